From an optimization exercise on the open Yosys and OpenROAD flow, aimed at small area, a short achievable clock period and few clock cycles per item; shortcuts taken in it are not production practice.
RTL that was checked went through simulation tests only; none was proved equivalent to the original.
Order is by start time. A run may have started before the one above it ended, and the first run may already hold edits.
Some runs may be left out. An edit can pass the tests and still lose a function that they never use.
Function not checked in runs 3, 6, 7 and 9 to 17: the RTL went through the layout flow alone.

`design.v`:
```
module fce_tx (
    input  wire        clk,
    input  wire        rst,
    input  wire        reg_wr,
    input  wire [4:0]  reg_addr,
    input  wire [31:0] reg_wdata,
    output reg  [31:0] reg_rdata,
    output wire        busy,
    output reg         mem_en,
    output reg  [3:0]  mem_we,
    output reg  [9:0]  mem_addr,
    output reg  [31:0] mem_wdata,
    input  wire [31:0] mem_rdata
);
    localparam [17:0] BUF_BYTES = 18'd2048;
    localparam [7:0] OP_NOP     = 8'h00;
    localparam [7:0] OP_ETH_ADD = 8'h01;
    localparam [7:0] OP_IP_ADD  = 8'h02;
    localparam [7:0] OP_UDP_ADD = 8'h03;
    localparam [7:0] OP_TCP_ADD = 8'h04;
    localparam [7:0] OP_CSUM    = 8'h08;
    localparam [7:0] E_OK       = 8'h00;
    localparam [7:0] E_ILLEGAL  = 8'h01;
    localparam [7:0] E_RESERVED = 8'h02;
    localparam [7:0] E_RANGE    = 8'h03;
    localparam [7:0] E_LENGTH   = 8'h04;
    localparam [4:0] R_CMD      = 5'h00;
    localparam [4:0] R_STATUS   = 5'h01;
    localparam [4:0] R_RESULT   = 5'h02;
    localparam [4:0] R_A0       = 5'h08;
    localparam [4:0] R_A1       = 5'h09;
    localparam [4:0] R_A2       = 5'h0A;
    localparam [4:0] R_A3       = 5'h0B;
    localparam [4:0] R_A4       = 5'h0C;
    localparam [4:0] R_A5       = 5'h0D;
    localparam [4:0] R_MAC_HI   = 5'h10;
    localparam [4:0] R_MAC_LO   = 5'h11;
    localparam [4:0] R_IP_ADDR  = 5'h12;
    localparam [4:0] R_IP_IDENT = 5'h13;
    localparam [4:0] R_IP_TTL   = 5'h14;
    localparam [4:0] R_TCP_MSS  = 5'h15;
    localparam [2:0] S_IDLE = 3'd0;
    localparam [2:0] S_DEC  = 3'd1;
    localparam [2:0] S_HSUM = 3'd2;
    localparam [2:0] S_MSUM = 3'd3;
    localparam [2:0] S_FIN  = 3'd4;
    localparam [2:0] S_WR   = 3'd5;
    reg [31:0] cmd_q;
    reg [7:0]  errcode;
    reg        sticky;
    reg [31:0] result;
    reg [31:0] a0, a1, a2, a3, a4, a5;
    reg [31:0] mac_hi;
    reg [15:0] mac_lo;
    reg [31:0] ip_addr;
    reg [15:0] ip_ident;
    reg [7:0]  ip_ttl;
    reg [15:0] tcp_mss;
    reg [2:0]   state;
    reg [287:0] hb;         
    reg [5:0]   hk;         
    reg [5:0]   hend;       
    reg [15:0]  csum;       
    reg [15:0]  mptr;       
    reg [15:0]  mreq;       
    reg [15:0]  mcons;      
    reg         rvalid;     
    reg [1:0]   rlane;      
    reg         par;        
    reg [7:0]   hi_byte;
    reg [4:0]   wj;         
    reg [4:0]   hlen_q;     
    assign busy = (state != S_IDLE);
    wire [7:0]  op   = cmd_q[7:0];
    wire        bsel = cmd_q[8];
    wire [15:0] off  = cmd_q[31:16];
    wire is_nop  = (op == OP_NOP);
    wire is_eth  = (op == OP_ETH_ADD);
    wire is_ip   = (op == OP_IP_ADD);
    wire is_udp  = (op == OP_UDP_ADD);
    wire is_tcp  = (op == OP_TCP_ADD);
    wire is_csum = (op == OP_CSUM);
    wire legal   = is_nop | is_eth | is_ip | is_udp | is_tcp | is_csum;
    wire rsv_bad = is_nop  ? (cmd_q[31:8] != 24'd0) :
                   is_csum ? (cmd_q[15:9] != 7'd0)  :
                             (cmd_q[15:8] != 8'd0);
    wire        syn     = a4[1];
    wire [4:0]  tcp_hl  = syn ? 5'd24 : 5'd20;
    wire [15:0] ip_dlen  = a1[31:16];
    wire [15:0] udp_dlen = a2[15:0];
    wire [15:0] tcp_dlen = a5[15:0];
    wire [15:0] csum_len = a1[15:0];
    wire [4:0] hlen = is_eth ? 5'd14 :
                      is_ip  ? 5'd20 :
                      is_udp ? 5'd8  : tcp_hl;
    wire len_bad = (is_ip  && (ip_dlen  > 16'd65515)) ||
                   (is_udp && (udp_dlen > 16'd65527)) ||
                   (is_tcp && ({12'd0, tcp_hl} + {1'b0, tcp_dlen} > 17'h0FFFF));
    wire [17:0] off18 = {2'b00, off};
    wire [17:0] end_eth  = off18 + 18'd14;
    wire [17:0] end_ip   = off18 + 18'd20;
    wire [17:0] end_udp  = off18 + 18'd8 + {2'b00, udp_dlen};
    wire [17:0] end_tcp  = off18 + {13'd0, tcp_hl} + {2'b00, tcp_dlen};
    wire [17:0] end_csum = off18 + {2'b00, csum_len};
    wire range_bad = (is_eth  && (end_eth  > BUF_BYTES)) ||
                     (is_ip   && (end_ip   > BUF_BYTES)) ||
                     (is_udp  && (end_udp  > BUF_BYTES)) ||
                     (is_tcp  && (end_tcp  > BUF_BYTES)) ||
                     (is_csum && (end_csum > BUF_BYTES));
    wire [7:0] dec_err = !legal    ? E_ILLEGAL  :
                         rsv_bad   ? E_RESERVED :
                         len_bad   ? E_LENGTH   :
                         range_bad ? E_RANGE    : E_OK;
    wire [7:0]  l4_proto  = is_udp ? 8'd17 : 8'd6;
    wire [15:0] l4_seglen = is_udp ? (16'd8 + udp_dlen) : ({11'd0, tcp_hl} + tcp_dlen);
    wire [95:0] pseudo    = {ip_addr, a0, 8'h00, l4_proto, l4_seglen};
    wire [191:0] h_eth = {a0, a1[15:0], mac_hi, mac_lo, a1[31:16], 80'd0};
    wire [191:0] h_ip  = {8'h45, 8'h00, 16'd20 + ip_dlen, ip_ident, 16'h0000,
                          ip_ttl, a1[7:0], 16'h0000, ip_addr, a0, 32'd0};
    wire [191:0] h_udp = {a1[15:0], a1[31:16], 16'd8 + udp_dlen, 16'h0000, 128'd0};
    wire [191:0] h_tcp = {a1[15:0], a1[31:16], a2, a3, (syn ? 8'h60 : 8'h50), a4[7:0],
                          a4[31:16], 16'h0000, 16'h0000,
                          (syn ? {8'h02, 8'h04, tcp_mss} : 32'd0)};
    wire [191:0] hdr = is_eth ? h_eth :
                       is_ip  ? h_ip  :
                       is_udp ? h_udp : h_tcp;
    reg  [15:0] add_w;
    wire [16:0] add_t = {1'b0, csum} + {1'b0, add_w};
    wire [15:0] add_s = add_t[15:0] + {15'd0, add_t[16]};
    wire [15:0] hword    = hb[8*(34 - hk) +: 16];
    wire [7:0]  rd_byte  = mem_rdata[8*rlane +: 8];
    wire [15:0] fin_sum  = add_s;    
    always @* begin
        case (state)
            S_HSUM:  add_w = hword;
            S_MSUM:  add_w = {hi_byte, rd_byte};
            S_FIN:   add_w = par ? {hi_byte, 8'h00} : 16'h0000;
            default: add_w = 16'h0000;
        endcase
    end
    wire [15:0] wr_addr = off + {11'd0, wj};
    wire [7:0]  wr_byte = hb[8*(23 - wj) +: 8];
    always @* begin
        mem_en    = 1'b0;
        mem_we    = 4'b0000;
        mem_addr  = {bsel & is_csum, mptr[10:2]};
        mem_wdata = 32'd0;
        if (state == S_MSUM && mreq != 16'd0) begin
            mem_en = 1'b1;
        end else if (state == S_WR) begin
            mem_en    = 1'b1;
            mem_we    = 4'b0001 << wr_addr[1:0];
            mem_addr  = {1'b0, wr_addr[10:2]};
            mem_wdata = {4{wr_byte}};
        end
    end
    always @* begin
        case (reg_addr)
            R_CMD:      reg_rdata = cmd_q;
            R_STATUS:   reg_rdata = {23'd0, sticky, errcode};
            R_RESULT:   reg_rdata = result;
            R_A0:       reg_rdata = a0;
            R_A1:       reg_rdata = a1;
            R_A2:       reg_rdata = a2;
            R_A3:       reg_rdata = a3;
            R_A4:       reg_rdata = a4;
            R_A5:       reg_rdata = a5;
            R_MAC_HI:   reg_rdata = mac_hi;
            R_MAC_LO:   reg_rdata = {16'd0, mac_lo};
            R_IP_ADDR:  reg_rdata = ip_addr;
            R_IP_IDENT: reg_rdata = {16'd0, ip_ident};
            R_IP_TTL:   reg_rdata = {24'd0, ip_ttl};
            R_TCP_MSS:  reg_rdata = {16'd0, tcp_mss};
            default:    reg_rdata = 32'd0;
        endcase
    end
    always @(posedge clk) begin
        if (rst) begin
            cmd_q    <= 32'd0;
            errcode  <= 8'd0;
            sticky   <= 1'b0;
            result   <= 32'd0;
            a0       <= 32'd0;
            a1       <= 32'd0;
            a2       <= 32'd0;
            a3       <= 32'd0;
            a4       <= 32'd0;
            a5       <= 32'd0;
            mac_hi   <= 32'd0;
            mac_lo   <= 16'd0;
            ip_addr  <= 32'd0;
            ip_ident <= 16'd0;
            ip_ttl   <= 8'h40;
            tcp_mss  <= 16'h05B4;
            state    <= S_IDLE;
            rvalid   <= 1'b0;
        end else begin
            case (state)
                S_IDLE: begin
                    if (reg_wr) begin
                        case (reg_addr)
                            R_CMD: begin
                                cmd_q <= reg_wdata;
                                state <= S_DEC;
                            end
                            R_STATUS:   if (reg_wdata[8]) sticky <= 1'b0;
                            R_A0:       a0 <= reg_wdata;
                            R_A1:       a1 <= reg_wdata;
                            R_A2:       a2 <= reg_wdata;
                            R_A3:       a3 <= reg_wdata;
                            R_A4:       a4 <= reg_wdata;
                            R_A5:       a5 <= reg_wdata;
                            R_MAC_HI:   mac_hi <= reg_wdata;
                            R_MAC_LO:   mac_lo <= reg_wdata[15:0];
                            R_IP_ADDR:  ip_addr <= reg_wdata;
                            R_IP_IDENT: ip_ident <= reg_wdata[15:0];
                            R_IP_TTL:   ip_ttl <= reg_wdata[7:0];
                            R_TCP_MSS:  tcp_mss <= reg_wdata[15:0];
                            default: ;
                        endcase
                    end
                end
                S_DEC: begin
                    hb      <= {pseudo, hdr};
                    hlen_q  <= hlen;
                    wj      <= 5'd0;
                    par     <= 1'b0;
                    rvalid  <= 1'b0;
                    if (dec_err != E_OK) begin
                        errcode <= dec_err;
                        sticky  <= 1'b1;
                        result  <= 32'd0;
                        state   <= S_IDLE;
                    end else if (is_nop) begin
                        errcode <= E_OK;
                        result  <= 32'd0;
                        state   <= S_IDLE;
                    end else if (is_eth) begin
                        state <= S_WR;
                    end else if (is_csum) begin
                        csum  <= a0[15:0];
                        mptr  <= off;
                        mreq  <= csum_len;
                        mcons <= csum_len;
                        state <= S_MSUM;
                    end else begin
                        csum  <= 16'd0;
                        hk    <= is_ip ? 6'd12 : 6'd0;
                        hend  <= is_ip ? 6'd32 : (6'd12 + {1'b0, hlen});
                        mptr  <= off + {11'd0, hlen};
                        mreq  <= is_ip ? 16'd0 : (is_udp ? udp_dlen : tcp_dlen);
                        mcons <= is_ip ? 16'd0 : (is_udp ? udp_dlen : tcp_dlen);
                        state <= S_HSUM;
                    end
                end
                S_HSUM: begin
                    csum <= add_s;
                    hk   <= hk + 6'd2;
                    if (hk + 6'd2 == hend)
                        state <= S_MSUM;
                end
                S_MSUM: begin
                    if (mreq != 16'd0) begin
                        mptr <= mptr + 16'd1;
                        mreq <= mreq - 16'd1;
                    end
                    rvalid <= (mreq != 16'd0);
                    rlane  <= mptr[1:0];
                    if (rvalid) begin
                        mcons <= mcons - 16'd1;
                        if (!par) begin
                            hi_byte <= rd_byte;
                            par     <= 1'b1;
                        end else begin
                            csum <= add_s;
                            par  <= 1'b0;
                        end
                    end
                    if (mcons == 16'd0)
                        state <= S_FIN;
                end
                S_FIN: begin
                    if (is_csum) begin
                        errcode <= E_OK;
                        result  <= {16'd0, fin_sum};
                        state   <= S_IDLE;
                    end else begin
                        if (is_ip)
                            hb[8*(22 - 10) +: 16] <= ~fin_sum;
                        else if (is_udp)
                            hb[8*(22 - 6) +: 16]  <= ~fin_sum;
                        else
                            hb[8*(22 - 16) +: 16] <= ~fin_sum;
                        state <= S_WR;
                    end
                end
                S_WR: begin
                    wj <= wj + 5'd1;
                    if (wj + 5'd1 == hlen_q) begin
                        errcode <= E_OK;
                        result  <= {27'd0, hlen_q};
                        if (is_ip)
                            ip_ident <= ip_ident + 16'd1;
                        state <= S_IDLE;
                    end
                end
                default: state <= S_IDLE;
            endcase
        end
    end
endmodule
```
`run.sh`:
```
#!/bin/bash
# synth_recipe.tcl (not shown) runs the flow's synth.tcl, then flattens the netlist and writes it again
# the make line also repeats each setting of config.mk as NAME=value (left out here)
make -C /OpenROAD-flow-scripts/flow DESIGN_CONFIG=/design/flow/config.mk WORK_HOME=/design/flow/orfs CLKGATE_MAP_FILE= SYNTH_SCRIPT=/design/flow/synth_recipe.tcl finish
```
`config.mk`:
```
export PLATFORM = sky130hd
export DESIGN_NAME = fce_tx
export DESIGN_NICKNAME = fce_tx
export VERILOG_FILES = /design/flow/design.v
export SDC_FILE = /design/flow/constraint.sdc
export NUM_CORES = 4
export LEC_CHECK = 0
export CAP_MARGIN = 20
export CORE_MARGIN = 2
export CORE_UTILIZATION = 30
export PLACE_DENSITY = 0.45
export SLEW_MARGIN = 20
```
`constraint.sdc`:
```
create_clock -name core_clock -period 6.5 [get_ports {clk}]
set_input_delay 1.3000 -clock core_clock [delete_from_list [all_inputs] [get_ports {clk}]]
set_output_delay 1.3000 -clock core_clock [all_outputs]
set_load 0.01 [all_outputs]
```
==> results of run 1 <==
-- cell usage in the layout (no fill, tap or decap), types with 38 or more instances in the layout --
cell type / netlist / layout
a21oi_1: 443 / 442
a221oi_1: 98 / 96
a222oi_1: 38 / 38
a22o_1: 72 / 72
a22oi_1: 76 / 76
and3_1: 50 / 48
buf_4: 24 / 212
clkbuf_16: 0 / 90
clkdlybuf4s50_1: 0 / 150
dfxtp_1: 368 / 368
edfxtp_1: 348 / 348
ha_1: 123 / 122
inv_1: 53 / 52
mux2i_1: 70 / 70
mux4_2: 96 / 96
nand2_1: 982 / 978
nand3_1: 124 / 123
nor2_1: 220 / 216
nor3_1: 52 / 49
o21ai_0: 216 / 214
xnor2_1: 86 / 86
xor2_1: 71 / 69
-- kinds of logic after synthesis --
family                     count (synthesis)  synth area share, %
buffers and inverters                    451                 4.44
and+or+nand+nor                         1629                 17.1
xor gates and xnor gates                 157                 3.34
AOI/OAI and AO/OA                       1219                 19.5
DFF                                      716                 43.3
adders and majority gates                132                 4.18
muxes                                    210                 8.16
-- sequential cells by signal, summed over array words and instances, names as in the netlist, 32 cells and up --
name	flops
a4	32
a2	32
mac_hi	32
a0	32
ip_addr	32
cmd_q	32
a3	32
a5	32
a1	32
hb	259
-- final cells by class --
type / instances / share of cell area (%)
clock buffers: 124 / 5.16
flip-flops and latches: 716 / 36.9
multi-input cells: 3347 / 44.9
clock inverters: 43 / 0.933
repair buffers: 378 / 6.98
diodes: 3 / 0.0156
well taps: 1781 / 4.62
inverters: 56 / 0.443
-- path summary, 6_finish.rpt --
check	startpoint	to	slack [ns]	cells past startpoint
setup / recovery	hk[2]	result[8]	0.35	25
hold / removal	a4[11]	a4[11]	0.46	2
setup reg to reg	hk[2]	result[8]	0.35	25
hold reg to reg	a4[11]	a4[11]	0.46	2
-- per-stage QoR --
stage                     setup WS (ns)  util (%)
after floorplan                  0.0703         -
after global placement           0.0901      33.3
after detailed placement          0.102      33.3
after CTS                         0.244      35.5
after global routing             0.0365      35.5
final                             0.350      35.5
-- worst max-delay path, delay by kind of cell (launching register included) --
kind | cells | cell delay (ns)
xor gates and xnor gates | 1 | 0.29
DFF | 1 | 0.35
muxes | 3 | 1.26
AOI/OAI and AO/OA | 10 | 1.82
and+or+nand+nor | 4 | 0.39
buffers and inverters | 3 | 0.83
adders and majority gates | 4 | 1.06
-- layer usage --
| metal | part of all wire [%] | up-vias |
|---|---|---|
| li1 | - | 16700 |
| met1 | 42 | 19300 |
| met2 | 41 | 2362 |
| met3 | 11 | 487 |
| met4 | 6.2 | 14 |
| met5 | 0.043 | - |
-- timing repair --
| item | in CTS | in global routing |
|---|---|---|
| resized for setup | 0 | 3 |
| endpoints found under the setup margin | 0 | 12 |
| hold endpoints to repair | 0 | 0 |
==> flow_summary_export.csv, run 1 <==
group,metric,value,unit
run_status,status,"complete, no violations",
place,io_buffers,151,
routing,firstDrtPassIters,9,
timing,worst_slew_pin_slew,1.41,ns
timing,setup_viol,0,
clock_network,cts_max_level,3,
worst_setup_path,end_kind,"flip-flop",
floorplanning,initial_core_util,30.3,%
routing,drt_iter0_markers,6216,
synth,syn_inst,4514,
clock_network,insertion_delay,0.75,ns
clock_network,cts_tree,"done",
timing,rsz0062_at_grt,"no",
timing,slew_headroom,6.09,%
timing,finalSetupTns,0,ns
synth,synth-edff-count,348,
global_routing,grt_start_max_net_pins,192,
global_routing,grt-busiest-layer,"met2",
floorplanning,die_h,374,um
worst_setup_path,cp_max_fo,41,
floorplanning,rows,135,
synth,ys_types,91,
worst_setup_path,cp.arrival,6.74,ns
synth,synthTopCellsByCount,"982 x nand2_1, 443 x a21oi_1, 368 x dfxtp_1",
worst_setup_path,startpoint_type,"flip-flop",
synth,yosysSeqAreaShare,43.3,%
synth,synth_async_sr_flop_share,0,%
synth,netlist.area_leader.share,25.4,%
synth,ys.flop_type,"dfxtp_1",
routing,final_antenna_net_count,0,
layout,ff_latch_area,17800,um^2
timing,final-hold-violation-count,0,
synth,synth.ff_latch_count,716,
global_routing,grt.total_usage,30.2,%
clock_network,clockRootBuffer,"clkbuf_16",
synth,synth_top_area_cell,"edfxtp_1",
layout,area_delta_synth_final,17.3,%
clock_network,cts_made_buffers,89,
synth,synth_area,41200,um^2
routing,via_per_inst,6.02,
floorplanning,dieWidth,374,um
clock_network,clock_sinks,716,
routing,avgRoutedWirePerCell,33.8,um
layout,final_cells,6448,
layout,layout-drive-gt1-share,12.0,%
layout,layout.nets,4792,
timing,drv_slew,0,
timing,clock_skew,0.0519,ns
floorplanning,pin_count,152,
global_routing,grtUsageMet3,7.59,%
flow_run,max_cap_violations,0,
worst_setup_path,critical_path_required,7.09,ns
synth,ys_warn_count,1,
layout,stdcell_area,48300,um^2
timing,max_freq,163,MHz
place,place_hpwl,161000,um
worst_hold_path,min_path_type,"reg2reg",
clock_network,cts_setup_buffers,0,
clock_network,path_clk_slew,0.06,ns
clock_network,clock_path_buffers,3,
timing,period_share,94.6,%
timing,fin_crit,6.15,ns
timing,timing.hold.ws,0.461,ns
global_routing,grt_pass1_vias,35700,
floorplanning,coreArea,136000,um^2
worst_setup_path,cpPeakStageDelay,0.54,ns
routing,routed_wl,218000,um
global_routing,antenna_found_initial,17,
place,gp_congestion,0.993,
layout,fillCellCount,14000,
global_routing,use_met2,42.8,%
layout,multi_input_area,21700,um^2
worst_setup_path,cp_slowest_cell,"mux4_2",
synth,yosysMostFrequentCell,"nand2_1",
place,place_inst,6275,
place,placed_area,45300,um^2
clock_network,hold_buffers,0,
routing,route.detailed.drc,0,
routing,vias,38800,
global_routing,grt_pass1_wl,298000,um
synth,synth_fp_nets,4718,
worst_setup_path,crit_type,"reg2reg",
synth,syn_avg_cell_area,9.12,um^2
global_routing,grt-ovfl-total,0,
floorplanning,dieArea,140000,um^2
global_routing,grt_use_met1,42.0,%
synth,ys_top_cells_by_area,"edfxtp_1 25%, dfxtp_1 18%, nand2_1 9.0%",
Testbench counts, summed over its fixed seeds: cycles 155,016, commands 908.
Power of run 1 is not shown: the default activity estimate is doubtful for this run.
==> run 2, diff against run 1 <==
==> design.v (replaced) <==
module fce_tx (
    input  wire        clk,
    input  wire        rst,
    input  wire        reg_wr,
    input  wire [4:0]  reg_addr,
    input  wire [31:0] reg_wdata,
    output reg  [31:0] reg_rdata,
    output wire        busy,
    output reg         mem_en,
    output reg  [3:0]  mem_we,
    output reg  [9:0]  mem_addr,
    output reg  [31:0] mem_wdata,
    input  wire [31:0] mem_rdata
);
    localparam [7:0] OP_NOP     = 8'h00;
    localparam [7:0] OP_ETH_ADD = 8'h01;
    localparam [7:0] OP_IP_ADD  = 8'h02;
    localparam [7:0] OP_UDP_ADD = 8'h03;
    localparam [7:0] OP_TCP_ADD = 8'h04;
    localparam [7:0] OP_CSUM    = 8'h08;
    localparam [4:0] R_CMD      = 5'h00;
    localparam [4:0] R_STATUS   = 5'h01;
    localparam [4:0] R_RESULT   = 5'h02;
    localparam [4:0] R_A0       = 5'h08;
    localparam [4:0] R_A1       = 5'h09;
    localparam [4:0] R_A2       = 5'h0A;
    localparam [4:0] R_A3       = 5'h0B;
    localparam [4:0] R_A4       = 5'h0C;
    localparam [4:0] R_A5       = 5'h0D;
    localparam [4:0] R_MAC_HI   = 5'h10;
    localparam [4:0] R_MAC_LO   = 5'h11;
    localparam [4:0] R_IP_ADDR  = 5'h12;
    localparam [4:0] R_IP_IDENT = 5'h13;
    localparam [4:0] R_IP_TTL   = 5'h14;
    localparam [4:0] R_TCP_MSS  = 5'h15;
    reg [31:0] cmd_q;
    reg [2:0]  errcode;     
    reg        sticky;
    reg [15:0] result;      
    reg [31:0] a0, a1, a2, a3, a4, a5;
    reg [31:0] mac_hi;
    reg [15:0] mac_lo;
    reg [31:0] ip_addr;
    reg [15:0] ip_ident;
    reg [7:0]  ip_ttl;
    reg [15:0] tcp_mss;
    reg        run;                                
    reg        t_eth, t_ip, t_udp, t_tcp, t_csum;  
    reg        rd_act;      
    reg        rfirst;      
    reg [8:0]  rptr;        
    reg [8:0]  rend;        
    reg [1:0]  elane;       
    reg        rv;          
    reg [3:0]  mask_q;      
    reg [15:0] acc;         
    reg [1:0]  ac;          
    reg        tact;        
    reg [2:0]  ti;          
    reg [15:0] tacc;        
    reg [1:0]  tc;          
    reg        crdy;        
    reg [15:0] csum_q;      
    reg        hph;         
    reg [2:0]  hj;          
    assign busy = run;
    wire        bsel = cmd_q[8];
    wire [15:0] off  = cmd_q[31:16];
    wire [1:0]  al   = cmd_q[17:16];
    wire        syn  = a4[1];
    wire [7:0]  w_op  = reg_wdata[7:0];
    wire [15:0] w_off = reg_wdata[31:16];
    wire w_nop  = (w_op == OP_NOP);
    wire w_eth  = (w_op == OP_ETH_ADD);
    wire w_ip   = (w_op == OP_IP_ADD);
    wire w_udp  = (w_op == OP_UDP_ADD);
    wire w_tcp  = (w_op == OP_TCP_ADD);
    wire w_csum = (w_op == OP_CSUM);
    wire w_legal = w_nop | w_eth | w_ip | w_udp | w_tcp | w_csum;
    wire w_rsv = w_nop  ? (reg_wdata[31:8] != 24'd0) :
                 w_csum ? (reg_wdata[15:9] != 7'd0)  :
                          (reg_wdata[15:8] != 8'd0);
    wire [4:0]  tcp_hl   = syn ? 5'd24 : 5'd20;
    wire [15:0] ip_dlen  = a1[31:16];
    wire [15:0] udp_dlen = a2[15:0];
    wire [15:0] tcp_dlen = a5[15:0];
    wire [15:0] csum_len = a1[15:0];
    wire ip_lbad  = (ip_dlen  > 16'd65515);
    wire udp_lbad = (udp_dlen > 16'd65527);
    wire tcp_lbad = ({12'd0, tcp_hl} + {1'b0, tcp_dlen} > 17'h0FFFF);
    wire [16:0] udp_rel  = 17'd8 + {1'b0, udp_dlen};
    wire [16:0] tcp_rel  = {12'd0, tcp_hl} + {1'b0, tcp_dlen};
    wire [16:0] csum_rel = {1'b0, csum_len};
    wire [11:0] udp_lim  = 12'd2048 - udp_rel[11:0];
    wire [11:0] tcp_lim  = 12'd2048 - tcp_rel[11:0];
    wire [11:0] csum_lim = 12'd2048 - csum_rel[11:0];
    wire        w_hi     = (w_off[15:12] != 4'd0);
    wire udp_rbad  = (udp_rel  > 17'd2048) | w_hi | (w_off[11:0] > udp_lim);
    wire tcp_rbad  = (tcp_rel  > 17'd2048) | w_hi | (w_off[11:0] > tcp_lim);
    wire csum_rbad = (csum_rel > 17'd2048) | w_hi | (w_off[11:0] > csum_lim);
    wire eth_rbad  = w_hi | (w_off[11:0] > 12'd2034);
    wire ip_rbad   = w_hi | (w_off[11:0] > 12'd2028);
    wire w_lbad = (w_ip & ip_lbad) | (w_udp & udp_lbad) | (w_tcp & tcp_lbad);
    wire w_rbad = (w_eth & eth_rbad) | (w_ip & ip_rbad) | (w_udp & udp_rbad) |
                  (w_tcp & tcp_rbad) | (w_csum & csum_rbad);
    wire [2:0] w_err = !w_legal ? 3'd1 :
                       w_rsv    ? 3'd2 :
                       w_lbad   ? 3'd4 :
                       w_rbad   ? 3'd3 : 3'd0;
    wire        w_hasrd = (w_udp & (udp_dlen != 16'd0)) | (w_tcp & (tcp_dlen != 16'd0)) |
                          (w_csum & (csum_len != 16'd0));
    wire [8:0]  w_rskip = w_udp ? 9'd2 : w_tcp ? (syn ? 9'd6 : 9'd5) : 9'd0;
    wire [10:0] w_relm1 = w_udp ? (udp_rel[10:0] - 11'd1) :
                          w_tcp ? (tcp_rel[10:0] - 11'd1) : (csum_len[10:0] - 11'd1);
    wire [10:0] w_last  = w_off[10:0] + w_relm1;
    wire cmd_wr = !run && reg_wr && (reg_addr == R_CMD);
    wire [15:0] len_d = t_ip ? ip_dlen : t_udp ? udp_dlen : tcp_dlen;
    wire [15:0] len_k = t_ip ? 16'd20  : t_udp ? 16'd8    : {11'd0, tcp_hl};
    wire [15:0] lenf  = len_d + len_k;
    wire [7:0] hl_byte = syn ? 8'h60 : 8'h50;
    reg [31:0] term;
    always @* begin
        case (ti)
            3'd0:    term = t_csum ? {a0[15:0], 16'h0000} : ip_addr;
            3'd1:    term = a0;
            3'd2:    term = {(t_ip ? 16'h4500 : t_udp ? 16'd17 : 16'd6), lenf};
            3'd3:    term = t_ip ? {ip_ident, ip_ttl, a1[7:0]} : a1;
            3'd4:    term = t_udp ? {lenf, 16'h0000} : a2;
            3'd5:    term = a3;
            3'd6:    term = {hl_byte, a4[7:0], a4[31:16]};
            default: term = syn ? {16'h0204, tcp_mss} : 32'd0;
        endcase
    end
    wire [2:0] ti_last = t_csum ? 3'd0 : t_ip ? 3'd3 : t_udp ? 3'd4 : 3'd7;
    wire [31:0] mx = mem_rdata & {{8{mask_q[3]}}, {8{mask_q[2]}}, {8{mask_q[1]}}, {8{mask_q[0]}}};
    wire [17:0] acc_n  = {2'b00, acc}  + {16'd0, ac} + {2'b00, mx[31:16]}   + {2'b00, mx[15:0]};
    wire [17:0] tacc_n = {2'b00, tacc} + {16'd0, tc} + {2'b00, term[31:16]} + {2'b00, term[15:0]};
    wire [15:0] acc_rel = off[0] ? acc : {acc[7:0], acc[15:8]};
    wire [15:0] ac_rel  = off[0] ? {14'd0, ac} : {6'd0, ac, 8'd0};
    wire [17:0] tot     = {2'b00, tacc} + {16'd0, tc} + {2'b00, acc_rel} + {2'b00, ac_rel};
    wire [16:0] f1      = {1'b0, tot[15:0]} + {15'd0, tot[17:16]};
    wire [15:0] fold    = f1[15:0] + {15'd0, f1[16]};
    wire fin = !rd_act && !rv && !tact;
    wire [4:0] hlen  = t_eth ? 5'd14 : t_ip ? 5'd20 : t_udp ? 5'd8 : tcp_hl;
    wire [4:0] fo    = t_ip ? 5'd10 : t_udp ? 5'd6 : 5'd16;
    wire [5:0] hw_m1 = ({4'd0, al} + {1'b0, hlen} - 6'd1);    
    wire [2:0] hlast = hw_m1[4:2];                            
    wire [1:0] helane = hw_m1[1:0];
    wire [5:0] cpos  = {4'd0, al} + {1'b0, fo};
    wire [2:0] c0    = t_eth ? 3'd7 : cpos[4:2];
    wire [5:0] cpos1 = cpos + 6'd1;
    wire [2:0] c1    = cpos1[4:2];
    wire [2:0] hj1   = hj + 3'd1;
    wire [2:0] hj_nx = (hj1 == c0) ? (c1 + 3'd1) : hj1;      
    wire       h0_end = (hj == hlast) || (hj_nx > hlast) || (hj1 == 3'd0);
    function [31:0] hgroup(input [2:0] g);
        begin
            hgroup = 32'd0;
            if (t_eth) begin
                case (g)
                    3'd0: hgroup = a0;
                    3'd1: hgroup = {a1[15:0], mac_hi[31:16]};
                    3'd2: hgroup = {mac_hi[15:0], mac_lo};
                    default: hgroup = {a1[31:16], 16'h0000};
                endcase
            end else if (t_ip) begin
                case (g)
                    3'd0: hgroup = {16'h4500, lenf};
                    3'd1: hgroup = {ip_ident, 16'h0000};
                    3'd2: hgroup = {ip_ttl, a1[7:0], csum_q};
                    3'd3: hgroup = ip_addr;
                    default: hgroup = a0;
                endcase
            end else if (t_udp) begin
                case (g)
                    3'd0: hgroup = {a1[15:0], a1[31:16]};
                    default: hgroup = {lenf, csum_q};
                endcase
            end else begin
                case (g)
                    3'd0: hgroup = {a1[15:0], a1[31:16]};
                    3'd1: hgroup = a2;
                    3'd2: hgroup = a3;
                    3'd3: hgroup = {hl_byte, a4[7:0], a4[31:16]};
                    3'd4: hgroup = {csum_q, 16'h0000};
                    default: hgroup = {16'h0204, tcp_mss};
                endcase
            end
        end
    endfunction
    wire [31:0] g_cur  = hgroup(hj);
    wire [31:0] g_prev = hgroup(hj - 3'd1);
    wire [63:0] win    = {g_prev, g_cur};
    reg  [31:0] hword;      
    always @* begin
        case (al)
            2'd0: hword = {win[7:0],   win[15:8],  win[23:16], win[31:24]};
            2'd1: hword = {win[15:8],  win[23:16], win[31:24], win[39:32]};
            2'd2: hword = {win[23:16], win[31:24], win[39:32], win[47:40]};
            default: hword = {win[31:24], win[39:32], win[47:40], win[55:48]};
        endcase
    end
    wire [3:0] lo_m  = 4'b1111 << al;
    wire [3:0] hi_m  = 4'b1111 >> (2'd3 - helane);
    wire [3:0] hwe   = ((hj == 3'd0) ? lo_m : 4'b1111) & ((hj == hlast) ? hi_m : 4'b1111);
    wire hdr_go = !rd_act && !t_csum && (!hph || crdy);
    always @* begin
        mem_en    = 1'b0;
        mem_we    = 4'b0000;
        mem_addr  = {bsel & t_csum, rptr};
        mem_wdata = hword;
        if (run) begin
            if (rd_act) begin
                mem_en = 1'b1;
            end else if (hdr_go) begin
                mem_en   = 1'b1;
                mem_we   = hwe;
                mem_addr = {1'b0, off[10:2] + {6'd0, hj}};
            end
        end
    end
    always @* begin
        case (reg_addr)
            R_CMD:      reg_rdata = cmd_q;
            R_STATUS:   reg_rdata = {23'd0, sticky, 5'd0, errcode};
            R_RESULT:   reg_rdata = {16'd0, result};
            R_A0:       reg_rdata = a0;
            R_A1:       reg_rdata = a1;
            R_A2:       reg_rdata = a2;
            R_A3:       reg_rdata = a3;
            R_A4:       reg_rdata = a4;
            R_A5:       reg_rdata = a5;
            R_MAC_HI:   reg_rdata = mac_hi;
            R_MAC_LO:   reg_rdata = {16'd0, mac_lo};
            R_IP_ADDR:  reg_rdata = ip_addr;
            R_IP_IDENT: reg_rdata = {16'd0, ip_ident};
            R_IP_TTL:   reg_rdata = {24'd0, ip_ttl};
            R_TCP_MSS:  reg_rdata = {16'd0, tcp_mss};
            default:    reg_rdata = 32'd0;
        endcase
    end
    always @(posedge clk) begin
        if (rst) begin
            cmd_q    <= 32'd0;
            errcode  <= 3'd0;
            sticky   <= 1'b0;
            result   <= 16'd0;
            a0       <= 32'd0;
            a1       <= 32'd0;
            a2       <= 32'd0;
            a3       <= 32'd0;
            a4       <= 32'd0;
            a5       <= 32'd0;
            mac_hi   <= 32'd0;
            mac_lo   <= 16'd0;
            ip_addr  <= 32'd0;
            ip_ident <= 16'd0;
            ip_ttl   <= 8'h40;
            tcp_mss  <= 16'h05B4;
            run      <= 1'b0;
        end else if (!run) begin
            if (reg_wr) begin
                case (reg_addr)
                    R_CMD: begin
                        cmd_q <= reg_wdata;
                        if (w_err != 3'd0) begin
                            errcode <= w_err;
                            sticky  <= 1'b1;
                            result  <= 16'd0;
                        end else begin
                            errcode <= 3'd0;
                            result  <= w_eth ? 16'd14 : w_ip ? 16'd20 : w_udp ? 16'd8 :
                                       w_tcp ? {11'd0, tcp_hl} : 16'd0;
                            run     <= !w_nop;
                        end
                    end
                    R_STATUS:   if (reg_wdata[8]) sticky <= 1'b0;
                    R_A0:       a0 <= reg_wdata;
                    R_A1:       a1 <= reg_wdata;
                    R_A2:       a2 <= reg_wdata;
                    R_A3:       a3 <= reg_wdata;
                    R_A4:       a4 <= reg_wdata;
                    R_A5:       a5 <= reg_wdata;
                    R_MAC_HI:   mac_hi <= reg_wdata;
                    R_MAC_LO:   mac_lo <= reg_wdata[15:0];
                    R_IP_ADDR:  ip_addr <= reg_wdata;
                    R_IP_IDENT: ip_ident <= reg_wdata[15:0];
                    R_IP_TTL:   ip_ttl <= reg_wdata[7:0];
                    R_TCP_MSS:  tcp_mss <= reg_wdata[15:0];
                    default: ;
                endcase
            end
        end else begin
            if (t_csum) begin
                if (fin) begin
                    result <= fold;
                    run    <= 1'b0;
                end
            end else if (hdr_go) begin
                if (t_eth ? h0_end : (hph && hj == c1)) begin
                    run <= 1'b0;
                    if (t_ip)
                        ip_ident <= ip_ident + 16'd1;
                end
            end
        end
    end
    always @(posedge clk) begin
        if (cmd_wr) begin
            t_eth  <= w_eth;
            t_ip   <= w_ip;
            t_udp  <= w_udp;
            t_tcp  <= w_tcp;
            t_csum <= w_csum;
            rd_act <= w_hasrd;
            rfirst <= 1'b1;
            rptr   <= w_off[10:2] + w_rskip;
            rend   <= w_last[10:2];
            elane  <= w_last[1:0];
            rv     <= 1'b0;
            mask_q <= 4'b0000;
            acc    <= 16'd0;
            ac     <= 2'd0;
            tact   <= !w_eth;
            ti     <= 3'd0;
            tacc   <= 16'd0;
            tc     <= 2'd0;
            crdy   <= 1'b0;
            hph    <= 1'b0;
            hj     <= 3'd0;
        end else begin
            rv <= rd_act;
            if (rd_act) begin
                rptr   <= rptr + 9'd1;
                rfirst <= 1'b0;
                mask_q <= (rfirst ? (4'b1111 << al) : 4'b1111) &
                          ((rptr == rend) ? (4'b1111 >> (2'd3 - elane)) : 4'b1111);
                if (rptr == rend)
                    rd_act <= 1'b0;
            end else begin
                mask_q <= 4'b0000;
            end
            {ac, acc} <= acc_n;
            if (tact) begin
                {tc, tacc} <= tacc_n;
                ti <= ti + 3'd1;
                if (ti == ti_last)
                    tact <= 1'b0;
            end
            csum_q <= ~fold;
            crdy   <= fin;
            if (hdr_go) begin
                if (!hph) begin
                    if (h0_end) begin
                        hph <= 1'b1;
                        hj  <= c0;
                    end else begin
                        hj <= hj_nx;
                    end
                end else begin
                    hj <= hj1;
                end
            end
        end
    end
endmodule
==> run 2 against run 1 <==
Critical path type is now reg2out. First-iteration DRC count increased by 8.2%. Setup slack got worse by 0.40 ns. Via count increased by 11%. Sequential share of layout area decreased by 15 points. The layout now fails its checks (setup timing). Clock skew increased by 0.025 ns. Fmax decreased by 6.1%. Core utilization increased by 1.5 points. Count of clock-buffer cells in the layout decreased by 43.
==> flow_summary_export.csv, run 2 <==
group,metric,value,unit
worst_setup_path,cp_slowest_cell,"o41ai_1",
worst_setup_path,end_kind,"primary output",
synth,syn_avg_cell_area,7.45,um^2
worst_hold_path,hp-start,"a4[15]",
timing,layout_setup_ws,-0.0471,ns
routing,drt_iter0_markers,6727,
global_routing,grt_pass1_vias,39600,
worst_setup_path,crit_type,"reg2out",
floorplanning,initial_core_util,30.2,%
clock_network,hold_buffers,0,
floorplanning,coreArea,120000,um^2
clock_network,cts_max_level,2,
global_routing,antenna_found_initial,27,
floorplanning,dieWidth,352,um
global_routing,grt.total_usage,38.4,%
synth,netlist.area_leader.share,23.0,%
clock_network,path_clk_slew,0.06,ns
clock_network,insertion_delay,0.73,ns
synth,yosysSeqAreaShare,26.4,%
global_routing,grt_start_max_net_pins,153,
routing,route.detailed.drc,0,
worst_setup_path,startpoint_type,"flip-flop",
worst_setup_path,cpPeakStageDelay,0.60,ns
place,place_inst,6624,
timing,drv_slew,0,
routing,routed_wl,246000,um
synth,ys.flop_type,"dfxtp_1",
worst_setup_path,path_delay_family,"buffers and inverters",
layout,layout_common_cells,"997 x nand2_1, 600 x a21oi_1, 435 x buf_4",
synth,yosysMostFrequentCell,"nand2_1",
place,gp_congestion,1.05,
worst_hold_path,min_path_type,"reg2reg",
worst_setup_path,critical_path_required,5.20,ns
clock_network,clockRootBuffer,"clkbuf_16",
timing,setup_viol,2,
synth,ys_top_cells_by_area,"dfxtp_1 23%, nand2_1 10%, a21oi_1 8.4%",
floorplanning,rows,127,
place,place_hpwl,181000,um
synth,synth_async_sr_flop_share,0,%
synth,synth.ff_latch_count,457,
clock_network,clock_path_buffers,3,
floorplanning,pin_count,152,
routing,firstDrtPassIters,12,
routing,via_per_inst,6.38,
global_routing,grt_pass1_wl,331000,um
routing,final_antenna_net_count,0,
worst_setup_path,cp_common_cell,"buf_4",
timing,period_share,101,%
floorplanning,dieArea,124000,um^2
timing,fin_crit,6.55,ns
routing,avgRoutedWirePerCell,36.4,um
layout,fillCellCount,12600,
worst_setup_path,r2r-start,"tacc[1]",
timing,worst_slew_pin_slew,1.26,ns
worst_setup_path,timing.rr.end,"csum_q[14]",
synth,ys_warn_count,1,
worst_hold_path,hold_end,"a4[15]",
layout,layout.nets,5378,
worst_setup_path,r2r_setup_slack,0.20,ns
layout,layout-drive-gt1-share,15.1,%
place,pre_cts_ws,-0.314,ns
worst_setup_path,cp_max_fo,14,
timing,slew_headroom,15.5,%
place,io_buffers,151,
flow_run,max_cap_violations,0,
clock_network,cts_tree,"done",
worst_setup_path,rr_worst_depth,32,
synth,synthTopCellsByCount,"1000 x nand2_1, 608 x a21oi_1, 417 x dfxtp_1",
timing,final-hold-violation-count,0,
synth,synth_top_area_cell,"dfxtp_1",
floorplanning,die_h,352,um
layout,final_common_cell,"nand2_1",
global_routing,grt-ovfl-total,0,
run_status,so_faults,"setup timing",
worst_setup_path,path_cells,"buf_4, mux2i_1, o21ai_0, ha_1, a21o_1, nand2_1, nor3_2, xnor2_2, o41ai_1, buf_4, nand2_1, o21ai_0, buf_4, mux2i_1, clkdlybuf4s50_1",
timing,max_freq,153,MHz
synth,ys_types,94,
worst_setup_path,cp_num_buf_inv,4,
clock_network,cts_made_buffers,59,
layout,ff_latch_area,9560,um^2
timing,clock_skew,0.0770,ns
synth,synth-edff-count,40,
worst_setup_path,cp.arrival,5.25,ns
layout,area_delta_synth_final,22.5,%
layout,multi_input_area,25100,um^2
run_status,status,"complete, but fails checks",
clock_network,clock_sinks,457,
synth,synth_area,36200,um^2
routing,vias,43200,
worst_hold_path,hold_depth,2,
layout,final_cells,6759,
synth,synth_fp_nets,5154,
synth,syn_inst,4863,
[run 2: cell families after synthesis]
| family | after synthesis | synth area share, % |
|---|---|---|
| flip-flops | 457 | 26.4 |
| buffers and inverters | 574 | 6.00 |
| multiplexers | 146 | 4.32 |
| AND/OR/NAND/NOR | 1720 | 21.0 |
| AO/OA/AOI/OAI | 1561 | 29.2 |
| XOR/XNOR | 186 | 4.56 |
| adder cells (fa/ha/maj) | 219 | 8.56 |
[run 2: how the worst max path moves through the flow]
| stage | slack, ns | cells past startpoint | from | endpoint |
|---|---|---|---|---|
| 4_1_cts | -0.04 | 32 | tc[0] | csum_q[14] |
| 2_1_floorplan | 0.02 | 27 | cmd_q[16] | csum_q[14] |
| 3_5_place_dp | -0.31 | 32 | tacc[0] | csum_q[14] |
| 5_1_grt | -0.07 | 32 | tc[1] | csum_q[14] |
| 6_report | -0.05 | 15 | t_udp | mem_wdata[15] |
| 3_3_place_gp | -0.28 | 32 | tacc[0] | csum_q[14] |
[run 2: repair_timing]
item                       4_1_cts  5_1_grt
gates cloned                     1        0
pin swaps                        8       31
resized for setup               28       59
setup endpoints to repair       30       40
setup buffers                    5        8
[run 2: worst register-to-register path, delay by kind of cell, from the launching register on]
kind                     cells  cell delay [ns]
XOR/XNOR                     3             0.44
flip-flops                   1             0.31
AND/OR/NAND/NOR             11             1.77
AO/OA/AOI/OAI                8             1.27
buffers and inverters        3             0.39
adder cells (fa/ha/maj)      7             1.85
[run 2: area by class of cell]
cell class,count,area share (%)
clock buffers,81,3.77
diodes,11,0.0620
multi-input cells,3833,56.5
well taps,1612,4.55
flip-flops and latches,457,21.5
repair buffers,610,11.8
clock inverters,29,0.660
inverters,126,1.07
[run 2: metrics by stage]
step,cell area [um^2],hold WS (ns),setup TNS [ns],utilization [%]
CTS,44000,0.455,-0.0478,36.7
finish,44400,0.456,-0.0876,37.0
global route,44300,0.470,-0.170,37.0
global placement,41900,0.443,-1.40,34.9
floorplan,36200,0.436,0,-
detailed placement,41900,0.447,-1.59,34.9
[run 2: routing by layer]
metal / global-route usage, % / part of all wire, % / vias to the layer above
met2: 54.2 / 40 / 2928
li1: - / - / 18200
met3: 11.6 / 12 / 830
met1: 49.3 / 40 / 21100
met5: 0.0785 / 0.033 / -
met4: 27.5 / 8.5 / 12
Testbench counts for the RTL of run 2, summed over its fixed seeds: cycles 40,779, commands 908.
Power of run 2 is not shown: the default activity estimate is doubtful for this run.
==> run 3, diff against run 2 <==
--- a/design.v
+++ b/design.v
@@ -53,14 +53,17 @@
     reg [1:0]  elane;       
-    reg        rv;          
     reg [3:0]  mask_q;      
-    reg [15:0] acc;         
+    reg [31:0] acc;         
     reg [1:0]  ac;          
     reg        tact;        
-    reg [2:0]  ti;          
-    reg [15:0] tacc;        
-    reg [1:0]  tc;          
+    reg [3:0]  ti;          
     reg        crdy;        
     reg [15:0] csum_q;      
-    reg        hph;         
+    reg [15:0] lenf;        
     reg [2:0]  hj;          
+    reg [8:0]  waddr;       
+    reg [31:0] wq;          
+    reg [3:0]  weq;         
+    reg [3:0]  ovh, ovl;    
+    reg        wlast;       
+    reg [23:0] gq;          
     assign busy = run;
@@ -116,41 +119,22 @@
     wire cmd_wr = !run && reg_wr && (reg_addr == R_CMD);
-    wire [15:0] len_d = t_ip ? ip_dlen : t_udp ? udp_dlen : tcp_dlen;
-    wire [15:0] len_k = t_ip ? 16'd20  : t_udp ? 16'd8    : {11'd0, tcp_hl};
-    wire [15:0] lenf  = len_d + len_k;
+    wire [15:0] w_lenf = w_ip  ? (ip_dlen  + 16'd20) :
+                         w_udp ? (udp_dlen + 16'd8)  : (tcp_dlen + {11'd0, tcp_hl});
     wire [7:0] hl_byte = syn ? 8'h60 : 8'h50;
-    reg [31:0] term;
-    always @* begin
-        case (ti)
-            3'd0:    term = t_csum ? {a0[15:0], 16'h0000} : ip_addr;
-            3'd1:    term = a0;
-            3'd2:    term = {(t_ip ? 16'h4500 : t_udp ? 16'd17 : 16'd6), lenf};
-            3'd3:    term = t_ip ? {ip_ident, ip_ttl, a1[7:0]} : a1;
-            3'd4:    term = t_udp ? {lenf, 16'h0000} : a2;
-            3'd5:    term = a3;
-            3'd6:    term = {hl_byte, a4[7:0], a4[31:16]};
-            default: term = syn ? {16'h0204, tcp_mss} : 32'd0;
-        endcase
-    end
-    wire [2:0] ti_last = t_csum ? 3'd0 : t_ip ? 3'd3 : t_udp ? 3'd4 : 3'd7;
-    wire [31:0] mx = mem_rdata & {{8{mask_q[3]}}, {8{mask_q[2]}}, {8{mask_q[1]}}, {8{mask_q[0]}}};
-    wire [17:0] acc_n  = {2'b00, acc}  + {16'd0, ac} + {2'b00, mx[31:16]}   + {2'b00, mx[15:0]};
-    wire [17:0] tacc_n = {2'b00, tacc} + {16'd0, tc} + {2'b00, term[31:16]} + {2'b00, term[15:0]};
-    wire [15:0] acc_rel = off[0] ? acc : {acc[7:0], acc[15:8]};
-    wire [15:0] ac_rel  = off[0] ? {14'd0, ac} : {6'd0, ac, 8'd0};
-    wire [17:0] tot     = {2'b00, tacc} + {16'd0, tc} + {2'b00, acc_rel} + {2'b00, ac_rel};
-    wire [16:0] f1      = {1'b0, tot[15:0]} + {15'd0, tot[17:16]};
-    wire [15:0] fold    = f1[15:0] + {15'd0, f1[16]};
-    wire fin = !rd_act && !rv && !tact;
-    wire [4:0] hlen  = t_eth ? 5'd14 : t_ip ? 5'd20 : t_udp ? 5'd8 : tcp_hl;
-    wire [4:0] fo    = t_ip ? 5'd10 : t_udp ? 5'd6 : 5'd16;
-    wire [5:0] hw_m1 = ({4'd0, al} + {1'b0, hlen} - 6'd1);    
-    wire [2:0] hlast = hw_m1[4:2];                            
-    wire [1:0] helane = hw_m1[1:0];
-    wire [5:0] cpos  = {4'd0, al} + {1'b0, fo};
-    wire [2:0] c0    = t_eth ? 3'd7 : cpos[4:2];
-    wire [5:0] cpos1 = cpos + 6'd1;
-    wire [2:0] c1    = cpos1[4:2];
-    wire [2:0] hj1   = hj + 3'd1;
-    wire [2:0] hj_nx = (hj1 == c0) ? (c1 + 3'd1) : hj1;      
-    wire       h0_end = (hj == hlast) || (hj_nx > hlast) || (hj1 == 3'd0);
+    function [12:0] hgeom(input e, input i, input u, input [1:0] a, input s, input [2:0] k);
+        reg [4:0] hlen, fo;
+        reg [5:0] m1, cp, cp1;
+        reg [3:0] we, oh, ol;
+        begin
+            hlen = e ? 5'd14 : i ? 5'd20 : u ? 5'd8 : (s ? 5'd24 : 5'd20);
+            fo   = i ? 5'd10 : u ? 5'd6 : 5'd16;
+            m1   = {4'd0, a} + {1'b0, hlen} - 6'd1;
+            cp   = {4'd0, a} + {1'b0, fo};
+            cp1  = cp + 6'd1;
+            we   = ((k == 3'd0) ? (4'b1111 << a) : 4'b1111) &
+                   ((k == m1[4:2]) ? (4'b1111 >> (2'd3 - m1[1:0])) : 4'b1111);
+            oh   = (!e && k == cp[4:2])  ? (4'b0001 << cp[1:0])  : 4'b0000;
+            ol   = (!e && k == cp1[4:2]) ? (4'b0001 << cp1[1:0]) : 4'b0000;
+            hgeom = {we, oh, ol, (k == m1[4:2])};
+        end
+    endfunction
     function [31:0] hgroup(input [2:0] g);
@@ -169,3 +153,3 @@
                     3'd1: hgroup = {ip_ident, 16'h0000};
-                    3'd2: hgroup = {ip_ttl, a1[7:0], csum_q};
+                    3'd2: hgroup = {ip_ttl, a1[7:0], 16'h0000};
                     3'd3: hgroup = ip_addr;
@@ -176,3 +160,3 @@
                     3'd0: hgroup = {a1[15:0], a1[31:16]};
-                    default: hgroup = {lenf, csum_q};
+                    default: hgroup = {lenf, 16'h0000};
                 endcase
@@ -184,3 +168,3 @@
                     3'd3: hgroup = {hl_byte, a4[7:0], a4[31:16]};
-                    3'd4: hgroup = {csum_q, 16'h0000};
+                    3'd4: hgroup = 32'd0;
                     default: hgroup = {16'h0204, tcp_mss};
@@ -190,31 +174,59 @@
     endfunction
-    wire [31:0] g_cur  = hgroup(hj);
-    wire [31:0] g_prev = hgroup(hj - 3'd1);
-    wire [63:0] win    = {g_prev, g_cur};
-    reg  [31:0] hword;      
+    function [31:0] hrot(input [55:0] w, input [1:0] a);
+        begin
+            case (a)
+                2'd0: hrot = {w[7:0],   w[15:8],  w[23:16], w[31:24]};
+                2'd1: hrot = {w[15:8],  w[23:16], w[31:24], w[39:32]};
+                2'd2: hrot = {w[23:16], w[31:24], w[39:32], w[47:40]};
+                default: hrot = {w[31:24], w[39:32], w[47:40], w[55:48]};
+            endcase
+        end
+    endfunction
+    wire        gsum  = tact && !t_ip;
+    wire [3:0]  tig   = ti - 4'd3;
+    wire [2:0]  hj1   = hj + 3'd1;
+    wire [31:0] g_cur = hgroup(gsum ? tig[2:0] : hj1);
+    wire [31:0] w_next = hrot({gq, g_cur}, al);
+    wire [12:0] geo_next = hgeom(t_eth, t_ip, t_udp, al, syn, hj1);
+    wire [31:0] w_g0  = w_eth ? a0 : w_ip ? {16'h4500, ip_dlen + 16'd20} : {a1[15:0], a1[31:16]};
+    wire [31:0] w_w0  = hrot({w_g0[23:0], w_g0}, w_off[1:0]);
+    wire [12:0] w_geo = hgeom(w_eth, w_ip, w_udp, w_off[1:0], syn, 3'd0);
+    reg [31:0] term;
     always @* begin
-        case (al)
-            2'd0: hword = {win[7:0],   win[15:8],  win[23:16], win[31:24]};
-            2'd1: hword = {win[15:8],  win[23:16], win[31:24], win[39:32]};
-            2'd2: hword = {win[23:16], win[31:24], win[39:32], win[47:40]};
-            default: hword = {win[31:24], win[39:32], win[47:40], win[55:48]};
+        case (ti)
+            4'd0:    term = t_csum ? {a0[15:0], 16'h0000} : t_ip ? {16'h4500, lenf} : ip_addr;
+            4'd1:    term = t_ip ? {ip_ident, ip_ttl, a1[7:0]} : a0;
+            4'd2:    term = {(t_udp ? 16'd17 : 16'd6), lenf};
+            default: term = g_cur;
         endcase
     end
-    wire [3:0] lo_m  = 4'b1111 << al;
-    wire [3:0] hi_m  = 4'b1111 >> (2'd3 - helane);
-    wire [3:0] hwe   = ((hj == 3'd0) ? lo_m : 4'b1111) & ((hj == hlast) ? hi_m : 4'b1111);
-    wire hdr_go = !rd_act && !t_csum && (!hph || crdy);
+    wire [31:0] term2   = (ti[0] ? a0 : ip_addr) & {32{t_ip & tact}};
+    wire [3:0]  ti_last = t_csum ? 4'd0 : t_ip ? 4'd1 : t_udp ? 4'd4 : (syn ? 4'd8 : 4'd7);
+    wire        sw     = !off[0] && !t_ip;
+    wire [31:0] term_r = !tact ? 32'd0 : sw ? {term[23:0], term[31:24]} : term;
+    wire [31:0] mx = (mem_rdata & {{8{mask_q[3]}}, {8{mask_q[2]}}, {8{mask_q[1]}}, {8{mask_q[0]}}}) | term2;
+    wire [33:0] acc_n = {2'b00, acc} + {2'b00, mx} + {2'b00, term_r} + {32'd0, ac};
+    wire [17:0] tot  = {2'b00, acc[31:16]} + {2'b00, acc[15:0]} + {16'd0, ac};
+    wire [16:0] f1   = {1'b0, tot[15:0]} + {15'd0, tot[17:16]};
+    wire [15:0] f2   = f1[15:0] + {15'd0, f1[16]};
+    wire [15:0] fold = sw ? {f2[7:0], f2[15:8]} : f2;
+    wire fin = !rd_act && (mask_q == 4'b0000) && !tact;
+    wire hdr_go = !t_csum && !rd_act && !gsum && (((ovh | ovl) == 4'b0000) || crdy);
+    wire [31:0] csum_ov;
+    genvar gl;
+    generate
+        for (gl = 0; gl < 4; gl = gl + 1) begin : g_ov
+            assign csum_ov[8*gl +: 8] = (csum_q[15:8] & {8{ovh[gl]}}) | (csum_q[7:0] & {8{ovl[gl]}});
+        end
+    endgenerate
     always @* begin
-        mem_en    = 1'b0;
-        mem_we    = 4'b0000;
-        mem_addr  = {bsel & t_csum, rptr};
-        mem_wdata = hword;
+        mem_wdata = wq | csum_ov;
         if (run) begin
-            if (rd_act) begin
-                mem_en = 1'b1;
-            end else if (hdr_go) begin
-                mem_en   = 1'b1;
-                mem_we   = hwe;
-                mem_addr = {1'b0, off[10:2] + {6'd0, hj}};
-            end
+            mem_en   = rd_act | hdr_go;
+            mem_we   = rd_act ? 4'b0000 : (hdr_go ? weq : 4'b0000);
+            mem_addr = rd_act ? {bsel & t_csum, rptr} : {1'b0, waddr};
+        end else begin
+            mem_en   = reg_wr && (reg_addr == R_CMD);
+            mem_we   = 4'b0000;
+            mem_addr = {reg_wdata[8], reg_wdata[26:18]};
         end
@@ -298,8 +310,6 @@
                 end
-            end else if (hdr_go) begin
-                if (t_eth ? h0_end : (hph && hj == c1)) begin
-                    run <= 1'b0;
-                    if (t_ip)
-                        ip_ident <= ip_ident + 16'd1;
-                end
+            end else if (hdr_go && wlast) begin
+                run <= 1'b0;
+                if (t_ip)
+                    ip_ident <= ip_ident + 16'd1;
             end
@@ -307,2 +317,3 @@
     end
+    wire        w_single = (w_last[10:2] == w_off[10:2]);
     always @(posedge clk) begin
@@ -314,20 +325,29 @@
             t_csum <= w_csum;
-            rd_act <= w_hasrd;
-            rfirst <= 1'b1;
-            rptr   <= w_off[10:2] + w_rskip;
+            if (w_csum) begin
+                rd_act <= w_hasrd && !w_single;
+                rfirst <= 1'b0;
+                rptr   <= w_off[10:2] + 9'd1;
+                mask_q <= w_hasrd ? ((4'b1111 << w_off[1:0]) &
+                                     (w_single ? (4'b1111 >> (2'd3 - w_last[1:0])) : 4'b1111))
+                                  : 4'b0000;
+            end else begin
+                rd_act <= w_hasrd;
+                rfirst <= 1'b1;
+                rptr   <= w_off[10:2] + w_rskip;
+                mask_q <= 4'b0000;
+            end
             rend   <= w_last[10:2];
             elane  <= w_last[1:0];
-            rv     <= 1'b0;
-            mask_q <= 4'b0000;
-            acc    <= 16'd0;
+            acc    <= 32'd0;
             ac     <= 2'd0;
             tact   <= !w_eth;
-            ti     <= 3'd0;
-            tacc   <= 16'd0;
-            tc     <= 2'd0;
+            ti     <= 4'd0;
             crdy   <= 1'b0;
-            hph    <= 1'b0;
+            lenf   <= w_lenf;
             hj     <= 3'd0;
+            waddr  <= w_off[10:2];
+            wq     <= w_w0;
+            gq     <= w_g0[23:0];
+            {weq, ovh, ovl, wlast} <= w_geo;
         end else begin
-            rv <= rd_act;
             if (rd_act) begin
@@ -344,4 +364,3 @@
             if (tact) begin
-                {tc, tacc} <= tacc_n;
-                ti <= ti + 3'd1;
+                ti <= ti + 4'd1;
                 if (ti == ti_last)
@@ -349,15 +368,12 @@
             end
-            csum_q <= ~fold;
-            crdy   <= fin;
+            if (fin && !crdy) begin
+                csum_q <= ~fold;
+                crdy   <= 1'b1;
+            end
             if (hdr_go) begin
-                if (!hph) begin
-                    if (h0_end) begin
-                        hph <= 1'b1;
-                        hj  <= c0;
-                    end else begin
-                        hj <= hj_nx;
-                    end
-                end else begin
-                    hj <= hj1;
-                end
+                hj    <= hj1;
+                waddr <= waddr + 9'd1;
+                wq    <= w_next;
+                gq    <= g_cur[23:0];
+                {weq, ovh, ovl, wlast} <= geo_next;
             end
--- a/config.mk
+++ b/config.mk
@@ -7,6 +7,8 @@
 export LEC_CHECK = 0
+export ABC_CLOCK_PERIOD_IN_PS = 3600
 export CAP_MARGIN = 20
 export CORE_MARGIN = 2
-export CORE_UTILIZATION = 30
-export PLACE_DENSITY = 0.45
+export CORE_UTILIZATION = 45
+export PLACE_DENSITY = 0.6
+export SETUP_SLACK_MARGIN = 2.6
 export SLEW_MARGIN = 20
==> run 3 against run 2 <==
The run now finishes clean. Synthesized cell count grew 7.4%. Worst hold slack gained 0.0042 ns. Core utilization up 21 points. Register-to-register slack better by 0.06 ns. Count of clock-buffer cells in the layout is 5 higher. Via count rose by 7.0%. Critical path type is now reg2reg. Die area down 26%. Wire length decreased by 2.2%. Area after synthesis increased by 10%. Global-route usage increased by 12 points. Setup slack better by 0.31 ns.
==> flow_summary_export.csv, run 3 <==
group,metric,value,unit
synth,ys_warn_count,1,
layout,layout.nets,5885,
place,gp_congestion,1.09,
clock_network,cts_tree,"done",
timing,slew_headroom,17.0,%
place,place_hpwl,175000,um
timing,rsz0062_at_grt,"yes",
timing,setup_viol,0,
synth,synth_async_sr_flop_share,0,%
synth,syn_inst,5225,
global_routing,antenna_found_initial,20,
synth,ys.flop_type,"dfxtp_1",
clock_network,path_clk_slew,0.06,ns
synth,synth-edff-count,135,
worst_setup_path,cp.arrival,6.69,ns
worst_hold_path,min_path_type,"reg2reg",
synth,ys_top_cells_by_area,"dfxtp_1 21%, edfxtp_1 10%, nand2_1 10%",
global_routing,grt.total_usage,50.8,%
routing,final_antenna_net_count,0,
worst_setup_path,startpoint_type,"flip-flop",
routing,via_per_inst,6.77,
clock_network,clockRootBuffer,"clkbuf_16",
timing,final-hold-violation-count,0,
floorplanning,rows,109,
timing,worst_slew_pin_slew,1.25,ns
global_routing,grt_pass1_vias,41000,
synth,netlist.area_leader.share,20.7,%
global_routing,grt_pass1_wl,325000,um
worst_setup_path,cp_slowest_cell,"fa_2",
timing,clock_skew,0.0336,ns
clock_network,clock_path_buffers,3,
clock_network,insertion_delay,0.72,ns
clock_network,clock_sinks,548,
routing,routed_wl,240000,um
clock_network,cts_made_buffers,61,
worst_setup_path,cp_max_fo,5,
layout,layout-drive-gt1-share,21.9,%
routing,route.detailed.drc,0,
floorplanning,initial_core_util,45.3,%
timing,fin_crit,6.24,ns
synth,syn_avg_cell_area,7.65,um^2
floorplanning,coreArea,88200,um^2
layout,area_delta_synth_final,28.7,%
worst_setup_path,critical_path_required,6.95,ns
floorplanning,dieWidth,302,um
floorplanning,die_h,302,um
synth,synth_top_area_cell,"dfxtp_1",
timing,drv_slew,0,
layout,utilization,58.3,%
timing,period_share,96.0,%
timing,max_freq,160,MHz
routing,vias,46200,
worst_setup_path,crit_type,"reg2reg",
synth,synth_area,40000,um^2
synth,yosysMostFrequentCell,"nand2_1",
routing,firstDrtPassIters,11,
worst_setup_path,end_kind,"flip-flop",
synth,synth.ff_latch_count,548,
layout,layout_common_cells,"1044 x nand2_1, 571 x a21oi_1, 495 x buf_4",
routing,avgRoutedWirePerCell,35.2,um
global_routing,grt-ovfl-total,0,
synth,ys_types,100,
global_routing,grt_start_max_net_pins,216,
worst_setup_path,cpPeakStageDelay,0.46,ns
run_status,status,"complete, no violations",
flow_run,max_cap_violations,0,
synth,synth_fp_nets,5522,
floorplanning,pin_count,152,
floorplanning,dieArea,91200,um^2
layout,final_common_cell,"nand2_1",
clock_network,hold_buffers,0,
synth,synthTopCellsByCount,"1062 x nand2_1, 635 x a21oi_1, 413 x dfxtp_1",
synth,yosysSeqAreaShare,30.8,%
place,io_buffers,151,
clock_network,cts_max_level,2,
routing,drt_iter0_markers,7869,
-- run 3: changes by cell type after synthesis, moves of 50 or more --
cell,before,now
o21ai_0,157,207
a222oi_1,92,38
nand2_1,1000,1062
edfxtp_1,40,135
mux2i_1,64,130
a22oi_1,146,88
nor2_1,213,394
inv_1,116,172
-- run 3: kinds of logic after synthesis --
logic type / share of synthesized area (%)
AO/OA/AOI/OAI: 24.9
XOR/XNOR: 4.19
adder cells (fa/ha/maj): 7.88
buffers and inverters: 6.23
flip-flops: 30.8
multiplexers: 5.34
AND/OR/NAND/NOR: 20.6
-- run 3: worst paths after layout --
path         startpoint    endpoint  slack (ns)  cells after the start
max reg2reg     acc[17]  csum_q[14]        0.26                     28
min              a5[16]      a5[16]        0.46                      2
min reg2reg      a5[16]      a5[16]        0.46                      2
max             acc[17]  csum_q[14]        0.26                     28
-- run 3: through the flow --
step	instance area [um^2]	setup slack, ns	hold slack (ns)	cells	setup TNS (ns)
after detailed placement	45100	-0.156	0.447	6486	-0.417
final	51400	0.259	0.460	6819	0
after floorplan	40900	0.502	0.431	5225	0
after CTS	49700	0.138	0.457	6722	0
after global placement	45100	0.0518	0.443	6485	0
after global routing	51400	0.0320	0.477	6806	0
-- run 3: timing repair --
item / 4_1_cts / 5_1_grt
resized for setup: 310 / 272
hold endpoints to repair: 0 / 0
setup buffers: 115 / 79
gates cloned: 7 / 3
setup endpoints to repair: 289 / 197
pin swaps: 117 / 155
-- run 3: layout make-up --
cell class | count | area [um^2]
Clock buffer | 86 | 1760
Tap cell | 1165 | 1460
Clock inverter | 28 | 403
Inverter | 179 | 702
Fill cell | 7971 | 36800
Antenna cell | 15 | 37.5
Sequential cell | 548 | 12300
Multi-Input combinational cell | 4037 | 27700
Timing Repair Buffer | 761 | 6990
-- run 3: per-layer routing --
metal  up-vias  part of all wire, %  global-route usage, %
li1      19500                    -                      -
met4        18                   11                   42.8
met3      1038                   13                   16.7
met5         -                 0.11                   1.09
met1     21900                   36                   62.7
met2      3775                   40                   71.3
-- run 3: worst max-delay path, delay by kind of cell, from the launching register on --
family / cells / cell delay [ns]
buf+inv: 1 / 0.19
compound gates: 11 / 2.20
fa+ha+maj: 6 / 1.45
flops: 1 / 0.39
xor+xnor: 2 / 0.39
simple gates: 8 / 1.32
Power of run 3 is not shown: the default activity estimate is doubtful for this run.
==> run 4, diff against run 3 <==
--- a/design.v
+++ b/design.v
@@ -51,9 +51,9 @@
     reg [8:0]  rptr;        
-    reg [8:0]  rend;        
-    reg [1:0]  elane;       
     reg [3:0]  mask_q;      
-    reg [31:0] acc;         
-    reg [1:0]  ac;          
+    reg [15:0] acc;         
+    reg [2:0]  ac;          
     reg        tact;        
     reg [3:0]  ti;          
+    reg [31:0] term_q;      
+    reg        tq_v;        
     reg        crdy;        
@@ -92,15 +92,17 @@
     wire udp_lbad = (udp_dlen > 16'd65527);
-    wire tcp_lbad = ({12'd0, tcp_hl} + {1'b0, tcp_dlen} > 17'h0FFFF);
-    wire [16:0] udp_rel  = 17'd8 + {1'b0, udp_dlen};
-    wire [16:0] tcp_rel  = {12'd0, tcp_hl} + {1'b0, tcp_dlen};
-    wire [16:0] csum_rel = {1'b0, csum_len};
-    wire [11:0] udp_lim  = 12'd2048 - udp_rel[11:0];
-    wire [11:0] tcp_lim  = 12'd2048 - tcp_rel[11:0];
-    wire [11:0] csum_lim = 12'd2048 - csum_rel[11:0];
+    wire tcp_lbad = (tcp_dlen > (syn ? 16'd65511 : 16'd65515));
+    wire [11:0] udp_lim  = 12'd2040 - udp_dlen[11:0];
+    wire [11:0] tcp_lim  = (syn ? 12'd2024 : 12'd2028) - tcp_dlen[11:0];
+    wire [11:0] csum_lim = 12'd2048 - csum_len[11:0];
+    wire        udp_big  = (udp_dlen > 16'd2040);
+    wire        tcp_big  = (tcp_dlen > (syn ? 16'd2024 : 16'd2028));
+    wire        csum_big = (csum_len > 16'd2048);
     wire        w_hi     = (w_off[15:12] != 4'd0);
-    wire udp_rbad  = (udp_rel  > 17'd2048) | w_hi | (w_off[11:0] > udp_lim);
-    wire tcp_rbad  = (tcp_rel  > 17'd2048) | w_hi | (w_off[11:0] > tcp_lim);
-    wire csum_rbad = (csum_rel > 17'd2048) | w_hi | (w_off[11:0] > csum_lim);
+    wire udp_rbad  = udp_big  | w_hi | (w_off[11:0] > udp_lim);
+    wire tcp_rbad  = tcp_big  | w_hi | (w_off[11:0] > tcp_lim);
+    wire csum_rbad = csum_big | w_hi | (w_off[11:0] > csum_lim);
     wire eth_rbad  = w_hi | (w_off[11:0] > 12'd2034);
     wire ip_rbad   = w_hi | (w_off[11:0] > 12'd2028);
+    wire [16:0] udp_rel  = 17'd8 + {1'b0, udp_dlen};
+    wire [16:0] tcp_rel  = {12'd0, tcp_hl} + {1'b0, tcp_dlen};
     wire w_lbad = (w_ip & ip_lbad) | (w_udp & udp_lbad) | (w_tcp & tcp_lbad);
@@ -115,5 +117,4 @@
     wire [8:0]  w_rskip = w_udp ? 9'd2 : w_tcp ? (syn ? 9'd6 : 9'd5) : 9'd0;
-    wire [10:0] w_relm1 = w_udp ? (udp_rel[10:0] - 11'd1) :
-                          w_tcp ? (tcp_rel[10:0] - 11'd1) : (csum_len[10:0] - 11'd1);
-    wire [10:0] w_last  = w_off[10:0] + w_relm1;
+    wire        w_single = ({14'd0, w_off[1:0]} + {1'b0, csum_len}) <= 17'd4;
+    wire [1:0]  w_elane  = w_off[1:0] + csum_len[1:0] - 2'd1;
     wire cmd_wr = !run && reg_wr && (reg_addr == R_CMD);
@@ -139,6 +140,6 @@
     endfunction
-    function [31:0] hgroup(input [2:0] g);
+    function [31:0] hgroup(input e, input i, input u, input [15:0] lf, input [2:0] g);
         begin
             hgroup = 32'd0;
-            if (t_eth) begin
+            if (e) begin
                 case (g)
@@ -149,5 +150,5 @@
                 endcase
-            end else if (t_ip) begin
+            end else if (i) begin
                 case (g)
-                    3'd0: hgroup = {16'h4500, lenf};
+                    3'd0: hgroup = {16'h4500, lf};
                     3'd1: hgroup = {ip_ident, 16'h0000};
@@ -157,6 +158,6 @@
                 endcase
-            end else if (t_udp) begin
+            end else if (u) begin
                 case (g)
                     3'd0: hgroup = {a1[15:0], a1[31:16]};
-                    default: hgroup = {lenf, 16'h0000};
+                    default: hgroup = {lf, 16'h0000};
                 endcase
@@ -184,31 +185,56 @@
     endfunction
-    wire        gsum  = tact && !t_ip;
-    wire [3:0]  tig   = ti - 4'd3;
+    wire        gsum  = tact && !ti[3];
     wire [2:0]  hj1   = hj + 3'd1;
-    wire [31:0] g_cur = hgroup(gsum ? tig[2:0] : hj1);
-    wire [31:0] w_next = hrot({gq, g_cur}, al);
-    wire [12:0] geo_next = hgeom(t_eth, t_ip, t_udp, al, syn, hj1);
-    wire [31:0] w_g0  = w_eth ? a0 : w_ip ? {16'h4500, ip_dlen + 16'd20} : {a1[15:0], a1[31:16]};
-    wire [31:0] w_w0  = hrot({w_g0[23:0], w_g0}, w_off[1:0]);
-    wire [12:0] w_geo = hgeom(w_eth, w_ip, w_udp, w_off[1:0], syn, 3'd0);
+    wire        e_eth = run ? t_eth : w_eth;
+    wire        e_ip  = run ? t_ip  : w_ip;
+    wire        e_udp = run ? t_udp : w_udp;
+    wire [15:0] e_lf  = run ? lenf  : w_lenf;
+    wire [1:0]  e_al  = run ? al    : w_off[1:0];
+    wire [2:0]  e_k   = !run ? 3'd0 : gsum ? ti[2:0] : hj1;
+    wire [31:0] g_cur = hgroup(e_eth, e_ip, e_udp, e_lf, e_k);
+    wire [31:0] w_next = hrot({gq, g_cur}, e_al);
+    wire [12:0] geo_next = hgeom(e_eth, e_ip, e_udp, e_al, syn, e_k);
     reg [31:0] term;
     always @* begin
-        case (ti)
-            4'd0:    term = t_csum ? {a0[15:0], 16'h0000} : t_ip ? {16'h4500, lenf} : ip_addr;
-            4'd1:    term = t_ip ? {ip_ident, ip_ttl, a1[7:0]} : a0;
-            4'd2:    term = {(t_udp ? 16'd17 : 16'd6), lenf};
-            default: term = g_cur;
+        if (!ti[3])
+            term = g_cur;
+        else case (ti[1:0])
+            2'd0:    term = t_ip ? {16'h4500, lenf} : ip_addr;
+            2'd1:    term = t_ip ? {ip_ident, ip_ttl, a1[7:0]} : a0;
+            default: term = {(t_udp ? 16'd17 : 16'd6), lenf};
         endcase
     end
+    wire [3:0]  ti_glast = t_udp ? 4'd1 : (syn ? 4'd5 : 4'd4);
+    wire [3:0]  ti_last  = t_ip ? 4'd9 : 4'd10;
+    wire [3:0]  ti_nx    = (ti == ti_glast) ? 4'd8 : (ti + 4'd1);
     wire [31:0] term2   = (ti[0] ? a0 : ip_addr) & {32{t_ip & tact}};
-    wire [3:0]  ti_last = t_csum ? 4'd0 : t_ip ? 4'd1 : t_udp ? 4'd4 : (syn ? 4'd8 : 4'd7);
-    wire        sw     = !off[0] && !t_ip;
-    wire [31:0] term_r = !tact ? 32'd0 : sw ? {term[23:0], term[31:24]} : term;
+    wire        sw      = !off[0] && !t_ip;
+    wire [31:0] term_s  = sw ? {term[23:16], term[31:24], term[7:0], term[15:8]} : term;
+    wire [31:0] term_n  = tact ? term_s : 32'd0;
     wire [31:0] mx = (mem_rdata & {{8{mask_q[3]}}, {8{mask_q[2]}}, {8{mask_q[1]}}, {8{mask_q[0]}}}) | term2;
-    wire [33:0] acc_n = {2'b00, acc} + {2'b00, mx} + {2'b00, term_r} + {32'd0, ac};
-    wire [17:0] tot  = {2'b00, acc[31:16]} + {2'b00, acc[15:0]} + {16'd0, ac};
-    wire [16:0] f1   = {1'b0, tot[15:0]} + {15'd0, tot[17:16]};
-    wire [15:0] f2   = f1[15:0] + {15'd0, f1[16]};
+    function [18:0] csa_s(input [18:0] x, input [18:0] y, input [18:0] z);
+        csa_s = x ^ y ^ z;
+    endfunction
+    function [18:0] csa_c(input [18:0] x, input [18:0] y, input [18:0] z);
+        csa_c = {((x[17:0] & y[17:0]) | (x[17:0] & z[17:0]) | (y[17:0] & z[17:0])), 1'b0};
+    endfunction
+    wire [18:0] o_a  = {3'd0, acc};
+    wire [18:0] o_e  = {16'd0, ac};
+    wire [18:0] o_th = {3'd0, term_q[31:16]};
+    wire [18:0] o_tl = {3'd0, term_q[15:0]};
+    wire [18:0] o_mh = {3'd0, mx[31:16]};
+    wire [18:0] o_ml = {3'd0, mx[15:0]};
+    wire [18:0] r_s  = csa_s(o_a, o_th, o_tl);
+    wire [18:0] r_c  = csa_c(o_a, o_th, o_tl);
+    wire [18:0] q_s  = csa_s(r_s, r_c, o_e);
+    wire [18:0] q_c  = csa_c(r_s, r_c, o_e);
+    wire [18:0] m_s  = csa_s(o_mh, o_ml, q_s);
+    wire [18:0] m_c  = csa_c(o_mh, o_ml, q_s);
+    wire [18:0] n_s  = csa_s(m_s, m_c, q_c);
+    wire [18:0] n_c  = csa_c(m_s, m_c, q_c);
+    wire [18:0] acc_n = n_s + n_c;
+    wire [16:0] tot  = {1'b0, acc} + {14'd0, ac};
+    wire [15:0] f2   = tot[16] ? (tot[15:0] + 16'd1) : tot[15:0];
     wire [15:0] fold = sw ? {f2[7:0], f2[15:8]} : f2;
-    wire fin = !rd_act && (mask_q == 4'b0000) && !tact;
+    wire fin = !rd_act && (mask_q == 4'b0000) && !tact && !tq_v;
     wire hdr_go = !t_csum && !rd_act && !gsum && (((ovh | ovl) == 4'b0000) || crdy);
@@ -317,3 +343,7 @@
     end
-    wire        w_single = (w_last[10:2] == w_off[10:2]);
+    wire [10:0] relm1 = t_udp ? (udp_rel[10:0] - 11'd1) :
+                        t_tcp ? (tcp_rel[10:0] - 11'd1) : (csum_len[10:0] - 11'd1);
+    wire [10:0] rlast = off[10:0] + relm1;
+    wire [8:0]  rend  = rlast[10:2];
+    wire [1:0]  elane = rlast[1:0];
     always @(posedge clk) begin
@@ -330,3 +360,3 @@
                 mask_q <= w_hasrd ? ((4'b1111 << w_off[1:0]) &
-                                     (w_single ? (4'b1111 >> (2'd3 - w_last[1:0])) : 4'b1111))
+                                     (w_single ? (4'b1111 >> (2'd3 - w_elane)) : 4'b1111))
                                   : 4'b0000;
@@ -338,8 +368,8 @@
             end
-            rend   <= w_last[10:2];
-            elane  <= w_last[1:0];
-            acc    <= 32'd0;
-            ac     <= 2'd0;
-            tact   <= !w_eth;
-            ti     <= 4'd0;
+            acc    <= !w_csum ? 16'd0 : w_off[0] ? a0[15:0] : {a0[7:0], a0[15:8]};
+            ac     <= 3'd0;
+            tact   <= !w_eth && !w_csum;
+            term_q <= 32'd0;
+            tq_v   <= 1'b0;
+            ti     <= w_ip ? 4'd8 : 4'd0;
             crdy   <= 1'b0;
@@ -348,5 +378,5 @@
             waddr  <= w_off[10:2];
-            wq     <= w_w0;
-            gq     <= w_g0[23:0];
-            {weq, ovh, ovl, wlast} <= w_geo;
+            wq     <= w_next;
+            gq     <= g_cur[23:0];
+            {weq, ovh, ovl, wlast} <= geo_next;
         end else begin
@@ -363,4 +393,6 @@
             {ac, acc} <= acc_n;
+            term_q <= term_n;
+            tq_v   <= tact;
             if (tact) begin
-                ti <= ti + 4'd1;
+                ti <= ti_nx;
                 if (ti == ti_last)
--- a/config.mk
+++ b/config.mk
@@ -7,3 +7,2 @@
 export LEC_CHECK = 0
-export ABC_CLOCK_PERIOD_IN_PS = 3600
 export CAP_MARGIN = 20
@@ -12,3 +11,2 @@
 export PLACE_DENSITY = 0.6
-export SETUP_SLACK_MARGIN = 2.6
 export SLEW_MARGIN = 20
==> run 4 against run 3 <==
Largest cell class unchanged. Die area shrank 7.3%. Non-clock buffer count shrank 387. Core utilization shrank 6.3 points. Synthesized cell count shrank 10%. Sequential cell count grew 8. Cell area shrank 17%. Clock skew grew 0.0034 ns. Fmax grew 7.0%. Global-route usage shrank 0.15 points. Via count shrank 12%. Highest routed layer unchanged. Wire length shrank 7.7%.
==> flow_summary_export.csv, run 4 <==
group,metric,value,unit
worst_setup_path,path_cells,"clkdlybuf4s50_1, nor2_1, and3_1, and2_1, buf_4, a22oi_1, nand4_1, clkdlybuf4s50_1",
timing,period_share,89.8,%
global_routing,antenna_found_initial,23,
worst_setup_path,end_kind,"primary output",
synth,netlist.area_leader.share,23.1,%
routing,routed_wl,222000,um
timing,finalSetupTns,0,ns
global_routing,grt_pass1_wl,300000,um
timing,max_freq,171,MHz
worst_setup_path,cpPeakStageDelay,0.76,ns
synth,ys_top_cells_by_area,"dfxtp_1 23%, edfxtp_1 10%, nand2_1 9.6%",
routing,wl_met2,87200,um
worst_setup_path,startpoint_type,"input pin",
global_routing,grt-ovfl-total,0,
worst_hold_path,min_path_type,"reg2reg",
synth,ys_types,98,
worst_setup_path,cp_slowest_cell,"and2_1",
floorplanning,initial_core_util,45.3,%
floorplanning,rows,105,
worst_setup_path,cp-endpoint,"reg_rdata[14]",
timing,setup_viol,0,
synth,syn_inst,4684,
place,placed_area,40000,um^2
floorplanning,dieWidth,291,um
worst_setup_path,timing.rr.end,"mask_q[3]",
synth,synth_area,37000,um^2
synth,yosysSeqAreaShare,33.6,%
synth,yosysMostFrequentCell,"nand2_1",
floorplanning,dieArea,84600,um^2
clock_network,clockRootBuffer,"clkbuf_16",
routing,wl_met1,80800,um
worst_setup_path,r2r_setup_slack,0.90,ns
synth,synth-edff-count,129,
global_routing,grt_start_max_net_pins,178,
routing,top_layer,"met5",
routing,dr_wl_met3,33200,um
layout,layout.nets,4948,
clock_network,clock_path_buffers,3,
clock_network,cts_tree,"done",
floorplanning,pin_count,152,
global_routing,grt.total_usage,50.7,%
clock_network,hold_buffers,0,
layout,final_common_cell,"nand2_1",
routing,final_antenna_net_count,0,
timing,drv_slew,0,
synth,synth_async_sr_flop_share,0,%
timing,worst_slew_pin_slew,1.38,ns
clock_network,clock_sinks,556,
worst_setup_path,crit_type,"in2out",
clock_network,cts_max_level,3,
clock_network,cts.repair.resized,0,
clock_network,cts_setup_buffers,0,
timing,fin_crit,5.84,ns
worst_setup_path,cp.arrival,4.54,ns
routing,via_per_inst,6.93,
worst_setup_path,rr_worst_depth,17,
synth,synth_fp_nets,4935,
synth,synth_top_area_cell,"dfxtp_1",
layout,area_delta_synth_final,14.8,%
clock_network,path_clk_slew,0.05,ns
layout,layout-drive-gt1-share,9.30,%
routing,vias,40500,
run_status,status,"complete, no violations",
place,gp_congestion,1.13,
layout,layout_common_cells,"938 x nand2_1, 511 x a21oi_1, 424 x dfxtp_1",
clock_network,insertion_delay,0.64,ns
synth,synth.ff_latch_count,556,
timing,final-hold-violation-count,0,
worst_setup_path,r2r-start,"a5[2]",
synth,syn_avg_cell_area,7.90,um^2
worst_setup_path,crit_start,"reg_addr[4]",
synth,synthTopCellsByCount,"942 x nand2_1, 511 x a21oi_1, 427 x dfxtp_1",
worst_setup_path,cp_common_cell,"clkdlybuf4s50_1",
routing,route.detailed.drc,0,
routing,firstDrtPassIters,12,
timing,slew_headroom,7.75,%
place,io_buffers,151,
routing,drt_iter0_markers,7101,
routing,avgRoutedWirePerCell,38.0,um
flow_run,max_cap_violations,0,
worst_setup_path,critical_path_required,5.20,ns
floorplanning,die_h,291,um
worst_setup_path,cp_max_fo,15,
timing,rsz0062_at_grt,"no",
layout,fillCellCount,7972,
synth,ys.flop_type,"dfxtp_1",
clock_network,cts_made_buffers,69,
floorplanning,coreArea,81700,um^2
global_routing,grt_pass1_vias,36700,
timing,clock_skew,0.0370,ns
place,place_hpwl,164000,um
layout,stdcell_area,42500,um^2
synth,ys_warn_count,1,
==> run 4: cell types whose count changed in the layout (fill, tap and decap cells not counted), moves of 25 or more <==
cell,before,now
nor2_1,363,248
o22ai_1,29,71
buf_4,495,216
nand2_1,1044,938
o21ai_2,29,1
a21oi_1,571,511
buf_12,35,6
a21oi_2,56,0
a221oi_2,27,2
ha_4,31,0
fa_1,33,58
buf_6,67,0
a22o_1,53,18
==> run 4: through the flow <==
| stage | instances | hold WS (ns) | utilization [%] | setup slack (ns) |
|---|---|---|---|---|
| final | 5835 | 0.458 | 52.0 | 0.665 |
| after global routing | 5826 | 0.475 | 52.0 | 0.612 |
| after CTS | 5822 | 0.456 | 51.9 | 0.793 |
| after detailed placement | 5695 | 0.448 | 49.0 | 0.797 |
| after global placement | 5695 | 0.444 | 48.9 | 0.847 |
| after floorplan | 4684 | 0.436 | - | 1.76 |
==> run 4: logic make-up (layout without fill, tap and decap cells) <==
logic type	Yosys count	after routing	synth area share [%]
and+or+nand+nor	1645	1645	19.5
AOI/OAI and AO/OA	1383	1383	24.7
buffers and inverters	577	646	6.10
DFF	556	556	33.6
muxes	183	183	5.09
adders and majority gates	180	180	7.25
xor gates and xnor gates	160	160	3.79
other	0	12	0
==> run 4: layer usage <==
metal / vias to the layer above / global-route usage [%]
met3: 839 / 21.2
met1: 19500 / 62.1
li1: 16900 / -
met2: 3193 / 70.7
met4: 16 / 37.5
met5: - / 0
==> run 4: layout make-up <==
class / instances / area [um^2] / share of cell area (%)
flip-flops and latches: 556 / 12400 / 29.2
inverters: 145 / 547 / 1.29
well taps: 1070 / 1340 / 3.15
diodes: 12 / 30.0 / 0.0707
clock buffers: 93 / 1960 / 4.61
repair buffers: 374 / 3260 / 7.67
clock inverters: 34 / 474 / 1.12
multi-input cells: 3551 / 22500 / 52.8
==> run 4: worst min-delay path by stage <==
stage          startpoint   endpoint  slack, ns  cells past startpoint
5_1_grt            a5[28]     a5[28]       0.48                      2
4_1_cts            a5[22]     a5[22]       0.46                      2
3_5_place_dp       a5[22]     a5[22]       0.45                      2
3_3_place_gp       a5[21]     a5[21]       0.44                      2
2_1_floorplan   cmd_q[15]  cmd_q[15]       0.44                      2
6_report           a5[22]     a5[22]       0.46                      2
==> run 4: critical path: cells and delay by family <==
| family | cells | cell delay (ns) |
|---|---|---|
| buffers and inverters | 3 | 1.52 |
| and+or+nand+nor | 4 | 1.58 |
| AOI/OAI and AO/OA | 1 | 0.13 |
Testbench counts for the RTL of run 4, summed over its fixed seeds: cycles 40,687, commands 908.
Power of run 4 is not shown: the default activity estimate is doubtful for this run.
==> run 5, diff against run 4 <==
--- a/config.mk
+++ b/config.mk
@@ -11,2 +11,3 @@
 export PLACE_DENSITY = 0.6
+export SETUP_SLACK_MARGIN = 2.4
 export SLEW_MARGIN = 20
==> run 5 against run 4 <==
Still clean on timing, DRC and antenna. Register-to-register slack improved by 1.3 ns. Via count rose by 5.5%. Core utilization increased by 4.1 points. Critical path depth grew 1. Cell count increased by 3.0%. Wire length grew 6.3%. Setup slack gained 1.4 ns. Sequential share of layout area fell by 2.0 points. First-iteration DRC count rose by 9.6%. Worst hold slack got worse by 0.0039 ns. Sequential cell count is the same. Critical path type unchanged. Highest routed layer unchanged.
==> flow_summary_export.csv, run 5 <==
group,metric,value,unit
synth,synth.ff_latch_count,556,
place,io_buffers,151,
timing,final-hold-violation-count,0,
synth,yosysMostFrequentCell,"nand2_1",
worst_setup_path,cp_slowest_cell,"a222oi_1",
global_routing,antenna_found_initial,26,
worst_setup_path,cp_max_fo,4,
global_routing,grt.total_usage,53.7,%
timing,drv_slew,0,
layout,area_delta_synth_final,23.8,%
routing,route.detailed.drc,0,
synth,yosysSeqAreaShare,33.6,%
worst_setup_path,crit_start,"reg_addr[3]",
clock_network,clock_sinks,556,
worst_setup_path,r2r_setup_slack,2.19,ns
timing,timing.hold.ws,0.454,ns
worst_hold_path,hold_depth,2,
layout,final_common_cell,"nand2_1",
synth,synth_async_sr_flop_share,0,%
routing,via_per_inst,7.10,
layout,final_cells,6008,
synth,ys_types,98,
layout,utilization,56.1,%
timing,fin_crit,4.40,ns
synth,synth_top_area_cell,"dfxtp_1",
global_routing,grt-ovfl-total,0,
synth,synth-edff-count,129,
clock_network,cts_tree,"done",
worst_hold_path,min_path_type,"reg2reg",
worst_setup_path,critical_path_required,5.20,ns
layout,layout.nets,5118,
global_routing,grt_pass1_vias,38600,
synth,netlist.area_leader.share,23.1,%
synth,ys_warn_count,1,
place,gp_congestion,1.13,
worst_setup_path,path_cells,"buf_12, or3_4, nor3_4, buf_4, buf_6, a222oi_1, and3_1, nand3_2, buf_6",
place,place_hpwl,168000,um
flow_run,max_cap_violations,0,
timing,setup_viol,0,
floorplanning,die_h,291,um
routing,avgRoutedWirePerCell,39.3,um
synth,synthTopCellsByCount,"942 x nand2_1, 511 x a21oi_1, 427 x dfxtp_1",
clock_network,cts_max_level,3,
timing,period_share,67.6,%
worst_setup_path,cp_common_cell,"buf_6",
worst_setup_path,cpPeakStageDelay,0.64,ns
synth,ys.flop_type,"dfxtp_1",
synth,syn_avg_cell_area,7.90,um^2
floorplanning,initial_core_util,45.3,%
routing,firstDrtPassIters,9,
clock_network,clock_path_buffers,3,
routing,vias,42700,
timing,worst_slew_pin_slew,1.36,ns
worst_setup_path,cp-endpoint,"reg_rdata[10]",
place,place_inst,5701,
synth,ys_top_cells_by_area,"dfxtp_1 23%, edfxtp_1 10%, nand2_1 9.6%",
floorplanning,dieWidth,291,um
timing,clock_skew,0.0290,ns
layout,layout-drive-gt1-share,18.1,%
timing,finalSetupTns,0,ns
floorplanning,pin_count,152,
layout,layout_common_cells,"927 x nand2_1, 485 x a21oi_1, 409 x dfxtp_1",
synth,syn_inst,4684,
floorplanning,coreArea,81700,um^2
run_status,status,"complete, no violations",
clock_network,insertion_delay,0.65,ns
worst_setup_path,startpoint_type,"input pin",
worst_setup_path,cp.arrival,3.10,ns
worst_setup_path,rr_worst_depth,17,
routing,final_antenna_net_count,0,
worst_setup_path,crit_type,"in2out",
floorplanning,dieArea,84600,um^2
worst_setup_path,timing.rr.end,"ac[0]",
clock_network,cts_made_buffers,68,
worst_setup_path,end_kind,"primary output",
timing,max_freq,227,MHz
floorplanning,rows,105,
synth,synth_area,37000,um^2
clock_network,hold_buffers,0,
layout,fillCellCount,7603,
timing,slew_headroom,8.34,%
worst_setup_path,r2r-start,"term_q[2]",
global_routing,grt_pass1_wl,316000,um
timing,rsz0062_at_grt,"yes",
synth,synth_fp_nets,4935,
clock_network,clockRootBuffer,"clkbuf_16",
clock_network,path_clk_slew,0.06,ns
global_routing,grt_start_max_net_pins,156,
routing,drt_iter0_markers,7782,
routing,routed_wl,236000,um
[run 5: changes by cell type in the layout (fill, tap and decap cells not counted), sizes merged, moves of 3 or more]
cell / previous run / this run
clkbuf: 93 / 96
buf: 227 / 431
clkdlybuf4s15: 0 / 3
diode: 12 / 17
clkdlybuf4s50: 147 / 92
dlygate4sd2: 0 / 7
[run 5: critical path, delay by kind of cell]
kind                   cells  cell delay [ns]
buffers and inverters      4             0.51
AOI/OAI and AO/OA          1             0.64
and+or+nand+nor            4             0.63
[run 5: metrics by stage]
step | instance area [um^2] | worst slack [ns]
after CTS | 44700 | 2.18
after detailed placement | 40200 | 0.762
after global placement | 40200 | 0.799
final | 45800 | 2.10
after floorplan | 37300 | 2.09
after global routing | 45800 | 2.02
[run 5: layout make-up]
| type | count | area [um^2] | share of cell area [%] |
|---|---|---|---|
| multi-input cells | 3552 | 23900 | 52.1 |
| flip-flops and latches | 556 | 12500 | 27.2 |
| repair buffers | 544 | 5160 | 11.3 |
| clock buffers | 89 | 1910 | 4.18 |
| well taps | 1070 | 1340 | 2.92 |
| inverters | 145 | 567 | 1.24 |
| clock inverters | 35 | 454 | 0.992 |
| diodes | 17 | 42.5 | 0.0929 |
[run 5: cell families after synthesis]
logic type      count (synthesis)  share of synthesized area [%]
simple gates                 1645                           19.5
compound gates               1383                           24.7
buf+inv                       577                           6.10
flops                         556                           33.6
mux                           183                           5.09
fa+ha+maj                     180                           7.25
xor+xnor                      160                           3.79
[run 5: metal layers]
metal  global-route usage, %  up-vias  part of all wire (%)
met5                   0.510        -                  0.17
met4                    45.2       25                    11
met3                    23.2     1125                    15
met2                    73.1     3834                    38
met1                    64.6    20400                    36
li1                        -    17300                     -
[run 5: repair_timing]
action                     in CTS  in global routing
cloned                          6                  4
gates resized for setup       458                162
setup endpoints to repair     266                133
pin swaps                     118                 96
hold endpoints to repair        0                  0
setup buffers                 120                 36
[run 5: how the worst min path moves through the flow]
stage,end,startpoint,slack [ns]
after global placement,a0[26],a0[26],0.44
final,a0[26],a0[26],0.45
after CTS,a0[26],a0[26],0.46
after global routing,a5[28],a5[28],0.48
after detailed placement,a1[13],a1[13],0.45
after floorplan,cmd_q[15],cmd_q[15],0.44
Power of run 5 is not shown: the default activity estimate is doubtful for this run.
==> run 6, diff against run 5 <==
--- a/design.v
+++ b/design.v
@@ -47,2 +47,3 @@
     reg        run;                                
+    reg        chk;                                
     reg        t_eth, t_ip, t_udp, t_tcp, t_csum;  
@@ -51,2 +52,4 @@
     reg [8:0]  rptr;        
+    reg [9:0]  rrem;        
+    reg [1:0]  elane;       
     reg [3:0]  mask_q;      
@@ -56,10 +59,8 @@
     reg [3:0]  ti;          
-    reg [31:0] term_q;      
     reg        tq_v;        
     reg        crdy;        
-    reg [15:0] csum_q;      
-    reg [15:0] lenf;        
     reg [2:0]  hj;          
     reg [8:0]  waddr;       
-    reg [31:0] wq;          
+    reg [31:0] xq;          
+    reg        xw;          
     reg [3:0]  weq;         
@@ -90,22 +91,6 @@
     wire [15:0] csum_len = a1[15:0];
-    wire ip_lbad  = (ip_dlen  > 16'd65515);
-    wire udp_lbad = (udp_dlen > 16'd65527);
-    wire tcp_lbad = (tcp_dlen > (syn ? 16'd65511 : 16'd65515));
-    wire [11:0] udp_lim  = 12'd2040 - udp_dlen[11:0];
-    wire [11:0] tcp_lim  = (syn ? 12'd2024 : 12'd2028) - tcp_dlen[11:0];
-    wire [11:0] csum_lim = 12'd2048 - csum_len[11:0];
-    wire        udp_big  = (udp_dlen > 16'd2040);
-    wire        tcp_big  = (tcp_dlen > (syn ? 16'd2024 : 16'd2028));
-    wire        csum_big = (csum_len > 16'd2048);
-    wire        w_hi     = (w_off[15:12] != 4'd0);
-    wire udp_rbad  = udp_big  | w_hi | (w_off[11:0] > udp_lim);
-    wire tcp_rbad  = tcp_big  | w_hi | (w_off[11:0] > tcp_lim);
-    wire csum_rbad = csum_big | w_hi | (w_off[11:0] > csum_lim);
-    wire eth_rbad  = w_hi | (w_off[11:0] > 12'd2034);
-    wire ip_rbad   = w_hi | (w_off[11:0] > 12'd2028);
-    wire [16:0] udp_rel  = 17'd8 + {1'b0, udp_dlen};
-    wire [16:0] tcp_rel  = {12'd0, tcp_hl} + {1'b0, tcp_dlen};
-    wire w_lbad = (w_ip & ip_lbad) | (w_udp & udp_lbad) | (w_tcp & tcp_lbad);
-    wire w_rbad = (w_eth & eth_rbad) | (w_ip & ip_rbad) | (w_udp & udp_rbad) |
-                  (w_tcp & tcp_rbad) | (w_csum & csum_rbad);
+    wire        w_hi    = (w_off[15:12] != 4'd0);
+    wire        w_bad   = (w_eth & (w_hi | (w_off[11:0] > 12'd2034))) |
+                          (w_ip  & (w_hi | (w_off[11:0] > 12'd2028)));
+    wire        w_lbad  = w_ip & (ip_dlen > 16'd65515);
     wire [2:0] w_err = !w_legal ? 3'd1 :
@@ -113,11 +98,16 @@
                        w_lbad   ? 3'd4 :
-                       w_rbad   ? 3'd3 : 3'd0;
-    wire        w_hasrd = (w_udp & (udp_dlen != 16'd0)) | (w_tcp & (tcp_dlen != 16'd0)) |
-                          (w_csum & (csum_len != 16'd0));
-    wire [8:0]  w_rskip = w_udp ? 9'd2 : w_tcp ? (syn ? 9'd6 : 9'd5) : 9'd0;
-    wire        w_single = ({14'd0, w_off[1:0]} + {1'b0, csum_len}) <= 17'd4;
-    wire [1:0]  w_elane  = w_off[1:0] + csum_len[1:0] - 2'd1;
+                       w_bad    ? 3'd3 : 3'd0;
+    wire [15:0] n_len   = t_udp ? udp_dlen : t_tcp ? tcp_dlen : csum_len;
+    wire [4:0]  n_h     = t_udp ? 5'd8 : t_tcp ? tcp_hl : 5'd0;
+    wire [17:0] n_end   = {2'b00, off} + {2'b00, n_len} + {13'd0, n_h};
+    wire        c_lbad  = (t_udp & (udp_dlen > 16'd65527)) |
+                          (t_tcp & (tcp_dlen > (syn ? 16'd65511 : 16'd65515)));
+    wire        c_rbad  = (n_end > 18'd2048);
+    wire        c_bad   = chk & (c_lbad | c_rbad);
+    wire [15:0] w_n     = w_udp ? udp_dlen : w_tcp ? tcp_dlen : csum_len;
+    wire        w_hasrd = (w_udp | w_tcp | w_csum) && (w_n != 16'd0);
+    wire [13:0] w_span  = {12'd0, w_off[1:0]} + {2'b00, w_n[11:0]} + (w_csum ? 14'h3FFB : 14'h3FFF);
+    wire        w_more  = !w_span[13];                   
+    wire [8:0]  w_rskip = w_udp ? 9'd2 : w_tcp ? (syn ? 9'd6 : 9'd5) : 9'd1;
     wire cmd_wr = !run && reg_wr && (reg_addr == R_CMD);
-    wire [15:0] w_lenf = w_ip  ? (ip_dlen  + 16'd20) :
-                         w_udp ? (udp_dlen + 16'd8)  : (tcp_dlen + {11'd0, tcp_hl});
     wire [7:0] hl_byte = syn ? 8'h60 : 8'h50;
@@ -190,8 +180,9 @@
     wire        e_udp = run ? t_udp : w_udp;
-    wire [15:0] e_lf  = run ? lenf  : w_lenf;
+    wire [15:0] lenf  = e_ip  ? (ip_dlen  + 16'd20) :
+                        e_udp ? (udp_dlen + 16'd8)  : (tcp_dlen + {11'd0, tcp_hl});
     wire [1:0]  e_al  = run ? al    : w_off[1:0];
-    wire [2:0]  e_k   = !run ? 3'd0 : gsum ? ti[2:0] : hj1;
-    wire [31:0] g_cur = hgroup(e_eth, e_ip, e_udp, e_lf, e_k);
-    wire [31:0] w_next = hrot({gq, g_cur}, e_al);
-    wire [12:0] geo_next = hgeom(e_eth, e_ip, e_udp, e_al, syn, e_k);
+    wire [2:0]  e_k   = !run ? 3'd0 : gsum ? ti[2:0] : xw ? hj1 : hj;
+    wire [31:0] g_cur = hgroup(e_eth, e_ip, e_udp, lenf, e_k);
+    wire [12:0] geo_next = hgeom(e_eth, e_ip, e_udp, e_al, syn, hj1);
+    wire [12:0] geo_0    = hgeom(e_eth, e_ip, e_udp, e_al, syn, 3'd0);
     reg [31:0] term;
@@ -201,4 +192,4 @@
         else case (ti[1:0])
-            2'd0:    term = t_ip ? {16'h4500, lenf} : ip_addr;
-            2'd1:    term = t_ip ? {ip_ident, ip_ttl, a1[7:0]} : a0;
+            2'd0:    term = ip_addr;
+            2'd1:    term = a0;
             default: term = {(t_udp ? 16'd17 : 16'd6), lenf};
@@ -209,6 +200,8 @@
     wire [3:0]  ti_nx    = (ti == ti_glast) ? 4'd8 : (ti + 4'd1);
-    wire [31:0] term2   = (ti[0] ? a0 : ip_addr) & {32{t_ip & tact}};
+    wire        ip_t     = t_ip & tact;
+    wire [31:0] ip_ta    = {ip_ident, ip_ttl, a1[7:0]} & {32{ip_t & ti[0]}};
+    wire [31:0] term2    = (ti[0] ? a0 : ip_addr) & {32{ip_t}};
     wire        sw      = !off[0] && !t_ip;
     wire [31:0] term_s  = sw ? {term[23:16], term[31:24], term[7:0], term[15:8]} : term;
-    wire [31:0] term_n  = tact ? term_s : 32'd0;
+    wire [31:0] term_q  = (xq & {32{tq_v}}) | ip_ta;
     wire [31:0] mx = (mem_rdata & {{8{mask_q[3]}}, {8{mask_q[2]}}, {8{mask_q[1]}}, {8{mask_q[0]}}}) | term2;
@@ -228,14 +221,16 @@
     wire [18:0] r_c  = csa_c(o_a, o_th, o_tl);
-    wire [18:0] q_s  = csa_s(r_s, r_c, o_e);
-    wire [18:0] q_c  = csa_c(r_s, r_c, o_e);
-    wire [18:0] m_s  = csa_s(o_mh, o_ml, q_s);
-    wire [18:0] m_c  = csa_c(o_mh, o_ml, q_s);
-    wire [18:0] n_s  = csa_s(m_s, m_c, q_c);
-    wire [18:0] n_c  = csa_c(m_s, m_c, q_c);
+    wire [18:0] m_s  = csa_s(o_mh, o_ml, o_e);
+    wire [18:0] m_c  = csa_c(o_mh, o_ml, o_e);
+    wire [18:0] q_s  = csa_s(r_s, r_c, m_s);
+    wire [18:0] q_c  = csa_c(r_s, r_c, m_s);
+    wire [18:0] n_s  = csa_s(q_s, q_c, m_c);
+    wire [18:0] n_c  = csa_c(q_s, q_c, m_c);
     wire [18:0] acc_n = n_s + n_c;
     wire [16:0] tot  = {1'b0, acc} + {14'd0, ac};
-    wire [15:0] f2   = tot[16] ? (tot[15:0] + 16'd1) : tot[15:0];
+    wire [15:0] f2   = tot[16] ? {13'd0, tot[2:0] + 3'd1} : tot[15:0];
     wire [15:0] fold = sw ? {f2[7:0], f2[15:8]} : f2;
     wire fin = !rd_act && (mask_q == 4'b0000) && !tact && !tq_v;
-    wire hdr_go = !t_csum && !rd_act && !gsum && (((ovh | ovl) == 4'b0000) || crdy);
+    wire done_csum = t_csum && fin;
+    wire hdr_go = !t_csum && !rd_act && xw && !(tact && !t_ip) && (((ovh | ovl) == 4'b0000) || crdy);
+    wire done_hdr = hdr_go && wlast;
     wire [31:0] csum_ov;
@@ -244,3 +239,3 @@
         for (gl = 0; gl < 4; gl = gl + 1) begin : g_ov
-            assign csum_ov[8*gl +: 8] = (csum_q[15:8] & {8{ovh[gl]}}) | (csum_q[7:0] & {8{ovl[gl]}});
+            assign csum_ov[8*gl +: 8] = (result[15:8] & {8{ovh[gl]}}) | (result[7:0] & {8{ovl[gl]}});
         end
@@ -248,3 +243,3 @@
     always @* begin
-        mem_wdata = wq | csum_ov;
+        mem_wdata = hrot({gq, xq}, al) | csum_ov;
         if (run) begin
@@ -309,4 +304,3 @@
                             errcode <= 3'd0;
-                            result  <= w_eth ? 16'd14 : w_ip ? 16'd20 : w_udp ? 16'd8 :
-                                       w_tcp ? {11'd0, tcp_hl} : 16'd0;
+                            result  <= 16'd0;
                             run     <= !w_nop;
@@ -331,19 +325,20 @@
         end else begin
-            if (t_csum) begin
-                if (fin) begin
-                    result <= fold;
-                    run    <= 1'b0;
-                end
-            end else if (hdr_go && wlast) begin
-                run <= 1'b0;
-                if (t_ip)
-                    ip_ident <= ip_ident + 16'd1;
+            if (c_bad) begin
+                errcode <= c_lbad ? 3'd4 : 3'd3;
+                sticky  <= 1'b1;
             end
+            if (c_bad || done_csum || done_hdr)
+                run <= 1'b0;
+            if (c_bad)
+                result <= 16'd0;
+            else if (done_csum)
+                result <= fold;
+            else if (done_hdr)
+                result <= t_eth ? 16'd14 : t_ip ? 16'd20 : t_udp ? 16'd8 : {11'd0, tcp_hl};
+            else if (fin && !crdy)
+                result <= ~fold;     
+            if (done_hdr && t_ip)
+                ip_ident <= ip_ident + 16'd1;
         end
     end
-    wire [10:0] relm1 = t_udp ? (udp_rel[10:0] - 11'd1) :
-                        t_tcp ? (tcp_rel[10:0] - 11'd1) : (csum_len[10:0] - 11'd1);
-    wire [10:0] rlast = off[10:0] + relm1;
-    wire [8:0]  rend  = rlast[10:2];
-    wire [1:0]  elane = rlast[1:0];
     always @(posedge clk) begin
@@ -355,8 +350,10 @@
             t_csum <= w_csum;
+            chk    <= w_udp | w_tcp | w_csum;
+            rrem   <= w_span[11:2];
+            elane  <= w_span[1:0];
             if (w_csum) begin
-                rd_act <= w_hasrd && !w_single;
+                rd_act <= w_hasrd && w_more;
                 rfirst <= 1'b0;
-                rptr   <= w_off[10:2] + 9'd1;
                 mask_q <= w_hasrd ? ((4'b1111 << w_off[1:0]) &
-                                     (w_single ? (4'b1111 >> (2'd3 - w_elane)) : 4'b1111))
+                                     (w_more ? 4'b1111 : (4'b1111 >> (2'd3 - w_span[1:0]))))
                                   : 4'b0000;
@@ -365,5 +362,5 @@
                 rfirst <= 1'b1;
-                rptr   <= w_off[10:2] + w_rskip;
                 mask_q <= 4'b0000;
             end
+            rptr   <= w_off[10:2] + w_rskip;
             acc    <= !w_csum ? 16'd0 : w_off[0] ? a0[15:0] : {a0[7:0], a0[15:8]};
@@ -371,19 +368,19 @@
             tact   <= !w_eth && !w_csum;
-            term_q <= 32'd0;
-            tq_v   <= 1'b0;
+            tq_v   <= w_ip;
             ti     <= w_ip ? 4'd8 : 4'd0;
             crdy   <= 1'b0;
-            lenf   <= w_lenf;
             hj     <= 3'd0;
             waddr  <= w_off[10:2];
-            wq     <= w_next;
-            gq     <= g_cur[23:0];
-            {weq, ovh, ovl, wlast} <= geo_next;
+            xq     <= g_cur;
+            xw     <= 1'b1;
+            {weq, ovh, ovl, wlast} <= geo_0;
         end else begin
+            chk <= 1'b0;
             if (rd_act) begin
                 rptr   <= rptr + 9'd1;
+                rrem   <= rrem - 10'd1;
                 rfirst <= 1'b0;
                 mask_q <= (rfirst ? (4'b1111 << al) : 4'b1111) &
-                          ((rptr == rend) ? (4'b1111 >> (2'd3 - elane)) : 4'b1111);
-                if (rptr == rend)
+                          ((rrem == 10'd0) ? (4'b1111 >> (2'd3 - elane)) : 4'b1111);
+                if (rrem == 10'd0)
                     rd_act <= 1'b0;
@@ -393,4 +390,3 @@
             {ac, acc} <= acc_n;
-            term_q <= term_n;
-            tq_v   <= tact;
+            tq_v   <= tact && !t_ip;
             if (tact) begin
@@ -400,11 +396,15 @@
             end
-            if (fin && !crdy) begin
-                csum_q <= ~fold;
-                crdy   <= 1'b1;
-            end
-            if (hdr_go) begin
+            if (fin)
+                crdy <= 1'b1;
+            if (tact && !t_ip) begin
+                xq <= term_s;
+                xw <= 1'b0;
+            end else if (!xw) begin
+                xq <= g_cur;
+                xw <= 1'b1;
+            end else if (hdr_go) begin
                 hj    <= hj1;
                 waddr <= waddr + 9'd1;
-                wq    <= w_next;
-                gq    <= g_cur[23:0];
+                xq    <= g_cur;
+                gq    <= xq[23:0];
                 {weq, ovh, ovl, wlast} <= geo_next;
--- a/config.mk
+++ b/config.mk
@@ -11,3 +11,3 @@
 export PLACE_DENSITY = 0.6
-export SETUP_SLACK_MARGIN = 2.4
+export SETUP_SLACK_MARGIN = 2.7
 export SLEW_MARGIN = 20
==> run 6 against run 5 <==
Synthesized cell count decreased by 2.8%. Still clean. Die area decreased by 3.8%. Area after synthesis decreased by 3.9%. Core utilization increased by 2.4 points. Sequential share of layout area decreased by 2.8 points. Global-route usage increased by 1.5 points. Cell count decreased by 1.3%. Via count increased by 1.8%. Count of clock-buffer cells in the layout increased by 6. Clock skew increased by 0.012 ns. Worst hold slack improved by 0.0025 ns. Fmax decreased by 9.3%.
==> flow_summary_export.csv, run 6 <==
group,metric,value,unit
place,place_hpwl,163000,um
layout,multi_input_area,24300,um^2
clock_network,hold_buffers,0,
routing,vias,43500,
synth,yosysMostFrequentCell,"nand2_1",
floorplanning,rows,103,
timing,max_freq,206,MHz
floorplanning,pin_count,152,
worst_setup_path,end_kind,"primary output",
synth,synth_area,35600,um^2
global_routing,antenna_found_initial,27,
synth,ys_types,101,
clock_network,cts_tree,"done",
synth,synth_top_area_cell,"dfxtp_1",
synth,synthTopCellsByCount,"927 x nand2_1, 475 x a21oi_1, 397 x dfxtp_1",
timing,clock_skew,0.0406,ns
global_routing,grt_pass1_vias,38300,
synth,ys.flop_type,"dfxtp_1",
routing,final_antenna_net_count,0,
clock_network,clockRootBuffer,"clkbuf_16",
clock_network,clock_path_buffers,3,
worst_setup_path,r2r_setup_slack,1.93,ns
synth,yosysSeqAreaShare,31.5,%
synth,syn_avg_cell_area,7.81,um^2
timing,timing.hold.ws,0.456,ns
routing,avgRoutedWirePerCell,40.0,um
worst_setup_path,cp_max_fo,15,
timing,rsz0062_at_grt,"yes",
worst_setup_path,crit_type,"in2out",
place,io_buffers,151,
clock_network,cts_made_buffers,60,
layout,utilization,58.5,%
synth,synth_async_sr_flop_share,0,%
timing,setup_viol,0,
floorplanning,dieWidth,285,um
synth,synth-edff-count,109,
flow_run,max_cap_violations,0,
clock_network,path_clk_slew,0.06,ns
synth,ys_top_cells_by_area,"dfxtp_1 22%, nand2_1 9.8%, edfxtp_1 9.2%",
timing,final-hold-violation-count,0,
timing,worst_slew_pin_slew,1.26,ns
routing,via_per_inst,7.33,
layout,final_common_cell,"nand2_1",
synth,syn_inst,4554,
floorplanning,die_h,285,um
clock_network,insertion_delay,0.67,ns
floorplanning,coreArea,78600,um^2
layout,area_delta_synth_final,29.3,%
synth,synth.ff_latch_count,506,
layout,fillCellCount,7222,
timing,fin_crit,4.85,ns
global_routing,grt_pass1_wl,314000,um
layout,ff_latch_area,11200,um^2
place,gp_congestion,1.15,
synth,synth_fp_nets,4790,
clock_network,cts_max_level,2,
routing,route.detailed.drc,0,
clock_network,clock_sinks,506,
layout,layout-drive-gt1-share,21.9,%
floorplanning,initial_core_util,45.3,%
floorplanning,dieArea,81300,um^2
routing,routed_wl,237000,um
synth,netlist.area_leader.share,22.3,%
run_status,status,"complete, no violations",
timing,layout_setup_ws,1.65,ns
timing,slew_headroom,16.3,%
worst_setup_path,critical_path_required,5.20,ns
global_routing,grt-ovfl-total,0,
synth,ys_warn_count,1,
worst_hold_path,min_path_type,"reg2reg",
place,pre_cts_ws,0.842,ns
routing,firstDrtPassIters,15,
worst_setup_path,startpoint_type,"input pin",
layout,layout.nets,5043,
global_routing,grt.total_usage,55.2,%
global_routing,grt_start_max_net_pins,179,
timing,period_share,74.6,%
worst_setup_path,cp.arrival,3.55,ns
layout,layout_common_cells,"905 x nand2_1, 442 x a21oi_1, 384 x dfxtp_1",
routing,drt_iter0_markers,7979,
timing,drv_slew,0,
timing,finalSetupTns,0,ns
==> run 6: cell count changes after synthesis, sizes merged, moves of 25 or more <==
cell / previous run / this run
a21oi: 512 / 475
o21ai: 169 / 198
a22o: 18 / 66
dfxtp: 427 / 397
xnor2: 96 / 54
nor2: 256 / 185
o22ai: 71 / 46
a22oi: 102 / 141
a222oi: 36 / 73
==> run 6: critical path, stage by stage <==
cell     delay (ns)
buf_6          0.09
buf_6          0.11
buf_6          0.10
buf_4          0.16
nand2_4        0.08
nor2_4         0.08
buf_12         0.17
a22oi_1        0.98
nand4_1        0.23
buf_2          0.22
==> run 6: path summary, 6_finish.rpt <==
check / to / startpoint / cells after the start
worst max-delay path: reg_rdata[2] / reg_addr[0] / 10
worst min-delay path: a5[26] / a5[26] / 2
worst max register to register: ac[1] / ti[0] / 21
worst min register to register: a5[26] / a5[26] / 2
==> run 6: kinds of logic (layout without fill, tap and decap cells) <==
family,Yosys count,count (layout),share of synthesized area (%)
DFF,506,506,31.5
AOI/OAI and AO/OA,1457,1459,27.9
muxes,146,146,4.16
buffers and inverters,587,888,6.64
other,0,21,0
and+or+nand+nor,1595,1595,20.2
adders and majority gates,164,164,7.03
xor gates and xnor gates,99,99,2.48
==> run 6: area by class of cell <==
| cell class | instances | area share, % |
|---|---|---|
| antenna | 21 | 0.114 |
| sequential | 506 | 24.5 |
| clock buffer | 95 | 4.04 |
| inverter | 141 | 1.28 |
| tap | 1050 | 2.86 |
| timing repair buffer | 634 | 13.8 |
| multi-input combinational | 3463 | 52.9 |
| timing repair inverter | 1 | 0.0190 |
| clock inverter | 17 | 0.495 |
==> run 6: layer usage <==
| metal | GRT usage, % | vias up | part of all wire [%] |
|---|---|---|---|
| met2 | 74.0 | 4283 | 38 |
| met1 | 65.7 | 20600 | 34 |
| met4 | 48.7 | 20 | 12 |
| met5 | 0.465 | - | 0.16 |
| li1 | - | 17200 | - |
| met3 | 24.9 | 1298 | 16 |
==> run 6: per-stage QoR <==
step,std cells,cell area (um^2)
after global placement,5512,38500
after floorplan,4554,36000
final,5928,46000
after detailed placement,5514,38500
after CTS,5784,43400
after global routing,5909,45900
==> run 6: what timing repair did <==
action	CTS	global route
setup endpoints to repair	298	182
pin swaps	161	150
setup buffers	142	113
hold endpoints to repair	0	0
resized for setup	586	329
gates cloned	16	8
Power of run 6 is not shown: the default activity estimate is doubtful for this run.
==> run 7, diff against run 6 <==
--- a/config.mk
+++ b/config.mk
@@ -9,5 +9,5 @@
 export CORE_MARGIN = 2
-export CORE_UTILIZATION = 45
-export PLACE_DENSITY = 0.6
-export SETUP_SLACK_MARGIN = 2.7
+export CORE_UTILIZATION = 40
+export PLACE_DENSITY = 0.55
+export SETUP_SLACK_MARGIN = 3.0
 export SLEW_MARGIN = 20
==> run 7 against run 6 <==
Cell count increased by 4.1%. Die area is 12% higher. Register-to-register slack got worse by 0.06 ns. Cell area increased by 6.5%. Wire length rose by 5.4%. Area after synthesis did not move. Setup slack gained 0.22 ns. Critical path type is now reg2reg. Critical endpoint is now ac[0]. Largest cell class unchanged.
==> flow_summary_export.csv, run 7 <==
group,metric,value,unit
run_status,status,"complete, no violations",
synth,synth.ff_latch_count,506,
worst_setup_path,end_kind,"flip-flop",
synth,syn_avg_cell_area,7.81,um^2
worst_setup_path,rr_worst_depth,15,
timing,finalSetupTns,0,ns
worst_setup_path,r2r-start,"ti[0]",
timing,drv_slew,0,
place,place_hpwl,171000,um
timing,final-hold-violation-count,0,
timing,slew_headroom,22.8,%
worst_setup_path,cp_max_fo,11,
layout,area_delta_synth_final,37.7,%
synth,ys_warn_count,1,
flow_run,max_cap_violations,0,
worst_setup_path,crit_start,"ti[0]",
place,io_buffers,151,
worst_setup_path,startpoint_type,"flip-flop",
timing,clock_skew,0.0343,ns
worst_hold_path,min_path_type,"reg2reg",
floorplanning,dieArea,91300,um^2
synth,synth-compound-area-share,27.9,%
worst_hold_path,hold_depth,2,
routing,final_antenna_net_count,0,
synth,synth_area,35600,um^2
synth,yosysSeqAreaShare,31.5,%
synth,synthAdderAreaFrac,7.03,%
routing,route.detailed.drc,0,
synth,syn_inst,4554,
global_routing,grt-ovfl-total,0,
routing,avgRoutedWirePerCell,40.5,um
synth,yosysMostFrequentCell,"nand2_1",
clock_network,path_clk_slew,0.06,ns
timing,fin_crit,4.63,ns
synth,ys.flop_type,"dfxtp_1",
worst_setup_path,crit_type,"reg2reg",
timing,max_freq,216,MHz
routing,firstDrtPassIters,12,
synth,synth_top_area_cell,"dfxtp_1",
layout,layout-drive-gt1-share,27.0,%
clock_network,cts_made_buffers,60,
worst_setup_path,critical_path_required,7.08,ns
routing,via_per_inst,7.03,
place,gp_congestion,1.10,
synth,synth_async_sr_flop_share,0,%
clock_network,insertion_delay,0.72,ns
layout,layout.nets,5179,
synth,synth_comb_area_leader,"compound AO/OA/AOI/OAI gates",
layout,final_common_cell,"nand2_1",
floorplanning,pin_count,152,
worst_setup_path,cp.arrival,5.20,ns
synth,yosys.area_share.simple,20.2,%
synth,synth-edff-count,109,
timing,worst_slew_pin_slew,1.15,ns
routing,routed_wl,250000,um
floorplanning,dieWidth,302,um
synth,synth_fp_nets,4790,
floorplanning,coreArea,88200,um^2
timing,period_share,71.2,%
timing,layout_setup_ws,1.87,ns
global_routing,grt_pass1_wl,332000,um
synth,ys_types,101,
routing,drt_iter0_markers,7555,
clock_network,clock_sinks,506,
timing,timing.hold.ws,0.457,ns
floorplanning,die_h,302,um
clock_network,hold_buffers,0,
clock_network,cts_max_level,2,
global_routing,grt_start_max_net_pins,162,
clock_network,clockRootBuffer,"clkbuf_16",
timing,setup_viol,0,
global_routing,grt.total_usage,53.0,%
synth,synthTopCellsByCount,"927 x nand2_1, 475 x a21oi_1, 397 x dfxtp_1",
clock_network,cts_tree,"done",
synth,netlist.area_leader.share,22.3,%
global_routing,grt_pass1_vias,38900,
synth,ys_top_cells_by_area,"dfxtp_1 22%, nand2_1 9.8%, edfxtp_1 9.2%",
timing,rsz0062_at_grt,"yes",
floorplanning,rows,109,
synth,synth-xor-area-share,2.48,%
synth,synthMuxAreaShare,4.16,%
worst_hold_path,hp-start,"a5[29]",
place,pre_cts_ws,0.617,ns
floorplanning,initial_core_util,40.3,%
global_routing,antenna_found_initial,24,
clock_network,clock_path_buffers,3,
layout,layout_common_cells,"904 x nand2_1, 420 x a21oi_1, 384 x buf_4",
routing,vias,43400,
## run 7: path summary, 6_finish.rpt
path	endpoint	slack, ns
max	ac[0]	1.87
min	a5[29]	0.46
min reg2reg	a5[29]	0.46
max reg2reg	ac[0]	1.87
## run 7: timing repair
action	4_1_cts	5_1_grt
setup buffers	272	102
gates cloned	29	4
setup endpoints to repair	519	212
gates resized for setup	868	288
pin swaps	229	208
## run 7: through the flow
stage / cells / util, % / area [um^2]
6_report: 6173 / 55.5 / 49000
5_1_grt: 6162 / 55.5 / 49000
4_1_cts: 6054 / 52.9 / 46700
3_5_place_dp: 5639 / 44.4 / 39200
3_3_place_gp: 5638 / 44.4 / 39100
2_1_floorplan: 4554 / - / 36600
## run 7: layer usage
metal / routed length, um / track usage (%) / share of wire, % / vias to the layer above
met4: 28500 / 47.0 / 11 / 14
met1: 89800 / 64.9 / 36 / 20900
met2: 95700 / 70.8 / 38 / 3799
li1: - / - / - / 17500
met5: 196 / 0 / 0.078 / -
met3: 35700 / 21.4 / 14 / 1194
## run 7: worst max-delay path, cell delays in order, from the launching register on
cell,delay [ns]
edfxtp_1,0.49
inv_2,0.13
nor2_4,0.08
buf_4,0.15
bufbuf_16,0.27
a22oi_1,0.48
fa_1,0.54
fa_1,0.48
fa_1,0.49
inv_1,0.04
ha_1,0.25
or3_1,0.38
a211o_1,0.26
a41oi_2,0.21
xor2_1,0.17
nor2_1,0.06
## run 7: kinds of logic (layout without fill, tap and decap cells)
group / after synthesis / in the layout
AO/OA/AOI/OAI: 1457 / 1458
other: 0 / 13
flip-flops: 506 / 506
XOR/XNOR: 99 / 99
adder cells (fa/ha/maj): 164 / 164
AND/OR/NAND/NOR: 1595 / 1599
buffers and inverters: 587 / 1023
multiplexers: 146 / 146
## run 7: cell type report
cell class	instances	area (um^2)
fill	8102	39200
multi-input combinational	3466	25400
sequential	506	11300
timing repair buffer	768	8200
clock buffer	90	1850
tap	1165	1460
inverter	141	563
clock inverter	24	248
antenna	13	32.5
Power of run 7 is not shown: the default activity estimate is doubtful for this run.
==> run 8, diff against run 7 <==
==> design.v: back to that of run 4 <==
--- a/config.mk
+++ b/config.mk
@@ -9,5 +9,5 @@
 export CORE_MARGIN = 2
-export CORE_UTILIZATION = 40
-export PLACE_DENSITY = 0.55
-export SETUP_SLACK_MARGIN = 3.0
+export CORE_UTILIZATION = 45
+export PLACE_DENSITY = 0.6
+export SETUP_SLACK_MARGIN = 2.7
 export SLEW_MARGIN = 20
==> run 8 against run 7 <==
Area after synthesis rose by 4.0%. Cell count fell by 2.4%. Global-route usage rose by 0.69 points. Worst hold slack improved by 0.0021 ns. Via count fell by 2.1%. Wire length fell by 5.0%. Register-to-register slack improved by 0.19 ns. Non-clock buffer count fell by 193. Count of clock-buffer cells in the layout fell by 13. Sequential cell count rose by 50. Synthesized cell count rose by 2.9%. Cell area fell by 5.4%. Critical endpoint unchanged. Largest cell class unchanged.
==> flow_summary_export.csv, run 8 <==
group,metric,value,unit
synth,ys_types,98,
global_routing,use_met2,73.0,%
timing,final-hold-violation-count,0,
layout,layout_common_cells,"922 x nand2_1, 467 x a21oi_1, 401 x dfxtp_1",
synth,yosysSeqAreaShare,33.6,%
place,io_buffers,151,
floorplanning,rows,105,
worst_setup_path,end_kind,"flip-flop",
floorplanning,coreArea,81700,um^2
synth,netlist.area_leader.share,23.1,%
clock_network,clockRootBuffer,"clkbuf_16",
worst_setup_path,cp.arrival,4.98,ns
timing,drv_slew,0,
synth,synth_area,37000,um^2
clock_network,cts_made_buffers,61,
worst_setup_path,startpoint_type,"flip-flop",
layout,layout-drive-gt1-share,20.1,%
worst_hold_path,min_path_type,"reg2reg",
routing,via_per_inst,7.05,
clock_network,cts_tree,"done",
synth,syn_inst,4684,
global_routing,grt-ovfl-total,0,
routing,routed_wl,237000,um
timing,fin_crit,4.43,ns
layout,final_common_cell,"nand2_1",
worst_hold_path,hold_end,"a5[21]",
timing,period_share,68.2,%
layout,fillCellCount,7587,
clock_network,cts_max_level,2,
layout,ff_latch_area,12500,um^2
timing,rsz0062_at_grt,"yes",
timing,worst_slew_pin_slew,1.18,ns
synth,ys_top_cells_by_area,"dfxtp_1 23%, edfxtp_1 10%, nand2_1 9.6%",
synth,synth_async_sr_flop_share,0,%
clock_network,hold_buffers,0,
run_status,status,"complete, no violations",
synth,synth_fp_nets,4935,
floorplanning,dieArea,84600,um^2
synth,synth_top_area_cell,"dfxtp_1",
layout,utilization,56.7,%
place,place_hpwl,169000,um
worst_setup_path,cp_max_fo,6,
routing,final_antenna_net_count,0,
global_routing,grt_use_met1,66.2,%
routing,firstDrtPassIters,10,
worst_setup_path,r2r-start,"a0[18]",
routing,vias,42500,
worst_setup_path,critical_path_required,7.05,ns
global_routing,grt.total_usage,53.6,%
global_routing,grtUsageMet3,20.6,%
routing,route.detailed.drc,0,
timing,slew_headroom,20.7,%
synth,synthTopCellsByCount,"942 x nand2_1, 511 x a21oi_1, 427 x dfxtp_1",
global_routing,grt_start_max_net_pins,169,
layout,multi_input_area,24200,um^2
floorplanning,dieWidth,291,um
flow_run,max_cap_violations,0,
synth,ys.flop_type,"dfxtp_1",
synth,ys_warn_count,1,
timing,clock_skew,0.0414,ns
worst_hold_path,hold_depth,2,
worst_setup_path,rr_worst_depth,17,
timing,finalSetupTns,0,ns
timing,max_freq,225,MHz
clock_network,clock_sinks,556,
synth,yosysMostFrequentCell,"nand2_1",
global_routing,grt_pass1_vias,38300,
synth,synth-edff-count,129,
global_routing,antenna_found_initial,15,
clock_network,insertion_delay,0.67,ns
timing,setup_viol,0,
synth,synth.ff_latch_count,556,
global_routing,grt_pass1_wl,317000,um
worst_setup_path,crit_type,"reg2reg",
routing,avgRoutedWirePerCell,39.4,um
global_routing,grt-busiest-layer,"met2",
floorplanning,pin_count,152,
routing,drt_iter0_markers,7434,
place,gp_congestion,1.15,
worst_setup_path,crit_start,"a0[18]",
layout,layout.nets,5144,
worst_hold_path,hp-start,"a5[21]",
synth,syn_avg_cell_area,7.90,um^2
layout,area_delta_synth_final,25.2,%
floorplanning,initial_core_util,45.3,%
worst_setup_path,r2r_setup_slack,2.07,ns
clock_network,clock_path_buffers,3,
clock_network,path_clk_slew,0.07,ns
worst_setup_path,timing.rr.end,"ac[0]",
floorplanning,die_h,291,um
[run 8: final cells by class]
class,instances,share of cell area (%)
timing repair buffer,575,11.9
multi-input combinational,3554,52.3
inverter,145,1.28
clock buffer,77,3.71
antenna,13,0.0702
clock inverter,35,0.969
sequential,556,26.9
tap,1070,2.89
[run 8: kinds of logic after synthesis]
logic type	share of synthesized area, %
AO/OA/AOI/OAI	24.7
AND/OR/NAND/NOR	19.5
multiplexers	5.09
buffers and inverters	6.10
adder cells (fa/ha/maj)	7.25
flip-flops	33.6
XOR/XNOR	3.79
[run 8: worst max path at each step]
stage | endpoint | slack [ns] | cells past startpoint
detailed placement | reg_rdata[12] | 0.78 | 9
CTS | ac[0] | 2.09 | 17
global route | acc[15] | 1.99 | 16
floorplan | weq[1] | 2.09 | 13
finish | ac[0] | 2.07 | 17
global placement | reg_rdata[12] | 0.81 | 9
[run 8: through the flow]
step                      instance area, um^2  worst slack [ns]  hold slack [ns]  instances
after global placement                  40400             0.808            0.445       5676
after CTS                               44900              2.09            0.458       5935
after floorplan                         37900              2.09            0.436       4684
final                                   46300              2.07            0.459       6025
after detailed placement                40400             0.784            0.449       5676
after global routing                    46300              1.99            0.471       6013
[run 8: worst max-delay path, cell delays in order, from the launching register on]
cell     delay [ns]
dfxtp_1        0.78
mux2i_1        0.23
nor2_1         0.30
a21oi_2        0.08
fa_1           0.58
inv_2          0.04
fa_1           0.48
ha_4           0.19
inv_2          0.05
fa_2           0.18
nor2b_1        0.05
o21a_1         0.20
o21ai_2        0.20
a21oi_2        0.11
a211o_1        0.34
a41oi_2        0.22
xor2_2         0.22
nor2_1         0.05
[run 8: timing repair]
item	4_1_cts	5_1_grt
cloned	3	5
setup buffers	144	71
gates resized for setup	539	183
pin swaps	101	111
endpoints found under the setup margin	390	136
[run 8: routing by layer]
metal,up-vias,wire length (um),share of wire [%]
met4,12,25600,11
li1,17300,-,-
met3,1031,35200,15
met5,-,68,0.029
met2,3739,91800,39
met1,20400,84800,36
Testbench counts for the RTL of run 8, summed over its fixed seeds: cycles 40,687, commands 908.
Power of run 8 is not shown: the default activity estimate is doubtful for this run.
==> run 9, diff against run 8 <==
==> design.v: back to that of run 6 <==
--- a/config.mk
+++ b/config.mk
@@ -11,3 +11,3 @@
 export PLACE_DENSITY = 0.6
-export SETUP_SLACK_MARGIN = 2.7
+export SETUP_SLACK_MARGIN = 2.4
 export SLEW_MARGIN = 20
==> run 9 against run 8 <==
Via count decreased by 0.27%. Synthesized cell count decreased by 2.8%. Area after synthesis decreased by 3.9%. Sequential share of layout area decreased by 1.4 points. Global-route usage increased by 1.3 points. Fmax decreased by 2.6%. Non-clock buffer count decreased by 38. Cell count decreased by 3.3%. Clock skew decreased by 0.014 ns. Critical path depth unchanged.
==> flow_summary_export.csv, run 9 <==
group,metric,value,unit
synth,synth_fp_nets,4790,
worst_setup_path,end_kind,"flip-flop",
global_routing,antenna_found_initial,30,
clock_network,cts_tree,"done",
synth,synth_area,35600,um^2
worst_setup_path,startpoint_type,"flip-flop",
place,place_hpwl,163000,um
routing,routed_wl,233000,um
routing,route.detailed.drc,0,
floorplanning,pin_count,152,
timing,worst_slew_pin_slew,1.27,ns
floorplanning,dieWidth,285,um
worst_setup_path,cpPeakStageDelay,0.76,ns
synth,synth-edff-count,109,
routing,final_antenna_net_count,0,
worst_setup_path,path_delay_family,"adder cells",
layout,final_common_cell,"nand2_1",
layout,layout-drive-gt1-share,18.4,%
synth,ys_types,101,
floorplanning,coreArea,78600,um^2
clock_network,cts_made_buffers,59,
synth,synth_top_area_cell,"dfxtp_1",
place,gp_congestion,1.14,
global_routing,grt_start_max_net_pins,154,
timing,clock_skew,0.0278,ns
synth,synth_async_sr_flop_share,0,%
synth,synth.ff_latch_count,506,
flow_run,max_cap_violations,0,
layout,fillCellCount,7305,
timing,fin_crit,4.55,ns
clock_network,cts_max_level,2,
synth,syn_avg_cell_area,7.81,um^2
timing,timing.hold.ws,0.458,ns
worst_setup_path,cp_max_fo,5,
routing,vias,42400,
synth,netlist.area_leader.share,22.3,%
worst_setup_path,cp.arrival,5.08,ns
layout,area_delta_synth_final,23.9,%
routing,drt_iter0_markers,7919,
synth,yosysMostFrequentCell,"nand2_1",
synth,ys_top_cells_by_area,"dfxtp_1 22%, nand2_1 9.8%, edfxtp_1 9.2%",
routing,avgRoutedWirePerCell,40.0,um
worst_setup_path,cp_common_cell,"fa_1",
run_status,status,"complete, no violations",
routing,firstDrtPassIters,12,
layout,layout.nets,4943,
timing,period_share,70.0,%
global_routing,grt_pass1_vias,37400,
floorplanning,die_h,285,um
clock_network,hold_buffers,0,
timing,drv_slew,0,
global_routing,grt-ovfl-total,0,
place,io_buffers,151,
synth,synthTopCellsByCount,"927 x nand2_1, 475 x a21oi_1, 397 x dfxtp_1",
worst_setup_path,cp_num_buf_inv,3,
clock_network,insertion_delay,0.66,ns
synth,ys_warn_count,1,
timing,max_freq,220,MHz
timing,slew_headroom,15.4,%
clock_network,clock_sinks,506,
timing,rsz0062_at_grt,"yes",
worst_setup_path,crit_type,"reg2reg",
timing,finalSetupTns,0,ns
clock_network,clock_path_buffers,3,
global_routing,grt_pass1_wl,313000,um
synth,ys.flop_type,"dfxtp_1",
clock_network,clockRootBuffer,"clkbuf_16",
timing,setup_viol,0,
floorplanning,dieArea,81300,um^2
floorplanning,rows,103,
floorplanning,initial_core_util,45.3,%
worst_setup_path,cp_slowest_cell,"dfxtp_1",
worst_setup_path,critical_path_required,7.02,ns
clock_network,path_clk_slew,0.06,ns
synth,syn_inst,4554,
layout,layout_common_cells,"908 x nand2_1, 462 x a21oi_1, 371 x dfxtp_1",
timing,final-hold-violation-count,0,
worst_setup_path,path_cells,"mux2i_4, o21ai_2, fa_1, inv_1, fa_1, inv_2, fa_2, ha_4, buf_6, a211oi_2, o21bai_1, a31oi_2, o211ai_1, a31o_2, a21oi_2, xor2_1, o21ai_1",
routing,via_per_inst,7.27,
global_routing,grt.total_usage,55.0,%
synth,yosysSeqAreaShare,31.5,%
worst_hold_path,min_path_type,"reg2reg",
## run 9: final timing paths
check                   start  endpoint  slack (ns)  cells past startpoint
setup / recovery  ip_addr[18]   acc[15]        1.95                     17
hold / removal         a4[10]    a4[10]        0.46                      2
setup reg to reg  ip_addr[18]   acc[15]        1.95                     17
hold reg to reg        a4[10]    a4[10]        0.46                      2
## run 9: worst reg2reg max path, stage by stage (launching register included)
cell      delay, ns
dfxtp_1        0.76
mux2i_4        0.20
o21ai_2        0.21
fa_1           0.44
inv_1          0.09
fa_1           0.42
inv_2          0.08
fa_2           0.47
ha_4           0.19
buf_6          0.11
a211oi_2       0.20
o21bai_1       0.11
a31oi_2        0.29
o211ai_1       0.18
a31o_2         0.29
a21oi_2        0.13
xor2_1         0.17
o21ai_1        0.08
## run 9: through the flow
step	cell area (um^2)	cells	utilization [%]	setup WS, ns
after floorplan	35800	4554	-	1.88
after global placement	38400	5506	48.9	0.821
after detailed placement	38400	5506	48.9	0.805
after CTS	42600	5743	54.2	1.94
after global routing	44000	5808	56.0	1.85
final	44100	5829	56.1	1.95
## run 9: area by class of cell
cell class	instances	area, um^2	area share, %
multi-input combinational	3462	23600	53.5
sequential	506	11300	25.6
timing repair buffer	537	5280	12.0
clock buffer	90	1850	4.20
tap	1050	1310	2.98
inverter	141	538	1.22
clock inverter	21	204	0.463
antenna	22	55.1	0.125
## run 9: repair_timing
action | in CTS | in global routing
endpoints found under the setup margin | 171 | 146
gates resized for setup | 476 | 215
setup buffers | 109 | 58
gates cloned | 17 | 4
pin swaps | 118 | 128
## run 9: routing by layer
metal	part of all wire (%)	GRT usage (%)
met5	0.061	0.291
met4	11	47.4
met3	15	22.0
met2	38	73.9
met1	35	67.6
## run 9: kinds of logic (layout without fill, tap and decap cells)
group | count (synthesis) | in the layout | synth area share [%]
multiplexers | 146 | 146 | 4.16
flip-flops | 506 | 506 | 31.5
AND/OR/NAND/NOR | 1595 | 1596 | 20.2
XOR/XNOR | 99 | 99 | 2.48
buffers and inverters | 587 | 789 | 6.64
AO/OA/AOI/OAI | 1457 | 1457 | 27.9
adder cells (fa/ha/maj) | 164 | 164 | 7.03
other | 0 | 22 | 0
Power of run 9 is not shown: the default activity estimate is doubtful for this run.
==> run 10, diff against run 9 <==
--- a/config.mk
+++ b/config.mk
@@ -13 +13,2 @@
 export SLEW_MARGIN = 20
+export TNS_END_PERCENT = 10
==> run 10 against run 9 <==
Fmax shrank 3.5%. Core utilization shrank 1.3 points. Synthesized cell count is the same. Critical path depth shrank 8. Sequential share of layout area grew 0.53 points. Global-route usage shrank 0.81 points. Critical endpoint is now reg_rdata[14].
==> flow_summary_export.csv, run 10 <==
group,metric,value,unit
run_status,status,"complete, no violations",
floorplanning,rows,103,
routing,route.detailed.drc,0,
timing,period_share,72.6,%
synth,ys.flop_type,"dfxtp_1",
worst_hold_path,min_path_type,"reg2reg",
global_routing,grt.total_usage,54.2,%
clock_network,clockRootBuffer,"clkbuf_16",
clock_network,cts_tree,"done",
synth,synth_fp_nets,4790,
timing,finalSetupTns,0,ns
worst_setup_path,path_cells,"buf_12, nand2b_4, buf_6, nor2_4, buf_12, buf_12, a222oi_1, nand3_1, buf_2",
layout,layout.nets,4890,
timing,drv_slew,0,
floorplanning,dieArea,81300,um^2
timing,final-hold-violation-count,0,
worst_setup_path,r2r_setup_slack,1.81,ns
layout,area_delta_synth_final,21.1,%
clock_network,insertion_delay,0.67,ns
synth,synth_top_area_cell,"dfxtp_1",
timing,rsz0062_at_grt,"yes",
floorplanning,coreArea,78600,um^2
routing,final_antenna_net_count,0,
synth,yosysSeqAreaShare,31.5,%
global_routing,grt-ovfl-total,0,
worst_hold_path,hp-start,"a5[31]",
layout,layout_common_cells,"912 x nand2_1, 466 x a21oi_1, 384 x dfxtp_1",
worst_setup_path,end_kind,"primary output",
worst_setup_path,cp_max_fo,5,
clock_network,cts_max_level,2,
synth,synth_area,35600,um^2
layout,final_common_cell,"nand2_1",
routing,firstDrtPassIters,17,
timing,max_freq,212,MHz
layout,final_cells,5769,
worst_setup_path,crit_type,"in2out",
timing,slew_headroom,19.5,%
global_routing,antenna_found_initial,19,
clock_network,path_clk_slew,0.06,ns
floorplanning,pin_count,152,
worst_setup_path,r2r-start,"hj[0]",
clock_network,hold_buffers,0,
worst_setup_path,cp.arrival,3.42,ns
routing,drt_iter0_markers,8242,
timing,worst_slew_pin_slew,1.21,ns
place,place_hpwl,160000,um
synth,ys_top_cells_by_area,"dfxtp_1 22%, nand2_1 9.8%, edfxtp_1 9.2%",
synth,netlist.area_leader.share,22.3,%
synth,synth-edff-count,109,
place,place_inst,5504,
worst_setup_path,cp_common_cell,"buf_12",
synth,synth.ff_latch_count,506,
clock_network,clock_path_buffers,3,
synth,syn_avg_cell_area,7.81,um^2
clock_network,clock_sinks,506,
routing,vias,42100,
worst_setup_path,rr_worst_depth,10,
global_routing,grt_pass1_wl,308000,um
synth,syn_inst,4554,
routing,routed_wl,230000,um
layout,layout-drive-gt1-share,16.0,%
floorplanning,die_h,285,um
synth,synth_async_sr_flop_share,0,%
synth,yosysMostFrequentCell,"nand2_1",
floorplanning,initial_core_util,45.3,%
global_routing,grt_pass1_vias,37000,
worst_setup_path,cp_slowest_cell,"a222oi_1",
synth,ys_types,101,
floorplanning,dieWidth,285,um
place,io_buffers,151,
place,gp_congestion,1.15,
worst_hold_path,hold_depth,2,
timing,fin_crit,4.72,ns
clock_network,cts_made_buffers,58,
routing,via_per_inst,7.30,
routing,avgRoutedWirePerCell,39.8,um
worst_setup_path,startpoint_type,"input pin",
synth,ys_warn_count,1,
worst_hold_path,hold_end,"a5[31]",
worst_setup_path,critical_path_required,5.20,ns
synth,synthTopCellsByCount,"927 x nand2_1, 475 x a21oi_1, 397 x dfxtp_1",
timing,clock_skew,0.0210,ns
timing,setup_viol,0,
flow_run,max_cap_violations,0,
global_routing,grt_start_max_net_pins,189,
worst_setup_path,cpPeakStageDelay,1.03,ns
worst_setup_path,timing.rr.end,"xq[26]",
[run 10: cell counts after synthesis]
No cell type changed its count.
[run 10: layout make-up]
class                      count  area (um^2)
multi-input combinational   3463        23100
tap                         1050         1310
sequential                   506        11200
antenna                       16         40.0
fill                        7384        35500
clock inverter                32          347
clock buffer                  77         1670
timing repair buffer         484         4820
inverter                     141          538
[run 10: repair_timing]
item                       4_1_cts  5_1_grt
gates resized for setup        325      175
setup buffers                   86       32
pin swaps                       75       86
setup endpoints to repair      246      190
cloned                          18        3
[run 10: worst max path at each step]
stage | start | endpoint | slack, ns | depth (start not counted)
finish | reg_addr[4] | reg_rdata[14] | 1.78 | 9
global route | ti[0] | ac[0] | 1.71 | 20
CTS | ti[0] | ac[0] | 1.97 | 20
detailed placement | reg_addr[0] | mem_en | 0.79 | 7
global placement | reg_addr[0] | mem_en | 0.74 | 7
floorplan | mem_rdata[2] | ac[0] | 1.88 | 18
[run 10: metal layers]
layer	routed length, um	GRT usage (%)
met1	80900	65.2
met2	87500	72.4
met3	35500	24.3
met4	25500	47.1
met5	256	1.16
[run 10: worst max-delay path, delay by kind of cell]
kind | cells | cell delay [ns]
AO/OA/AOI/OAI | 1 | 1.03
buffers and inverters | 5 | 0.68
AND/OR/NAND/NOR | 3 | 0.41
[run 10: logic make-up after synthesis]
group	share of synthesized area (%)
AOI/OAI and AO/OA	27.9
xor gates and xnor gates	2.48
adders and majority gates	7.03
buffers and inverters	6.64
DFF	31.5
muxes	4.16
and+or+nand+nor	20.2
[run 10: stage by stage]
stage	util (%)	area [um^2]	hold slack (ns)	setup slack (ns)
floorplan	-	35700	0.436	1.88
global placement	48.7	38300	0.442	0.735
detailed placement	48.7	38300	0.451	0.790
CTS	53.6	42100	0.459	1.97
global route	54.7	43000	0.472	1.71
finish	54.8	43100	0.461	1.78
Power of run 10 is not shown: the default activity estimate is doubtful for this run.
==> run 11, diff against run 10 <==
--- a/design.v
+++ b/design.v
@@ -65,5 +65,2 @@
     reg        xw;          
-    reg [3:0]  weq;         
-    reg [3:0]  ovh, ovl;    
-    reg        wlast;       
     reg [23:0] gq;          
@@ -99,12 +96,12 @@
                        w_bad    ? 3'd3 : 3'd0;
-    wire [15:0] n_len   = t_udp ? udp_dlen : t_tcp ? tcp_dlen : csum_len;
+    wire [15:0] n_len   = e_udp ? udp_dlen : e_tcp ? tcp_dlen : csum_len;
     wire [4:0]  n_h     = t_udp ? 5'd8 : t_tcp ? tcp_hl : 5'd0;
-    wire [17:0] n_end   = {2'b00, off} + {2'b00, n_len} + {13'd0, n_h};
+    wire [12:0] n_end   = {1'b0, off[11:0]} + {1'b0, n_len[11:0]} + {8'd0, n_h};
+    wire        n_big   = (off[15:12] != 4'd0) || (n_len[15:12] != 4'd0);
     wire        c_lbad  = (t_udp & (udp_dlen > 16'd65527)) |
                           (t_tcp & (tcp_dlen > (syn ? 16'd65511 : 16'd65515)));
-    wire        c_rbad  = (n_end > 18'd2048);
+    wire        c_rbad  = n_big || (n_end > 13'd2048);
     wire        c_bad   = chk & (c_lbad | c_rbad);
-    wire [15:0] w_n     = w_udp ? udp_dlen : w_tcp ? tcp_dlen : csum_len;
-    wire        w_hasrd = (w_udp | w_tcp | w_csum) && (w_n != 16'd0);
-    wire [13:0] w_span  = {12'd0, w_off[1:0]} + {2'b00, w_n[11:0]} + (w_csum ? 14'h3FFB : 14'h3FFF);
+    wire        w_hasrd = (w_udp | w_tcp | w_csum) && (n_len != 16'd0);
+    wire [13:0] w_span  = {12'd0, w_off[1:0]} + {2'b00, n_len[11:0]} + (w_csum ? 14'h3FFB : 14'h3FFF);
     wire        w_more  = !w_span[13];                   
@@ -112,20 +109,18 @@
     wire cmd_wr = !run && reg_wr && (reg_addr == R_CMD);
+    wire [15:0] w_init = w_csum ? a0[15:0] : w_udp ? 16'd17 : w_tcp ? 16'd6 : 16'd0;
+    wire        e_eth = run ? t_eth : w_eth;
+    wire        e_ip  = run ? t_ip  : w_ip;
+    wire        e_udp = run ? t_udp : w_udp;
+    wire        e_tcp = run ? t_tcp : w_tcp;
     wire [7:0] hl_byte = syn ? 8'h60 : 8'h50;
-    function [12:0] hgeom(input e, input i, input u, input [1:0] a, input s, input [2:0] k);
-        reg [4:0] hlen, fo;
-        reg [5:0] m1, cp, cp1;
-        reg [3:0] we, oh, ol;
-        begin
-            hlen = e ? 5'd14 : i ? 5'd20 : u ? 5'd8 : (s ? 5'd24 : 5'd20);
-            fo   = i ? 5'd10 : u ? 5'd6 : 5'd16;
-            m1   = {4'd0, a} + {1'b0, hlen} - 6'd1;
-            cp   = {4'd0, a} + {1'b0, fo};
-            cp1  = cp + 6'd1;
-            we   = ((k == 3'd0) ? (4'b1111 << a) : 4'b1111) &
-                   ((k == m1[4:2]) ? (4'b1111 >> (2'd3 - m1[1:0])) : 4'b1111);
-            oh   = (!e && k == cp[4:2])  ? (4'b0001 << cp[1:0])  : 4'b0000;
-            ol   = (!e && k == cp1[4:2]) ? (4'b0001 << cp1[1:0]) : 4'b0000;
-            hgeom = {we, oh, ol, (k == m1[4:2])};
-        end
-    endfunction
+    wire [4:0] g_hlen  = t_eth ? 5'd14 : t_ip ? 5'd20 : t_udp ? 5'd8 : tcp_hl;
+    wire [4:0] g_fo    = t_ip ? 5'd10 : t_udp ? 5'd6 : 5'd16;
+    wire [5:0] g_m1    = {4'd0, al} + {1'b0, g_hlen} - 6'd1;
+    wire [5:0] g_cp    = {4'd0, al} + {1'b0, g_fo};
+    wire [5:0] g_cp1   = g_cp + 6'd1;
+    wire       wlast   = (hj == g_m1[4:2]);
+    wire [3:0] weq     = ((hj == 3'd0) ? (4'b1111 << al) : 4'b1111) &
+                         (wlast ? (4'b1111 >> (2'd3 - g_m1[1:0])) : 4'b1111);
+    wire [3:0] ovh     = (!t_eth && hj == g_cp[4:2])  ? (4'b0001 << g_cp[1:0])  : 4'b0000;
+    wire [3:0] ovl     = (!t_eth && hj == g_cp1[4:2]) ? (4'b0001 << g_cp1[1:0]) : 4'b0000;
     function [31:0] hgroup(input e, input i, input u, input [15:0] lf, input [2:0] g);
@@ -175,26 +170,14 @@
     endfunction
-    wire        gsum  = tact && !ti[3];
+    wire        gsum  = run && tact && !t_ip;
+    wire        g_f   = gsum && ti[3];
     wire [2:0]  hj1   = hj + 3'd1;
-    wire        e_eth = run ? t_eth : w_eth;
-    wire        e_ip  = run ? t_ip  : w_ip;
-    wire        e_udp = run ? t_udp : w_udp;
     wire [15:0] lenf  = e_ip  ? (ip_dlen  + 16'd20) :
                         e_udp ? (udp_dlen + 16'd8)  : (tcp_dlen + {11'd0, tcp_hl});
-    wire [1:0]  e_al  = run ? al    : w_off[1:0];
-    wire [2:0]  e_k   = !run ? 3'd0 : gsum ? ti[2:0] : xw ? hj1 : hj;
-    wire [31:0] g_cur = hgroup(e_eth, e_ip, e_udp, lenf, e_k);
-    wire [12:0] geo_next = hgeom(e_eth, e_ip, e_udp, e_al, syn, hj1);
-    wire [12:0] geo_0    = hgeom(e_eth, e_ip, e_udp, e_al, syn, 3'd0);
-    reg [31:0] term;
-    always @* begin
-        if (!ti[3])
-            term = g_cur;
-        else case (ti[1:0])
-            2'd0:    term = ip_addr;
-            2'd1:    term = a0;
-            default: term = {(t_udp ? 16'd17 : 16'd6), lenf};
-        endcase
-    end
-    wire [3:0]  ti_glast = t_udp ? 4'd1 : (syn ? 4'd5 : 4'd4);
-    wire [3:0]  ti_last  = t_ip ? 4'd9 : 4'd10;
+    wire [2:0]  e_k   = !run ? 3'd0 :
+                        g_f  ? (ti[1] ? 3'd1 : ti[0] ? 3'd4 : 3'd3) :
+                        gsum ? ti[2:0] : xw ? hj1 : hj;
+    wire [31:0] g_cur = hgroup(e_eth && !g_f, g_f ? !ti[1] : e_ip, g_f ? ti[1] : e_udp, lenf, e_k);
+    wire [31:0] term = g_cur;
+    wire [3:0]  ti_glast = t_udp ? 4'd2 : (syn ? 4'd5 : 4'd4);
+    wire [3:0]  ti_last  = t_tcp ? 4'd10 : 4'd9;
     wire [3:0]  ti_nx    = (ti == ti_glast) ? 4'd8 : (ti + 4'd1);
@@ -365,3 +348,3 @@
             rptr   <= w_off[10:2] + w_rskip;
-            acc    <= !w_csum ? 16'd0 : w_off[0] ? a0[15:0] : {a0[7:0], a0[15:8]};
+            acc    <= w_off[0] ? w_init : {w_init[7:0], w_init[15:8]};
             ac     <= 3'd0;
@@ -375,3 +358,2 @@
             xw     <= 1'b1;
-            {weq, ovh, ovl, wlast} <= geo_0;
         end else begin
@@ -409,3 +391,2 @@
                 gq    <= xq[23:0];
-                {weq, ovh, ovl, wlast} <= geo_next;
             end
--- a/config.mk
+++ b/config.mk
@@ -13,2 +13 @@
 export SLEW_MARGIN = 20
-export TNS_END_PERCENT = 10
==> run 11 against run 10 <==
Still clean. Die area is 7.3% lower. Register-to-register slack lost 0.48 ns. Sequential share of layout area decreased by 0.77 points. Worst hold slack worse by 0.0047 ns. Global-route usage shrank 2.2 points. Count of clock-buffer cells in the layout is the same. Via count fell by 9.6%. Clock skew grew 0.015 ns. Sequential cell count shrank 13. Core utilization increased by 4.1 points. Highest routed layer unchanged.
==> flow_summary_export.csv, run 11 <==
group,metric,value,unit
timing,slew_headroom,18.1,%
timing,drv_slew,0,
floorplanning,coreArea,72700,um^2
worst_setup_path,end_kind,"flip-flop",
synth,ys_warn_count,1,
layout,final_common_cell,"nand2_1",
timing,setup_viol,0,
synth,ys.flop_type,"dfxtp_1",
clock_network,cts_made_buffers,56,
clock_network,clockRootBuffer,"clkbuf_16",
routing,route.detailed.drc,0,
clock_network,clock_path_buffers,3,
global_routing,grt.total_usage,52.0,%
synth,ys_types,92,
floorplanning,pin_count,152,
synth,synth.ff_latch_count,493,
clock_network,hold_buffers,0,
synth,synth_async_sr_flop_share,0,%
routing,routed_wl,206000,um
place,place_hpwl,142000,um
synth,syn_avg_cell_area,7.97,um^2
synth,ys_top_cells_by_area,"dfxtp_1 24%, nand2_1 10%, edfxtp_1 8.7%",
layout,layout-drive-gt1-share,23.1,%
synth,syn_inst,4134,
floorplanning,die_h,275,um
synth,synth_fp_nets,4363,
worst_setup_path,cp_max_fo,8,
timing,finalSetupTns,0,ns
flow_run,max_cap_violations,0,
place,gp_congestion,1.08,
timing,clock_skew,0.0359,ns
worst_setup_path,crit_type,"in2reg",
routing,firstDrtPassIters,10,
layout,layout_common_cells,"873 x nand2_1, 436 x a21oi_1, 391 x dfxtp_1",
worst_setup_path,critical_path_required,7.09,ns
synth,synth_top_area_cell,"dfxtp_1",
timing,worst_slew_pin_slew,1.23,ns
global_routing,grt_pass1_vias,34200,
global_routing,antenna_found_initial,15,
timing,period_share,88.5,%
clock_network,cts_tree,"done",
routing,via_per_inst,6.97,
worst_hold_path,min_path_type,"reg2reg",
synth,synth-edff-count,96,
layout,area_delta_synth_final,29.9,%
floorplanning,initial_core_util,45.3,%
layout,stdcell_area,42800,um^2
timing,rsz0062_at_grt,"yes",
synth,synth_area,33000,um^2
global_routing,grt_start_max_net_pins,190,
run_status,status,"complete, no violations",
place,io_buffers,151,
synth,yosysMostFrequentCell,"nand2_1",
routing,final_antenna_net_count,0,
global_routing,grt_pass1_wl,273000,um
routing,avgRoutedWirePerCell,37.7,um
synth,yosysSeqAreaShare,32.9,%
clock_network,clock_sinks,493,
place,placed_area,36400,um^2
floorplanning,rows,99,
clock_network,cts_max_level,2,
routing,drt_iter0_markers,6760,
clock_network,insertion_delay,0.66,ns
worst_setup_path,cp.arrival,6.34,ns
clock_network,path_clk_slew,0.06,ns
synth,synthTopCellsByCount,"901 x nand2_1, 460 x a21oi_1, 397 x dfxtp_1",
place,place_inst,5113,
synth,netlist.area_leader.share,24.1,%
worst_setup_path,startpoint_type,"input pin",
floorplanning,dieWidth,275,um
timing,fin_crit,5.75,ns
timing,final-hold-violation-count,0,
global_routing,grt-ovfl-total,0,
layout,layout.nets,4688,
layout,final_cells,5468,
routing,vias,38100,
floorplanning,dieArea,75400,um^2
timing,max_freq,174,MHz
-- run 11: cell count changes in the layout (fill, tap and decap cells not counted), sizes merged, moves of 29 or more --
cell           previous run  this run
a222oi                   73        18
a22oi                   141       112
buf                     361       534
clkdlybuf4s50            99        56
mux4                      0        32
-- run 11: repair_timing --
action / in CTS / in global routing
setup endpoints to repair: 243 / 161
cloned: 14 / 6
setup buffers: 126 / 101
gates resized for setup: 654 / 268
pin swaps: 143 / 124
-- run 11: worst paths after layout --
kind / to / slack [ns] / startpoint / cells after the start
worst min-delay path: a4[10] / 0.46 / a4[10] / 2
worst max-delay path: result[0] / 0.75 / reg_wdata[7] / 20
worst max register to register: result[0] / 1.33 / run / 19
worst min register to register: a4[10] / 0.46 / a4[10] / 2
-- run 11: layer usage --
metal | routed length [um] | GRT usage [%] | share of wire (%)
met1 | 71700 | 63.0 | 35
met3 | 29800 | 18.4 | 14
met5 | 161 | 0 | 0.078
met2 | 81700 | 73.4 | 40
met4 | 22600 | 44.0 | 11
-- run 11: cells by family after synthesis --
family,count (synthesis),synth area share (%)
buffers and inverters,501,5.77
adders and majority gates,157,7.33
DFF,493,32.9
muxes,222,8.09
and+or+nand+nor,1412,18.4
xor gates and xnor gates,104,2.76
AOI/OAI and AO/OA,1245,24.8
-- run 11: metrics by stage --
| stage | hold WS (ns) | setup slack (ns) | utilization, % |
|---|---|---|---|
| after floorplan | 0.428 | 0.395 | - |
| after global placement | 0.442 | -0.248 | 50.1 |
| after detailed placement | 0.447 | -0.304 | 50.1 |
| after CTS | 0.455 | 0.736 | 56.0 |
| after global routing | 0.473 | 0.624 | 58.8 |
| final | 0.456 | 0.745 | 58.9 |
-- run 11: final cells by class --
class	instances	area (um^2)
Inverter	157	598
Sequential cell	493	10800
Fill cell	6517	29900
Clock buffer	77	1560
Timing Repair Buffer	610	6150
Clock inverter	25	258
Tap cell	959	1200
Antenna cell	6	15.0
Multi-Input combinational cell	3141	22200
-- run 11: worst max-delay path, stage by stage --
cell	delay [ns]
buf_6	0.09
or4_4	0.62
o31ai_4	0.30
buf_6	0.14
buf_12	0.12
mux2i_4	0.22
o21ai_2	0.09
fa_1	0.47
ha_1	0.30
a21oi_2	0.21
nor2_1	0.08
or4_1	0.48
a311o_1	0.41
o41ai_4	0.27
o311ai_4	0.21
buf_12	0.20
buf_4	0.17
a211oi_4	0.29
buf_6	0.18
a22o_1	0.15
Power of run 11 is not shown: the default activity estimate is doubtful for this run.
==> run 12, diff against run 11 <==
--- a/design.v
+++ b/design.v
@@ -88,15 +88,13 @@
     wire [15:0] csum_len = a1[15:0];
-    wire        w_hi    = (w_off[15:12] != 4'd0);
-    wire        w_bad   = (w_eth & (w_hi | (w_off[11:0] > 12'd2034))) |
-                          (w_ip  & (w_hi | (w_off[11:0] > 12'd2028)));
-    wire        w_lbad  = w_ip & (ip_dlen > 16'd65515);
     wire [2:0] w_err = !w_legal ? 3'd1 :
-                       w_rsv    ? 3'd2 :
-                       w_lbad   ? 3'd4 :
-                       w_bad    ? 3'd3 : 3'd0;
-    wire [15:0] n_len   = e_udp ? udp_dlen : e_tcp ? tcp_dlen : csum_len;
-    wire [4:0]  n_h     = t_udp ? 5'd8 : t_tcp ? tcp_hl : 5'd0;
+                       w_rsv    ? 3'd2 : 3'd0;
+    wire [15:0] n_len   = t_udp ? udp_dlen : t_tcp ? tcp_dlen : t_csum ? csum_len : 16'd0;
+    wire [4:0]  n_h     = t_eth ? 5'd14 : t_ip ? 5'd20 : t_udp ? 5'd8 : t_tcp ? tcp_hl : 5'd0;
     wire [12:0] n_end   = {1'b0, off[11:0]} + {1'b0, n_len[11:0]} + {8'd0, n_h};
     wire        n_big   = (off[15:12] != 4'd0) || (n_len[15:12] != 4'd0);
-    wire        c_lbad  = (t_udp & (udp_dlen > 16'd65527)) |
+    wire        ip_lbad = (ip_dlen > 16'd65515);
+    wire        h_bad   = (off[15:12] != 4'd0) ||
+                          (t_eth && (off[11:0] > 12'd2034)) ||
+                          (t_ip && ((off[11:0] > 12'd2028) || ip_lbad));
+    wire        c_lbad  = (t_ip & ip_lbad) | (t_udp & (udp_dlen > 16'd65527)) |
                           (t_tcp & (tcp_dlen > (syn ? 16'd65511 : 16'd65515)));
@@ -104,4 +102,5 @@
     wire        c_bad   = chk & (c_lbad | c_rbad);
-    wire        w_hasrd = (w_udp | w_tcp | w_csum) && (n_len != 16'd0);
-    wire [13:0] w_span  = {12'd0, w_off[1:0]} + {2'b00, n_len[11:0]} + (w_csum ? 14'h3FFB : 14'h3FFF);
+    wire [15:0] w_n     = w_udp ? udp_dlen : w_tcp ? tcp_dlen : csum_len;
+    wire        w_hasrd = (w_udp | w_tcp | w_csum) && (w_n != 16'd0);
+    wire [13:0] w_span  = {12'd0, w_off[1:0]} + {2'b00, w_n[11:0]} + (w_csum ? 14'h3FFB : 14'h3FFF);
     wire        w_more  = !w_span[13];                   
@@ -216,3 +215,3 @@
     wire done_csum = t_csum && fin;
-    wire hdr_go = !t_csum && !rd_act && xw && !(tact && !t_ip) && (((ovh | ovl) == 4'b0000) || crdy);
+    wire hdr_go = !t_csum && !rd_act && xw && !(tact && !t_ip) && !(chk && h_bad) && (((ovh | ovl) == 4'b0000) || crdy);
     wire done_hdr = hdr_go && wlast;
@@ -333,3 +332,3 @@
             t_csum <= w_csum;
-            chk    <= w_udp | w_tcp | w_csum;
+            chk    <= !w_nop;
             rrem   <= w_span[11:2];
==> run 12 against run 11 <==
Area after synthesis is 0.25% higher. Wire length decreased by 1.4%. Cell count increased by 0.64%. Clock skew decreased by 0.0066 ns. Setup slack better by 0.78 ns. Global-route usage down 0.12 points. Critical path depth is 6 lower. Die area is 0.24% higher. Non-clock buffer count down 24.
==> flow_summary_export.csv, run 12 <==
group,metric,value,unit
run_status,status,"complete, no violations",
synth,ys_types,98,
global_routing,grt.total_usage,51.9,%
worst_setup_path,critical_path_required,5.20,ns
clock_network,clockRootBuffer,"clkbuf_16",
clock_network,path_clk_slew,0.07,ns
routing,final_antenna_net_count,0,
clock_network,cts_tree,"done",
worst_hold_path,hold_depth,2,
floorplanning,pin_count,152,
floorplanning,die_h,275,um
global_routing,grt_start_max_net_pins,181,
timing,clock_skew,0.0293,ns
timing,fin_crit,4.98,ns
worst_setup_path,cp_max_fo,3,
layout,final_cells,5503,
global_routing,grt_pass1_vias,33800,
worst_hold_path,hold_end,"cmd_q[11]",
floorplanning,coreArea,72800,um^2
clock_network,clock_path_buffers,3,
synth,netlist.area_leader.share,24.1,%
routing,routed_wl,203000,um
clock_network,hold_buffers,0,
timing,period_share,76.6,%
place,placed_area,36100,um^2
timing,final-hold-violation-count,0,
clock_network,cts_max_level,2,
timing,drv_slew,0,
layout,layout.nets,4718,
worst_setup_path,crit_type,"reg2out",
global_routing,grt_pass1_wl,273000,um
floorplanning,dieArea,75600,um^2
layout,final_common_cell,"nand2_1",
timing,slew_headroom,8.46,%
layout,utilization,58.2,%
timing,setup_viol,0,
global_routing,grt-ovfl-total,0,
synth,synth_async_sr_flop_share,0,%
synth,syn_inst,4201,
routing,route.detailed.drc,0,
floorplanning,rows,99,
synth,syn_avg_cell_area,7.86,um^2
layout,stdcell_area,42400,um^2
synth,synth_fp_nets,4430,
worst_setup_path,r2r_setup_slack,1.59,ns
timing,rsz0062_at_grt,"yes",
worst_hold_path,hp-start,"cmd_q[11]",
routing,avgRoutedWirePerCell,36.9,um
flow_run,max_cap_violations,0,
worst_setup_path,end_kind,"primary output",
synth,yosysMostFrequentCell,"nand2_1",
synth,synthTopCellsByCount,"965 x nand2_1, 516 x a21oi_1, 397 x dfxtp_1",
place,place_hpwl,141000,um
timing,finalSetupTns,0,ns
worst_setup_path,rr_worst_depth,23,
floorplanning,dieWidth,275,um
timing,worst_slew_pin_slew,1.36,ns
synth,yosysSeqAreaShare,32.8,%
floorplanning,initial_core_util,45.4,%
routing,firstDrtPassIters,11,
worst_hold_path,min_path_type,"reg2reg",
synth,synth-edff-count,96,
synth,synth_top_area_cell,"dfxtp_1",
timing,max_freq,201,MHz
routing,vias,38000,
synth,ys_top_cells_by_area,"dfxtp_1 24%, nand2_1 11%, edfxtp_1 8.7%",
layout,layout-drive-gt1-share,22.6,%
layout,area_delta_synth_final,28.3,%
place,place_inst,5131,
worst_setup_path,cp.arrival,3.68,ns
layout,layout_common_cells,"949 x nand2_1, 499 x a21oi_1, 383 x dfxtp_1",
place,io_buffers,151,
synth,synth_area,33000,um^2
routing,drt_iter0_markers,6401,
worst_setup_path,crit_start,"t_udp",
synth,synth.ff_latch_count,493,
worst_setup_path,r2r-start,"t_ip",
worst_setup_path,startpoint_type,"flip-flop",
global_routing,antenna_found_initial,17,
clock_network,clock_sinks,493,
clock_network,cts_made_buffers,58,
place,gp_congestion,1.11,
worst_setup_path,timing.rr.end,"ac[2]",
synth,ys_warn_count,1,
synth,ys.flop_type,"dfxtp_1",
routing,via_per_inst,6.91,
clock_network,insertion_delay,0.66,ns
[run 12: cell types whose count changed after synthesis, sizes merged, moves of 14 or more]
| cell | previous run | this run |
|---|---|---|
| mux2i | 158 | 90 |
| nand2 | 901 | 965 |
| a21oi | 460 | 517 |
| nor2 | 165 | 207 |
| buf | 38 | 63 |
| o211ai | 40 | 21 |
| a22oi | 112 | 98 |
[run 12: worst max-delay path: stages (launching register included)]
cell	delay, ns
edfxtp_1	0.50
nor2_4	0.17
inv_2	0.05
ha_4	0.16
ha_4	0.17
xnor2_4	0.20
xnor2_2	0.16
mux2i_1	0.14
or3_4	0.46
nor3b_4	0.36
buf_6	0.16
buf_6	0.10
buf_6	0.08
a221o_1	0.16
buf_2	0.14
[run 12: logic make-up (layout without fill, tap and decap cells)]
logic type	Yosys count	after routing	share of synthesized area, %
other cells	0	6	0
flops	493	493	32.8
compound gates	1277	1277	25.3
mux	147	147	5.76
simple gates	1493	1494	19.4
buf+inv	510	846	6.15
fa+ha+maj	157	157	7.33
xor+xnor	124	124	3.29
[run 12: cell type report]
cell class,instances,area (um^2)
well taps,959,1200
fillers,6669,30500
flip-flops and latches,493,10900
clock buffers,75,1650
clock inverters,34,408
repair buffers,586,5680
diodes,6,15.0
inverters,151,576
multi-input cells,3199,22000
[run 12: how the worst max path moves through the flow]
stage / end / slack (ns) / depth (start not counted)
2_1_floorplan: ac[0] / 1.65 / 19
3_3_place_gp: rd_act / 0.77 / 21
3_5_place_dp: rd_act / 0.74 / 21
4_1_cts: mem_wdata[18] / 1.61 / 14
5_1_grt: ac[2] / 1.44 / 23
6_report: mem_wdata[18] / 1.52 / 14
[run 12: per-layer routing]
layer  wire length, um  GRT usage [%]
met1             72400           63.3
met2             78900           71.2
met3             31400           21.9
met4             20300           40.9
met5                78           1.07
[run 12: what timing repair did]
item,4_1_cts,5_1_grt
gates cloned,17,1
endpoints found under the setup margin,193,184
pin swaps,145,123
resized for setup,667,158
setup buffers,172,67
[run 12: per-stage QoR]
step,worst slack (ns),hold slack [ns]
final,1.52,0.461
after global routing,1.44,0.482
after CTS,1.61,0.459
after detailed placement,0.740,0.449
after global placement,0.770,0.444
after floorplan,1.65,0.436
Power of run 12 is not shown: the default activity estimate is doubtful for this run.
==> run 13, diff against run 12 <==
--- a/config.mk
+++ b/config.mk
@@ -11,3 +11,3 @@
 export PLACE_DENSITY = 0.6
-export SETUP_SLACK_MARGIN = 2.4
+export SETUP_SLACK_MARGIN = 2.8
 export SLEW_MARGIN = 20
==> run 13 against run 12 <==
Critical path type is now reg2reg. Still clean. Critical endpoint is now ac[1]. Cell count rose by 1.7%. Core utilization rose by 2.2 points. Cell area rose by 3.8%. Wire length rose by 4.8%. Worst hold slack got worse by 0.0059 ns. Die area did not move. Setup slack improved by 0.15 ns. Synthesized cell count did not move. Largest cell class unchanged. Clock skew barely moved. Highest routed layer unchanged.
==> flow_summary_export.csv, run 13 <==
group,metric,value,unit
worst_setup_path,critical_path_required,7.02,ns
synth,synthTopCellsByCount,"965 x nand2_1, 516 x a21oi_1, 397 x dfxtp_1",
clock_network,hold_buffers,0,
timing,clock_skew,0.0294,ns
worst_setup_path,path_cells,"buf_6, nand2_4, nor2_4, buf_12, buf_16, a22oi_1, fa_1, fa_1, fa_1, inv_1, ha_1, nand2_1, o21ai_2, a211oi_2, nor3b_2, o21a_1, o21ai_2, and3_1, or3_1",
worst_setup_path,cp_slowest_cell,"fa_1",
floorplanning,rows,99,
synth,ys.flop_type,"dfxtp_1",
floorplanning,die_h,275,um
flow_run,max_cap_violations,0,
synth,yosysSeqAreaShare,32.8,%
run_status,status,"complete, no violations",
timing,max_freq,207,MHz
worst_setup_path,cp_common_cell,"fa_1",
synth,netlist.area_leader.share,24.1,%
worst_setup_path,startpoint_type,"flip-flop",
global_routing,grt.total_usage,53.9,%
timing,setup_viol,0,
layout,final_common_cell,"nand2_1",
timing,worst_slew_pin_slew,1.35,ns
layout,layout-drive-gt1-share,26.6,%
timing,period_share,74.3,%
routing,firstDrtPassIters,9,
synth,synth_area,33000,um^2
timing,final-hold-violation-count,0,
floorplanning,pin_count,152,
layout,layout_common_cells,"943 x nand2_1, 478 x a21oi_1, 384 x dfxtp_1",
worst_setup_path,cp.arrival,5.35,ns
timing,drv_slew,0,
timing,slew_headroom,8.89,%
routing,final_antenna_net_count,0,
clock_network,insertion_delay,0.66,ns
synth,synth.ff_latch_count,493,
synth,yosysMostFrequentCell,"nand2_1",
timing,rsz0062_at_grt,"yes",
global_routing,antenna_found_initial,20,
synth,synth-xor-area-share,3.29,%
synth,ys_warn_count,1,
synth,synth-edff-count,96,
synth,yosys.area_share.simple,19.4,%
worst_setup_path,end_kind,"flip-flop",
timing,fin_crit,4.83,ns
synth,synthAdderAreaFrac,7.33,%
synth,synth_comb_area_leader,"compound AO/OA/AOI/OAI gates",
synth,ys_types,98,
timing,finalSetupTns,0,ns
place,io_buffers,151,
routing,routed_wl,213000,um
worst_hold_path,min_path_type,"reg2reg",
synth,synth_async_sr_flop_share,0,%
synth,synth_fp_nets,4430,
global_routing,grt-ovfl-total,0,
layout,area_delta_synth_final,33.1,%
floorplanning,dieWidth,275,um
clock_network,clock_sinks,493,
routing,drt_iter0_markers,7610,
floorplanning,initial_core_util,45.4,%
worst_setup_path,cpPeakStageDelay,0.52,ns
routing,route.detailed.drc,0,
clock_network,clock_path_buffers,3,
synth,syn_inst,4201,
clock_network,cts_tree,"done",
routing,via_per_inst,7.07,
global_routing,grt_pass1_vias,34700,
synth,syn_avg_cell_area,7.86,um^2
synth,synthMuxAreaShare,5.76,%
worst_setup_path,cp_max_fo,6,
synth,synth-compound-area-share,25.3,%
clock_network,path_clk_slew,0.06,ns
timing,timing.hold.ws,0.455,ns
clock_network,clockRootBuffer,"clkbuf_16",
place,gp_congestion,1.13,
synth,ys_top_cells_by_area,"dfxtp_1 24%, nand2_1 11%, edfxtp_1 8.7%",
global_routing,grt_pass1_wl,283000,um
clock_network,cts_max_level,2,
routing,vias,39500,
place,place_hpwl,146000,um
global_routing,grt_start_max_net_pins,181,
synth,synth_top_area_cell,"dfxtp_1",
worst_setup_path,crit_type,"reg2reg",
clock_network,cts_made_buffers,56,
floorplanning,dieArea,75600,um^2
layout,layout.nets,4801,
floorplanning,coreArea,72800,um^2
routing,avgRoutedWirePerCell,38.0,um
run 13: cell count changes in the layout (fill, tap and decap cells not counted), moves of 13 or more:
cell | before | now
o21ai_0 | 171 | 146
a21oi_1 | 499 | 478
buf_6 | 85 | 130
buf_4 | 288 | 342
clkdlybuf4s50_1 | 61 | 48
a221oi_1 | 34 | 19
a21oi_2 | 14 | 35
run 13: cell type report:
cell class	count	area, um^2
Timing Repair Buffer	666	6470
Clock inverter	24	312
Clock buffer	79	1550
Fill cell	6398	28900
Antenna cell	18	45.0
Multi-Input combinational cell	3204	23000
Sequential cell	493	10900
Tap cell	959	1200
Inverter	151	597
run 13: critical path: cells and delay by family, from the launching register on:
family | cells | cell delay [ns]
adder cells (fa/ha/maj) | 4 | 1.89
AND/OR/NAND/NOR | 6 | 0.98
AO/OA/AOI/OAI | 5 | 0.92
buffers and inverters | 4 | 0.48
flip-flops | 1 | 0.43
run 13: path summary, 6_finish.rpt:
check | start | end | slack (ns) | cells past startpoint
max | t_ip | ac[1] | 1.67 | 19
min reg2reg | cmd_q[2] | cmd_q[2] | 0.45 | 2
min | cmd_q[2] | cmd_q[2] | 0.45 | 2
max reg2reg | t_ip | ac[1] | 1.67 | 19
run 13: cells by family after synthesis:
| logic type | Yosys count |
|---|---|
| adder cells (fa/ha/maj) | 157 |
| AO/OA/AOI/OAI | 1277 |
| AND/OR/NAND/NOR | 1493 |
| flip-flops | 493 |
| multiplexers | 147 |
| XOR/XNOR | 124 |
| buffers and inverters | 510 |
run 13: layer usage:
metal  GRT usage [%]  up-vias  share of wire (%)
met2            72.6     3817                 38
met5               0        -              0.052
met1            66.2    18700                 36
met3            22.3     1159                 15
met4            45.1       16                 11
li1                -    15800                  -
run 13: repair_timing:
item                                    CTS  global route
resized for setup                       766           297
endpoints found under the setup margin  411           228
setup buffers                           193           117
pin swaps                               168           179
cloned                                   16             5
run 13: through the flow:
step / setup WS (ns) / instance area [um^2] / instances / util, %
final: 1.67 / 44000 / 5594 / 60.4
after global routing: 1.57 / 43900 / 5578 / 60.3
after detailed placement: 0.682 / 36400 / 5141 / 50.0
after floorplan: 1.65 / 33800 / 4201 / -
after CTS: 1.75 / 41600 / 5453 / 57.1
after global placement: 0.781 / 36400 / 5141 / 50.0
Power of run 13 is not shown: the default activity estimate is doubtful for this run.
==> run 14, diff against run 13 <==
--- a/config.mk
+++ b/config.mk
@@ -11,3 +11,3 @@
 export PLACE_DENSITY = 0.6
-export SETUP_SLACK_MARGIN = 2.8
+export SETUP_SLACK_MARGIN = 2.0
 export SLEW_MARGIN = 20
==> run 14 against run 13 <==
Core utilization decreased by 4.8 points. Non-clock buffer count decreased by 196. Still clean on timing, DRC and antenna. Synthesized cell count unchanged. Count of clock-buffer cells in the layout decreased by 2. Critical path type unchanged. Global-route usage decreased by 2.9 points. Worst hold slack about the same. First-iteration DRC count decreased by 15%. Cell area decreased by 7.9%. Fmax decreased by 4.7%. Register-to-register slack got worse by 0.24 ns.
==> flow_summary_export.csv, run 14 <==
group,metric,value,unit
floorplanning,die_h,275,um
routing,final_antenna_net_count,0,
clock_network,clock_sinks,493,
routing,vias,37600,
worst_setup_path,rr_worst_depth,13,
synth,synth_top_area_cell,"dfxtp_1",
floorplanning,dieArea,75600,um^2
clock_network,cts_max_level,2,
clock_network,clock_path_buffers,3,
synth,ys_top_cells_by_area,"dfxtp_1 24%, nand2_1 11%, edfxtp_1 8.7%",
layout,layout_common_cells,"949 x nand2_1, 506 x a21oi_1, 386 x dfxtp_1",
timing,layout_setup_ws,1.44,ns
timing,setup_viol,0,
synth,yosysSeqAreaShare,32.8,%
clock_network,cts_tree,"done",
routing,drt_iter0_markers,6486,
worst_hold_path,min_path_type,"reg2reg",
global_routing,grt_pass1_wl,270000,um
synth,synth_fp_nets,4430,
timing,period_share,77.9,%
timing,final-hold-violation-count,0,
layout,utilization,55.6,%
synth,syn_inst,4201,
layout,layout.nets,4602,
place,gp_congestion,1.08,
global_routing,grt.total_usage,51.0,%
worst_setup_path,end_kind,"flip-flop",
worst_hold_path,hold_depth,2,
place,pre_cts_ws,0.680,ns
synth,synth_async_sr_flop_share,0,%
layout,layout-drive-gt1-share,17.8,%
clock_network,cts_made_buffers,58,
layout,area_delta_synth_final,22.6,%
worst_setup_path,cp.arrival,5.42,ns
synth,synth-edff-count,96,
global_routing,grt_pass1_vias,33900,
layout,final_common_cell,"nand2_1",
worst_setup_path,r2r_setup_slack,1.44,ns
routing,firstDrtPassIters,10,
synth,ys_types,98,
routing,avgRoutedWirePerCell,36.8,um
synth,netlist.area_leader.share,24.1,%
timing,fin_crit,5.06,ns
routing,route.detailed.drc,0,
place,place_hpwl,138000,um
synth,syn_avg_cell_area,7.86,um^2
synth,ys_warn_count,1,
global_routing,antenna_found_initial,25,
floorplanning,dieWidth,275,um
worst_hold_path,hold_end,"a5[25]",
synth,synth_area,33000,um^2
synth,yosysMostFrequentCell,"nand2_1",
floorplanning,pin_count,152,
routing,routed_wl,199000,um
timing,worst_slew_pin_slew,1.23,ns
worst_hold_path,hp-start,"a5[25]",
synth,synthTopCellsByCount,"965 x nand2_1, 516 x a21oi_1, 397 x dfxtp_1",
worst_setup_path,crit_start,"ti[0]",
worst_setup_path,timing.rr.end,"xq[5]",
timing,max_freq,197,MHz
worst_setup_path,critical_path_required,6.86,ns
worst_setup_path,r2r-start,"ti[0]",
routing,via_per_inst,6.97,
run_status,status,"complete, no violations",
clock_network,clockRootBuffer,"clkbuf_16",
flow_run,max_cap_violations,0,
clock_network,path_clk_slew,0.06,ns
global_routing,grt_start_max_net_pins,182,
global_routing,grt-ovfl-total,0,
worst_setup_path,crit_type,"reg2reg",
worst_setup_path,cp_max_fo,21,
floorplanning,coreArea,72800,um^2
place,io_buffers,151,
timing,finalSetupTns,0,ns
synth,synth.ff_latch_count,493,
floorplanning,initial_core_util,45.4,%
timing,drv_slew,0,
timing,clock_skew,0.0473,ns
clock_network,insertion_delay,0.67,ns
timing,slew_headroom,17.3,%
worst_setup_path,startpoint_type,"flip-flop",
floorplanning,rows,99,
synth,ys.flop_type,"dfxtp_1",
timing,rsz0062_at_grt,"yes",
run 14: cell counts after synthesis:
Identical to the previous run, type by type.
run 14: worst max-delay path by stage:
stage,endpoint,slack (ns),cells past startpoint
after floorplan,ac[0],1.65,19
after global placement,rd_act,0.73,22
after detailed placement,rd_act,0.68,22
after CTS,mem_we[0],1.62,13
after global routing,mem_we[1],1.51,15
final,xq[5],1.44,13
run 14: critical path: stages (launching register included):
cell and delay [ns]:
edfxtp_1 0.50, buf_4 0.21, bufbuf_16 0.32, ha_1 0.23, nand2b_1 0.19, a21oi_1 0.65
o21a_2 0.71, buf_4 0.42, buf_4 0.31, a21oi_1 0.08, a21oi_1 0.14, nor2_1 0.05
a221oi_1 0.77, a21oi_1 0.15
run 14: cell type report:
type | instances | area (um^2)
Sequential cell | 493 | 10800
Clock buffer | 77 | 1640
Clock inverter | 31 | 353
Fill cell | 6926 | 32300
Antenna cell | 16 | 40.0
Tap cell | 959 | 1200
Multi-Input combinational cell | 3199 | 21400
Timing Repair Buffer | 470 | 4450
Inverter | 151 | 578
run 14: metal layers:
layer	vias up	part of all wire (%)	global-route usage (%)
li1	15400	-	-
met1	17900	36	63.9
met2	3399	39	69.4
met3	841	15	20.0
met4	12	9.7	39.8
met5	-	0.039	0.376
run 14: cell families after synthesis:
family                   share of synthesized area [%]
XOR/XNOR                                          3.29
flip-flops                                        32.8
adder cells (fa/ha/maj)                           7.33
AND/OR/NAND/NOR                                   19.4
AO/OA/AOI/OAI                                     25.3
buffers and inverters                             6.15
multiplexers                                      5.76
run 14: per-stage QoR:
stage                     cells  hold WS (ns)  instance area, um^2
final                      5396         0.455                40500
after global routing       5381         0.483                40500
after CTS                  5335         0.456                39600
after detailed placement   5123         0.449                36100
after global placement     5123         0.441                36100
after floorplan            4201         0.436                33200
run 14: timing repair:
| item | in CTS | in global routing |
|---|---|---|
| setup endpoints to repair | 125 | 130 |
| pin swaps | 77 | 73 |
| resized for setup | 416 | 143 |
| hold buffers | 0 | 0 |
| setup buffers | 91 | 43 |
| gates cloned | 13 | 1 |
Power of run 14 is not shown: the default activity estimate is doubtful for this run.
==> run 15, diff against run 14 <==
--- a/design.v
+++ b/design.v
@@ -51,3 +51,3 @@
     reg        rfirst;      
-    reg [8:0]  rptr;        
+    reg [8:0]  maddr;       
     reg [9:0]  rrem;        
@@ -60,5 +60,5 @@
     reg        tq_v;        
+    reg        ipa, ipb;    
     reg        crdy;        
     reg [2:0]  hj;          
-    reg [8:0]  waddr;       
     reg [31:0] xq;          
@@ -66,2 +66,5 @@
     reg [23:0] gq;          
+    reg [3:0]  weq;         
+    reg [3:0]  ovh, ovl;    
+    reg        wlast;       
     assign busy = run;
@@ -114,12 +117,31 @@
     wire [7:0] hl_byte = syn ? 8'h60 : 8'h50;
-    wire [4:0] g_hlen  = t_eth ? 5'd14 : t_ip ? 5'd20 : t_udp ? 5'd8 : tcp_hl;
-    wire [4:0] g_fo    = t_ip ? 5'd10 : t_udp ? 5'd6 : 5'd16;
-    wire [5:0] g_m1    = {4'd0, al} + {1'b0, g_hlen} - 6'd1;
-    wire [5:0] g_cp    = {4'd0, al} + {1'b0, g_fo};
-    wire [5:0] g_cp1   = g_cp + 6'd1;
-    wire       wlast   = (hj == g_m1[4:2]);
-    wire [3:0] weq     = ((hj == 3'd0) ? (4'b1111 << al) : 4'b1111) &
-                         (wlast ? (4'b1111 >> (2'd3 - g_m1[1:0])) : 4'b1111);
-    wire [3:0] ovh     = (!t_eth && hj == g_cp[4:2])  ? (4'b0001 << g_cp[1:0])  : 4'b0000;
-    wire [3:0] ovl     = (!t_eth && hj == g_cp1[4:2]) ? (4'b0001 << g_cp1[1:0]) : 4'b0000;
+    reg  [2:0] g_last;      
+    reg  [1:0] g_elane;     
+    reg  [2:0] g_c0, g_c1;  
+    reg  [1:0] g_l0;        
+    always @* begin
+        g_elane = t_eth ? al + 2'd1 : al - 2'd1;
+        g_l0    = t_tcp ? al : al + 2'd2;
+        if (t_eth) begin
+            g_last = (al == 2'd3) ? 3'd4 : 3'd3;
+            g_c0 = 3'd7; g_c1 = 3'd7;
+        end else if (t_ip) begin
+            g_last = (al == 2'd0) ? 3'd4 : 3'd5;
+            g_c0 = al[1] ? 3'd3 : 3'd2;
+            g_c1 = (al == 2'd0) ? 3'd2 : 3'd3;
+        end else if (t_udp) begin
+            g_last = (al == 2'd0) ? 3'd1 : 3'd2;
+            g_c0 = al[1] ? 3'd2 : 3'd1;
+            g_c1 = (al == 2'd0) ? 3'd1 : 3'd2;
+        end else begin
+            g_last = syn ? ((al == 2'd0) ? 3'd5 : 3'd6) : ((al == 2'd0) ? 3'd4 : 3'd5);
+            g_c0 = 3'd4;
+            g_c1 = (al == 2'd3) ? 3'd5 : 3'd4;
+        end
+    end
+    wire [2:0] gk      = hj + 3'd1;
+    wire       n_last  = (gk == g_last);
+    wire [3:0] n_we    = n_last ? (4'b1111 >> (2'd3 - g_elane)) : 4'b1111;
+    wire [3:0] n_ovh   = (gk == g_c0) ? (4'b0001 << g_l0) : 4'b0000;
+    wire [3:0] n_ovl   = (gk == g_c1) ? (4'b0001 << (g_l0 + 2'd1)) : 4'b0000;
     function [31:0] hgroup(input e, input i, input u, input [15:0] lf, input [2:0] g);
@@ -182,5 +204,4 @@
     wire [3:0]  ti_nx    = (ti == ti_glast) ? 4'd8 : (ti + 4'd1);
-    wire        ip_t     = t_ip & tact;
-    wire [31:0] ip_ta    = {ip_ident, ip_ttl, a1[7:0]} & {32{ip_t & ti[0]}};
-    wire [31:0] term2    = (ti[0] ? a0 : ip_addr) & {32{ip_t}};
+    wire [31:0] ip_ta    = {ip_ident, ip_ttl, a1[7:0]} & {32{ipb}};
+    wire [31:0] term2    = (ip_addr & {32{ipa}}) | (a0 & {32{ipb}});
     wire        sw      = !off[0] && !t_ip;
@@ -229,3 +250,3 @@
             mem_we   = rd_act ? 4'b0000 : (hdr_go ? weq : 4'b0000);
-            mem_addr = rd_act ? {bsel & t_csum, rptr} : {1'b0, waddr};
+            mem_addr = {bsel & t_csum & rd_act, maddr};
         end else begin
@@ -326,2 +347,4 @@
     always @(posedge clk) begin
+        ipa <= cmd_wr && w_ip;
+        ipb <= ipa;
         if (cmd_wr) begin
@@ -346,3 +369,3 @@
             end
-            rptr   <= w_off[10:2] + w_rskip;
+            maddr  <= w_off[10:2] + (w_hasrd ? w_rskip : 9'd0);
             acc    <= w_off[0] ? w_init : {w_init[7:0], w_init[15:8]};
@@ -354,5 +377,8 @@
             hj     <= 3'd0;
-            waddr  <= w_off[10:2];
             xq     <= g_cur;
             xw     <= 1'b1;
+            weq    <= 4'b1111 << w_off[1:0];
+            ovh    <= 4'b0000;
+            ovl    <= 4'b0000;
+            wlast  <= 1'b0;
         end else begin
@@ -360,3 +386,3 @@
             if (rd_act) begin
-                rptr   <= rptr + 9'd1;
+                maddr  <= (rrem == 10'd0) ? off[10:2] : (maddr + 9'd1);
                 rrem   <= rrem - 10'd1;
@@ -387,5 +413,9 @@
                 hj    <= hj1;
-                waddr <= waddr + 9'd1;
+                maddr <= maddr + 9'd1;
                 xq    <= g_cur;
                 gq    <= xq[23:0];
+                weq   <= n_we;
+                ovh   <= n_ovh;
+                ovl   <= n_ovl;
+                wlast <= n_last;
             end
--- a/config.mk
+++ b/config.mk
@@ -11,3 +11,3 @@
 export PLACE_DENSITY = 0.6
-export SETUP_SLACK_MARGIN = 2.0
+export SETUP_SLACK_MARGIN = 2.4
 export SLEW_MARGIN = 20
==> run 15 against run 14 <==
Still clean. Count of clock-buffer cells in the layout is 5 lower. Cell count increased by 3.7%. First-iteration DRC count increased by 11%. Area after synthesis up 0.73%. Wire length grew 6.4%. Worst hold slack improved by 0.0012 ns. Setup slack better by 0.30 ns. Via count is 6.1% higher. Critical path depth rose by 6. Cell area grew 7.7%.
==> flow_summary_export.csv, run 15 <==
group,metric,value,unit
routing,wl_met2,81200,um
worst_setup_path,cp_max_fo,3,
place,io_buffers,151,
global_routing,grt_start_max_net_pins,196,
global_routing,grt_pass1_vias,35300,
floorplanning,coreArea,73100,um^2
synth,synth_area,33300,um^2
routing,final_antenna_net_count,0,
floorplanning,die_h,276,um
timing,timing.hold.ws,0.456,ns
worst_setup_path,startpoint_type,"input pin",
routing,via_per_inst,7.13,
synth,yosysMostFrequentCell,"nand2_1",
flow_run,max_cap_violations,0,
global_routing,grt.total_usage,53.5,%
synth,ys_warn_count,1,
global_routing,grt_pass1_wl,284000,um
layout,final_common_cell,"nand2_1",
routing,route.detailed.drc,0,
timing,max_freq,210,MHz
clock_network,path_clk_slew,0.06,ns
synth,synth.ff_latch_count,499,
synth,ys_types,92,
clock_network,cts_max_level,2,
global_routing,antenna_found_initial,13,
routing,top_layer,"met5",
clock_network,cts_made_buffers,57,
layout,layout_common_cells,"831 x nand2_1, 445 x a21oi_1, 398 x dfxtp_1",
clock_network,insertion_delay,0.68,ns
clock_network,clockRootBuffer,"clkbuf_16",
worst_setup_path,critical_path_required,7.02,ns
layout,stdcell_area,43600,um^2
timing,setup_viol,0,
synth,synthTopCellsByCount,"852 x nand2_1, 467 x a21oi_1, 417 x dfxtp_1",
timing,clock_skew,0.0393,ns
clock_network,hold_buffers,0,
synth,synth_async_sr_flop_share,0,%
layout,area_delta_synth_final,31.1,%
synth,synth_fp_nets,4466,
synth,netlist.area_leader.share,25.1,%
clock_network,clock_path_buffers,3,
floorplanning,pin_count,152,
routing,drt_iter0_markers,7204,
timing,final-hold-violation-count,0,
place,gp_congestion,1.09,
synth,ys_top_cells_by_area,"dfxtp_1 25%, nand2_1 9.6%, edfxtp_1 7.4%",
routing,avgRoutedWirePerCell,37.8,um
layout,fillCellCount,6599,
clock_network,cts_tree,"done",
routing,dr_wl_met3,33200,um
timing,slew_headroom,13.7,%
routing,wl_met1,75000,um
worst_setup_path,cp.arrival,5.29,ns
routing,routed_wl,212000,um
timing,worst_slew_pin_slew,1.29,ns
run_status,status,"complete, no violations",
clock_network,clock_sinks,499,
synth,ys.flop_type,"dfxtp_1",
routing,firstDrtPassIters,27,
floorplanning,initial_core_util,45.5,%
synth,yosysSeqAreaShare,32.5,%
synth,syn_avg_cell_area,7.85,um^2
synth,synth_top_area_cell,"dfxtp_1",
timing,rsz0062_at_grt,"yes",
global_routing,grt-ovfl-total,0,
place,placed_area,36600,um^2
layout,layout.nets,4803,
floorplanning,rows,99,
floorplanning,dieWidth,276,um
worst_setup_path,end_kind,"flip-flop",
synth,syn_inst,4242,
timing,fin_crit,4.76,ns
layout,utilization,59.7,%
timing,period_share,73.3,%
worst_setup_path,crit_type,"in2reg",
layout,layout-drive-gt1-share,22.6,%
place,place_hpwl,146000,um
worst_hold_path,min_path_type,"reg2reg",
routing,vias,39900,
floorplanning,dieArea,76200,um^2
synth,synth-edff-count,82,
timing,drv_slew,0,
timing,finalSetupTns,0,ns
run 15: changes by cell type after synthesis, sizes merged, moves of 30 or more:
cell / previous run / this run
clkbuf: 296 / 328
nand2: 965 / 852
mux4: 32 / 0
o21ai: 201 / 152
mux2i: 90 / 120
inv: 151 / 201
nor2: 207 / 168
a21oi: 517 / 467
a222oi: 28 / 95
run 15: final cells by class:
type / count / area, um^2 / share of cell area, %
Antenna cell: 11 / 27.5 / 0.0631
Clock buffer: 72 / 1580 / 3.63
Clock inverter: 36 / 480 / 1.10
Inverter: 203 / 779 / 1.79
Multi-Input combinational cell: 3154 / 22200 / 50.9
Sequential cell: 499 / 10800 / 24.9
Tap cell: 959 / 1200 / 2.75
Timing Repair Buffer: 664 / 6500 / 14.9
run 15: logic make-up (layout without fill, tap and decap cells):
family	count (synthesis)	in the layout	share of synthesized area [%]
simple gates	1423	1425	18.9
compound gates	1342	1342	28.0
buf+inv	591	975	6.81
flops	499	499	32.5
fa+ha+maj	152	152	7.07
mux	133	133	4.05
xor+xnor	102	102	2.68
other cells	0	11	0
run 15: through the flow:
stage	setup WS, ns	cells
finish	1.74	5598
CTS	1.86	5521
floorplan	1.59	4242
global route	1.61	5589
detailed placement	0.691	5183
global placement	0.689	5181
run 15: per-layer routing:
| layer | up-vias | track usage, % |
|---|---|---|
| met1 | 19000 | 66.2 |
| met3 | 1025 | 22.2 |
| met2 | 3643 | 72.5 |
| li1 | 16200 | - |
| met5 | - | 1.00 |
| met4 | 12 | 42.6 |
run 15: path summary, 6_finish.rpt:
path	startpoint	endpoint	slack, ns	depth (start not counted)
setup / recovery	mem_rdata[18]	ac[0]	1.74	19
hold / removal	a5[22]	a5[22]	0.46	2
setup reg to reg	ipa	ac[0]	1.74	19
hold reg to reg	a5[22]	a5[22]	0.46	2
run 15: critical path, cell delays in order:
cell	delay [ns]
buf_6	0.09
a222oi_1	0.41
inv_1	0.11
fa_1	0.51
inv_2	0.05
fa_1	0.50
inv_1	0.05
fa_2	0.55
ha_4	0.17
inv_2	0.04
fa_2	0.37
nor2b_2	0.12
o21a_1	0.16
o21ai_2	0.10
a211o_1	0.31
nand3_2	0.09
a41oi_2	0.15
xor2_1	0.16
nor2_1	0.05
run 15: timing repair:
item,in CTS,in global routing
resized for setup,609,215
pin swaps,210,162
setup buffers,216,65
endpoints found under the setup margin,172,134
gates cloned,14,1
Power of run 15 is not shown: the default activity estimate is doubtful for this run.
==> run 16, diff against run 15 <==
--- a/config.mk
+++ b/config.mk
@@ -11,3 +11,3 @@
 export PLACE_DENSITY = 0.6
-export SETUP_SLACK_MARGIN = 2.4
+export SETUP_SLACK_MARGIN = 2.6
 export SLEW_MARGIN = 20
==> run 16 against run 15 <==
Via count decreased by 0.66%. Fmax shrank 1.9%. Critical path depth is 3 lower. Wire length is 2.1% lower. Synthesized cell count is the same. Clock skew down 0.0095 ns. Non-clock buffer count is 30 lower. Register-to-register slack gained 0.04 ns. Critical path type unchanged.
==> flow_summary_export.csv, run 16 <==
group,metric,value,unit
global_routing,grt_pass1_vias,35200,
timing,rsz0062_at_grt,"yes",
global_routing,use_met2,70.9,%
timing,layout_setup_ws,1.64,ns
synth,yosys.area_share.simple,18.9,%
timing,finalSetupTns,0,ns
timing,clock_skew,0.0298,ns
global_routing,grt_pass1_wl,280000,um
synth,ys_warn_count,1,
synth,syn_avg_cell_area,7.85,um^2
synth,yosysMostFrequentCell,"nand2_1",
synth,synthMuxAreaShare,4.05,%
layout,layout-drive-gt1-share,23.6,%
place,gp_congestion,1.12,
place,place_hpwl,144000,um
clock_network,cts_tree,"done",
synth,ys_top_cells_by_area,"dfxtp_1 25%, nand2_1 9.6%, edfxtp_1 7.4%",
worst_setup_path,end_kind,"flip-flop",
timing,period_share,74.8,%
synth,ys_types,92,
flow_run,max_cap_violations,0,
global_routing,grt.total_usage,52.6,%
synth,syn_inst,4242,
floorplanning,rows,99,
synth,synth-xor-area-share,2.68,%
synth,synth-edff-count,82,
worst_setup_path,r2r_setup_slack,1.78,ns
global_routing,grtUsageMet3,23.2,%
timing,drv_slew,0,
global_routing,grt-ovfl-total,0,
synth,synth_async_sr_flop_share,0,%
routing,final_antenna_net_count,0,
timing,setup_viol,0,
clock_network,insertion_delay,0.68,ns
layout,fillCellCount,6613,
synth,yosysSeqAreaShare,32.5,%
place,pre_cts_ws,0.623,ns
synth,netlist.area_leader.share,25.1,%
floorplanning,die_h,276,um
synth,synth-compound-area-share,28.0,%
timing,max_freq,206,MHz
worst_setup_path,critical_path_required,7.08,ns
worst_setup_path,startpoint_type,"input pin",
global_routing,grt_use_met1,65.1,%
layout,ff_latch_area,10900,um^2
routing,avgRoutedWirePerCell,37.1,um
run_status,status,"complete, no violations",
timing,final-hold-violation-count,0,
synth,ys.flop_type,"dfxtp_1",
layout,utilization,59.2,%
clock_network,cts_made_buffers,59,
worst_setup_path,cp.arrival,5.44,ns
clock_network,clock_path_buffers,3,
clock_network,path_clk_slew,0.06,ns
clock_network,cts_max_level,2,
synth,synthAdderAreaFrac,7.07,%
synth,synth_comb_area_leader,"compound AO/OA/AOI/OAI gates",
layout,layout_common_cells,"830 x nand2_1, 440 x a21oi_1, 393 x dfxtp_1",
synth,synth_top_area_cell,"dfxtp_1",
layout,area_delta_synth_final,30.0,%
routing,via_per_inst,7.10,
floorplanning,dieArea,76200,um^2
worst_setup_path,r2r-start,"ipa",
timing,fin_crit,4.86,ns
routing,firstDrtPassIters,22,
worst_setup_path,cp-endpoint,"ac[1]",
worst_setup_path,rr_worst_depth,17,
clock_network,clock_sinks,499,
floorplanning,coreArea,73100,um^2
timing,worst_slew_pin_slew,1.25,ns
worst_setup_path,cp_max_fo,6,
synth,synth.ff_latch_count,499,
worst_setup_path,crit_type,"in2reg",
global_routing,grt-busiest-layer,"met2",
synth,synthTopCellsByCount,"852 x nand2_1, 467 x a21oi_1, 417 x dfxtp_1",
routing,drt_iter0_markers,7776,
routing,routed_wl,207000,um
timing,slew_headroom,16.5,%
layout,multi_input_area,22500,um^2
clock_network,clockRootBuffer,"clkbuf_16",
floorplanning,initial_core_util,45.5,%
worst_hold_path,min_path_type,"reg2reg",
worst_setup_path,timing.rr.end,"ac[1]",
floorplanning,dieWidth,276,um
synth,synth_area,33300,um^2
worst_setup_path,crit_start,"mem_rdata[10]",
floorplanning,pin_count,152,
routing,route.detailed.drc,0,
layout,layout.nets,4774,
synth,synth_fp_nets,4466,
routing,vias,39600,
worst_hold_path,hp-start,"a5[28]",
global_routing,grt_start_max_net_pins,132,
global_routing,antenna_found_initial,20,
place,io_buffers,151,
clock_network,hold_buffers,0,
layout,final_common_cell,"nand2_1",
run 16: logic make-up (layout without fill, tap and decap cells):
logic type	Yosys count	in the layout
AO/OA/AOI/OAI	1342	1342
XOR/XNOR	102	102
adder cells (fa/ha/maj)	152	152
buffers and inverters	591	949
flip-flops	499	499
multiplexers	133	133
other	0	18
AND/OR/NAND/NOR	1423	1424
run 16: what timing repair did:
item / CTS / global route
endpoints found under the setup margin: 200 / 160
gates cloned: 8 / 1
gates resized for setup: 724 / 191
setup buffers: 192 / 71
endpoints found under the hold margin: 0 / 0
pin swaps: 218 / 133
run 16: critical path, cell delays in order:
cell and delay [ns]:
clkdlybuf4s50_1 0.45, a222oi_1 0.41, inv_1 0.12, ha_1 0.31, inv_1 0.07, fa_1 0.51
fa_1 0.50, inv_1 0.07, ha_4 0.27, and3_1 0.18, a21oi_2 0.13, o211ai_1 0.17
and3_1 0.20, o31a_1 0.30, or3_1 0.32, a21oi_1 0.15
run 16: cell type report:
class / count / area share [%]
multi-input cells: 3153 / 52.0
flip-flops and latches: 499 / 25.1
repair buffers: 634 / 13.7
clock buffers: 79 / 3.82
well taps: 959 / 2.77
inverters: 203 / 1.79
clock inverters: 33 / 0.755
diodes: 18 / 0.104
run 16: routing by layer:
metal / part of all wire (%) / wire length, um
met1: 36 / 74800
met3: 15 / 32100
met2: 39 / 80000
met5: 0.093 / 193
met4: 9.7 / 20000
run 16: worst min-delay path by stage:
stage,cells past startpoint,slack (ns),to
final,2,0.46,a5[28]
after global routing,2,0.47,a5[23]
after CTS,2,0.46,a5[28]
after detailed placement,2,0.45,a5[22]
after global placement,2,0.44,a5[16]
after floorplan,0,0.38,ipb
run 16: stage by stage:
stage	area, um^2	hold slack [ns]	instances
finish	43300	0.455	5578
global route	43200	0.473	5564
CTS	42000	0.457	5488
detailed placement	36700	0.449	5176
global placement	36700	0.442	5174
floorplan	33900	0.383	4242
Power of run 16 is not shown: the default activity estimate is doubtful for this run.
==> run 17, diff against run 16 <==
--- a/design.v
+++ b/design.v
@@ -48,2 +48,3 @@
     reg        chk;                                
+    reg        bad_q, lbad_q;                      
     reg        t_eth, t_ip, t_udp, t_tcp, t_csum;  
@@ -55,4 +56,4 @@
     reg [3:0]  mask_q;      
-    reg [15:0] acc;         
-    reg [2:0]  ac;          
+    reg [15:0] acc_h, acc_l;  
+    reg [1:0]  ac_h, ac_l;    
     reg        tact;        
@@ -104,3 +105,3 @@
     wire        c_rbad  = n_big || (n_end > 13'd2048);
-    wire        c_bad   = chk & (c_lbad | c_rbad);
+    wire        c_bad   = bad_q;
     wire [15:0] w_n     = w_udp ? udp_dlen : w_tcp ? tcp_dlen : csum_len;
@@ -210,29 +211,22 @@
     wire [31:0] mx = (mem_rdata & {{8{mask_q[3]}}, {8{mask_q[2]}}, {8{mask_q[1]}}, {8{mask_q[0]}}}) | term2;
-    function [18:0] csa_s(input [18:0] x, input [18:0] y, input [18:0] z);
-        csa_s = x ^ y ^ z;
-    endfunction
-    function [18:0] csa_c(input [18:0] x, input [18:0] y, input [18:0] z);
-        csa_c = {((x[17:0] & y[17:0]) | (x[17:0] & z[17:0]) | (y[17:0] & z[17:0])), 1'b0};
+    function [19:0] acc_step(input [15:0] a, input [1:0] c, input [15:0] m, input [15:0] t);
+        reg [15:0] cs, cc;
+        reg [16:0] sum;
+        begin
+            cs  = a ^ m ^ t;
+            cc  = (a & m) | (a & t) | (m & t);
+            sum = {1'b0, cs} + {1'b0, cc[14:0], c[0]} + {16'd0, c[1]};
+            acc_step = {cc[15], sum[16], sum[15:0]};
+        end
     endfunction
-    wire [18:0] o_a  = {3'd0, acc};
-    wire [18:0] o_e  = {16'd0, ac};
-    wire [18:0] o_th = {3'd0, term_q[31:16]};
-    wire [18:0] o_tl = {3'd0, term_q[15:0]};
-    wire [18:0] o_mh = {3'd0, mx[31:16]};
-    wire [18:0] o_ml = {3'd0, mx[15:0]};
-    wire [18:0] r_s  = csa_s(o_a, o_th, o_tl);
-    wire [18:0] r_c  = csa_c(o_a, o_th, o_tl);
-    wire [18:0] m_s  = csa_s(o_mh, o_ml, o_e);
-    wire [18:0] m_c  = csa_c(o_mh, o_ml, o_e);
-    wire [18:0] q_s  = csa_s(r_s, r_c, m_s);
-    wire [18:0] q_c  = csa_c(r_s, r_c, m_s);
-    wire [18:0] n_s  = csa_s(q_s, q_c, m_c);
-    wire [18:0] n_c  = csa_c(q_s, q_c, m_c);
-    wire [18:0] acc_n = n_s + n_c;
-    wire [16:0] tot  = {1'b0, acc} + {14'd0, ac};
-    wire [15:0] f2   = tot[16] ? {13'd0, tot[2:0] + 3'd1} : tot[15:0];
+    wire [19:0] acc_hn = acc_step(acc_h, ac_h, mx[31:16], term_q[31:16]);
+    wire [19:0] acc_ln = acc_step(acc_l, ac_l, mx[15:0],  term_q[15:0]);
+    wire [17:0] u    = {2'b00, acc_h} + {2'b00, acc_l} +
+                       {17'd0, ac_h[0]} + {17'd0, ac_h[1]} + {17'd0, ac_l[0]} + {17'd0, ac_l[1]};
+    wire [16:0] u1   = {1'b0, u[15:0]} + {15'd0, u[17:16]};
+    wire [15:0] f2   = u1[16] ? (u1[0] ? 16'd2 : 16'd1) : u1[15:0];
     wire [15:0] fold = sw ? {f2[7:0], f2[15:8]} : f2;
     wire fin = !rd_act && (mask_q == 4'b0000) && !tact && !tq_v;
-    wire done_csum = t_csum && fin;
-    wire hdr_go = !t_csum && !rd_act && xw && !(tact && !t_ip) && !(chk && h_bad) && (((ovh | ovl) == 4'b0000) || crdy);
+    wire done_csum = t_csum && fin && !chk;    
+    wire hdr_go = !t_csum && !rd_act && xw && !(tact && !t_ip) && !(chk && h_bad) && !bad_q && (((ovh | ovl) == 4'b0000) || crdy);
     wire done_hdr = hdr_go && wlast;
@@ -329,3 +323,3 @@
             if (c_bad) begin
-                errcode <= c_lbad ? 3'd4 : 3'd3;
+                errcode <= lbad_q ? 3'd4 : 3'd3;
                 sticky  <= 1'b1;
@@ -347,3 +341,3 @@
     always @(posedge clk) begin
-        ipa <= cmd_wr && w_ip;
+        ipa <= cmd_wr && w_ip && (w_err == 3'd0);
         ipb <= ipa;
@@ -356,2 +350,3 @@
             chk    <= !w_nop;
+            bad_q  <= 1'b0;
             rrem   <= w_span[11:2];
@@ -370,4 +365,6 @@
             maddr  <= w_off[10:2] + (w_hasrd ? w_rskip : 9'd0);
-            acc    <= w_off[0] ? w_init : {w_init[7:0], w_init[15:8]};
-            ac     <= 3'd0;
+            acc_h  <= w_off[0] ? w_init : {w_init[7:0], w_init[15:8]};
+            acc_l  <= 16'd0;
+            ac_h   <= 2'd0;
+            ac_l   <= 2'd0;
             tact   <= !w_eth && !w_csum;
@@ -385,2 +382,4 @@
             chk <= 1'b0;
+            bad_q  <= chk && (c_lbad || c_rbad);
+            lbad_q <= c_lbad;
             if (rd_act) begin
@@ -396,3 +395,4 @@
             end
-            {ac, acc} <= acc_n;
+            {ac_h, acc_h} <= acc_hn;
+            {ac_l, acc_l} <= acc_ln;
             tq_v   <= tact && !t_ip;
--- a/config.mk
+++ b/config.mk
@@ -11,3 +11,3 @@
 export PLACE_DENSITY = 0.6
-export SETUP_SLACK_MARGIN = 2.6
+export SETUP_SLACK_MARGIN = 2.2
 export SLEW_MARGIN = 20
==> run 17 against run 16 <==
Register-to-register slack worse by 1.0 ns. Die area up 4.0%. Cell count up 6.1%. Critical path depth up 12.
==> flow_summary_export.csv, run 17 <==
group,metric,value,unit
place,gp_congestion,1.13,
timing,fin_crit,5.76,ns
floorplanning,dieWidth,281,um
floorplanning,die_h,281,um
clock_network,clockRootBuffer,"clkbuf_16",
layout,area_delta_synth_final,27.6,%
place,placed_area,37800,um^2
synth,ys_types,97,
routing,vias,40900,
layout,multi_input_area,23000,um^2
worst_setup_path,end_kind,"flip-flop",
worst_hold_path,hold_end,"cmd_q[13]",
routing,avgRoutedWirePerCell,36.5,um
worst_hold_path,hp-start,"cmd_q[13]",
worst_setup_path,cp.arrival,6.35,ns
layout,stdcell_area,44200,um^2
timing,setup_viol,0,
timing,max_freq,174,MHz
timing,period_share,88.6,%
worst_hold_path,hold_depth,2,
global_routing,grt_pass1_vias,36100,
run_status,status,"complete, no violations",
synth,netlist.area_leader.share,25.2,%
global_routing,grt_start_max_net_pins,205,
clock_network,path_clk_slew,0.06,ns
flow_run,max_cap_violations,0,
routing,via_per_inst,6.91,
layout,layout_common_cells,"971 x nand2_1, 552 x a21oi_1, 420 x dfxtp_1",
worst_setup_path,cpPeakStageDelay,0.53,ns
synth,synth_area,34600,um^2
routing,route.detailed.drc,0,
worst_setup_path,timing.rr.end,"result[12]",
synth,ys_top_cells_by_area,"dfxtp_1 25%, nand2_1 11%, a21oi_1 8.4%",
routing,routed_wl,216000,um
routing,firstDrtPassIters,14,
synth,synth_top_area_cell,"dfxtp_1",
worst_setup_path,crit_type,"reg2reg",
floorplanning,rows,101,
floorplanning,pin_count,152,
worst_setup_path,rr_worst_depth,28,
timing,slew_headroom,11.2,%
clock_network,hold_buffers,0,
synth,ys_warn_count,1,
synth,ys.flop_type,"dfxtp_1",
worst_setup_path,cp_slowest_cell,"fa_1",
worst_setup_path,cp_num_buf_inv,5,
synth,synth.ff_latch_count,518,
timing,worst_slew_pin_slew,1.33,ns
synth,syn_inst,4530,
worst_hold_path,min_path_type,"reg2reg",
floorplanning,initial_core_util,45.5,%
floorplanning,dieArea,79200,um^2
place,place_hpwl,151000,um
clock_network,cts_tree,"done",
layout,layout-drive-gt1-share,20.0,%
synth,syn_avg_cell_area,7.64,um^2
timing,clock_skew,0.0344,ns
timing,finalSetupTns,0,ns
clock_network,insertion_delay,0.68,ns
synth,synth-edff-count,83,
clock_network,cts_made_buffers,60,
synth,yosysMostFrequentCell,"nand2_1",
timing,drv_slew,0,
synth,synth_async_sr_flop_share,0,%
worst_setup_path,critical_path_required,7.08,ns
clock_network,clock_sinks,518,
synth,synthTopCellsByCount,"1001 x nand2_1, 583 x a21oi_1, 435 x dfxtp_1",
global_routing,grt_pass1_wl,290000,um
worst_setup_path,path_delay_family,"adder cells",
worst_setup_path,cp_max_fo,6,
place,io_buffers,151,
floorplanning,coreArea,76100,um^2
synth,yosysSeqAreaShare,32.4,%
clock_network,clock_path_buffers,3,
layout,layout.nets,5086,
layout,final_common_cell,"nand2_1",
global_routing,grt.total_usage,52.4,%
timing,final-hold-violation-count,0,
synth,synth_fp_nets,4789,
worst_setup_path,startpoint_type,"flip-flop",
routing,final_antenna_net_count,0,
worst_setup_path,r2r-start,"acc_h[0]",
timing,rsz0062_at_grt,"yes",
layout,ff_latch_area,11200,um^2
routing,drt_iter0_markers,7275,
global_routing,antenna_found_initial,10,
worst_setup_path,r2r_setup_slack,0.74,ns
global_routing,grt-ovfl-total,0,
layout,fillCellCount,7033,
clock_network,cts_max_level,2,
-- run 17: changes by cell type after synthesis, moves of 23 or more --
cell / change
a221oi_1: -28
o21ai_0: +32
inv_1: -46
a21oi_1: +116
buf_2: -23
nand2_1: +149
ha_1: +46
nor2_1: +95
-- run 17: worst min-delay path, cell delays in order, from the launching register on --
cell and delay (ns):
dfxtp_1 0.31, nand2_1 0.05, a21oi_1 0.05
-- run 17: timing repair --
action / in CTS / in global routing
cloned: 10 / 0
resized for setup: 445 / 240
endpoints found under the setup margin: 154 / 134
pin swaps: 102 / 146
setup buffers: 177 / 92
-- run 17: cells by family (layout without fill, tap and decap cells) --
| group | count (synthesis) | in the layout | share of synthesized area [%] |
|---|---|---|---|
| AO/OA/AOI/OAI | 1390 | 1390 | 26.3 |
| XOR/XNOR | 130 | 130 | 3.29 |
| adder cells (fa/ha/maj) | 187 | 187 | 7.82 |
| buffers and inverters | 544 | 891 | 5.95 |
| flip-flops | 518 | 518 | 32.4 |
| multiplexers | 139 | 139 | 4.12 |
| other | 0 | 8 | 0 |
| AND/OR/NAND/NOR | 1622 | 1623 | 20.1 |
-- run 17: worst max-delay path by stage --
stage,start,end,slack (ns),cells after the start
after detailed placement,reg_wdata[7],maddr[8],0.49,21
after CTS,acc_h[0],result[1],0.87,27
final,acc_h[0],result[12],0.74,28
after global placement,reg_wdata[7],maddr[8],0.49,21
after floorplan,acc_h[0],result[6],0.98,26
after global routing,acc_h[0],result[6],0.46,26
-- run 17: metal layers --
layer	vias to the layer above	part of all wire (%)	GRT usage (%)
met4	4	11	43.3
met2	3597	38	70.9
met1	19400	35	64.3
met3	986	16	21.5
met5	-	0.021	0.488
li1	16900	-	-
-- run 17: layout make-up --
cell class                 instances  share of cell area [%]
inverter                         154                    1.34
tap                             1030                    2.92
timing repair buffer             624                    13.7
clock buffer                      90                    4.09
multi-input combinational       3469                    51.9
sequential                       518                    25.4
antenna                            8                  0.0453
clock inverter                    23                   0.544
-- run 17: per-stage QoR --
step | hold slack, ns | setup WS [ns] | cells | util (%)
after global routing | 0.478 | 0.463 | 5908 | 58.1
final | 0.466 | 0.738 | 5916 | 58.1
after CTS | 0.462 | 0.867 | 5816 | 55.9
after global placement | 0.444 | 0.490 | 5515 | 49.7
after floorplan | 0.383 | 0.981 | 4530 | -
after detailed placement | 0.452 | 0.486 | 5516 | 49.8
Power of run 17 is not shown: the default activity estimate is doubtful for this run.
==> run 18, diff against run 17 <==
--- a/design.v
+++ b/design.v
@@ -56,4 +56,4 @@
     reg [3:0]  mask_q;      
-    reg [15:0] acc_h, acc_l;  
-    reg [1:0]  ac_h, ac_l;    
+    reg [15:0] acc;         
+    reg [2:0]  ac;          
     reg        tact;        
@@ -211,18 +211,25 @@
     wire [31:0] mx = (mem_rdata & {{8{mask_q[3]}}, {8{mask_q[2]}}, {8{mask_q[1]}}, {8{mask_q[0]}}}) | term2;
-    function [19:0] acc_step(input [15:0] a, input [1:0] c, input [15:0] m, input [15:0] t);
-        reg [15:0] cs, cc;
-        reg [16:0] sum;
-        begin
-            cs  = a ^ m ^ t;
-            cc  = (a & m) | (a & t) | (m & t);
-            sum = {1'b0, cs} + {1'b0, cc[14:0], c[0]} + {16'd0, c[1]};
-            acc_step = {cc[15], sum[16], sum[15:0]};
-        end
+    function [18:0] csa_s(input [18:0] x, input [18:0] y, input [18:0] z);
+        csa_s = x ^ y ^ z;
+    endfunction
+    function [18:0] csa_c(input [18:0] x, input [18:0] y, input [18:0] z);
+        csa_c = {((x[17:0] & y[17:0]) | (x[17:0] & z[17:0]) | (y[17:0] & z[17:0])), 1'b0};
     endfunction
-    wire [19:0] acc_hn = acc_step(acc_h, ac_h, mx[31:16], term_q[31:16]);
-    wire [19:0] acc_ln = acc_step(acc_l, ac_l, mx[15:0],  term_q[15:0]);
-    wire [17:0] u    = {2'b00, acc_h} + {2'b00, acc_l} +
-                       {17'd0, ac_h[0]} + {17'd0, ac_h[1]} + {17'd0, ac_l[0]} + {17'd0, ac_l[1]};
-    wire [16:0] u1   = {1'b0, u[15:0]} + {15'd0, u[17:16]};
-    wire [15:0] f2   = u1[16] ? (u1[0] ? 16'd2 : 16'd1) : u1[15:0];
+    wire [18:0] o_a  = {3'd0, acc};
+    wire [18:0] o_e  = {16'd0, ac};
+    wire [18:0] o_th = {3'd0, term_q[31:16]};
+    wire [18:0] o_tl = {3'd0, term_q[15:0]};
+    wire [18:0] o_mh = {3'd0, mx[31:16]};
+    wire [18:0] o_ml = {3'd0, mx[15:0]};
+    wire [18:0] r_s  = csa_s(o_a, o_th, o_tl);
+    wire [18:0] r_c  = csa_c(o_a, o_th, o_tl);
+    wire [18:0] m_s  = csa_s(o_mh, o_ml, o_e);
+    wire [18:0] m_c  = csa_c(o_mh, o_ml, o_e);
+    wire [18:0] q_s  = csa_s(r_s, r_c, m_s);
+    wire [18:0] q_c  = csa_c(r_s, r_c, m_s);
+    wire [18:0] n_s  = csa_s(q_s, q_c, m_c);
+    wire [18:0] n_c  = csa_c(q_s, q_c, m_c);
+    wire [18:0] acc_n = n_s + n_c;
+    wire [16:0] tot  = {1'b0, acc} + {14'd0, ac};
+    wire [15:0] f2   = tot[16] ? {13'd0, tot[2:0] + 3'd1} : tot[15:0];
     wire [15:0] fold = sw ? {f2[7:0], f2[15:8]} : f2;
@@ -365,6 +372,4 @@
             maddr  <= w_off[10:2] + (w_hasrd ? w_rskip : 9'd0);
-            acc_h  <= w_off[0] ? w_init : {w_init[7:0], w_init[15:8]};
-            acc_l  <= 16'd0;
-            ac_h   <= 2'd0;
-            ac_l   <= 2'd0;
+            acc    <= w_off[0] ? w_init : {w_init[7:0], w_init[15:8]};
+            ac     <= 3'd0;
             tact   <= !w_eth && !w_csum;
@@ -395,4 +400,3 @@
             end
-            {ac_h, acc_h} <= acc_hn;
-            {ac_l, acc_l} <= acc_ln;
+            {ac, acc} <= acc_n;
             tq_v   <= tact && !t_ip;
--- a/config.mk
+++ b/config.mk
@@ -7,3 +7,3 @@
 export LEC_CHECK = 0
-export CAP_MARGIN = 20
+export CAP_MARGIN = 10
 export CORE_MARGIN = 2
@@ -11,3 +11,3 @@
 export PLACE_DENSITY = 0.6
-export SETUP_SLACK_MARGIN = 2.2
-export SLEW_MARGIN = 20
+export SETUP_SLACK_MARGIN = 2.4
+export SLEW_MARGIN = 10
==> run 18 against run 17 <==
Core utilization about the same. Area after synthesis decreased by 4.3%. Die area decreased by 4.2%. Sequential cell count decreased by 17. Clock skew decreased by 0.011 ns. Count of clock-buffer cells in the layout decreased by 4. Critical path type is now in2reg.
==> flow_summary_export.csv, run 18 <==
group,metric,value,unit
synth,syn_avg_cell_area,7.73,um^2
flow_run,max_cap_violations,0,
clock_network,cts_max_level,2,
routing,final_antenna_net_count,0,
routing,avgRoutedWirePerCell,37.0,um
synth,netlist.area_leader.share,25.3,%
floorplanning,dieArea,75800,um^2
routing,route.detailed.drc,0,
clock_network,cts_tree,"done",
worst_setup_path,cp.arrival,5.23,ns
worst_setup_path,critical_path_required,7.02,ns
layout,final_common_cell,"nand2_1",
timing,rsz0062_at_grt,"yes",
floorplanning,dieWidth,275,um
timing,setup_viol,0,
place,io_buffers,151,
synth,synth-edff-count,83,
routing,drt_iter0_markers,7631,
synth,synth_area,33100,um^2
timing,fin_crit,4.71,ns
timing,worst_slew_pin_slew,1.38,ns
routing,routed_wl,205000,um
clock_network,hold_buffers,0,
clock_network,clock_sinks,501,
run_status,status,"complete, no violations",
clock_network,insertion_delay,0.67,ns
routing,via_per_inst,7.08,
worst_hold_path,min_path_type,"reg2reg",
global_routing,grt_start_max_net_pins,132,
layout,layout-drive-gt1-share,20.1,%
layout,area_delta_synth_final,27.9,%
timing,finalSetupTns,0,ns
floorplanning,die_h,275,um
synth,synth_async_sr_flop_share,0,%
worst_setup_path,cp_max_fo,2,
synth,ys.flop_type,"dfxtp_1",
timing,clock_skew,0.0230,ns
clock_network,path_clk_slew,0.06,ns
synth,yosysMostFrequentCell,"nand2_1",
timing,period_share,72.5,%
floorplanning,rows,99,
timing,drv_slew,0,
timing,slew_headroom,7.69,%
routing,firstDrtPassIters,10,
timing,layout_setup_ws,1.79,ns
synth,synth.ff_latch_count,501,
synth,syn_inst,4287,
synth,synth_fp_nets,4511,
global_routing,antenna_found_initial,22,
synth,synthTopCellsByCount,"914 x nand2_1, 507 x a21oi_1, 418 x dfxtp_1",
worst_setup_path,end_kind,"flip-flop",
worst_setup_path,startpoint_type,"input pin",
synth,ys_types,88,
global_routing,grt-ovfl-total,0,
global_routing,grt_pass1_vias,34600,
worst_setup_path,crit_type,"in2reg",
floorplanning,pin_count,152,
place,place_hpwl,140000,um
synth,yosysSeqAreaShare,32.8,%
timing,max_freq,212,MHz
clock_network,cts_made_buffers,59,
timing,final-hold-violation-count,0,
clock_network,clock_path_buffers,3,
global_routing,grt.total_usage,51.5,%
routing,vias,39200,
synth,ys_top_cells_by_area,"dfxtp_1 25%, nand2_1 10%, a21oi_1 7.7%",
place,gp_congestion,1.11,
floorplanning,initial_core_util,45.4,%
synth,synth_top_area_cell,"dfxtp_1",
clock_network,clockRootBuffer,"clkbuf_16",
global_routing,grt_pass1_wl,274000,um
synth,ys_warn_count,1,
floorplanning,coreArea,73000,um^2
layout,layout.nets,4732,
place,pre_cts_ws,0.773,ns
layout,layout_common_cells,"898 x nand2_1, 482 x a21oi_1, 398 x dfxtp_1",
[run 18: cell count changes after synthesis, sizes merged, moves of 16 or more]
cell / change
inv: +55
a21oi: -74
a22oi: +34
a22o: -20
dfxtp: -17
a211oi: +17
ha: -46
xor2: -16
nand2: -87
nor2: -74
a21o: +19
nand3: +21
o21ai: -34
a221oi: +16
[run 18: path summary, 6_finish.rpt]
| check | startpoint | endpoint | slack (ns) | cells past startpoint |
|---|---|---|---|---|
| max reg2reg | ipa | ac[0] | 1.80 | 19 |
| min | a5[17] | a5[17] | 0.47 | 2 |
| max | mem_rdata[2] | ac[0] | 1.79 | 19 |
| min reg2reg | a5[17] | a5[17] | 0.47 | 2 |
[run 18: per-layer routing]
layer,part of all wire (%),track usage [%],up-vias
li1,-,-,15900
met1,36,65.3,18700
met2,38,70.2,3540
met3,15,19.7,1020
met4,9.8,39.0,20
met5,0.18,0.313,-
[run 18: worst max-delay path, stage by stage]
cell and delay [ns]:
buf_6 0.10, a222oi_1 0.31, inv_1 0.11, fa_1 0.53
inv_2 0.07, fa_2 0.54, inv_2 0.04, fa_2 0.55
ha_4 0.14, inv_2 0.04, fa_2 0.41, nor2b_2 0.14
o21ai_2 0.07, a21boi_2 0.16, o211ai_1 0.16, a21oi_2 0.19
nand3b_1 0.15, nand3_1 0.07, nor3b_1 0.14
[run 18: cell families after synthesis]
kind of cell,Yosys count,share of synthesized area [%]
buf+inv,596,6.84
simple gates,1450,18.7
compound gates,1341,27.3
mux,144,4.50
xor+xnor,103,2.72
fa+ha+maj,152,7.10
flops,501,32.8
[run 18: cell type report]
class / instances / area (um^2)
Fill cell: 6747 / 30600
Multi-Input combinational cell: 3193 / 22000
Sequential cell: 501 / 10900
Timing Repair Buffer: 546 / 5500
Clock buffer: 86 / 1660
Tap cell: 959 / 1200
Inverter: 207 / 795
Clock inverter: 24 / 277
Antenna cell: 19 / 47.5
[run 18: stage by stage]
step	hold WS, ns	utilization (%)	instance area (um^2)	std cells
floorplan	0.383	-	33300	4287
global placement	0.444	49.2	35900	5170
detailed placement	0.449	49.2	35900	5170
CTS	0.461	56.0	40800	5458
global route	0.481	58.0	42300	5517
finish	0.468	58.1	42400	5535
[run 18: timing repair]
item,CTS,global route
gates cloned,15,4
setup buffers,163,54
resized for setup,602,240
setup endpoints to repair,168,129
pin swaps,161,176
Testbench counts for the RTL of run 18, summed over its fixed seeds: cycles 40,519, commands 908.
Power of run 18 is not shown: the default activity estimate is doubtful for this run.
==> run 19, diff against run 18 <==
--- a/config.mk
+++ b/config.mk
@@ -7,3 +7,3 @@
 export LEC_CHECK = 0
-export CAP_MARGIN = 10
+export CAP_MARGIN = 20
 export CORE_MARGIN = 2
@@ -12,2 +12,2 @@
 export SETUP_SLACK_MARGIN = 2.4
-export SLEW_MARGIN = 10
+export SLEW_MARGIN = 20
==> run 19 against run 18 <==
Still clean on timing, DRC and antenna. Sequential cell count unchanged. Fmax increased by 0.11%. Core utilization decreased by 0.10 points. Die area unchanged. Register-to-register slack about the same. First-iteration DRC count decreased by 0.62%. Count of clock-buffer cells in the layout unchanged. Cell area decreased by 0.18%. Global-route usage unchanged. Synthesized cell count unchanged. Critical path type unchanged.
==> flow_summary_export.csv, run 19 <==
group,metric,value,unit
run_status,status,"complete, no violations",
floorplanning,coreArea,73000,um^2
worst_setup_path,cp.arrival,5.23,ns
routing,firstDrtPassIters,14,
worst_setup_path,crit_type,"in2reg",
synth,synthTopCellsByCount,"914 x nand2_1, 507 x a21oi_1, 418 x dfxtp_1",
worst_hold_path,min_path_type,"reg2reg",
routing,route.detailed.drc,0,
timing,final-hold-violation-count,0,
routing,final_antenna_net_count,0,
floorplanning,pin_count,152,
clock_network,path_clk_slew,0.06,ns
clock_network,clock_sinks,501,
timing,rsz0062_at_grt,"yes",
layout,final_common_cell,"nand2_1",
synth,synth.ff_latch_count,501,
timing,worst_slew_pin_slew,1.18,ns
timing,finalSetupTns,0,ns
worst_setup_path,r2r_setup_slack,1.80,ns
place,gp_congestion,1.11,
synth,synth-xor-area-share,2.72,%
synth,ys_types,88,
worst_setup_path,critical_path_required,7.02,ns
synth,ys_top_cells_by_area,"dfxtp_1 25%, nand2_1 10%, a21oi_1 7.7%",
clock_network,cts_max_level,2,
synth,ys_warn_count,1,
synth,syn_inst,4287,
floorplanning,dieWidth,275,um
timing,max_freq,213,MHz
global_routing,antenna_found_initial,20,
synth,synth_area,33100,um^2
clock_network,cts_tree,"done",
timing,setup_viol,0,
synth,synth-edff-count,83,
synth,synth_fp_nets,4511,
timing,period_share,72.4,%
synth,syn_avg_cell_area,7.73,um^2
layout,fillCellCount,6756,
global_routing,grt-ovfl-total,0,
synth,synthAdderAreaFrac,7.10,%
synth,yosysMostFrequentCell,"nand2_1",
place,place_hpwl,140000,um
floorplanning,initial_core_util,45.4,%
worst_setup_path,r2r-start,"ipa",
routing,routed_wl,204000,um
synth,ys.flop_type,"dfxtp_1",
timing,fin_crit,4.70,ns
global_routing,grt_pass1_vias,34600,
synth,synth_async_sr_flop_share,0,%
synth,yosysSeqAreaShare,32.8,%
floorplanning,rows,99,
layout,area_delta_synth_final,27.7,%
clock_network,clock_path_buffers,3,
synth,synth_top_area_cell,"dfxtp_1",
synth,yosys.area_share.simple,18.7,%
layout,stdcell_area,42300,um^2
flow_run,max_cap_violations,0,
clock_network,hold_buffers,0,
timing,drv_slew,0,
worst_setup_path,startpoint_type,"input pin",
routing,via_per_inst,7.10,
synth,synth_comb_area_leader,"compound AO/OA/AOI/OAI gates",
layout,layout_common_cells,"898 x nand2_1, 483 x a21oi_1, 398 x dfxtp_1",
routing,vias,39200,
timing,clock_skew,0.0229,ns
worst_setup_path,end_kind,"flip-flop",
worst_setup_path,cp_max_fo,2,
layout,layout-drive-gt1-share,20.0,%
clock_network,clockRootBuffer,"clkbuf_16",
place,placed_area,35900,um^2
routing,drt_iter0_markers,7584,
global_routing,grt.total_usage,51.5,%
worst_hold_path,hp-start,"a5[26]",
worst_hold_path,hold_depth,2,
global_routing,grt_start_max_net_pins,132,
worst_hold_path,hold_end,"a5[26]",
global_routing,grt_pass1_wl,274000,um
floorplanning,die_h,275,um
routing,avgRoutedWirePerCell,37.0,um
synth,synthMuxAreaShare,4.50,%
synth,synth-compound-area-share,27.3,%
clock_network,insertion_delay,0.68,ns
place,io_buffers,151,
timing,slew_headroom,21.5,%
layout,layout.nets,4728,
worst_setup_path,timing.rr.end,"ac[0]",
synth,netlist.area_leader.share,25.3,%
clock_network,cts_made_buffers,59,
worst_setup_path,rr_worst_depth,19,
floorplanning,dieArea,75800,um^2
run 19: final cells by class:
class                   count  area, um^2  share of cell area [%]
inverters                 207         795                    1.88
diodes                     13        32.5                  0.0769
clock inverters            24         277                   0.654
well taps                 959        1200                    2.84
flip-flops and latches    501       10900                    25.8
multi-input cells        3193       22000                    51.9
repair buffers            542        5460                    12.9
clock buffers              86        1660                    3.92
run 19: how the worst max path moves through the flow:
stage	from	cells after the start	end
after floorplan	reg_wdata[4]	19	maddr[6]
after global placement	reg_addr[4]	10	reg_rdata[3]
after detailed placement	reg_addr[4]	10	reg_rdata[3]
after CTS	mem_rdata[2]	19	ac[0]
after global routing	mem_rdata[2]	19	ac[2]
final	mem_rdata[18]	19	ac[0]
run 19: repair_timing:
action	4_1_cts	5_1_grt
setup buffers	163	49
gates cloned	15	4
setup endpoints to repair	168	129
gates resized for setup	602	235
pin swaps	161	175
run 19: critical path, cell delays in order:
cell      delay, ns
buf_2          0.12
a222oi_1       0.33
inv_1          0.10
fa_1           0.51
inv_2          0.07
fa_2           0.54
inv_2          0.04
fa_2           0.56
ha_4           0.14
inv_2          0.04
fa_2           0.41
nor2b_2        0.14
o21ai_2        0.07
a21boi_2       0.16
o211ai_1       0.16
a21oi_2        0.19
nand3b_1       0.15
nand3_1        0.07
nor3b_1        0.14
run 19: routing by layer:
| metal | vias up | track usage [%] | part of all wire [%] |
|---|---|---|---|
| li1 | 15900 | - | - |
| met4 | 12 | 39.0 | 9.7 |
| met2 | 3632 | 70.2 | 39 |
| met3 | 1052 | 19.7 | 16 |
| met5 | - | 0.313 | 0.14 |
| met1 | 18700 | 65.3 | 36 |
run 19: stage by stage:
stage	worst slack (ns)	util, %	hold slack, ns	instances
final	1.80	58.0	0.467	5525
after global routing	1.59	57.9	0.481	5513
after CTS	1.82	56.0	0.461	5458
after detailed placement	0.773	49.2	0.449	5170
after global placement	0.786	49.2	0.444	5170
after floorplan	1.46	-	0.383	4287
run 19: cells by family after synthesis:
logic type,count (synthesis)
fa+ha+maj,152
compound gates,1341
flops,501
xor+xnor,103
mux,144
simple gates,1450
buf+inv,596
Power of run 19 is not shown: the default activity estimate is doubtful for this run.
==> run 20, diff against run 19 <==
--- a/config.mk
+++ b/config.mk
@@ -11,3 +11,3 @@
 export PLACE_DENSITY = 0.6
-export SETUP_SLACK_MARGIN = 2.4
+export SETUP_SLACK_MARGIN = 2.3
 export SLEW_MARGIN = 20
==> run 20 against run 19 <==
Cell area decreased by 0.39%. Die area unchanged. Fmax increased by 1.1%. Worst hold slack got worse by 0.0071 ns. Non-clock buffer count increased by 22. Via count about the same. Register-to-register slack improved by 0.07 ns. Synthesized cell count unchanged. First-iteration DRC count decreased by 1.5%. Global-route usage increased by 1.6 points. Critical path type unchanged. Critical endpoint unchanged. Highest routed layer unchanged.
==> flow_summary_export.csv, run 20 <==
group,metric,value,unit
routing,via_per_inst,7.08,
run_status,status,"complete, no violations",
routing,avgRoutedWirePerCell,37.5,um
layout,layout.nets,4749,
synth,netlist.area_leader.share,25.3,%
routing,firstDrtPassIters,13,
worst_hold_path,hp-start,"a4[13]",
synth,ys_warn_count,1,
synth,syn_avg_cell_area,7.73,um^2
routing,drt_iter0_markers,7467,
synth,synth_async_sr_flop_share,0,%
timing,worst_slew_pin_slew,1.21,ns
global_routing,grt_pass1_wl,282000,um
synth,yosysMostFrequentCell,"nand2_1",
flow_run,max_cap_violations,0,
synth,synth_fp_nets,4511,
clock_network,clockRootBuffer,"clkbuf_16",
worst_hold_path,min_path_type,"reg2reg",
routing,final_antenna_net_count,0,
place,place_hpwl,142000,um
routing,vias,39200,
timing,setup_viol,0,
worst_setup_path,critical_path_required,7.02,ns
timing,clock_skew,0.0378,ns
place,gp_congestion,1.08,
clock_network,cts_made_buffers,57,
timing,finalSetupTns,0,ns
worst_setup_path,cp_max_fo,2,
clock_network,cts_tree,"done",
synth,synth.ff_latch_count,501,
floorplanning,die_h,275,um
floorplanning,coreArea,73000,um^2
synth,synth_top_area_cell,"dfxtp_1",
worst_setup_path,crit_start,"mem_rdata[16]",
layout,layout-drive-gt1-share,19.9,%
worst_setup_path,cp.arrival,5.18,ns
global_routing,grt.total_usage,53.1,%
synth,synth-edff-count,83,
synth,ys.flop_type,"dfxtp_1",
clock_network,insertion_delay,0.67,ns
global_routing,grt_start_max_net_pins,160,
floorplanning,rows,99,
synth,yosysSeqAreaShare,32.8,%
clock_network,path_clk_slew,0.06,ns
timing,drv_slew,0,
floorplanning,dieWidth,275,um
timing,max_freq,215,MHz
layout,layout_common_cells,"901 x nand2_1, 485 x a21oi_1, 399 x dfxtp_1",
global_routing,grt-ovfl-total,0,
timing,rsz0062_at_grt,"yes",
synth,syn_inst,4287,
clock_network,hold_buffers,0,
routing,route.detailed.drc,0,
timing,final-hold-violation-count,0,
global_routing,grt_pass1_vias,35200,
worst_setup_path,r2r-start,"mask_q[2]",
timing,period_share,71.6,%
worst_setup_path,end_kind,"flip-flop",
layout,area_delta_synth_final,27.2,%
global_routing,antenna_found_initial,19,
floorplanning,dieArea,75800,um^2
layout,final_common_cell,"nand2_1",
floorplanning,initial_core_util,45.4,%
layout,fillCellCount,6780,
timing,fin_crit,4.66,ns
timing,slew_headroom,19.1,%
synth,ys_top_cells_by_area,"dfxtp_1 25%, nand2_1 10%, a21oi_1 7.7%",
place,io_buffers,151,
clock_network,clock_path_buffers,3,
clock_network,cts_max_level,2,
synth,ys_types,88,
synth,synthTopCellsByCount,"914 x nand2_1, 507 x a21oi_1, 418 x dfxtp_1",
clock_network,clock_sinks,501,
floorplanning,pin_count,152,
synth,synth_area,33100,um^2
worst_setup_path,crit_type,"in2reg",
worst_setup_path,startpoint_type,"input pin",
routing,routed_wl,208000,um
run 20: cell types whose count changed in the layout (fill, tap and decap cells not counted), sizes merged, moves of 2 or more:
cell           previous run  this run
buf                     436       461
clkbuf                  104       102
clkdlybuf4s15            14         4
clkdlybuf4s50            58        48
clkinvlp                  2         4
dlygate4sd2              11        29
dlymetal6s2s              2         5
inv                     211       206
run 20: through the flow:
stage	util, %	area [um^2]	std cells	hold WS [ns]	worst slack (ns)
6_report	57.7	42100	5545	0.460	1.85
5_1_grt	57.7	42100	5534	0.478	1.64
4_1_cts	56.0	40800	5468	0.459	1.85
3_5_place_dp	49.4	36000	5179	0.451	0.703
3_3_place_gp	49.4	36000	5179	0.445	0.707
2_1_floorplan	-	33300	4287	0.383	1.46
run 20: per-layer routing:
layer / vias up / wire length, um / track usage [%]
met5: - / 334 / 0.125
met4: 20 / 20300 / 39.6
met3: 993 / 32600 / 22.1
met2: 3483 / 80000 / 72.2
met1: 18800 / 74900 / 66.6
li1: 16000 / - / -
run 20: cell families (layout without fill, tap and decap cells):
logic type	count (synthesis)	in the layout	share of synthesized area (%)
buf+inv	596	879	6.84
flops	501	501	32.8
fa+ha+maj	152	152	7.10
other cells	0	12	0
xor+xnor	103	103	2.72
compound gates	1341	1341	27.3
mux	144	144	4.50
simple gates	1450	1454	18.7
run 20: final timing paths:
path | to | slack [ns] | depth (start not counted)
worst max-delay path | ac[0] | 1.85 | 19
worst min-delay path | a4[13] | 0.46 | 2
worst max register to register | ac[0] | 1.87 | 18
worst min register to register | a4[13] | 0.46 | 2
run 20: area by class of cell:
class                      instances  area [um^2]  share of cell area [%]
antenna                           12         30.0                  0.0713
clock buffer                      87         1680                    3.99
clock inverter                    21          241                   0.573
inverter                         207          791                    1.88
multi-input combinational       3194        21700                    51.5
sequential                       501        10900                    25.9
tap                              959         1200                    2.85
timing repair buffer             564         5580                    13.2
run 20: worst max-delay path: stages:
cell           delay [ns]
dlygate4sd2_1        0.26
a222oi_1             0.59
inv_1                0.18
fa_1                 0.55
ha_1                 0.14
inv_1                0.05
fa_2                 0.35
inv_2                0.08
ha_4                 0.14
inv_2                0.04
fa_2                 0.33
nor2b_1              0.12
o21ai_1              0.09
a21boi_1             0.19
o211ai_1             0.17
a21oi_2              0.21
nand3b_1             0.16
nand3_1              0.09
nor3b_2              0.15
run 20: repair_timing:
| action | in CTS | in global routing |
|---|---|---|
| setup buffers | 167 | 62 |
| setup endpoints to repair | 163 | 111 |
| cloned | 14 | 3 |
| gates resized for setup | 543 | 206 |
| pin swaps | 147 | 149 |
Power of run 20 is not shown: the default activity estimate is doubtful for this run.
==> run 21, diff against run 20 <==
--- a/config.mk
+++ b/config.mk
@@ -7,2 +7,3 @@
 export LEC_CHECK = 0
+export ABC_AREA = 1
 export CAP_MARGIN = 20
@@ -11,3 +12,3 @@
 export PLACE_DENSITY = 0.6
-export SETUP_SLACK_MARGIN = 2.3
+export SETUP_SLACK_MARGIN = 2.4
 export SLEW_MARGIN = 20
==> run 21 against run 20 <==
Synthesized cell count increased by 16%. Wire length fell by 0.74%. Global-route usage shrank 1.4 points. Cell area increased by 3.3%. Still clean. Sequential share of layout area shrank 0.81 points. Core utilization rose by 0.90 points. Largest cell class unchanged. Count of clock-buffer cells in the layout is 14 lower. Critical path depth decreased by 8. Sequential cell count stayed put. Setup slack better by 0.30 ns. Die area is 1.4% higher. First-iteration DRC count fell by 10%.
==> flow_summary_export.csv, run 21 <==
group,metric,value,unit
synth,ys_types,62,
layout,layout.nets,5475,
place,place_hpwl,150000,um
timing,drv_slew,0,
synth,synth-edff-count,83,
clock_network,insertion_delay,0.66,ns
clock_network,path_clk_slew,0.06,ns
worst_setup_path,path_delay_family,"buffers and inverters",
worst_setup_path,r2r_setup_slack,2.19,ns
worst_setup_path,cp_max_fo,7,
timing,clock_skew,0.0221,ns
global_routing,grt.total_usage,51.7,%
synth,yosysSeqAreaShare,32.3,%
floorplanning,rows,100,
floorplanning,dieWidth,277,um
worst_setup_path,r2r-start,"a1[5]",
floorplanning,coreArea,74200,um^2
worst_hold_path,min_path_type,"reg2reg",
clock_network,clock_path_buffers,3,
run_status,status,"complete, no violations",
routing,via_per_inst,6.50,
clock_network,cts_tree,"done",
global_routing,grt_start_max_net_pins,139,
synth,synth_async_sr_flop_share,0,%
synth,syn_avg_cell_area,6.75,um^2
worst_setup_path,critical_path_required,5.20,ns
clock_network,cts_made_buffers,59,
place,gp_congestion,1.13,
floorplanning,die_h,277,um
worst_setup_path,cp_num_buf_inv,5,
routing,avgRoutedWirePerCell,32.9,um
floorplanning,dieArea,76900,um^2
timing,slew_headroom,15.2,%
synth,synth_area,33600,um^2
worst_setup_path,cp-endpoint,"reg_rdata[2]",
timing,max_freq,230,MHz
routing,route.detailed.drc,0,
layout,area_delta_synth_final,29.5,%
timing,period_share,67.0,%
clock_network,clock_sinks,501,
layout,layout_common_cells,"1049 x nand2_1, 532 x o21ai_0, 463 x inv_1",
place,io_buffers,151,
global_routing,antenna_found_initial,16,
layout,utilization,58.6,%
worst_setup_path,crit_type,"in2out",
timing,finalSetupTns,0,ns
routing,vias,40800,
timing,layout_setup_ws,2.14,ns
worst_setup_path,rr_worst_depth,19,
place,pre_cts_ws,0.670,ns
worst_setup_path,cp.depth,11,
clock_network,clockRootBuffer,"clkbuf_16",
routing,firstDrtPassIters,7,
layout,layout-drive-gt1-share,19.4,%
timing,rsz0062_at_grt,"yes",
worst_setup_path,cp_slowest_cell,"nand4_1",
worst_setup_path,end_kind,"primary output",
synth,syn_inst,4979,
timing,fin_crit,4.36,ns
synth,ys_warn_count,1,
worst_setup_path,crit_start,"reg_addr[3]",
synth,ys.flop_type,"dfxtp_1",
flow_run,max_cap_violations,0,
timing,setup_viol,0,
global_routing,grt_pass1_vias,36400,
global_routing,grt-ovfl-total,0,
layout,final_common_cell,"nand2_1",
routing,final_antenna_net_count,0,
synth,netlist.area_leader.share,24.9,%
timing,final-hold-violation-count,0,
synth,yosysMostFrequentCell,"nand2_1",
synth,synthTopCellsByCount,"1100 x nand2_1, 587 x o21ai_0, 529 x inv_1",
worst_setup_path,path_cells,"buf_12, nor2_4, nand2_4, buf_6, nor2_4, clkinvlp_4, buf_12, o22ai_4, a2111oi_2, nand4_1, buf_2",
worst_setup_path,startpoint_type,"input pin",
clock_network,cts_max_level,2,
worst_setup_path,timing.rr.end,"acc[12]",
timing,worst_slew_pin_slew,1.27,ns
routing,routed_wl,207000,um
floorplanning,pin_count,152,
clock_network,hold_buffers,0,
timing,timing.hold.ws,0.472,ns
synth,synth_fp_nets,5203,
worst_setup_path,cp.arrival,3.06,ns
synth,ys_top_cells_by_area,"dfxtp_1 25%, nand2_1 12%, o21ai_0 8.7%",
worst_setup_path,cpPeakStageDelay,0.25,ns
global_routing,grt_pass1_wl,282000,um
layout,fillCellCount,7050,
routing,drt_iter0_markers,6707,
worst_hold_path,hp-start,"result[1]",
synth,synth_top_area_cell,"dfxtp_1",
synth,synth.ff_latch_count,501,
floorplanning,initial_core_util,45.3,%
## run 21: cell types whose count changed after synthesis, moves of 93 or more
cell	before	now
o21ai_0	149	587
clkbuf_1	353	216
mux2i_1	114	1
a222oi_1	93	0
inv_1	205	529
nand3_1	95	270
nand2_1	914	1100
a22oi_1	119	13
nor2_1	190	354
## run 21: worst register-to-register path: stages, from the launching register on
cell	delay [ns]
dfxtp_2	0.49
inv_1	0.31
o21ai_0	0.23
inv_1	0.07
fa_1	0.47
fa_1	0.49
inv_1	0.05
fa_1	0.55
ha_4	0.23
a21oi_1	0.16
nand2_2	0.08
nand2_2	0.08
nand2_2	0.07
a21oi_4	0.18
o21ai_2	0.10
a21oi_2	0.20
inv_2	0.05
buf_4	0.13
a21oi_2	0.17
nor2_1	0.06
## run 21: cell families after synthesis
kind of cell               synth area share [%]
xor gates and xnor gates                   1.85
AOI/OAI and AO/OA                          24.3
buffers and inverters                      10.2
and+or+nand+nor                            24.3
DFF                                        32.3
adders and majority gates                  7.00
muxes                                    0.0298
## run 21: timing repair
item | CTS | global route
gates cloned | 12 | 1
setup buffers | 161 | 74
endpoints found under the setup margin | 150 | 100
resized for setup | 722 | 267
pin swaps | 171 | 117
## run 21: final cells by class
| type | instances | area (um^2) | area share (%) |
|---|---|---|---|
| antenna | 11 | 27.5 | 0.0633 |
| clock inverter | 37 | 354 | 0.814 |
| clock buffer | 73 | 1640 | 3.77 |
| timing repair inverter | 4 | 42.5 | 0.0978 |
| multi-input combinational | 3607 | 21900 | 50.4 |
| timing repair buffer | 515 | 5110 | 11.7 |
| sequential | 501 | 10900 | 25.1 |
| tap | 969 | 1210 | 2.79 |
| inverter | 563 | 2300 | 5.30 |
## run 21: stage by stage
stage | area, um^2 | cells
floorplan | 33900 | 4979
global placement | 36400 | 5910
detailed placement | 36400 | 5910
CTS | 41800 | 6193
global route | 43500 | 6271
finish | 43500 | 6280
## run 21: metal layers
layer  track usage [%]  wire length, um  vias to the layer above
li1                  -                -                    17400
met1              65.0            75000                    19100
met2              70.6            79600                     3397
met3              20.0            31100                      930
met4              40.0            20700                       14
met5                 0              123                        -
## run 21: worst min-delay path by stage
stage	to	slack, ns	depth (start not counted)
6_report	result[1]	0.47	2
5_1_grt	result[1]	0.48	2
4_1_cts	result[1]	0.47	2
3_5_place_dp	result[1]	0.46	2
3_3_place_gp	result[1]	0.46	2
2_1_floorplan	ipb	0.38	0
Power of run 21 is not shown: the default activity estimate is doubtful for this run.
==> run 22, diff against run 21 <==
--- a/config.mk
+++ b/config.mk
@@ -12,3 +12,3 @@
 export PLACE_DENSITY = 0.6
-export SETUP_SLACK_MARGIN = 2.4
+export SETUP_SLACK_MARGIN = 2.6
 export SLEW_MARGIN = 20
==> run 22 against run 21 <==
Count of clock-buffer cells in the layout rose by 5. Highest routed layer unchanged. Synthesized cell count did not move. Cell area rose by 2.5%. Still clean. First-iteration DRC count rose by 0.92%. Fmax fell by 2.1%. Sequential cell count did not move.
==> flow_summary_export.csv, run 22 <==
group,metric,value,unit
run_status,status,"complete, no violations",
global_routing,grt_pass1_vias,37000,
place,io_buffers,151,
floorplanning,dieWidth,277,um
routing,vias,41800,
place,gp_congestion,1.17,
clock_network,path_clk_slew,0.06,ns
worst_hold_path,min_path_type,"reg2reg",
worst_hold_path,hold_depth,2,
routing,avgRoutedWirePerCell,33.2,um
place,place_inst,5896,
timing,rsz0062_at_grt,"yes",
routing,drt_iter0_markers,6769,
synth,netlist.area_leader.share,24.9,%
synth,synth_area,33600,um^2
worst_setup_path,cp_max_fo,6,
worst_hold_path,hp-start,"result[1]",
routing,via_per_inst,6.61,
timing,fin_crit,4.45,ns
global_routing,grt-ovfl-total,0,
timing,max_freq,225,MHz
timing,setup_viol,0,
synth,synth.ff_latch_count,501,
synth,ys_warn_count,1,
worst_setup_path,critical_path_required,5.20,ns
layout,area_delta_synth_final,32.7,%
synth,synth_top_area_cell,"dfxtp_1",
clock_network,cts_max_level,2,
synth,ys_top_cells_by_area,"dfxtp_1 25%, nand2_1 12%, o21ai_0 8.7%",
layout,layout-drive-gt1-share,20.9,%
clock_network,insertion_delay,0.69,ns
routing,final_antenna_net_count,0,
synth,syn_avg_cell_area,6.75,um^2
synth,synth_fp_nets,5203,
clock_network,clock_path_buffers,3,
worst_setup_path,r2r-start,"a1[2]",
synth,synth-edff-count,83,
global_routing,grt_pass1_wl,285000,um
global_routing,grt_start_max_net_pins,102,
worst_setup_path,end_kind,"primary output",
timing,worst_slew_pin_slew,1.23,ns
synth,synthTopCellsByCount,"1100 x nand2_1, 587 x o21ai_0, 529 x inv_1",
floorplanning,rows,100,
floorplanning,coreArea,74200,um^2
routing,routed_wl,210000,um
worst_setup_path,rr_worst_depth,22,
global_routing,antenna_found_initial,15,
timing,period_share,68.5,%
worst_setup_path,cp.depth,11,
layout,layout_common_cells,"1042 x nand2_1, 528 x o21ai_0, 449 x inv_1",
worst_setup_path,crit_type,"in2out",
layout,final_cells,6320,
layout,fillCellCount,6931,
flow_run,max_cap_violations,0,
worst_setup_path,path_delay_family,"buffers and inverters",
timing,final-hold-violation-count,0,
worst_setup_path,cp.arrival,3.15,ns
clock_network,cts_made_buffers,58,
worst_setup_path,cpPeakStageDelay,0.60,ns
synth,ys.flop_type,"dfxtp_1",
routing,firstDrtPassIters,10,
clock_network,clockRootBuffer,"clkbuf_16",
timing,drv_slew,0,
floorplanning,dieArea,76900,um^2
worst_setup_path,startpoint_type,"input pin",
worst_setup_path,cp_slowest_cell,"a221oi_4",
synth,synth_async_sr_flop_share,0,%
clock_network,clock_sinks,501,
synth,ys_types,62,
timing,finalSetupTns,0,ns
synth,yosysMostFrequentCell,"nand2_1",
synth,yosysSeqAreaShare,32.3,%
layout,layout.nets,5517,
timing,slew_headroom,17.6,%
synth,syn_inst,4979,
floorplanning,die_h,277,um
floorplanning,initial_core_util,45.3,%
worst_setup_path,crit_start,"reg_addr[0]",
worst_setup_path,cp_num_buf_inv,7,
place,place_hpwl,148000,um
layout,final_common_cell,"nand2_1",
floorplanning,pin_count,152,
global_routing,grt.total_usage,52.1,%
clock_network,cts_tree,"done",
routing,route.detailed.drc,0,
timing,clock_skew,0.0388,ns
worst_setup_path,path_cells,"buf_12, clkinv_8, nor2_4, inv_2, buf_6, nor2_4, buf_6, buf_8, a221oi_4, nand4_1, buf_2",
-- run 22: cell counts after synthesis --
No cell type changed its count.
-- run 22: per-stage QoR --
stage	hold WS (ns)	util [%]	instance area (um^2)	setup slack [ns]
6_report	0.485	60.1	44600	2.05
3_5_place_dp	0.467	49.0	36300	0.735
3_3_place_gp	0.459	48.9	36300	0.754
2_1_floorplan	0.384	-	33900	1.82
4_1_cts	0.477	57.3	42500	2.21
5_1_grt	0.506	60.0	44600	1.95
-- run 22: final timing paths --
check | to | slack [ns]
max | reg_rdata[8] | 2.05
min | result[1] | 0.49
max reg2reg | acc[14] | 2.06
min reg2reg | result[1] | 0.49
-- run 22: layout make-up --
cell class | count | area, um^2 | area share (%)
Timing Repair inverter | 7 | 73.8 | 0.166
Clock inverter | 30 | 438 | 0.982
Clock buffer | 78 | 1630 | 3.65
Multi-Input combinational cell | 3607 | 22300 | 50.0
Tap cell | 969 | 1210 | 2.72
Sequential cell | 501 | 10900 | 24.5
Timing Repair Buffer | 555 | 5630 | 12.6
Inverter | 563 | 2370 | 5.32
Antenna cell | 10 | 25.0 | 0.0561
-- run 22: cells by family after synthesis --
group | synth area share [%]
AND/OR/NAND/NOR | 24.3
AO/OA/AOI/OAI | 24.3
buffers and inverters | 10.2
flip-flops | 32.3
adder cells (fa/ha/maj) | 7.00
XOR/XNOR | 1.85
multiplexers | 0.0298
-- run 22: timing repair --
action,4_1_cts,5_1_grt
hold buffers,0,0
endpoints found under the setup margin,151,132
hold endpoints to repair,0,0
pin swaps,144,183
cloned,16,4
setup buffers,204,82
resized for setup,817,341
-- run 22: layer usage --
metal / GRT usage, % / vias up / wire (um)
met4: 42.8 / 14 / 22600
met1: 63.5 / 19500 / 73800
met2: 70.5 / 3641 / 79600
li1: - / 17500 / -
met5: 1.13 / - / 239
met3: 22.4 / 1048 / 33200
-- run 22: worst reg2reg max path, stage by stage, from the launching register on --
cell and delay (ns):
dfxtp_2 0.41, clkinvlp_4 0.32, o21ai_1 0.23, inv_1 0.08, fa_1 0.52, fa_1 0.56, inv_1 0.05, fa_1 0.53
ha_4 0.16, inv_2 0.04, fa_2 0.37, inv_2 0.08, nand3_2 0.06, nand2_2 0.08, nand2_2 0.06, nand2_2 0.09
a21oi_4 0.08, o21ai_2 0.16, a21oi_2 0.09, o21ai_2 0.14, nand2_1 0.07, nand2_1 0.06, o22ai_1 0.08
Power of run 22 is not shown: the default activity estimate is doubtful for this run.
==> run 23, diff against run 22 <==
--- a/config.mk
+++ b/config.mk
@@ -12,3 +12,3 @@
 export PLACE_DENSITY = 0.6
-export SETUP_SLACK_MARGIN = 2.6
+export SETUP_SLACK_MARGIN = 2.2
 export SLEW_MARGIN = 20
==> run 23 against run 22 <==
Still clean on timing, DRC and antenna. Count of clock-buffer cells in the layout decreased by 6. Die area unchanged. Synthesized cell count unchanged. Area after synthesis unchanged. Global-route usage decreased by 0.56 points. Non-clock buffer count decreased by 121.
==> flow_summary_export.csv, run 23 <==
group,metric,value,unit
clock_network,clock_path_buffers,3,
clock_network,cts_max_level,2,
routing,firstDrtPassIters,9,
timing,max_freq,223,MHz
synth,yosysSeqAreaShare,32.3,%
floorplanning,dieArea,76900,um^2
routing,routed_wl,206000,um
worst_hold_path,min_path_type,"reg2reg",
layout,layout_common_cells,"1068 x nand2_1, 557 x o21ai_0, 477 x inv_1",
global_routing,grt_start_max_net_pins,138,
synth,synth.ff_latch_count,501,
layout,fillCellCount,7242,
place,place_hpwl,153000,um
floorplanning,coreArea,74200,um^2
worst_setup_path,startpoint_type,"input pin",
worst_setup_path,cp_max_fo,12,
worst_hold_path,hold_depth,2,
clock_network,insertion_delay,0.67,ns
clock_network,clockRootBuffer,"clkbuf_16",
worst_setup_path,end_kind,"flip-flop",
place,io_buffers,151,
synth,synth_top_area_cell,"dfxtp_1",
routing,via_per_inst,6.50,
timing,drv_slew,0,
timing,fin_crit,4.49,ns
layout,layout-drive-gt1-share,15.5,%
run_status,status,"complete, no violations",
synth,synthTopCellsByCount,"1100 x nand2_1, 587 x o21ai_0, 529 x inv_1",
timing,slew_headroom,17.0,%
worst_setup_path,cp.arrival,4.86,ns
layout,area_delta_synth_final,23.7,%
synth,synth_async_sr_flop_share,0,%
global_routing,antenna_found_initial,13,
synth,syn_inst,4979,
routing,avgRoutedWirePerCell,33.2,um
worst_setup_path,rr_worst_depth,22,
global_routing,grt.total_usage,51.6,%
synth,ys.flop_type,"dfxtp_1",
synth,yosysMostFrequentCell,"nand2_1",
floorplanning,rows,100,
timing,worst_slew_pin_slew,1.24,ns
floorplanning,dieWidth,277,um
global_routing,grt_pass1_wl,280000,um
routing,vias,40300,
clock_network,cts_made_buffers,59,
clock_network,clock_sinks,501,
worst_setup_path,crit_type,"in2reg",
routing,final_antenna_net_count,0,
floorplanning,pin_count,152,
floorplanning,initial_core_util,45.3,%
synth,ys_top_cells_by_area,"dfxtp_1 25%, nand2_1 12%, o21ai_0 8.7%",
synth,ys_warn_count,1,
timing,period_share,69.1,%
timing,finalSetupTns,0,ns
synth,syn_avg_cell_area,6.75,um^2
routing,drt_iter0_markers,6440,
synth,synth_area,33600,um^2
routing,route.detailed.drc,0,
global_routing,grt-ovfl-total,0,
layout,layout.nets,5393,
synth,netlist.area_leader.share,24.9,%
timing,setup_viol,0,
timing,rsz0062_at_grt,"yes",
clock_network,hold_buffers,0,
flow_run,max_cap_violations,0,
timing,final-hold-violation-count,0,
floorplanning,die_h,277,um
global_routing,grt_pass1_vias,36200,
synth,synth-edff-count,83,
timing,clock_skew,0.0421,ns
worst_setup_path,critical_path_required,6.87,ns
place,gp_congestion,1.11,
clock_network,cts_tree,"done",
synth,synth_fp_nets,5203,
clock_network,path_clk_slew,0.06,ns
synth,ys_types,62,
layout,final_common_cell,"nand2_1",
run 23: changes by cell type in the layout (fill, tap and decap cells not counted), moves of 26 or more:
cell / before / now
o21ai_0: 528 / 557
clkdlybuf4s50_1: 39 / 92
dlymetal6s2s_1: 35 / 3
buf_4: 256 / 225
nand2_1: 1042 / 1068
inv_1: 449 / 477
buf_6: 113 / 31
run 23: path summary, 6_finish.rpt:
kind | startpoint | end | slack (ns)
setup / recovery | reg_wdata[2] | xq[30] | 2.01
hold / removal | result[1] | result[1] | 0.47
setup reg to reg | a1[2] | acc[14] | 2.14
hold reg to reg | result[1] | result[1] | 0.47
run 23: through the flow:
step           setup slack (ns)  cells  hold slack (ns)  utilization (%)  instance area (um^2)
2_1_floorplan              1.82   4979            0.384                -                 33800
3_3_place_gp              0.629   5910            0.457             49.0                 36300
3_5_place_dp              0.608   5911            0.473             49.0                 36300
4_1_cts                    2.13   6127            0.481             54.1                 40100
5_1_grt                    1.89   6190            0.485             56.0                 41500
6_report                   2.01   6196            0.475             56.0                 41500
run 23: layer usage:
| metal | vias to the layer above | routed length, um | global-route usage, % |
|---|---|---|---|
| li1 | 17200 | - | - |
| met1 | 18800 | 74400 | 64.1 |
| met2 | 3354 | 79800 | 70.5 |
| met3 | 875 | 31100 | 20.4 |
| met4 | 22 | 20100 | 40.4 |
| met5 | - | 341 | 1.31 |
run 23: repair_timing:
| item | CTS | global route |
|---|---|---|
| pin swaps | 85 | 99 |
| gates resized for setup | 392 | 242 |
| setup buffers | 100 | 56 |
| cloned | 4 | 5 |
| endpoints found under the setup margin | 130 | 101 |
run 23: cell families (layout without fill, tap and decap cells):
family / after synthesis / in the layout / synth area share, %
AOI/OAI and AO/OA: 1455 / 1455 / 24.3
DFF: 501 / 501 / 32.3
muxes: 1 / 1 / 0.0298
xor gates and xnor gates: 71 / 71 / 1.85
other: 0 / 7 / 0
and+or+nand+nor: 1928 / 1928 / 24.3
adders and majority gates: 152 / 152 / 7.00
buffers and inverters: 871 / 1112 / 10.2
run 23: area by class of cell:
type	instances	area [um^2]	area share (%)
clock inverter	40	546	1.31
tap	969	1210	2.92
antenna	7	17.5	0.0422
timing repair inverter	3	25.0	0.0602
sequential	501	10900	26.2
inverter	563	2290	5.52
timing repair buffer	434	3990	9.60
clock buffer	72	1580	3.79
multi-input combinational	3607	21000	50.6
run 23: critical path: stages:
cell	delay, ns
buf_2	0.16
inv_4	0.09
buf_4	0.17
buf_4	0.38
nand4_1	0.13
nor2_1	0.42
a21boi_1	0.15
inv_1	0.76
nand2_1	0.47
nand3_1	0.20
nand4_1	0.11
nand2_1	0.09
nand2_1	0.16
nand2_1	0.11
nand2_1	0.13
Power of run 23 is not shown: the default activity estimate is doubtful for this run.
==> run 24, diff against run 23 <==
--- a/config.mk
+++ b/config.mk
@@ -12,3 +12,3 @@
 export PLACE_DENSITY = 0.6
-export SETUP_SLACK_MARGIN = 2.2
+export SETUP_SLACK_MARGIN = 2.0
 export SLEW_MARGIN = 20
==> run 24 against run 23 <==
Worst hold slack is essentially flat. Fmax shrank 1.6%. Setup slack lost 0.073 ns. Clock skew grew 0.0096 ns. Largest cell class unchanged. Non-clock buffer count shrank 36. Sequential share of layout area grew 0.63 points. Cell count shrank 0.63%. Highest routed layer unchanged. Via count shrank 1.3%. Synthesized cell count is the same. Core utilization shrank 1.3 points. Critical path type is now in2out. First-iteration DRC count shrank 2.8%.
==> flow_summary_export.csv, run 24 <==
group,metric,value,unit
worst_setup_path,crit_type,"in2out",
worst_setup_path,startpoint_type,"input pin",
place,io_buffers,151,
timing,max_freq,219,MHz
clock_network,clockRootBuffer,"clkbuf_16",
routing,routed_wl,199000,um
timing,setup_viol,0,
worst_setup_path,r2r_setup_slack,2.04,ns
place,gp_congestion,1.10,
worst_hold_path,hp-start,"result[1]",
worst_setup_path,end_kind,"primary output",
floorplanning,dieWidth,277,um
routing,route.detailed.drc,0,
clock_network,clock_sinks,501,
worst_hold_path,min_path_type,"reg2reg",
global_routing,antenna_found_initial,14,
synth,yosysSeqAreaShare,32.3,%
worst_setup_path,rr_worst_depth,22,
synth,yosysMostFrequentCell,"nand2_1",
routing,drt_iter0_markers,6261,
synth,synth_fp_nets,5203,
timing,finalSetupTns,0,ns
synth,syn_avg_cell_area,6.75,um^2
floorplanning,rows,100,
place,place_hpwl,148000,um
layout,layout_common_cells,"1079 x nand2_1, 564 x o21ai_0, 496 x inv_1",
routing,avgRoutedWirePerCell,32.2,um
global_routing,grt-ovfl-total,0,
timing,clock_skew,0.0516,ns
synth,synth-edff-count,83,
global_routing,grt_start_max_net_pins,112,
clock_network,cts_tree,"done",
synth,synth_area,33600,um^2
layout,stdcell_area,40600,um^2
synth,ys_top_cells_by_area,"dfxtp_1 25%, nand2_1 12%, o21ai_0 8.7%",
routing,vias,39700,
clock_network,path_clk_slew,0.06,ns
layout,layout-drive-gt1-share,12.7,%
global_routing,grt.total_usage,49.7,%
worst_setup_path,cp_max_fo,11,
layout,area_delta_synth_final,20.7,%
clock_network,cts_max_level,2,
global_routing,grt_pass1_wl,272000,um
place,placed_area,36300,um^2
layout,final_common_cell,"nand2_1",
timing,worst_slew_pin_slew,1.27,ns
floorplanning,initial_core_util,45.3,%
worst_hold_path,hold_depth,2,
timing,drv_slew,0,
timing,rsz0062_at_grt,"yes",
worst_setup_path,critical_path_required,5.20,ns
routing,via_per_inst,6.46,
worst_setup_path,r2r-start,"a1[2]",
routing,final_antenna_net_count,0,
synth,netlist.area_leader.share,24.9,%
layout,layout.nets,5356,
floorplanning,pin_count,152,
synth,syn_inst,4979,
clock_network,hold_buffers,0,
synth,ys_types,62,
run_status,status,"complete, no violations",
clock_network,insertion_delay,0.70,ns
worst_setup_path,cp.arrival,3.26,ns
global_routing,grt_pass1_vias,35300,
synth,ys_warn_count,1,
routing,firstDrtPassIters,7,
timing,final-hold-violation-count,0,
timing,period_share,70.2,%
floorplanning,dieArea,76900,um^2
floorplanning,die_h,277,um
synth,ys.flop_type,"dfxtp_1",
timing,fin_crit,4.56,ns
timing,slew_headroom,15.2,%
clock_network,clock_path_buffers,3,
floorplanning,coreArea,74200,um^2
synth,synth.ff_latch_count,501,
clock_network,cts_made_buffers,58,
flow_run,max_cap_violations,0,
synth,synthTopCellsByCount,"1100 x nand2_1, 587 x o21ai_0, 529 x inv_1",
worst_hold_path,hold_end,"result[1]",
worst_setup_path,timing.rr.end,"acc[12]",
synth,synth_async_sr_flop_share,0,%
synth,synth_top_area_cell,"dfxtp_1",
==> run 24: cell type report <==
type | count | area, um^2
sequential | 501 | 10900
clock inverter | 25 | 429
timing repair buffer | 398 | 3620
timing repair inverter | 3 | 26.3
multi-input combinational | 3607 | 20400
tap | 969 | 1210
clock buffer | 83 | 1760
antenna | 8 | 20.0
inverter | 563 | 2230
fill | 7363 | 33600
==> run 24: per-layer routing <==
metal	track usage, %	vias up	part of all wire [%]
met3	17.9	771	14
met2	68.9	3124	39
li1	-	17100	-
met4	37.0	8	9.2
met5	0	-	0.031
met1	62.8	18700	37
==> run 24: how the worst max path moves through the flow <==
stage | start | to
2_1_floorplan | mem_rdata[2] | acc[14]
3_3_place_gp | reg_wdata[6] | maddr[8]
3_5_place_dp | reg_wdata[6] | maddr[8]
4_1_cts | reg_addr[3] | reg_rdata[10]
5_1_grt | mem_rdata[2] | acc[14]
6_report | reg_wdata[20] | mem_addr[2]
==> run 24: through the flow <==
step | instances | hold WS, ns | utilization (%) | worst slack [ns]
after CTS | 6120 | 0.483 | 53.8 | 1.92
after floorplan | 4979 | 0.384 | - | 1.82
after detailed placement | 5915 | 0.475 | 48.9 | 0.613
after global routing | 6149 | 0.510 | 54.6 | 1.86
after global placement | 5915 | 0.456 | 48.9 | 0.604
final | 6157 | 0.475 | 54.7 | 1.94
==> run 24: logic make-up after synthesis <==
kind of cell	share of synthesized area, %
xor+xnor	1.85
fa+ha+maj	7.00
simple gates	24.3
buf+inv	10.2
mux	0.0298
flops	32.3
compound gates	24.3
==> run 24: what timing repair did <==
item	4_1_cts	5_1_grt
pin swaps	61	66
gates resized for setup	260	163
gates cloned	4	1
setup buffers	93	27
setup endpoints to repair	97	60
==> run 24: worst max-delay path, cell delays in order <==
cell and delay (ns):
clkdlybuf4s50_1 0.59, inv_1 0.47, o21ai_0 0.31, clkdlybuf4s50_1 0.59
Power of run 24 is not shown: the default activity estimate is doubtful for this run.
==> run 25, diff against run 24 <==
--- a/config.mk
+++ b/config.mk
@@ -12,3 +12,3 @@
 export PLACE_DENSITY = 0.6
-export SETUP_SLACK_MARGIN = 2.0
+export SETUP_SLACK_MARGIN = 1.8
 export SLEW_MARGIN = 20
==> run 25 against run 24 <==
Critical path depth up 7. Cell count decreased by 1.1%. Die area stayed put. Critical path type unchanged. Critical endpoint is now reg_rdata[1].
==> flow_summary_export.csv, run 25 <==
group,metric,value,unit
timing,period_share,72.3,%
synth,synth.ff_latch_count,501,
synth,yosysMostFrequentCell,"nand2_1",
layout,utilization,53.3,%
layout,layout_common_cells,"1083 x nand2_1, 576 x o21ai_0, 505 x inv_1",
floorplanning,initial_core_util,45.3,%
synth,yosysSeqAreaShare,32.3,%
worst_setup_path,cp_common_cell,"dlygate4sd2_1",
synth,syn_inst,4979,
routing,final_antenna_net_count,0,
routing,route.detailed.drc,0,
floorplanning,coreArea,74200,um^2
global_routing,grt-ovfl-total,0,
synth,netlist.area_leader.share,24.9,%
clock_network,hold_buffers,0,
worst_setup_path,crit_type,"in2out",
synth,synth_top_area_cell,"dfxtp_1",
timing,max_freq,213,MHz
timing,fin_crit,4.70,ns
worst_setup_path,end_kind,"primary output",
clock_network,clockRootBuffer,"clkbuf_16",
synth,ys_top_cells_by_area,"dfxtp_1 25%, nand2_1 12%, o21ai_0 8.7%",
floorplanning,dieArea,76900,um^2
floorplanning,rows,100,
synth,syn_avg_cell_area,6.75,um^2
layout,fillCellCount,7499,
worst_setup_path,cp.arrival,3.40,ns
worst_hold_path,min_path_type,"reg2reg",
clock_network,clock_sinks,501,
clock_network,cts_max_level,2,
timing,drv_slew,0,
layout,layout-drive-gt1-share,10.2,%
layout,final_cells,6089,
synth,synth-edff-count,83,
place,io_buffers,151,
global_routing,grt_pass1_vias,35500,
timing,worst_slew_pin_slew,1.11,ns
synth,synth_fp_nets,5203,
worst_setup_path,cp_slowest_cell,"dlygate4sd2_1",
floorplanning,dieWidth,277,um
layout,ff_latch_area,10900,um^2
synth,ys.flop_type,"dfxtp_1",
synth,synth_async_sr_flop_share,0,%
timing,finalSetupTns,0,ns
clock_network,path_clk_slew,0.06,ns
synth,synthTopCellsByCount,"1100 x nand2_1, 587 x o21ai_0, 529 x inv_1",
global_routing,grt_pass1_wl,270000,um
layout,area_delta_synth_final,17.8,%
worst_setup_path,path_delay_family,"buffers and inverters",
clock_network,cts_made_buffers,58,
timing,slew_headroom,25.9,%
clock_network,insertion_delay,0.66,ns
worst_hold_path,hp-start,"result[1]",
worst_setup_path,critical_path_required,5.20,ns
timing,final-hold-violation-count,0,
routing,avgRoutedWirePerCell,32.1,um
floorplanning,die_h,277,um
worst_setup_path,cp_num_buf_inv,6,
place,gp_congestion,1.09,
layout,layout.nets,5292,
place,place_hpwl,147000,um
timing,timing.hold.ws,0.469,ns
routing,vias,39100,
worst_setup_path,crit_start,"reg_addr[1]",
routing,drt_iter0_markers,6780,
worst_setup_path,cpPeakStageDelay,0.31,ns
flow_run,max_cap_violations,0,
routing,firstDrtPassIters,9,
global_routing,grt.total_usage,49.2,%
layout,multi_input_area,20100,um^2
routing,routed_wl,195000,um
clock_network,clock_path_buffers,3,
timing,clock_skew,0.0263,ns
clock_network,cts_tree,"done",
synth,ys_types,62,
timing,rsz0062_at_grt,"yes",
worst_setup_path,cp_max_fo,5,
floorplanning,pin_count,152,
place,place_inst,5921,
synth,ys_warn_count,1,
worst_setup_path,path_cells,"dlygate4sd2_1, inv_1, nor2_2, inv_2, nor2_4, clkinvlp_4, buf_4, o21ai_2, nor4_1, nand3_1, dlygate4sd2_1",
global_routing,antenna_found_initial,16,
worst_setup_path,startpoint_type,"input pin",
run_status,status,"complete, no violations",
layout,final_common_cell,"nand2_1",
synth,synth_area,33600,um^2
global_routing,grt_start_max_net_pins,116,
worst_setup_path,r2r-start,"a1[4]",
routing,via_per_inst,6.43,
timing,setup_viol,0,
## run 25: cell count changes in the layout (fill, tap and decap cells not counted), moves of 7 or more
| cell | previous run | this run |
|---|---|---|
| clkbuf_2 | 16 | 6 |
| a221oi_1 | 43 | 51 |
| dlygate4sd2_1 | 18 | 26 |
| buf_4 | 214 | 158 |
| dlymetal6s2s_1 | 3 | 11 |
| nor2_1 | 322 | 329 |
| a221oi_2 | 17 | 8 |
| o21ai_1 | 54 | 44 |
| inv_1 | 496 | 505 |
| o21ai_0 | 564 | 576 |
## run 25: cell families after synthesis
family,count (synthesis),synth area share [%]
AND/OR/NAND/NOR,1928,24.3
AO/OA/AOI/OAI,1455,24.3
buffers and inverters,871,10.2
flip-flops,501,32.3
adder cells (fa/ha/maj),152,7.00
XOR/XNOR,71,1.85
multiplexers,1,0.0298
## run 25: path summary, 6_finish.rpt
path / cells after the start / slack, ns / end
worst max-delay path: 11 / 1.80 / reg_rdata[1]
worst max register to register: 16 / 1.86 / acc[15]
worst min-delay path: 2 / 0.47 / result[1]
worst min register to register: 2 / 0.47 / result[1]
## run 25: worst register-to-register path, cell delays in order, from the launching register on
cell	delay (ns)
dfxtp_1	0.57
inv_1	0.40
o21ai_0	0.26
inv_1	0.08
fa_1	0.54
fa_1	0.44
fa_1	0.50
inv_1	0.05
ha_1	0.35
a21oi_1	0.15
nand2_1	0.13
nand3_1	0.13
nand4_1	0.14
nand2_1	0.11
nand3_1	0.10
o21ai_0	0.35
o221ai_1	0.19
## run 25: area by class of cell
type | instances | area share, %
clock inverters | 31 | 0.920
multi-input cells | 3608 | 50.8
diodes | 3 | 0.0190
flip-flops and latches | 501 | 27.5
well taps | 969 | 3.06
clock buffers | 78 | 4.35
inverters | 563 | 5.53
repair inverters | 3 | 0.0601
repair buffers | 333 | 7.76
## run 25: through the flow
| step | cell area (um^2) | setup slack, ns |
|---|---|---|
| 2_1_floorplan | 33600 | 1.75 |
| 3_3_place_gp | 36200 | 0.477 |
| 3_5_place_dp | 36200 | 0.450 |
| 4_1_cts | 39200 | 1.73 |
| 5_1_grt | 39600 | 1.71 |
| 6_report | 39600 | 1.80 |
## run 25: per-layer routing
layer	track usage [%]	vias to the layer above	wire length [um]
met5	0	-	201
met4	34.4	13	17400
met3	17.3	709	28400
met2	69.0	3084	76400
met1	62.7	18300	72700
li1	-	17000	-
## run 25: repair_timing
item                       in CTS  in global routing
resized for setup             217                 69
pin swaps                      45                 42
setup buffers                  30                 19
setup endpoints to repair      82                 61
gates cloned                    4                  1
Power of run 25 is not shown: the default activity estimate is doubtful for this run.

## afterwards: timing with drivers on the ports
The flow's constraints put no driver on any port. The routed layouts listed below were extracted and timed again, unchanged, in two steps. Step 1 assumes that a clkbuf_16 drives the clock port and a buf_2 every other input. Step 2 adds t to the input delays and takes it off the output delays; t is the mean of the earliest and latest rising clock arrival at the registers after step 1. Input paths then give back, and output paths get back, about the clock's delay inside the block. a / b / c = ideal ports / drivers / drivers and shift; a / b = the first two.
run	shift t [ns]	setup slack, ns	latest minus earliest clock arrival (ns)
run 1	0.810	0.350 / 0.308 / 0.067	0.052 / 0.052
run 2	0.775	-0.047 / -0.128 / 0.201	0.081 / 0.082
run 3	0.786	0.259 / 0.259 / 0.259	0.035 / 0.035
run 4	0.699	0.665 / 0.635 / 0.276	0.037 / 0.038
run 5	0.708	2.103 / 2.039 / 1.636	0.030 / 0.030
run 6	0.726	1.650 / 1.619 / 1.278	0.041 / 0.041
run 7	0.784	1.875 / 1.822 / 1.293	0.036 / 0.035
run 8	0.730	2.065 / 2.065 / 1.590	0.042 / 0.043
run 9	0.725	1.947 / 1.947 / 1.322	0.028 / 0.028
run 10	0.728	1.780 / 1.717 / 1.234	0.029 / 0.029
run 11	0.718	0.745 / 0.791 / 0.073	0.038 / 0.037
run 12	0.722	1.523 / 1.450 / 1.070	0.031 / 0.031
run 13	0.720	1.672 / 1.600 / 1.124	0.033 / 0.032
run 14	0.718	1.436 / 1.436 / 0.992	0.048 / 0.048
run 15	0.723	1.735 / 1.745 / 1.049	0.050 / 0.050
run 16	0.734	1.640 / 1.692 / 0.958	0.032 / 0.031
run 17	0.734	0.738 / 0.738 / 0.738	0.036 / 0.035
run 18	0.734	1.790 / 1.798 / 1.097	0.027 / 0.027
run 19	0.739	1.795 / 1.797 / 1.107	0.024 / 0.024
run 20	0.722	1.845 / 1.827 / 1.173	0.047 / 0.047
run 21	0.718	2.144 / 2.097 / 1.487	0.023 / 0.022
run 22	0.744	2.051 / 1.987 / 1.357	0.039 / 0.039
run 23	0.732	2.009 / 2.043 / 1.311	0.043 / 0.043
run 24	0.742	1.936 / 1.913 / 1.312	0.055 / 0.055
run 25	0.718	1.798 / 1.772 / 1.217	0.029 / 0.029
The setup slack of run 23, which loses most, moves by +0.034 ns with the drivers and by -0.698 ns with both steps.
